This is an optimization exercise on Yosys and OpenROAD, whose aim is small area, not a production implementation. RTL that was checked went through simulation tests only; none was proved equivalent to the original. Order is by start time. A run may have started before the one above it ended, and the first run may already hold edits. Some runs may be left out. An edit can pass the tests and still lose a function that they never use. For run 2, only the layout was checked, not whether the RTL still works. The clock input has no modelled driver; a real chip could not lean on it and would need a root buffer or a full tree.

==> flow/design.v <==
module irdec (
    input  wire        clk,
    input  wire        rst,
    input  wire        ir_in,
    output reg         act_valid,
    output reg  [2:0]  act_op,
    output reg  [15:0] act_duty,
    output reg         note_valid,
    output reg  [3:0]  note_action,
    output reg  [7:0]  note_code,
    output reg         dec_valid,
    output reg         dec_ok,
    output reg  [7:0]  dec_code
);
    localparam [17:0] T_EDGE_TO    = 18'd150000;
    localparam [17:0] T_LEAD_TO    = 18'd12000;
    localparam [17:0] T_LEAD_MIN   = 18'd8000;
    localparam [17:0] T_LEAD_MAX   = 18'd10000;
    localparam [17:0] T_SPACE_TO   = 18'd7000;
    localparam [17:0] T_SPACE_MIN  = 18'd3500;
    localparam [17:0] T_SPACE_MAX  = 18'd5000;
    localparam [17:0] T_BITLOW_TO  = 18'd1000;
    localparam [17:0] T_BITHIGH_TO = 18'd2500;
    localparam [17:0] T_BIT_MIN    = 18'd200;
    localparam [17:0] T_ONE        = 18'd1200;
    localparam [9:0]  IDLE_LIMIT   = 10'd800;
    localparam [9:0]  PAUSE_US     = 10'd1000;
    localparam [15:0] SPEED_RESET  = 16'd32768;
    localparam [15:0] SPEED_STEP   = 16'd6553;
    localparam [15:0] TURN_SPEED   = 16'd13107;
    localparam [2:0] W_EDGE    = 3'd0;
    localparam [2:0] W_LEAD    = 3'd1;
    localparam [2:0] W_SPACE   = 3'd2;
    localparam [2:0] W_BITLOW  = 3'd3;
    localparam [2:0] W_BITHIGH = 3'd4;
    localparam [2:0] GAP       = 3'd5;
    localparam [7:0] C_FORWARD  = 8'h18;
    localparam [7:0] C_LEFT     = 8'h08;
    localparam [7:0] C_STOP     = 8'h1C;
    localparam [7:0] C_RIGHT    = 8'h5A;
    localparam [7:0] C_BACKWARD = 8'h52;
    localparam [7:0] C_RESET_SP = 8'h09;
    localparam [7:0] C_INC_SP   = 8'h15;
    localparam [7:0] C_DEC_SP   = 8'h07;
    localparam [2:0] OP_STOP     = 3'd0;
    localparam [2:0] OP_FORWARD  = 3'd1;
    localparam [2:0] OP_BACKWARD = 3'd2;
    localparam [2:0] OP_LEFT     = 3'd3;
    localparam [2:0] OP_RIGHT    = 3'd4;
    reg [2:0]  phase;
    reg [17:0] e;
    reg [4:0]  bit_idx;
    reg [31:0] frame;
    reg [15:0] speed;
    reg [9:0]  idle;
    reg [9:0]  gap;
    reg        target;
    reg [17:0] timeout;
    always @(*) begin
        case (phase)
            W_EDGE:    begin target = 1'b0; timeout = T_EDGE_TO;    end
            W_LEAD:    begin target = 1'b1; timeout = T_LEAD_TO;    end
            W_SPACE:   begin target = 1'b0; timeout = T_SPACE_TO;   end
            W_BITLOW:  begin target = 1'b1; timeout = T_BITLOW_TO;  end
            default:   begin target = 1'b0; timeout = T_BITHIGH_TO; end
        endcase
    end
    wire in_wait   = (phase != GAP);
    wire seen      = (e <= timeout) && (ir_in == target);
    wire timed_out = !seen && (e == timeout + 18'd1);
    wire       bit_val = (e > T_ONE);
    reg [31:0] frame_next;
    always @(*) begin
        frame_next = frame;
        frame_next[bit_idx] = bit_val;
    end
    wire addr_ok = ((frame_next[7:0]   + frame_next[15:8])  == 8'hFF);
    wire cmd_ok  = ((frame_next[23:16] + frame_next[31:24]) == 8'hFF);
    wire [7:0] cmd = frame_next[23:16];
    reg attempt_end;
    reg attempt_ok;
    always @(*) begin
        attempt_end = 1'b0;
        attempt_ok  = 1'b0;
        if (in_wait) begin
            if (timed_out) begin
                attempt_end = 1'b1;
            end else if (seen) begin
                case (phase)
                    W_EDGE:  ;
                    W_LEAD:  attempt_end = (e < T_LEAD_MIN) || (e > T_LEAD_MAX);
                    W_SPACE: attempt_end = (e < T_SPACE_MIN) || (e > T_SPACE_MAX);
                    W_BITLOW: ;
                    default: begin
                        if (e < T_BIT_MIN) begin
                            attempt_end = 1'b1;
                        end else if (bit_idx == 5'd31) begin
                            attempt_end = 1'b1;
                            attempt_ok  = addr_ok && cmd_ok;
                        end
                    end
                endcase
            end
        end
    end
    wire [9:0] idle_inc    = idle + 10'd1;
    wire       force_stop  = attempt_end && !attempt_ok && (idle_inc > IDLE_LIMIT);
    always @(*) begin
        act_valid   = 1'b0;
        act_op      = 3'd0;
        act_duty    = 16'd0;
        note_valid  = 1'b0;
        note_action = 4'd0;
        note_code   = 8'd0;
        dec_valid   = 1'b0;
        dec_ok      = 1'b0;
        dec_code    = 8'd0;
        if (!rst && attempt_end) begin
            dec_valid = 1'b1;
            if (attempt_ok) begin
                dec_ok     = 1'b1;
                dec_code   = cmd;
                note_valid = 1'b1;
                note_code  = cmd;
                case (cmd)
                    C_FORWARD:  begin note_action = 4'd0; act_valid = 1'b1; act_op = OP_FORWARD;  act_duty = speed;      end
                    C_LEFT:     begin note_action = 4'd1; act_valid = 1'b1; act_op = OP_LEFT;     act_duty = TURN_SPEED; end
                    C_STOP:     begin note_action = 4'd2; act_valid = 1'b1; act_op = OP_STOP;                            end
                    C_RIGHT:    begin note_action = 4'd3; act_valid = 1'b1; act_op = OP_RIGHT;    act_duty = TURN_SPEED; end
                    C_BACKWARD: begin note_action = 4'd4; act_valid = 1'b1; act_op = OP_BACKWARD; act_duty = speed;      end
                    C_RESET_SP: note_action = 4'd5;
                    C_INC_SP:   note_action = 4'd6;
                    C_DEC_SP:   note_action = 4'd7;
                    default:    note_action = 4'd8;
                endcase
            end else if (force_stop) begin
                act_valid = 1'b1;
                act_op    = OP_STOP;
            end
        end
    end
    always @(posedge clk) begin
        if (rst) begin
            phase   <= W_EDGE;
            e       <= 18'd0;
            bit_idx <= 5'd0;
            frame   <= 32'd0;
            speed   <= SPEED_RESET;
            idle    <= 10'd0;
            gap     <= 10'd0;
        end else if (phase == GAP) begin
            if (gap == 10'd1) begin
                phase <= W_EDGE;
                e     <= 18'd0;
                gap   <= 10'd0;
            end else begin
                gap <= gap - 10'd1;
            end
        end else if (attempt_end) begin
            if (phase == W_BITHIGH && seen)
                frame <= frame_next;
            e <= 18'd0;
            if (attempt_ok) begin
                idle  <= 10'd0;
                phase <= W_EDGE;
                gap   <= 10'd0;
                case (cmd)
                    C_RESET_SP: speed <= SPEED_RESET;
                    C_INC_SP:   if ({1'b0, speed} + 17'd6553 < 17'd65536) speed <= speed + SPEED_STEP;
                    C_DEC_SP:   if (speed > SPEED_STEP) speed <= speed - SPEED_STEP;
                    default:    ;
                endcase
            end else if (force_stop) begin
                idle  <= 10'd0;
                phase <= W_EDGE;
                gap   <= 10'd0;
            end else begin
                idle  <= idle_inc;
                phase <= GAP;
                gap   <= PAUSE_US;
            end
        end else if (seen) begin
            e <= 18'd1;
            case (phase)
                W_EDGE:   phase <= W_LEAD;
                W_LEAD:   phase <= W_SPACE;
                W_SPACE:  begin phase <= W_BITLOW; bit_idx <= 5'd0; end
                W_BITLOW: phase <= W_BITHIGH;
                default:  begin
                    frame   <= frame_next;
                    bit_idx <= bit_idx + 5'd1;
                    phase   <= W_BITLOW;
                end
            endcase
        end else begin
            e <= e + 18'd1;
        end
    end
endmodule
==> flow/run.sh <==
#!/bin/bash
# synth_recipe.tcl (not shown) runs the flow's synth.tcl, then flattens the netlist and writes it again
# the make line also repeats each setting of config.mk as NAME=value (left out here)
make -C /OpenROAD-flow-scripts/flow DESIGN_CONFIG=/design/flow/config.mk WORK_HOME=/design/flow/orfs CLKGATE_MAP_FILE= SYNTH_SCRIPT=/design/flow/synth_recipe.tcl finish
==> flow/config.mk <==
export PLATFORM = sky130hd
export DESIGN_NAME = irdec
export DESIGN_NICKNAME = irdec
export VERILOG_FILES = /design/flow/design.v
export SDC_FILE = /design/flow/constraint.sdc
export NUM_CORES = 4
export LEC_CHECK = 0
export CAP_MARGIN = 20
export CORE_MARGIN = 2
export CORE_UTILIZATION = 40
export SLEW_MARGIN = 20
==> flow/constraint.sdc <==
create_clock -name core_clock -period 15.0 [get_ports {clk}]
set_input_delay 3.0000 -clock core_clock [delete_from_list [all_inputs] [get_ports {clk}]]
set_output_delay 3.0000 -clock core_clock [all_outputs]
set_load 0.01 [all_outputs]
==> results of run 1 <==
-- cell usage in the layout, fill, tap and decap left out, drive strengths merged, types with 11 or more instances in the layout --
| cell type | instances |
|---|---|
| nand2 | 142 |
| xor2 | 13 |
| and3 | 22 |
| a21o | 11 |
| nor3 | 42 |
| inv | 39 |
| o211ai | 12 |
| a31oi | 16 |
| nand3 | 49 |
| o21ai | 47 |
| nor4 | 17 |
| xnor2 | 17 |
| ha | 44 |
| nor2 | 108 |
| clkdlybuf4s50 | 44 |
| clkbuf | 13 |
| a21oi | 75 |
| a211oi | 12 |
| nand4 | 32 |
| a221oi | 14 |
| dfxtp | 94 |
| mux2 | 14 |
-- through the flow --
| step | util [%] | worst slack (ns) |
|---|---|---|
| floorplan | - | 6.68 |
| global placement | 43.2 | 5.34 |
| detailed placement | 43.2 | 5.11 |
| CTS | 44.8 | 4.70 |
| global route | 44.8 | 4.02 |
| finish | 44.8 | 4.62 |
-- registers in the layout (all words and copies together) (netlist names) --
| register | cells |
|---|---|
| gap | 10 |
| idle | 10 |
| phase | 3 |
| e | 18 |
| bit_idx | 5 |
| frame | 32 |
| speed | 16 |
-- critical path: cells and delay by family, from the launching register on --
kind / cells / cell delay, ns
AOI/OAI and AO/OA: 2 / 1.00
DFF: 1 / 0.77
muxes: 1 / 0.34
buffers and inverters: 5 / 1.50
adders and majority gates: 3 / 1.03
and+or+nand+nor: 10 / 2.38
-- cell families after synthesis --
| group | after synthesis | share of synthesized area, % |
|---|---|---|
| fa+ha+maj | 46 | 7.34 |
| compound gates | 303 | 27.1 |
| buf+inv | 127 | 7.25 |
| xor+xnor | 30 | 3.27 |
| simple gates | 473 | 29.3 |
| mux | 17 | 2.33 |
| flops | 94 | 23.4 |
-- how the worst max path moves through the flow --
stage	startpoint	end	slack, ns	cells past startpoint
floorplan	ir_in	note_code[7]	6.68	10
global placement	bit_idx[0]	act_valid	5.34	19
detailed placement	bit_idx[0]	act_duty[6]	5.11	21
CTS	bit_idx[0]	act_valid	4.70	19
global route	bit_idx[0]	act_duty[6]	4.02	21
finish	bit_idx[0]	act_duty[6]	4.62	21
-- final cells by class --
type,instances,area [µm²]
timing repair buffer,53,505
fill,2001,10800
clock buffer,13,260
inverter,41,156
tap,265,332
sequential,94,1880
multi-input combinational,869,5610
clock inverter,3,42.5
-- per-layer routing --
metal / vias up / GRT usage, % / part of all wire, %
met5: - / 0 / 0
met4: 0 / 7.40 / 2.0
met2: 225 / 34.6 / 45
met3: 35 / 2.70 / 4.6
met1: 3784 / 31.1 / 48
li1: 3999 / - / -
==> metrics.log, run 1 <==
INFO  metric worstPathMaxFanout = 23
INFO  metric cts.htree.levels = 3
INFO  metric rr_endpoint = speed[9]
INFO  metric ys_seq_area_share = 23.4%
INFO  metric worstSetupEndpointType = primary output
INFO  metric critical_path.reg2reg.startpoint = bit_idx[0]
INFO  metric worstPathRequired = around 12 ns
INFO  metric synth_top_cells_by_count = sky130_fd_sc_hd__nand2_1 (141), sky130_fd_sc_hd__nor2_1 (107), sky130_fd_sc_hd__dfxtp_1 (94)
INFO  metric drtIter0Drc = 668
INFO  metric grt_start_max_net_pins = 79
INFO  metric die_y = between 100 and 150 µm
INFO  metric ff2ff_setup_slack = between 8 and 9 ns
INFO  metric avgViaCountPerCell = approximately 6
INFO  metric dominantRegCellSynth = sky130_fd_sc_hd__dfxtp_1
INFO  metric critPathSlowestCell = sky130_fd_sc_hd__a311oi_2
INFO  metric io_pins = 46
INFO  metric netlist_top_cells_area = sky130_fd_sc_hd__dfxtp_1 (23%), sky130_fd_sc_hd__ha_1 (6.8%), sky130_fd_sc_hd__nand2_1 (6.6%)
INFO  metric placed_area = 8470 µm²
INFO  metric clkSinkCount = 94
INFO  metric first_pass_iters = 5
INFO  metric top_count_cell_post_synth = sky130_fd_sc_hd__nand2_1
INFO  metric synth_cell_types = 95
INFO  metric max_freq = 96.3 MHz
INFO  metric root_buffer = sky130_fd_sc_hd__clkbuf_16
INFO  metric dp_hpwl = 16700 µm
INFO  metric globalRouteTotalUtil = around 22%
INFO  metric critical_path_class = reg -> out
INFO  metric rows = 51
INFO  metric slew_headroom = 26.4%
INFO  metric routed_wirelength = 23400 µm
INFO  metric drtAntennaViolNets = 0
INFO  metric max_cap_viols = 0
INFO  metric hold_path.class = reg -> reg
INFO  metric core_area = about 20000 µm²
INFO  metric die_area = 21300 µm²
INFO  metric finalHoldViolations = 0
INFO  metric crit_path_cell_trace = inv_1 -> ha_1 -> nand2b_1 -> a311oi_2 -> or2_2 -> nand2_1 -> mux2_2 -> ha_1 -> inv_1 -> fa_1 -> nor3b_1 -> and4_1 -> nand4_1 -> nor4_1 -> o2111ai_1 -> nor4_2 -> buf_4 -> nand2_1 -> inv_1 -> and3_1 -> clkdlybuf4s50_1
INFO  metric syn_inst = about 1100
INFO  metric antenna_cells = 0
INFO  metric drive_above_1_share = 7.18%
INFO  metric syn-mean-instance-area = 7.38 µm²
INFO  metric cts-hold-fix-buffers = 0
INFO  metric final_max_slew_viol_count = 0
INFO  metric yosys_warnings = 1
INFO  metric start_util = 41.1%
INFO  metric clk_pin_slew = 0.07 ns
INFO  metric timing.hold.ws = about 0.46 ns
INFO  metric grt_pass1_vias = 7462
INFO  metric crit_path_frequent_cell = sky130_fd_sc_hd__inv_1
INFO  metric netlist.area_leader.share = 23.4%
INFO  metric outcome = finished clean
INFO  metric slowest_delay = 0.79 ns
INFO  metric worst_skew_pair.late_latency = 0.36 ns
INFO  metric setup_viol = 0
INFO  metric area_delta_synth_final = 9.21%
INFO  metric dr_total_vias = 8043
INFO  metric syn-cell-area = slightly above 8000 µm²
INFO  metric grt_antenna_before_repair = 0
INFO  metric cts_buffer_depth = 2
INFO  metric wire_per_inst = 17.5 µm
INFO  metric hold_path.startpoint = frame[6]
INFO  metric gp_congestion = roughly 0.85
INFO  metric holdPathStages = 2
INFO  metric number_of_cts_inserted_buffers = 9
INFO  metric dpl.cell_count = ~1300
INFO  metric timing.final.crit_period = 10.38 ns
INFO  metric tcrit_tclk_final = 69.2%
INFO  metric tritoncts = built
INFO  metric synth_edf_count = 0
INFO  metric postSynth.asyncResetShare = 0%
INFO  metric grt_setup_unrepaired = no
INFO  metric post_cts_buffers = 0
INFO  metric mappedNetlistNets = 1139
INFO  metric yosys_register_bits = 94
INFO  metric grt-ovfl-total = 0
INFO  metric worst_pin_slew = ~1.1 ns
INFO  metric place.port_buffers = 45
INFO  metric startpoint_type = register
INFO  metric post-route-drc-count = 0
INFO  metric die-width = approximately 150 µm
INFO  metric design.final.nets = 1117
INFO  metric stdcell_count = 1338
INFO  metric final_design_area_no_fill = 8780 µm²
INFO  metric r2r.worst_path.cells = 18
INFO  metric min_delay_worst_endpoint = frame[6]
INFO  metric worst_ep_arrival_time = 7.38 ns
INFO  metric final.setup_skew = around 0.016 ns
INFO  metric synth_largest_area_cell = sky130_fd_sc_hd__dfxtp_1
INFO  metric setup_total_negative_slack = 0 ns
INFO  metric post_cts_sizing = 0
INFO  metric global_route_wire_length_before_repair = 38900 µm
Power of run 1 is not shown: the default activity estimate is doubtful for this run.
==> run 2, diff against run 1 <==
==> flow/design.v (replaced) <==
module irdec (
    input  wire        clk,
    input  wire        rst,
    input  wire        ir_in,
    output reg         act_valid,
    output reg  [2:0]  act_op,
    output reg  [15:0] act_duty,
    output reg         note_valid,
    output reg  [3:0]  note_action,
    output reg  [7:0]  note_code,
    output reg         dec_valid,
    output reg         dec_ok,
    output reg  [7:0]  dec_code
);
    localparam [2:0] W_EDGE    = 3'd0;
    localparam [2:0] W_LEAD    = 3'd1;
    localparam [2:0] W_SPACE   = 3'd2;
    localparam [2:0] W_BITLOW  = 3'd3;
    localparam [2:0] W_BITHIGH = 3'd4;
    localparam [2:0] GAP       = 3'd5;
    reg [2:0]  phase;
    reg [17:0] e;        
    reg [4:0]  bit_idx;
    reg [7:0]  ring;     
    reg        sum_ok;   
    reg [3:0]  sidx;     
    reg [9:0]  idle;
    reg target;
    reg tmo;
    always @(*) begin
        case (phase)
            W_EDGE:    begin target = 1'b0; tmo = &{e[17], e[14], e[11], e[8:4], e[0]}; end  
            W_LEAD:    begin target = 1'b1; tmo = &{e[13], e[11:9], e[7:5], e[0]}; end  
            W_SPACE:   begin target = 1'b0; tmo = &{e[12:11], e[9:8], e[6], e[4:3], e[0]}; end  
            W_BITLOW:  begin target = 1'b1; tmo = &{e[9:5], e[3], e[0]}; end  
            default:   begin target = 1'b0; tmo = &{e[11], e[8:6], e[2], e[0]}; end  
        endcase
    end
    wire in_gap   = (phase == GAP);
    wire gap_done = &{e[9:5], e[2:0]};  
    wire seen     = !in_gap && !tmo && (ir_in == target);
    wire [11:0] eb   = e[11:0];
    wire bit_val     = (eb > 12'd1200);
    wire bit_short   = (eb < 12'd200);
    wire lead_bad    = (e[13:0] < 14'd8000) || (e[13:0] > 14'd10000);
    wire space_bad   = (e[12:0] < 13'd3500) || (e[12:0] > 13'd5000);
    wire last_bit    = (bit_idx == 5'd31);
    wire mism        = bit_idx[3] && (bit_val == ring[0]);
    wire [7:0] cmd   = {ring[0], ring[7:1]};
    reg attempt_end;
    reg attempt_ok;
    always @(*) begin
        attempt_end = tmo && !in_gap;
        attempt_ok  = 1'b0;
        if (seen) begin
            case (phase)
                W_LEAD:    attempt_end = lead_bad;
                W_SPACE:   attempt_end = space_bad;
                W_BITHIGH: begin
                    attempt_end = bit_short || last_bit;
                    attempt_ok  = !bit_short && last_bit && sum_ok && !mism;
                end
                default:   ;
            endcase
        end
    end
    wire force_stop = attempt_end && !attempt_ok && (idle[9] && idle[8] && idle[5]);  
    wire c_fwd = (cmd == 8'h18);
    wire c_lft = (cmd == 8'h08);
    wire c_stp = (cmd == 8'h1C);
    wire c_rgt = (cmd == 8'h5A);
    wire c_bwd = (cmd == 8'h52);
    wire c_rst = (cmd == 8'h09);
    wire c_inc = (cmd == 8'h15);
    wire c_dec = (cmd == 8'h07);
    reg [15:0] speed;
    always @(*) begin
        case (sidx)
            4'd0:    speed = 16'd3;
            4'd1:    speed = 16'd6556;
            4'd2:    speed = 16'd13109;
            4'd3:    speed = 16'd19662;
            4'd4:    speed = 16'd26215;
            4'd5:    speed = 16'd32768;
            4'd6:    speed = 16'd39321;
            4'd7:    speed = 16'd45874;
            4'd8:    speed = 16'd52427;
            4'd9:    speed = 16'd58980;
            default: speed = 16'd65533;
        endcase
    end
    always @(*) begin
        act_valid   = 1'b0;
        act_op      = 3'd0;
        act_duty    = 16'd0;
        note_valid  = 1'b0;
        note_action = 4'd0;
        note_code   = 8'd0;
        dec_valid   = 1'b0;
        dec_ok      = 1'b0;
        dec_code    = 8'd0;
        if (!rst && attempt_end) begin
            dec_valid = 1'b1;
            if (attempt_ok) begin
                dec_ok     = 1'b1;
                dec_code   = cmd;
                note_valid = 1'b1;
                note_code  = cmd;
                if (c_fwd)      begin note_action = 4'd0; act_valid = 1'b1; act_op = 3'd1; act_duty = speed;      end
                else if (c_lft) begin note_action = 4'd1; act_valid = 1'b1; act_op = 3'd3; act_duty = 16'd13107; end
                else if (c_stp) begin note_action = 4'd2; act_valid = 1'b1; act_op = 3'd0;                       end
                else if (c_rgt) begin note_action = 4'd3; act_valid = 1'b1; act_op = 3'd4; act_duty = 16'd13107; end
                else if (c_bwd) begin note_action = 4'd4; act_valid = 1'b1; act_op = 3'd2; act_duty = speed;      end
                else if (c_rst) note_action = 4'd5;
                else if (c_inc) note_action = 4'd6;
                else if (c_dec) note_action = 4'd7;
                else            note_action = 4'd8;
            end else if (force_stop) begin
                act_valid = 1'b1;
            end
        end
    end
    always @(posedge clk) begin
        if (rst) begin
            phase <= W_EDGE;
            e     <= 18'd0;
            sidx  <= 4'd5;
            idle  <= 10'd0;
        end else if (in_gap) begin
            if (gap_done) begin
                phase <= W_EDGE;
                e     <= 18'd0;
            end else begin
                e <= e + 18'd1;
            end
        end else if (attempt_end) begin
            e <= 18'd0;
            if (attempt_ok) begin
                idle  <= 10'd0;
                phase <= W_EDGE;
                if (c_rst) sidx <= 4'd5;
                else if (c_inc && sidx != 4'd10) sidx <= sidx + 4'd1;
                else if (c_dec && sidx != 4'd0)  sidx <= sidx - 4'd1;
            end else if (force_stop) begin
                idle  <= 10'd0;
                phase <= W_EDGE;
            end else begin
                idle  <= idle + 10'd1;
                phase <= GAP;
            end
        end else if (seen) begin
            e <= 18'd1;
            case (phase)
                W_EDGE:   phase <= W_LEAD;
                W_LEAD:   phase <= W_SPACE;
                W_SPACE:  begin phase <= W_BITLOW; bit_idx <= 5'd0; sum_ok <= 1'b1; end
                W_BITLOW: phase <= W_BITHIGH;
                default:  begin
                    ring    <= {bit_val ^ bit_idx[3], ring[7:1]};
                    sum_ok  <= sum_ok && !mism;
                    bit_idx <= bit_idx + 5'd1;
                    phase   <= W_BITLOW;
                end
            endcase
        end else begin
            e <= e + 18'd1;
        end
    end
endmodule
==> metrics.log, run 2 <==
INFO  metric r2r.worst_path.cells = 11 (-7)
INFO  metric globalRouteTotalUtil = 16.8% (-5.2 points)
INFO  metric critical_path.reg2reg.startpoint = ring[5]
INFO  metric syn_inst = 462 (-58%)
INFO  metric routed_wirelength = 8220 µm (-65%)
INFO  metric drtAntennaViolNets = 0 (unchanged)
INFO  metric timing.final.crit_period = 8.47 ns (-1.92 ns)
INFO  metric layout_commonest_cell = sky130_fd_sc_hd__nor2_1
INFO  metric mostFrequentLayoutCells = sky130_fd_sc_hd__nor2_1 (47), sky130_fd_sc_hd__clkdlybuf4s50_1 (45), sky130_fd_sc_hd__dfxtp_1 (43)
INFO  metric area_delta_synth_final = 13.9%
INFO  metric design.final.nets = 490 (-56%)
INFO  metric max_cap_viols = 0 (unchanged)
INFO  metric setup_total_negative_slack = 0 ns (unchanged)
INFO  metric hold_path.class = reg -> reg
INFO  metric yosys_warnings = 1 (unchanged)
INFO  metric max_reg_flops = 18 (-44%)
INFO  metric max_freq = 118 MHz (+23%)
INFO  metric post_cts_sizing = 0 (unchanged)
INFO  metric setup_viol = 0 (unchanged)
INFO  metric io_pins = 46 (unchanged)
INFO  metric grt_antenna_before_repair = 0 (unchanged)
INFO  metric slew_headroom = 34.2% (+7.7 points)
INFO  metric syn-mean-instance-area = 8.35 µm² (+13%)
INFO  metric drtIter0Drc = 117 (-82%)
INFO  metric startpoint_type = input port
INFO  metric cts.htree.levels = 3 (unchanged)
INFO  metric postSynth.asyncResetShare = 0% (unchanged)
INFO  metric grt_pass1_vias = 2936 (-61%)
INFO  metric die_area = 10500 µm² (-51%)
INFO  metric clkSinkCount = 57 (-39%)
INFO  metric grt_setup_unrepaired = no
INFO  metric ys_seq_area_share = 33.2% (+9.8 points)
INFO  metric worst_skew_pair.late_latency = 0.34 ns (-0.02 ns)
INFO  metric critical_path_class = in -> out
INFO  metric die-width = 102 µm (-30%)
INFO  metric core_area = 9280 µm² (-53%)
INFO  metric worstPathRequired = 12.00 ns (about the same)
INFO  metric timing.hold.ws = 0.462 ns (+0.00299 ns)
INFO  metric worst_pin_slew = 0.986 ns (-0.113 ns)
INFO  metric tcrit_tclk_final = 56.4% (-13 points)
INFO  metric synth_top_cells_by_count = sky130_fd_sc_hd__nor2_1 (47), sky130_fd_sc_hd__dfxtp_1 (43), sky130_fd_sc_hd__nand2_1 (42)
INFO  metric cts_buffer_depth = 2 (unchanged)
INFO  metric avgViaCountPerCell = 5.32 (-12%)
INFO  metric layout.filler_cells = 933 (-53%)
INFO  metric number_of_cts_inserted_buffers = 9 (unchanged)
INFO  metric post_cts_buffers = 0 (unchanged)
INFO  metric min_delay_worst_endpoint = idle[9]
INFO  metric dominantRegCellSynth = sky130_fd_sc_hd__dfxtp_1
INFO  metric yosys_register_bits = 57 (-39%)
INFO  metric start_util = 41.6% (+0.52 points)
INFO  metric synth_cell_types = 72 (-24%)
INFO  metric regMostFlops = e
INFO  metric root_buffer = sky130_fd_sc_hd__clkbuf_8
INFO  metric wire_per_inst = 13.5 µm (-23%)
INFO  metric post-route-drc-count = 0 (unchanged)
INFO  metric first_pass_iters = 4 (-1)
INFO  metric worstSetupEndpointType = primary output
INFO  metric final_max_slew_viol_count = 0 (unchanged)
INFO  metric rr_endpoint = speed[12]
INFO  metric die_y = 102 µm (-30%)
INFO  metric syn-cell-area = 3860 µm² (-52%)
INFO  metric grt_start_max_net_pins = 27 (-66%)
INFO  metric synth_largest_area_cell = sky130_fd_sc_hd__dfxtp_1
INFO  metric worst_ep_arrival_time = 5.47 ns (-1.91 ns)
INFO  metric netlist_top_cells_area = sky130_fd_sc_hd__dfxtp_1 (22%), sky130_fd_sc_hd__edfxtp_1 (11%), sky130_fd_sc_hd__nor2_1 (4.6%)
INFO  metric ff2ff_setup_slack = 11.57 ns (+3.40 ns)
INFO  metric dp_hpwl = 5990 µm (-64%)
INFO  metric top_count_cell_post_synth = sky130_fd_sc_hd__nor2_1
INFO  metric hold_path.startpoint = idle[9]
INFO  metric drive_above_1_share = 8.56% (+1.4 points)
INFO  metric holdPathStages = 2 (unchanged)
INFO  metric mappedNetlistNets = 478 (-58%)
INFO  metric clk_pin_slew = 0.06 ns (about the same)
INFO  metric rows = 35 (-31%)
INFO  metric netlist.area_leader.share = 22.3% (-1.1 points)
INFO  metric gp_congestion = 0.877 (+2.8%)
INFO  metric outcome = finished clean
INFO  metric place.port_buffers = 45 (unchanged)
INFO  metric grt-ovfl-total = 0 (unchanged)
INFO  metric synth_edf_count = 14 (+14)
INFO  metric antenna_cells = 0 (unchanged)
INFO  metric post-route-util = 47.4% (+2.5 points)
INFO  metric worstPathMaxFanout = 10 (-57%)
INFO  metric cts-hold-fix-buffers = 0 (unchanged)
INFO  metric finalHoldViolations = 0 (unchanged)
INFO  metric tritoncts = built
INFO  metric top_regs = e: 18 flops, idle: 10 flops
INFO  metric global_route_wire_length_before_repair = 14000 µm (-64%)
INFO  metric dr_total_vias = 3234 (-60%)
INFO  metric final.setup_skew = 0.0139 ns (-0.00169 ns)
run 2: metrics by stage:
| step | instances | setup WS [ns] | instance area, µm² |
|---|---|---|---|
| 6_report | 608 | 6.53 | 4400 |
| 5_1_grt | 608 | 6.33 | 4400 |
| 4_1_cts | 608 | 6.53 | 4400 |
| 3_5_place_dp | 592 | 6.53 | 4210 |
| 3_3_place_gp | 592 | 6.61 | 4210 |
| 2_1_floorplan | 462 | 7.70 | 3860 |
run 2: cells by family (layout without fill, tap and decap cells):
group,after synthesis,in the layout,synth area share (%)
adder cells (fa/ha/maj),13,13,4.41
AND/OR/NAND/NOR,202,202,28.0
XOR/XNOR,26,26,5.90
buffers and inverters,70,87,9.53
flip-flops,57,57,33.2
AO/OA/AOI/OAI,86,86,15.9
multiplexers,8,8,3.08
run 2: final cells by class:
type / count / area, µm² / share of cell area, %
clock inverter: 6 / 58.8 / 1.34
tap: 129 / 161 / 3.67
timing repair buffer: 46 / 458 / 10.4
inverter: 25 / 93.8 / 2.13
multi-input combinational: 335 / 2220 / 50.4
sequential: 57 / 1280 / 29.1
clock buffer: 10 / 128 / 2.90
run 2: per-layer routing:
metal / share of wire (%) / vias up / GRT usage (%)
li1: - / 1647 / -
met1: 48 / 1497 / 22.8
met2: 46 / 84 / 26.1
met3: 4.8 / 6 / 2.94
met4: 0.94 / 0 / 7.69
met5: 0 / - / 0
run 2: worst max-delay path by stage:
stage / endpoint / start / slack (ns)
after floorplan: act_duty[10] / ir_in / 7.70
after global placement: act_duty[3] / ir_in / 6.61
after detailed placement: act_duty[6] / ir_in / 6.53
after CTS: act_duty[6] / ir_in / 6.53
after global routing: act_duty[6] / ir_in / 6.33
final: act_duty[6] / ir_in / 6.53
run 2: critical path, cell delays in order:
cell                              delay (ns)
sky130_fd_sc_hd__clkdlybuf4s50_1        0.51
sky130_fd_sc_hd__a211oi_1               0.30
sky130_fd_sc_hd__nand2_1                0.12
sky130_fd_sc_hd__or3_1                  0.49
sky130_fd_sc_hd__a21oi_1                0.27
sky130_fd_sc_hd__and2_1                 0.20
sky130_fd_sc_hd__clkdlybuf4s50_1        0.56
Power of run 2 is not shown: the default activity estimate is doubtful for this run.
==> run 3, diff against run 2 <==
==> flow/design.v (replaced) <==
module irdec (
    input  wire        clk,
    input  wire        rst,
    input  wire        ir_in,
    output reg         act_valid,
    output reg  [2:0]  act_op,
    output reg  [15:0] act_duty,
    output reg         note_valid,
    output reg  [3:0]  note_action,
    output reg  [7:0]  note_code,
    output reg         dec_valid,
    output reg         dec_ok,
    output reg  [7:0]  dec_code
);
    localparam [1:0] M_EDGE  = 2'd0;
    localparam [1:0] M_LS    = 2'd1;
    localparam [1:0] M_BLOW  = 2'd2;
    localparam [1:0] M_BHIGH = 2'd3;
    localparam [17:0] GAP_START = 18'd262144 - 18'd1000;
    reg [1:0]  mode;
    reg [17:0] e;
    reg [7:0]  ring;     
    reg [3:0]  sidx;     
    reg [9:0]  idle;
    wire in_gap = (mode == M_EDGE) && e[17] && e[16];
    wire space  = e[17];
    reg target;
    reg tmo;
    always @(*) begin
        case (mode)
            M_EDGE:  begin target = 1'b0; tmo = !in_gap && &{e[17], e[14], e[11], e[8:4], e[0]}; end  
            M_LS:    begin
                target = !space;
                tmo = space ? &{e[12:11], e[9:8], e[6], e[4:3], e[0]}    
                            : &{e[13], e[11:9], e[7:5], e[0]};            
            end
            M_BLOW:  begin target = 1'b1; tmo = &{e[9:5], e[3], e[0]}; end  
            default: begin target = 1'b0; tmo = &{e[11], e[8:6], e[2], e[0]}; end  
        endcase
    end
    wire seen = !in_gap && !tmo && (ir_in == target);
    wire [11:0] eb   = e[11:0];
    wire [4:0] bit_idx = e[17:13];
    wire sum_ok      = e[12];
    wire bit_val     = (eb > 12'd1200);
    wire bit_short   = (eb < 12'd200);
    wire lead_bad    = (e[13:0] < 14'd8000) || (e[13:0] > 14'd10000);
    wire space_bad   = (e[12:0] < 13'd3500) || (e[12:0] > 13'd5000);
    wire last_bit    = (bit_idx == 5'd31);
    wire mism        = bit_idx[3] && (bit_val == ring[0]);
    wire [7:0] cmd   = {ring[0], ring[7:1]};
    reg attempt_end;
    reg attempt_ok;
    always @(*) begin
        attempt_end = tmo;
        attempt_ok  = 1'b0;
        if (seen) begin
            case (mode)
                M_LS:    attempt_end = space ? space_bad : lead_bad;
                M_BHIGH: begin
                    attempt_end = bit_short || last_bit;
                    attempt_ok  = !bit_short && last_bit && sum_ok && !mism;
                end
                default: ;
            endcase
        end
    end
    wire force_stop = attempt_end && !attempt_ok && (idle[9] && idle[8] && idle[5]);  
    wire c_fwd = (cmd == 8'h18);
    wire c_lft = (cmd == 8'h08);
    wire c_stp = (cmd == 8'h1C);
    wire c_rgt = (cmd == 8'h5A);
    wire c_bwd = (cmd == 8'h52);
    wire c_rst = (cmd == 8'h09);
    wire c_inc = (cmd == 8'h15);
    wire c_dec = (cmd == 8'h07);
    wire [15:0] speed =
        ({16{(sidx == 4'd0)}} & 16'd3) |
        ({16{(sidx == 4'd1)}} & 16'd6556) |
        ({16{(sidx == 4'd2)}} & 16'd13109) |
        ({16{(sidx == 4'd3)}} & 16'd19662) |
        ({16{(sidx == 4'd4)}} & 16'd26215) |
        ({16{(sidx == 4'd5)}} & 16'd32768) |
        ({16{(sidx == 4'd6)}} & 16'd39321) |
        ({16{(sidx == 4'd7)}} & 16'd45874) |
        ({16{(sidx == 4'd8)}} & 16'd52427) |
        ({16{(sidx == 4'd9)}} & 16'd58980) |
        ({16{(sidx[3] && sidx[1])}} & 16'd65533);
    always @(*) begin
        act_valid   = 1'b0;
        act_op      = 3'd0;
        act_duty    = 16'd0;
        note_valid  = 1'b0;
        note_action = 4'd0;
        note_code   = 8'd0;
        dec_valid   = 1'b0;
        dec_ok      = 1'b0;
        dec_code    = 8'd0;
        if (!rst && attempt_end) begin
            dec_valid = 1'b1;
            if (attempt_ok) begin
                dec_ok     = 1'b1;
                dec_code   = cmd;
                note_valid = 1'b1;
                note_code  = cmd;
                if (c_fwd)      begin note_action = 4'd0; act_valid = 1'b1; act_op = 3'd1; act_duty = speed;      end
                else if (c_lft) begin note_action = 4'd1; act_valid = 1'b1; act_op = 3'd3; act_duty = 16'd13107; end
                else if (c_stp) begin note_action = 4'd2; act_valid = 1'b1; act_op = 3'd0;                       end
                else if (c_rgt) begin note_action = 4'd3; act_valid = 1'b1; act_op = 3'd4; act_duty = 16'd13107; end
                else if (c_bwd) begin note_action = 4'd4; act_valid = 1'b1; act_op = 3'd2; act_duty = speed;      end
                else if (c_rst) note_action = 4'd5;
                else if (c_inc) note_action = 4'd6;
                else if (c_dec) note_action = 4'd7;
                else            note_action = 4'd8;
            end else if (force_stop) begin
                act_valid = 1'b1;
            end
        end
    end
    always @(posedge clk) begin
        if (rst) begin
            mode <= M_EDGE;
            e    <= 18'd0;
            sidx <= 4'd5;
            idle <= 10'd0;
        end else if (attempt_end) begin
            mode <= M_EDGE;
            if (attempt_ok) begin
                e    <= 18'd0;
                idle <= 10'd0;
                if (c_rst) sidx <= 4'd5;
                else if (c_inc && sidx != 4'd10) sidx <= sidx + 4'd1;
                else if (c_dec && sidx != 4'd0)  sidx <= sidx - 4'd1;
            end else if (force_stop) begin
                e    <= 18'd0;
                idle <= 10'd0;
            end else begin
                e    <= GAP_START;
                idle <= idle + 10'd1;
            end
        end else if (seen) begin
            case (mode)
                M_EDGE:  begin mode <= M_LS; e <= 18'd1; end
                M_LS:    begin
                    if (space) begin
                        mode <= M_BLOW;
                        e    <= {5'd0, 1'b1, 12'd1};
                    end else begin
                        e    <= {1'b1, 17'd1};
                    end
                end
                M_BLOW:  begin mode <= M_BHIGH; e <= {e[17:12], 12'd1}; end
                default: begin
                    mode <= M_BLOW;
                    e    <= {bit_idx + 5'd1, sum_ok && !mism, 12'd1};
                    ring <= {bit_val ^ bit_idx[3], ring[7:1]};
                end
            endcase
        end else begin
            e <= e + 18'd1;
        end
    end
endmodule
==> metrics.log, run 3 <==
INFO  metric rows = 33 (-5.7%)
INFO  metric top_count_cell_post_synth = sky130_fd_sc_hd__nor2_1
INFO  metric max_reg_flops = 18 (unchanged)
INFO  metric worst_skew_pair.late_latency = 0.29 ns (-0.05 ns)
INFO  metric ys_seq_area_share = 27.5% (-5.7 points)
INFO  metric antenna_cells = 0 (unchanged)
INFO  metric max_cap_viols = 0 (unchanged)
INFO  metric top_regs = e: 18 flops, idle: 10 flops, ring: 8 flops
INFO  metric wire_per_inst = 14.9 µm (+10%)
INFO  metric worstPathRequired = 12.00 ns (about the same)
INFO  metric max_freq = 110 MHz (-7.0%)
INFO  metric yosys_warnings = 2 (+1)
INFO  metric gp_congestion = 0.918 (+4.6%)
INFO  metric finalHoldViolations = 0 (unchanged)
INFO  metric yosys_register_bits = 42 (-26%)
INFO  metric critical_path.reg2reg.startpoint = e[0]
INFO  metric root_buffer = sky130_fd_sc_hd__clkbuf_8
INFO  metric drive_above_1_share = 4.98% (-3.6 points)
INFO  metric dr_total_vias = 3102 (-4.1%)
INFO  metric clk_pin_slew = 0.09 ns (+0.03 ns)
INFO  metric placed_area = 3680 µm² (-13%)
INFO  metric critical_path_class = in -> out
INFO  metric rr_endpoint = ring[7]
INFO  metric dominantRegCellSynth = sky130_fd_sc_hd__dfxtp_1
INFO  metric syn_inst = 431 (-6.7%)
INFO  metric timing.final.crit_period = 9.11 ns (+0.640 ns)
INFO  metric start_util = 41.0% (-0.62 points)
INFO  metric cts-hold-fix-buffers = 0 (unchanged)
INFO  metric routed_wirelength = 8130 µm (-1.0%)
INFO  metric final.setup_skew = 0.0113 ns (-0.00255 ns)
INFO  metric io_pins = 46 (unchanged)
INFO  metric grt_setup_unrepaired = no
INFO  metric crit_path_end = act_duty[3]
INFO  metric crit_path_start = ir_in
INFO  metric synth_edf_count = 8 (-6)
INFO  metric design.final.nets = 459 (-6.3%)
INFO  metric tritoncts = built
INFO  metric avgViaCountPerCell = 5.67 (+6.6%)
INFO  metric post_cts_buffers = 0 (unchanged)
INFO  metric syn-cell-area = 3350 µm² (-13%)
INFO  metric globalRouteTotalUtil = 18.2% (+1.4 points)
INFO  metric drtAntennaViolNets = 0 (unchanged)
INFO  metric die_area = 9120 µm² (-13%)
INFO  metric setup_viol = 0 (unchanged)
INFO  metric layout_commonest_cell = sky130_fd_sc_hd__clkdlybuf4s50_1
INFO  metric cts.htree.levels = 2 (-1)
INFO  metric outcome = finished clean
INFO  metric synth_top_cells_by_count = sky130_fd_sc_hd__nor2_1 (44), sky130_fd_sc_hd__dfxtp_1 (34), sky130_fd_sc_hd__nand2_1 (30)
INFO  metric global_route_wire_length_before_repair = 13300 µm (-4.7%)
INFO  metric grt_antenna_before_repair = 0 (unchanged)
INFO  metric startpoint_type = input port
INFO  metric setup_total_negative_slack = 0 ns (unchanged)
INFO  metric post-route-drc-count = 0 (unchanged)
INFO  metric place.port_buffers = 45 (unchanged)
INFO  metric cts_buffer_depth = 2 (unchanged)
INFO  metric ff2ff_setup_slack = 11.63 ns (+0.06 ns)
INFO  metric die_y = 95.5 µm (-6.6%)
INFO  metric die-width = 95.5 µm (-6.6%)
INFO  metric mostFrequentLayoutCells = sky130_fd_sc_hd__clkdlybuf4s50_1 (45), sky130_fd_sc_hd__nor2_1 (44), sky130_fd_sc_hd__dfxtp_1 (34)
INFO  metric mappedNetlistNets = 449 (-6.1%)
INFO  metric r2r.worst_path.cells = 10 (-1)
INFO  metric regMostFlops = e
INFO  metric core_area = 8180 µm² (-12%)
INFO  metric grt_start_max_net_pins = 36 (+33%)
INFO  metric final_design_area_no_fill = 3760 µm² (-14%)
INFO  metric drtIter0Drc = 176 (+50%)
INFO  metric final_max_slew_viol_count = 0 (unchanged)
INFO  metric post_cts_sizing = 0 (unchanged)
INFO  metric grt_pass1_vias = 2792 (-4.9%)
INFO  metric postSynth.asyncResetShare = 0% (unchanged)
INFO  metric netlist.area_leader.share = 20.3% (-2.0 points)
INFO  metric dp_hpwl = 5930 µm (-1.0%)
INFO  metric first_pass_iters = 5 (+1)
INFO  metric clkSinkCount = 42 (-26%)
INFO  metric synth_largest_area_cell = sky130_fd_sc_hd__dfxtp_1
INFO  metric tcrit_tclk_final = 60.7% (+4.3 points)
INFO  metric area_delta_synth_final = 12.4%
INFO  metric number_of_cts_inserted_buffers = 5 (-4)
INFO  metric worstSetupEndpointType = primary output
INFO  metric worstPathMaxFanout = 21 (+11)
INFO  metric netlist_top_cells_area = sky130_fd_sc_hd__dfxtp_1 (20%), sky130_fd_sc_hd__edfxtp_1 (7.2%), sky130_fd_sc_hd__ha_1 (5.6%)
INFO  metric hold_path.class = reg -> reg
INFO  metric synth_cell_types = 62 (-14%)
INFO  metric worst_pin_slew = 0.796 ns (-0.189 ns)
INFO  metric grt-ovfl-total = 0 (unchanged)
INFO  metric syn-mean-instance-area = 7.77 µm² (-7.0%)
INFO  metric slew_headroom = 46.2% (+12 points)
INFO  metric worst_ep_arrival_time = 6.11 ns (+0.64 ns)
==> run 3: cell count changes in the layout (fill, tap and decap cells not counted), moves of 5 or more <==
cell,previous run,this run
sky130_fd_sc_hd__nand2_1,42,30
sky130_fd_sc_hd__dfxtp_1,43,34
sky130_fd_sc_hd__inv_1,23,18
sky130_fd_sc_hd__a32o_1,0,7
sky130_fd_sc_hd__o21ai_0,8,25
sky130_fd_sc_hd__edfxtp_1,14,8
sky130_fd_sc_hd__nand4_1,12,3
sky130_fd_sc_hd__a21oi_1,27,22
sky130_fd_sc_hd__xor2_1,15,6
sky130_fd_sc_hd__nor2b_1,1,11
==> run 3: per-layer routing <==
metal  track usage, %  vias up  part of all wire (%)
met5                0        -                     0
met4             5.00        0                  0.93
met3             3.24        7                   5.2
met2             30.0       85                    45
met1             24.5     1454                    49
li1                 -     1556                     -
==> run 3: cell families (layout without fill, tap and decap cells) <==
group | Yosys count | count (layout) | share of synthesized area (%)
AND/OR/NAND/NOR | 189 | 189 | 30.1
XOR/XNOR | 19 | 19 | 4.97
AO/OA/AOI/OAI | 99 | 99 | 20.3
buffers and inverters | 62 | 73 | 9.90
flip-flops | 42 | 42 | 27.5
multiplexers | 5 | 5 | 1.57
adder cells (fa/ha/maj) | 15 | 15 | 5.61
==> run 3: layout make-up <==
cell class / count / area, µm²
clock buffers: 6 / 72.6
flip-flops and latches: 42 / 921
clock inverters: 2 / 8.76
repair buffers: 47 / 465
multi-input cells: 327 / 2100
well taps: 105 / 131
fillers: 838 / 4410
inverters: 18 / 67.6
==> run 3: how the worst min path moves through the flow <==
stage | from | end | slack [ns] | cells past startpoint
after floorplan | idle[1] | idle[1] | 0.47 | 2
after global placement | e[0] | e[0] | 0.51 | 1
final | e[0] | e[0] | 0.53 | 1
after detailed placement | e[0] | e[0] | 0.51 | 1
after CTS | mode[1] | mode[1] | 0.54 | 2
after global routing | idle[1] | idle[1] | 0.56 | 2
==> run 3: stage by stage <==
stage               hold WS (ns)  util [%]  cells  setup WS [ns]
global route               0.565      46.0    547           5.66
global placement           0.509      45.0    539           5.94
finish                     0.535      46.0    547           5.89
detailed placement         0.514      45.0    539           5.87
floorplan                  0.467         -    431           6.79
CTS                        0.536      46.0    547           5.87
==> run 3: critical path, cell delays in order <==
cell and delay, ns:
sky130_fd_sc_hd__clkdlybuf4s50_1 0.42, sky130_fd_sc_hd__nand2b_1 0.15, sky130_fd_sc_hd__mux2_2 0.34, sky130_fd_sc_hd__or2_2 0.34
sky130_fd_sc_hd__o211ai_1 0.09, sky130_fd_sc_hd__buf_4 0.24, sky130_fd_sc_hd__or3b_4 0.48, sky130_fd_sc_hd__inv_1 0.25
sky130_fd_sc_hd__and3_1 0.24, sky130_fd_sc_hd__clkdlybuf4s50_1 0.54
Power of run 3 is not shown: the default activity estimate is doubtful for this run.
==> run 4, diff against run 3 <==
==> flow/flow/run.sh (new file) <==
#!/bin/bash
# Own layout flow: the standard synthesis, a re-mapping of its
# combinational logic for area (registers untouched), then the standard
# ORFS steps with small port buffers and a single-level clock tree.
set -euo pipefail
W=$PWD
R=$W/orfs/results/$FLOW_PLATFORM/irdec/base
LIB=$FLOW_HOME/platforms/$FLOW_PLATFORM/lib/sky130_fd_sc_hd__tt_025C_1v80.lib
YOSYS=$(command -v yosys || echo $FLOW_HOME/../tools/install/yosys/bin/yosys)

# 1. standard synthesis
bash standard.sh "$R/1_2_yosys.v" > $W/log_1_std_synth.log 2>&1
cp "$R/1_2_yosys.v" $W/std_synth.v

# 2. re-map the combinational logic, keeping every register instance
bash flow/reopt.sh $W/std_synth.v $W/reopt.v "$LIB" "$YOSYS" > $W/log_2_reopt.log 2>&1
cp $W/reopt.v "$R/1_2_yosys.v"
touch "$R/1_2_yosys.v"

# 3. the rest of the standard flow
bash standard.sh \
  "BUFFER_PORTS_ARGS=-buffer_cell sky130_fd_sc_hd__buf_1" \
  "CTS_ARGS=$(cat flow/cts_args.txt)" \
  finish > $W/log_3_std_finish.log 2>&1
test -f $W/out/final.def
==> flow/flow/abc_scripts.txt (new file) <==
strash; &get -n; &fraig -x; &put; dc2; strash; &get -n; &dch -f; &nf -R 1000; &put; topo
strash; &get -n; &deepsyn -T 30; &put; &get -n; &dch -f; &nf -R 1000; &put; topo
strash; &get -n; &deepsyn -T 60 -S 7; &put; dch -f; amap; topo
==> flow/flow/cts_args.txt (new file) <==
-sink_clustering_enable -repair_clock_nets -dont_use_dummy_load -buf_list sky130_fd_sc_hd__clkbuf_8
==> flow/flow/reopt.sh (new file) <==
#!/bin/bash
# usage: reopt.sh in.v out.v lib yosys
# Re-maps the combinational cells of a mapped netlist with several ABC
# scripts and keeps the smallest result. Register instances are kept as they
# are (names and cell types).
set -euo pipefail
IN=$1; OUT=$2; LIB=$3; YOSYS=$4
D=$(dirname $OUT)/reopt_work; rm -rf $D; mkdir -p $D
DU="-dont_use *lpflow* -dont_use *probe*"
i=0
while IFS= read -r scr; do
  [[ -z "$scr" || "$scr" == \#* ]] && continue
  i=$((i+1))
  printf '%s\n' "$scr" | tr ';' '\n' > $D/s$i.abc
  cat > $D/r$i.ys <<EOY
read_liberty -ignore_miss_func $LIB
read_verilog -sv $IN
hierarchy -top $FLOW_TOP
setattr -mod -set keep_hierarchy 1 t:*df* %m
EOY
  # keep every sequential cell type as a submodule
  for c in $(grep -oE 'sky130_fd_sc_hd__[a-z]*df[a-z0-9_]*' $IN | sort -u); do
    echo "setattr -mod -set keep_hierarchy 1 $c" >> $D/r$i.ys
  done
  cat >> $D/r$i.ys <<EOY
flatten
opt -purge
abc -script $D/s$i.abc -liberty $LIB $DU
opt_clean -purge
setundef -zero
splitnets
opt_clean -purge
hilomap -singleton -hicell sky130_fd_sc_hd__conb_1 HI -locell sky130_fd_sc_hd__conb_1 LO
insbuf -buf sky130_fd_sc_hd__buf_4 A X
select -assert-none $FLOW_TOP/t:\$*
select $FLOW_TOP
tee -o $D/stat$i.txt stat -liberty $LIB
write_verilog -noattr -noexpr -nohex -nodec -selected $D/out$i.v
EOY
  if timeout 600 $YOSYS -q $D/r$i.ys > $D/y$i.log 2>&1; then
    a=$(grep 'Chip area' $D/stat$i.txt | awk '{print $NF}')
    echo "script $i area $a: $scr"
    echo "$a $i" >> $D/areas.txt
  else
    echo "script $i failed: $scr"
  fi
done < $(dirname $0)/abc_scripts.txt
best=$(sort -g $D/areas.txt | head -1 | awk '{print $2}')
echo "best: script $best"
cp $D/out$best.v $OUT
==> flow/standard.sh (new file) <==
#!/bin/bash
# synth_recipe.tcl (not shown) runs the flow's synth.tcl, then flattens the netlist and writes it again
# the make line also repeats each setting of config.mk as NAME=value (left out here)
make -C /OpenROAD-flow-scripts/flow DESIGN_CONFIG=/design/flow/config.mk WORK_HOME=/design/flow/orfs CLKGATE_MAP_FILE= SYNTH_SCRIPT=/design/flow/synth_recipe.tcl "${@:-finish}"
removed: flow/run.sh
==> metrics.log, run 4 <==
INFO  metric first_pass_iters = 4 (-1)
INFO  metric yosys_warnings = 2 (unchanged)
INFO  metric die_y = 81.5 µm (-15%)
INFO  metric worst_pin_slew = 0.702 ns (-0.0940 ns)
INFO  metric cts-hold-fix-buffers = 0 (unchanged)
INFO  metric area_delta_synth_final = 8.50%
INFO  metric max_freq = 109 MHz (-0.70%)
INFO  metric die_area = 6630 µm² (-27%)
INFO  metric grt_start_max_net_pins = 15 (-58%)
INFO  metric max_reg_flops = 18 (unchanged)
INFO  metric drtIter0Drc = 142 (-19%)
INFO  metric slowest_delay = 0.36 ns (-0.18 ns)
INFO  metric place.port_buffers = 45 (unchanged)
INFO  metric drtAntennaViolNets = 0 (unchanged)
INFO  metric regMostFlops = e
INFO  metric cts.htree.levels = 2 (unchanged)
INFO  metric worstPathRequired = 12.00 ns (about the same)
INFO  metric startpoint_type = input port
INFO  metric critPathSlowestCell = sky130_fd_sc_hd__a211oi_1
INFO  metric finalHoldViolations = 0 (unchanged)
INFO  metric routed_wirelength = 5600 µm (-31%)
INFO  metric grt_pass1_vias = 2047 (-27%)
INFO  metric top_regs = e: 18 flops, idle: 10 flops, ring: 8 flops
INFO  metric root_buffer = sky130_fd_sc_hd__clkbuf_8
INFO  metric grt_setup_unrepaired = no
INFO  metric timing.final.crit_period = 9.17 ns (+0.0638 ns)
INFO  metric global_route_wire_length_before_repair = 9410 µm (-29%)
INFO  metric grt-ovfl-total = 0 (unchanged)
INFO  metric rows = 28 (-15%)
INFO  metric multi_input_area = 1200 µm² (-43%)
INFO  metric post_cts_sizing = 0 (unchanged)
INFO  metric setup_viol = 0 (unchanged)
INFO  metric register_area = 921 µm² (unchanged)
INFO  metric grt_antenna_before_repair = 0 (unchanged)
INFO  metric syn_inst = 335 (-22%)
INFO  metric max_cap_viols = 0 (unchanged)
INFO  metric design.final.nets = 373 (-19%)
INFO  metric post_cts_buffers = 0 (unchanged)
INFO  metric avgViaCountPerCell = 5.31 (-6.4%)
INFO  metric slew_headroom = 53.1% (+6.9 points)
INFO  metric worstSetupEndpointType = primary output
INFO  metric critical_path_class = in -> out
INFO  metric wire_per_inst = 12.6 µm (-15%)
INFO  metric final.setup_skew = 0.0119 ns (+0.000594 ns)
INFO  metric path_delay_family = buffers and inverters
INFO  metric crit_path_cell_trace = buf_1 -> clkinv_1 -> nor3_1 -> o41ai_1 -> a211oi_1 -> nor3_1 -> nor2_1 -> clkinv_1 -> nor2_1 -> clkinv_1 -> nor2_1 -> clkinv_1 -> a211oi_1 -> a32o_1 -> buf_1
INFO  metric syn-cell-area = 2400 µm² (-28%)
INFO  metric post-route-drc-count = 0 (unchanged)
INFO  metric core_area = 5850 µm² (-28%)
INFO  metric layout.filler_cells = 625 (-25%)
INFO  metric layout_commonest_cell = sky130_fd_sc_hd__nor2_1
INFO  metric worst_ep_arrival_time = 6.17 ns (+0.06 ns)
INFO  metric drive_above_1_share = 1.36% (-3.6 points)
INFO  metric ff2ff_setup_slack = 11.61 ns (-0.02 ns)
INFO  metric tcrit_tclk_final = 61.1% (+0.43 points)
INFO  metric dr_total_vias = 2352 (-24%)
INFO  metric outcome = finished clean
INFO  metric clkSinkCount = 42 (unchanged)
INFO  metric antenna_cells = 0 (unchanged)
INFO  metric cp.buffers_inverters = 6 (+2)
INFO  metric tritoncts = built
INFO  metric worstPathMaxFanout = 14 (-33%)
INFO  metric mostFrequentLayoutCells = sky130_fd_sc_hd__nor2_1 (78), sky130_fd_sc_hd__buf_1 (45), sky130_fd_sc_hd__clkinv_1 (39)
INFO  metric die-width = 81.5 µm (-15%)
INFO  metric gp_congestion = 0.918 (about the same)
INFO  metric dp_hpwl = 4390 µm (-26%)
INFO  metric clk_pin_slew = 0.07 ns (-0.02 ns)
INFO  metric crit_path_frequent_cell = sky130_fd_sc_hd__clkinv_1
INFO  metric start_util = 41.0% (+0.063 points)
INFO  metric syn-mean-instance-area = 7.16 µm² (-7.8%)
INFO  metric io_pins = 46 (unchanged)
INFO  metric worst_skew_pair.late_latency = 0.29 ns (about the same)
INFO  metric final_max_slew_viol_count = 0 (unchanged)
INFO  metric number_of_cts_inserted_buffers = 5 (unchanged)
INFO  metric hold_path.class = reg -> reg
INFO  metric cts_buffer_depth = 2 (unchanged)
INFO  metric globalRouteTotalUtil = 18.3% (+0.12 points)
INFO  metric mappedNetlistNets = 338 (-25%)
INFO  metric setup_total_negative_slack = 0 ns (unchanged)
## run 4: final timing paths
kind | from | end | cells after the start
worst max-delay path | ir_in | act_duty[7] | 15
worst min-delay path | idle[0] | idle[0] | 2
worst max register to register | mode[0] | idle[8] | 14
worst min register to register | idle[0] | idle[0] | 2
## run 4: through the flow
stage | setup slack, ns | cells | area, µm² | hold slack (ns) | utilization [%]
after global routing | 5.42 | 443 | 2600 | 0.498 | 44.5
final | 5.83 | 443 | 2600 | 0.460 | 44.5
after floorplan | 6.06 | 335 | 2400 | 0.435 | -
after detailed placement | 5.88 | 438 | 2530 | 0.450 | 43.3
after global placement | 6.07 | 438 | 2530 | 0.448 | 43.3
after CTS | 5.86 | 443 | 2600 | 0.461 | 44.5
## run 4: cell type report
class	instances	area share [%]
Multi-Input combinational cell	237	46.3
Sequential cell	42	35.4
Tap cell	75	3.60
Inverter	39	5.62
Clock buffer	5	2.64
Timing Repair Buffer	45	6.49
## run 4: worst reg2reg max path: cells and delay by family, from the launching register on
family          cells  cell delay [ns]
flops               1             0.46
simple gates       10             1.78
compound gates      3             0.80
buf+inv             1             0.26
## run 4: routing by layer
metal  vias up  global-route usage [%]  share of wire (%)
met5         -                       0                  0
met4         0                    7.12                2.3
met3        11                    3.96                6.0
met2        74                    28.2                 43
met1      1033                    25.1                 49
li1       1234                       -                  -
Power of run 4 is not shown: the default activity estimate is doubtful for this run.
==> run 5, diff against run 4 <==
==> flow/flow/run.sh (replaced) <==
#!/bin/bash
# Own layout flow: the standard ORFS flow (standard.sh) with
#  - the standard flow's synthesis, but ABC maps the logic for area (flow/abc.script)
#    and adders are left to ABC instead of half/full-adder cells; registers,
#    their names and cell types are those of the standard synthesis;
#  - the smallest buffer on every port;
#  - a clock tree without dummy loads and without its root buffer (the
#    clock port drives the leaf buffers), leaves downsized where the
#    registers' clock slew stays low (flow/post_cts.tcl).
set -euo pipefail
W=$PWD
bash standard.sh \
  "SYNTH_SCRIPT=$W/flow/synth.tcl" \
  "AREA_ABC_SCRIPT=$W/flow/abc.script" \
  "ADDER_MAP_FILE=" \
  "BUFFER_PORTS_ARGS=-buffer_cell sky130_fd_sc_hd__buf_1" \
  "CTS_ARGS=-sink_clustering_enable -repair_clock_nets -dont_use_dummy_load -buf_list sky130_fd_sc_hd__clkbuf_8" \
  "POST_CTS_TCL=$W/flow/post_cts.tcl" \
  "CLOCK_TREE_MODE=root" \
  "CLOCK_LEAF_CELL=sky130_fd_sc_hd__clkbuf_4" \
  "CLOCK_LEAF_MAX_SLEW=0.100" \
  finish > $W/log_orfs.log 2>&1
test -f $W/out/final.def
==> flow/flow/abc.script (new file) <==
strash
&get -n
&deepsyn -T 60
&put
&get -n
&dch -f
&nf -R 1000
&put
topo
==> flow/flow/post_cts.tcl (new file) <==
set block [ord::get_db_block]
set mode $::env(CLOCK_TREE_MODE)
set root [$block findInst clkbuf_0_clk]
if { $root != "NULL" } {
  set root_in [[$root findITerm A] getNet]
  set root_net [[$root findITerm X] getNet]
  set leaves {}
  foreach it [$root_net getITerms] {
    set inst [$it getInst]
    if { $inst == $root } { continue }
    if { [string match "*clkbuf*" [[$inst getMaster] getName]] && [[$it getMTerm] getName] == "A" } {
      lappend leaves $inst
    }
  }
  if { $mode == "root" && [llength $leaves] <= 4 && [llength [$root_net getITerms]] == [expr {[llength $leaves] + 1}] } {
    foreach leaf $leaves {
      [$leaf findITerm A] disconnect
      [$leaf findITerm A] connect $root_in
    }
    [$root findITerm A] disconnect
    [$root findITerm X] disconnect
    odb::dbInst_destroy $root
    odb::dbNet_destroy $root_net
    puts "removed the clock root buffer; the clock port drives [llength $leaves] leaf buffers"
    if { [info exists ::env(CLOCK_LEAF_CELL)] } {
      # smaller leaf buffers where the registers' clock slew stays low
      set limit $::env(CLOCK_LEAF_MAX_SLEW)
      foreach leaf $leaves {
        set name [$leaf getName]
        set old_cell [[$leaf getMaster] getName]
        replace_cell [get_cells $name] $::env(CLOCK_LEAF_CELL)
        estimate_parasitics -placement
        set worst 0
        foreach it [[[$leaf findITerm X] getNet] getITerms] {
          if { [$it getInst] == $leaf } { continue }
          set pin [get_pins "[[$it getInst] getName]/[[$it getMTerm] getName]"]
          set s [get_property $pin slew_max]
          if { $s > $worst } { set worst $s }
        }
        if { $worst > $limit } {
          replace_cell [get_cells $name] $old_cell
          puts "leaf $name stays $old_cell (slew $worst with $::env(CLOCK_LEAF_CELL))"
        } else {
          puts "leaf $name now $::env(CLOCK_LEAF_CELL) (slew $worst)"
        }
      }
    }
  } elseif { $mode == "single" } {
    foreach leaf $leaves {
      set out_net [[$leaf findITerm X] getNet]
      foreach it [$out_net getITerms] {
        if { [$it getInst] == $leaf } { continue }
        $it disconnect
        $it connect $root_net
      }
      [$leaf findITerm A] disconnect
      [$leaf findITerm X] disconnect
      odb::dbInst_destroy $leaf
      odb::dbNet_destroy $out_net
    }
    puts "collapsed [llength $leaves] clock leaf buffers into the root buffer"
    if { [info exists ::env(CLOCK_ROOT_CELL)] } {
      replace_cell [get_cells clkbuf_0_clk] $::env(CLOCK_ROOT_CELL)
    }
  }
}
detailed_placement
estimate_parasitics -placement
report_clock_skew
==> flow/flow/synth.tcl (new file) <==
# The standard flow's synthesis script (synth_recipe.tcl) with ABC's mapping script
# replaced by an area-oriented one (flow/abc.script). Registers, their names
# and cell types are as in the standard synthesis.
proc synth {args} { yosys synth -nofsm -noshare {*}$args }
proc abc {args} {
  set i [lsearch -exact $args -script]
  if { $i >= 0 } {
    set args [lreplace $args [expr {$i + 1}] [expr {$i + 1}] $::env(AREA_ABC_SCRIPT)]
  }
  yosys abc {*}$args
}
source $::env(SCRIPTS_DIR)/synth.tcl
# left out here: clear keep_hierarchy, flatten, clean up, hide names made inside functions, write 1_2_yosys.v
removed: flow/flow/abc_scripts.txt
removed: flow/flow/cts_args.txt
removed: flow/flow/reopt.sh
==> metrics.log, run 5 <==
INFO  metric globalRouteTotalUtil = 16.3% (-2.0 points)
INFO  metric final_max_slew_viol_count = 0 (unchanged)
INFO  metric synth_edf_count = 8
INFO  metric clkSinkCount = 42 (unchanged)
INFO  metric tcrit_tclk_final = 64.9% (+3.8 points)
INFO  metric grt_setup_unrepaired = no
INFO  metric setup_viol = 0 (unchanged)
INFO  metric start_util = 41.4% (+0.40 points)
INFO  metric grt.met3_usage = 3.48% (-0.48 points)
INFO  metric regMostFlops = e
INFO  metric ff2ff_setup_slack = 11.14 ns (-0.47 ns)
INFO  metric grt_use_met2 = 26.0% (-2.1 points)
INFO  metric post_synth_and_or_nand_nor_area_fraction = 28.0%
INFO  metric synth_comb_area_leader = simple AND/OR/NAND/NOR gates
INFO  metric drtIter0Drc = 101 (-29%)
INFO  metric drtAntennaViolNets = 0 (unchanged)
INFO  metric avgViaCountPerCell = 5.57 (+4.9%)
INFO  metric design.final.nets = 339 (-9.1%)
INFO  metric grt_start_max_net_pins = 15 (unchanged)
INFO  metric max_reg_flops = 18 (unchanged)
INFO  metric hold_path.class = reg -> reg
INFO  metric critical_path_class = in -> out
INFO  metric setup_total_negative_slack = 0 ns (unchanged)
INFO  metric placed_area = 2590 µm² (+2.3%)
INFO  metric die_area = 6770 µm² (+2.1%)
INFO  metric critical_path.reg2reg.startpoint = e[0]
INFO  metric top_count_cell_post_synth = sky130_fd_sc_hd__dfxtp_1
INFO  metric dp_hpwl = 4040 µm (-7.8%)
INFO  metric worstPathRequired = 12.00 ns (about the same)
INFO  metric outcome = finished clean
INFO  metric layout_commonest_cell = sky130_fd_sc_hd__buf_1
INFO  metric syn_inst = 302 (-9.9%)
INFO  metric crit_path_start = ir_in
INFO  metric r2r.worst_path.cells = 10 (-4)
INFO  metric clk_pin_slew = 0.09 ns (+0.02 ns)
INFO  metric first_pass_iters = 4 (unchanged)
INFO  metric wire_per_inst = 13.4 µm (+6.2%)
INFO  metric grt_antenna_before_repair = 0 (unchanged)
INFO  metric yosys.area_share.xor_xnor = 6.07%
INFO  metric layout_setup_ws = 5.26 ns (-0.569 ns)
INFO  metric slew_headroom = 45.0% (-8.1 points)
INFO  metric yosys_warnings = 2 (unchanged)
INFO  metric dominantRegCellSynth = sky130_fd_sc_hd__dfxtp_1
INFO  metric layout.filler_cells = 601 (-3.8%)
INFO  metric netlist_top_cells_area = sky130_fd_sc_hd__dfxtp_1 (28%), sky130_fd_sc_hd__edfxtp_1 (9.8%), sky130_fd_sc_hd__buf_4 (5.2%)
INFO  metric max_freq = 103 MHz (-5.8%)
INFO  metric synth_compound_area_share = a little over a fifth
INFO  metric gp_congestion = 0.841 (-8.4%)
INFO  metric crit_path_end = act_duty[6]
INFO  metric stdcell_count = 409 (-7.7%)
INFO  metric max_cap_viols = 0 (unchanged)
INFO  metric startpoint_type = input port
INFO  metric mostFrequentLayoutCells = sky130_fd_sc_hd__buf_1 (45), sky130_fd_sc_hd__dfxtp_1 (34), sky130_fd_sc_hd__nor2_1 (30)
INFO  metric synth_cell_types = 43
INFO  metric die_y = 82.3 µm (+1.0%)
INFO  metric final_design_area_no_fill = 2660 µm² (+2.0%)
INFO  metric worstSetupEndpointType = primary output
INFO  metric grt.busiest_layer = met2
INFO  metric groute.layer.met1.usage = 23.1% (-2.0 points)
INFO  metric worstPathMaxFanout = 13 (-1)
INFO  metric synth_largest_area_cell = sky130_fd_sc_hd__dfxtp_1
INFO  metric worst_ep_arrival_time = 6.74 ns (+0.57 ns)
INFO  metric global_route_wire_length_before_repair = 8660 µm (-8.0%)
INFO  metric preCtsSetupSlack = 4.96 ns (-0.920 ns)
INFO  metric antenna_cells = 0 (unchanged)
INFO  metric synth_mux_area_share = 0.408%
INFO  metric worst_pin_slew = 0.824 ns (+0.122 ns)
INFO  metric netlist.area_leader.share = 27.8%
INFO  metric area_delta_synth_final = 8.27%
INFO  metric top_regs = e: 18 flops, idle: 10 flops, ring: 8 flops
INFO  metric final.setup_skew = 0.0241 ns (+0.0122 ns)
INFO  metric synth_top_cells_by_count = sky130_fd_sc_hd__dfxtp_1 (34), sky130_fd_sc_hd__nor2_1 (30), sky130_fd_sc_hd__nand2_1 (25)
INFO  metric rr_endpoint = ring[0]
INFO  metric syn-mean-instance-area = 8.12 µm² (+13%)
INFO  metric die-width = 82.3 µm (+1.0%)
INFO  metric postSynth.asyncResetShare = 0%
INFO  metric finalHoldViolations = 0 (unchanged)
INFO  metric syn-cell-area = 2450 µm² (+2.2%)
INFO  metric grt-ovfl-total = 0 (unchanged)
INFO  metric rows = 28 (unchanged)
INFO  metric core_area = 5920 µm² (+1.2%)
INFO  metric timing.final.crit_period = 9.74 ns (+0.569 ns)
INFO  metric mappedNetlistNets = 305 (-9.8%)
INFO  metric place.port_buffers = 45 (unchanged)
INFO  metric drive_above_1_share = 1.50% (+0.14 points)
INFO  metric synth_fa_ha_area_share = 0%
INFO  metric grt_pass1_vias = 1796 (-12%)
INFO  metric dpl.cell_count = 405 (-7.5%)
INFO  metric worst_skew_pair.late_latency = 0.15 ns (-0.14 ns)
INFO  metric yosys_register_bits = 42
INFO  metric dr_total_vias = 2277 (-3.2%)
INFO  metric post-route-drc-count = 0 (unchanged)
INFO  metric ys_seq_area_share = 37.6%
INFO  metric routed_wirelength = 5490 µm (-1.9%)
INFO  metric io_pins = 46 (unchanged)
==> run 5: logic make-up after synthesis <==
| logic type | after synthesis |
|---|---|
| mux | 1 |
| compound gates | 82 |
| xor+xnor | 17 |
| simple gates | 133 |
| buf+inv | 27 |
| flops | 42 |
==> run 5: worst min-delay path by stage <==
| stage | start | endpoint | cells after the start |
|---|---|---|---|
| after global placement | idle[4] | idle[4] | 2 |
| final | idle[4] | idle[4] | 2 |
| after floorplan | idle[4] | idle[4] | 2 |
| after detailed placement | idle[4] | idle[4] | 2 |
| after global routing | idle[2] | idle[2] | 2 |
==> run 5: stage by stage <==
step	hold WS [ns]	utilization [%]
2_1_floorplan	0.440	-
3_3_place_gp	0.456	43.8
3_5_place_dp	0.467	43.8
5_1_grt	0.492	44.8
6_report	0.477	44.8
==> run 5: cell type report <==
class	count	area, µm²	area share, %
multi-input cells	233	1390	52.2
flip-flops and latches	42	921	34.7
repair buffers	45	169	6.36
well taps	75	93.8	3.53
clock buffers	4	48.8	1.84
inverters	10	37.5	1.41
==> run 5: metal layers <==
metal,wire (µm),vias to the layer above
met5,0,-
li1,-,1162
met4,27,0
met1,2700,1028
met3,354,3
met2,2410,84
==> run 5: worst max-delay path, cell delays in order <==
cell                        delay, ns
sky130_fd_sc_hd__buf_1           0.12
sky130_fd_sc_hd__nand2b_1        0.20
sky130_fd_sc_hd__nor3b_1         0.35
sky130_fd_sc_hd__a31oi_1         0.14
sky130_fd_sc_hd__a21boi_0        0.18
sky130_fd_sc_hd__nand2b_1        0.28
sky130_fd_sc_hd__a2111oi_4       0.69
sky130_fd_sc_hd__and2_0          0.34
sky130_fd_sc_hd__clkinv_1        0.10
sky130_fd_sc_hd__or3_1           0.38
sky130_fd_sc_hd__a21boi_0        0.23
sky130_fd_sc_hd__a211oi_1        0.36
sky130_fd_sc_hd__a22o_1          0.22
sky130_fd_sc_hd__buf_1           0.15
Power of run 5 is not shown: the default activity estimate is doubtful for this run.
==> run 6, diff against run 5 <==
--- a/flow/design.v
+++ b/flow/design.v
@@ -21,7 +21,7 @@
     reg [17:0] e;
     reg [7:0]  ring;     
     reg [3:0]  sidx;     
-    reg [9:0]  idle;
+    reg [9:0]  idle;     
     wire in_gap = (mode == M_EDGE) && e[17] && e[16];
     wire space  = e[17];
     reg target;
@@ -65,7 +65,9 @@
             endcase
         end
     end
-    wire force_stop = attempt_end && !attempt_ok && (idle[9] && idle[8] && idle[5]);  
+    wire idle_full  = (!idle[8] && !idle[6] && idle[5] && idle[4] && !idle[3] && !idle[2] && idle[1] && idle[0]);
+    wire [9:0] idle_inc = {idle[8:0], ~(idle[9] ^ idle[6])};
+    wire force_stop = attempt_end && !attempt_ok && idle_full;
     wire c_fwd = (cmd == 8'h18);
     wire c_lft = (cmd == 8'h08);
     wire c_stp = (cmd == 8'h1C);
@@ -136,7 +138,7 @@
                 idle <= 10'd0;
             end else begin
                 e    <= GAP_START;
-                idle <= idle + 10'd1;
+                idle <= idle_inc;
             end
         end else if (seen) begin
             case (mode)
--- a/flow/flow/run.sh
+++ b/flow/flow/run.sh
@@ -1,6 +1,6 @@
 #!/bin/bash
 # Own layout flow: the standard ORFS flow (standard.sh) with
-#  - the standard flow's synthesis, but ABC maps the logic for area (flow/abc.script)
+#  - the standard flow's synthesis, but ABC maps the logic for area (flow/abc_*.script, the smallest result kept)
 #    and adders are left to ABC instead of half/full-adder cells; registers,
 #    their names and cell types are those of the standard synthesis;
 #  - the smallest buffer on every port;
@@ -11,7 +11,7 @@
 W=$PWD
 bash standard.sh \
   "SYNTH_SCRIPT=$W/flow/synth.tcl" \
-  "AREA_ABC_SCRIPT=$W/flow/abc.script" \
+  "AREA_ABC_DIR=$W/flow" \
   "ADDER_MAP_FILE=" \
   "BUFFER_PORTS_ARGS=-buffer_cell sky130_fd_sc_hd__buf_1" \
   "CTS_ARGS=-sink_clustering_enable -repair_clock_nets -dont_use_dummy_load -buf_list sky130_fd_sc_hd__clkbuf_8" \
==> flow/flow/abc_1.script (new file) <==
strash
&get -n
&deepsyn -T 25 -S 1
&put
&get -n
&dch -f
&nf -R 1000
&put
topo
==> flow/flow/abc_2.script (new file) <==
strash
&get -n
&deepsyn -T 25 -S 2
&put
&get -n
&dch -f
&nf -R 1000
&put
topo
==> flow/flow/abc_3.script (new file) <==
strash
&get -n
&deepsyn -T 25 -S 3
&put
&get -n
&dch -f
&nf -R 1000
&put
topo
==> flow/flow/abc_4.script (new file) <==
strash
&get -n
&deepsyn -T 25 -S 4
&put
&get -n
&dch -f
&nf -R 1000
&put
topo
==> flow/flow/abc_5.script (new file) <==
strash
&get -n
&deepsyn -T 25 -S 5
&put
dch -f
amap
topo
==> flow/flow/synth.tcl (replaced) <==
# The standard flow's synthesis script (synth_recipe.tcl), except that ABC maps the logic
# for area: each script in flow/abc_*.script is tried and the smallest
# mapping is kept. Registers, their names and cell types are those of the
# standard synthesis (ABC only maps the combinational logic).
proc synth {args} { yosys synth -nofsm -noshare {*}$args }
proc abc {args} {
  set i [lsearch -exact $args -script]
  set li [lsearch -exact $args -liberty]
  set lib [lindex $args [expr {$li + 1}]]
  set scripts [lsort [glob $::env(AREA_ABC_DIR)/abc_*.script]]
  yosys design -save pre_abc
  set best_area 1e30
  set best_k -1
  set k 0
  foreach s $scripts {
    yosys design -load pre_abc
    set a [lreplace $args [expr {$i + 1}] [expr {$i + 1}] $s]
    yosys abc {*}$a
    set st [tee -q -s result.string stat -liberty $lib]
    regexp {Chip area for module '[^']*': ([0-9.]+)} $st -> area
    puts "area-oriented ABC: $s gives $area um2"
    if { $area < $best_area } {
      set best_area $area
      set best_k $k
      yosys design -save best_abc
    }
    incr k
  }
  puts "area-oriented ABC: keeping [lindex $scripts $best_k] ($best_area um2)"
  yosys design -load best_abc
}
source $::env(SCRIPTS_DIR)/synth.tcl
# left out here: clear keep_hierarchy, flatten, clean up, hide names made inside functions, write 1_2_yosys.v
removed: flow/flow/abc.script
==> metrics.log, run 6 <==
INFO  metric mostFrequentLayoutCells = sky130_fd_sc_hd__buf_1 (45), sky130_fd_sc_hd__nor2_1 (38), sky130_fd_sc_hd__dfxtp_1 (34)
INFO  metric setup_viol = 0 (unchanged)
INFO  metric top_count_cell_post_synth = sky130_fd_sc_hd__nor2_1
INFO  metric grt_antenna_before_repair = 0 (unchanged)
INFO  metric yosys_register_bits = 42 (unchanged)
INFO  metric worst_pin_slew = 0.966 ns (+0.142 ns)
INFO  metric worstPathRequired = 12.00 ns (about the same)
INFO  metric timing.final.crit_period = 9.55 ns (-0.190 ns)
INFO  metric grt_pass1_vias = 1971 (+9.7%)
INFO  metric ff2ff_setup_slack = 11.26 ns (+0.12 ns)
INFO  metric grt_start_max_net_pins = 19 (+4)
INFO  metric start_util = 42.1% (+0.70 points)
INFO  metric die_y = 80.9 µm (-1.8%)
INFO  metric avgViaCountPerCell = 5.52 (-0.89%)
INFO  metric yosys_warnings = 2 (unchanged)
INFO  metric grt-ovfl-total = 0 (unchanged)
INFO  metric top_regs = e: 18 flops, idle: 10 flops, ring: 8 flops
INFO  metric outcome = finished clean
INFO  metric worst_ep_arrival_time = 6.55 ns (-0.19 ns)
INFO  metric post-route-drc-count = 0 (unchanged)
INFO  metric synth_largest_area_cell = sky130_fd_sc_hd__dfxtp_1
INFO  metric first_pass_iters = 4 (unchanged)
INFO  metric startpoint_type = input port
INFO  metric ys_seq_area_share = 39.0% (+1.4 points)
INFO  metric layout_commonest_cell = sky130_fd_sc_hd__buf_1
INFO  metric critical_path_class = in -> out
INFO  metric postSynth.asyncResetShare = 0% (unchanged)
INFO  metric synth_top_cells_by_count = sky130_fd_sc_hd__nor2_1 (38), sky130_fd_sc_hd__dfxtp_1 (34), sky130_fd_sc_hd__nand2_1 (28)
INFO  metric antenna_cells = 0 (unchanged)
INFO  metric drtIter0Drc = 109 (+7.9%)
INFO  metric worst_skew_pair.late_latency = 0.14 ns (about the same)
INFO  metric io_pins = 46 (unchanged)
INFO  metric rr_endpoint = sidx[2]
INFO  metric dr_total_vias = 2174 (-4.5%)
INFO  metric critical_path.reg2reg.startpoint = e[17]
INFO  metric register_area = 921 µm² (unchanged)
INFO  metric regMostFlops = e
INFO  metric syn-mean-instance-area = 8.20 µm² (+1.0%)
INFO  metric final_max_slew_viol_count = 0 (unchanged)
INFO  metric gp_congestion = 0.870 (+3.4%)
INFO  metric final.setup_skew = 0.00837 ns (-0.0157 ns)
INFO  metric hold_path.class = reg -> reg
INFO  metric drive_above_1_share = 1.86% (+0.37 points)
INFO  metric mappedNetlistNets = 291 (-4.6%)
INFO  metric worstPathMaxFanout = 13 (unchanged)
INFO  metric syn-cell-area = 2360 µm² (-3.7%)
INFO  metric setup_total_negative_slack = 0 ns (unchanged)
INFO  metric slew_headroom = 34.7% (-10 points)
INFO  metric r2r.worst_path.cells = 18 (+8)
INFO  metric netlist.area_leader.share = 28.8% (+1.1 points)
INFO  metric dominantRegCellSynth = sky130_fd_sc_hd__dfxtp_1
INFO  metric clk_pin_slew = 0.08 ns (about the same)
INFO  metric layout.filler_cells = 563 (-6.3%)
INFO  metric global_route_wire_length_before_repair = 8840 µm (+2.1%)
INFO  metric holdPathStages = 1 (-1)
INFO  metric die_area = 6540 µm² (-3.5%)
INFO  metric clkSinkCount = 42 (unchanged)
INFO  metric finalHoldViolations = 0 (unchanged)
INFO  metric synth_edf_count = 8 (unchanged)
INFO  metric synth_cell_types = 44 (+2.3%)
INFO  metric netlist_top_cells_area = sky130_fd_sc_hd__dfxtp_1 (29%), sky130_fd_sc_hd__edfxtp_1 (10%), sky130_fd_sc_hd__nor2_1 (6.0%)
INFO  metric wire_per_inst = 13.2 µm (-1.6%)
INFO  metric core_area = 5610 µm² (-5.3%)
INFO  metric hold_path.startpoint = idle[7]
INFO  metric max_cap_viols = 0 (unchanged)
INFO  metric area_delta_synth_final = 8.53%
INFO  metric max_reg_flops = 18 (unchanged)
INFO  metric max_freq = 105 MHz (+2.0%)
INFO  metric dp_hpwl = 3870 µm (-4.2%)
INFO  metric place.port_buffers = 45 (unchanged)
INFO  metric globalRouteTotalUtil = 16.7% (+0.39 points)
INFO  metric min_delay_worst_endpoint = idle[8]
INFO  metric worstSetupEndpointType = primary output
INFO  metric design.final.nets = 327 (-3.5%)
INFO  metric multi_input_area = 1290 µm² (-7.0%)
INFO  metric tcrit_tclk_final = 63.7% (-1.3 points)
INFO  metric drtAntennaViolNets = 0 (unchanged)
INFO  metric die-width = 80.9 µm (-1.8%)
INFO  metric routed_wirelength = 5200 µm (-5.2%)
INFO  metric grt_setup_unrepaired = no
INFO  metric syn_inst = 288 (-4.6%)
INFO  metric rows = 27 (-3.6%)
## run 6: changes by cell type after synthesis, sizes merged, moves of 4 or more
cell	change
a22o	+10
and3	-12
nor2	+8
a21oi	-8
nand4	+4
nor2b	+4
and2	+4
o211ai	+4
## run 6: cells by family after synthesis
| family | Yosys count | share of synthesized area [%] |
|---|---|---|
| and+or+nand+nor | 128 | 26.4 |
| AOI/OAI and AO/OA | 79 | 22.5 |
| DFF | 42 | 39.0 |
| buffers and inverters | 24 | 6.51 |
| xor gates and xnor gates | 14 | 5.19 |
| muxes | 1 | 0.477 |
## run 6: through the flow
stage / cells / hold WS, ns / utilization [%] / area (µm²) / setup WS [ns]
after floorplan: 288 / 0.443 / - / 2360 / 5.74
after global placement: 390 / 0.449 / 44.7 / 2510 / 5.64
after detailed placement: 390 / 0.458 / 44.7 / 2510 / 5.43
after global routing: 394 / 0.499 / 45.7 / 2560 / 4.84
final: 394 / 0.480 / 45.7 / 2560 / 5.45
## run 6: worst max-delay path by stage
stage,startpoint,to,cells after the start
2_1_floorplan,ir_in,act_duty[13],18
3_3_place_gp,ir_in,act_duty[5],19
3_5_place_dp,ir_in,act_duty[5],19
5_1_grt,ir_in,act_duty[13],19
6_report,ir_in,act_duty[5],19
## run 6: critical path, cell delays in order
cell and delay [ns]:
sky130_fd_sc_hd__buf_1 0.18, sky130_fd_sc_hd__clkinv_1 0.16, sky130_fd_sc_hd__a31oi_1 0.23, sky130_fd_sc_hd__a21oi_1 0.11, sky130_fd_sc_hd__o21ai_0 0.18, sky130_fd_sc_hd__nand2_1 0.13
sky130_fd_sc_hd__nor3_1 0.17, sky130_fd_sc_hd__o21ai_0 0.19, sky130_fd_sc_hd__nor2_1 0.54, sky130_fd_sc_hd__nand2_1 0.18, sky130_fd_sc_hd__clkinv_1 0.09, sky130_fd_sc_hd__a21boi_0 0.18
sky130_fd_sc_hd__nor2_1 0.26, sky130_fd_sc_hd__nor2_1 0.07, sky130_fd_sc_hd__nor2_1 0.11, sky130_fd_sc_hd__a21oi_1 0.07, sky130_fd_sc_hd__o21ai_0 0.33, sky130_fd_sc_hd__o2111ai_1 0.19
sky130_fd_sc_hd__buf_1 0.17
## run 6: per-layer routing
metal	track usage [%]	part of all wire (%)	wire length [µm]
met5	0	0	0
met3	3.11	5.6	290
met4	4.41	1.1	57
met1	21.9	47	2440
met2	28.3	46	2420
## run 6: layout make-up
class / count / area share [%]
Clock buffer: 4 / 2.15
Timing Repair Buffer: 47 / 7.17
Inverter: 7 / 1.02
Tap cell: 72 / 3.51
Multi-Input combinational cell: 222 / 50.2
Sequential cell: 42 / 35.9
Power of run 6 is not shown: the default activity estimate is doubtful for this run.
==> run 7, diff against run 6 <==
--- a/flow/design.v
+++ b/flow/design.v
@@ -31,21 +31,21 @@
             M_EDGE:  begin target = 1'b0; tmo = !in_gap && &{e[17], e[14], e[11], e[8:4], e[0]}; end  
             M_LS:    begin
                 target = !space;
-                tmo = space ? &{e[12:11], e[9:8], e[6], e[4:3], e[0]}    
-                            : &{e[13], e[11:9], e[7:5], e[0]};            
+                tmo = space ? &{e[12:11], e[9:8], e[6], e[4:3]}    
+                            : &{e[13], e[11:9], e[7:5]};            
             end
-            M_BLOW:  begin target = 1'b1; tmo = &{e[9:5], e[3], e[0]}; end  
-            default: begin target = 1'b0; tmo = &{e[11], e[8:6], e[2], e[0]}; end  
+            M_BLOW:  begin target = 1'b1; tmo = &{e[9:5], e[3]}; end  
+            default: begin target = 1'b0; tmo = &{e[11], e[8:6], e[2]}; end  
         endcase
     end
     wire seen = !in_gap && !tmo && (ir_in == target);
     wire [11:0] eb   = e[11:0];
     wire [4:0] bit_idx = e[17:13];
     wire sum_ok      = e[12];
-    wire bit_val     = (eb > 12'd1200);
-    wire bit_short   = (eb < 12'd200);
-    wire lead_bad    = (e[13:0] < 14'd8000) || (e[13:0] > 14'd10000);
-    wire space_bad   = (e[12:0] < 13'd3500) || (e[12:0] > 13'd5000);
+    wire bit_val     = (eb > 12'd1199);    
+    wire bit_short   = (eb < 12'd199);     
+    wire lead_bad    = (e[13:0] < 14'd7999) || (e[13:0] > 14'd9999);
+    wire space_bad   = (e[12:0] < 13'd3499) || (e[12:0] > 13'd4999);
     wire last_bit    = (bit_idx == 5'd31);
     wire mism        = bit_idx[3] && (bit_val == ring[0]);
     wire [7:0] cmd   = {ring[0], ring[7:1]};
@@ -142,19 +142,19 @@
             end
         end else if (seen) begin
             case (mode)
-                M_EDGE:  begin mode <= M_LS; e <= 18'd1; end
+                M_EDGE:  begin mode <= M_LS; e <= 18'd0; end
                 M_LS:    begin
                     if (space) begin
                         mode <= M_BLOW;
-                        e    <= {5'd0, 1'b1, 12'd1};
+                        e    <= {5'd0, 1'b1, 12'd0};
                     end else begin
-                        e    <= {1'b1, 17'd1};
+                        e    <= {1'b1, 17'd0};
                     end
                 end
-                M_BLOW:  begin mode <= M_BHIGH; e <= {e[17:12], 12'd1}; end
+                M_BLOW:  begin mode <= M_BHIGH; e <= {e[17:12], 12'd0}; end
                 default: begin
                     mode <= M_BLOW;
-                    e    <= {bit_idx + 5'd1, sum_ok && !mism, 12'd1};
+                    e    <= {bit_idx + 5'd1, sum_ok && !mism, 12'd0};
                     ring <= {bit_val ^ bit_idx[3], ring[7:1]};
                 end
             endcase
==> flow/flow/abc_6.script (new file) <==
strash
&get -n
&deepsyn -T 60 -S 7
&put
&get -n
&dch -f
&nf -R 1000
&put
topo
==> flow/flow/abc_7.script (new file) <==
strash
dc2
&get -n
&dch -f
&nf -R 1000
&put
topo
==> flow/flow/abc_8.script (new file) <==
strash
&get -n
&deepsyn -T 25 -S 11
&put
dc2
dch -f
amap
topo
==> metrics.log, run 7 <==
INFO  metric globalRouteTotalUtil = 16.8% (+0.048 points)
INFO  metric grt_start_max_net_pins = 17 (-2)
INFO  metric routed_wirelength = 5140 µm (-1.2%)
INFO  metric synth_edf_count = 8 (unchanged)
INFO  metric top_count_cell_post_synth = sky130_fd_sc_hd__nand2_1
INFO  metric start_util = 41.9% (-0.20 points)
INFO  metric critical_path.reg2reg.startpoint = mode[1]
INFO  metric grt_setup_unrepaired = no
INFO  metric critical_path_class = in -> out
INFO  metric gp_congestion = 0.859 (-1.3%)
INFO  metric crit_path_start = ir_in
INFO  metric yosys_register_bits = 42 (unchanged)
INFO  metric grt_pass1_vias = 1891 (-4.1%)
INFO  metric max_cap_viols = 0 (unchanged)
INFO  metric avgViaCountPerCell = 5.51 (-0.21%)
INFO  metric worstPathMaxFanout = 14 (+1)
INFO  metric clk_pin_slew = 0.08 ns (about the same)
INFO  metric synth_cell_types = 43 (-2.3%)
INFO  metric max_reg_flops = 18 (unchanged)
INFO  metric synth_top_cells_by_count = sky130_fd_sc_hd__nand2_1 (35), sky130_fd_sc_hd__dfxtp_1 (34), sky130_fd_sc_hd__nor2_1 (31)
INFO  metric postSynth.asyncResetShare = 0% (unchanged)
INFO  metric mostFrequentLayoutCells = sky130_fd_sc_hd__buf_1 (45), sky130_fd_sc_hd__nand2_1 (35), sky130_fd_sc_hd__dfxtp_1 (34)
INFO  metric global_route_wire_length_before_repair = 8760 µm (-0.93%)
INFO  metric ys_seq_area_share = 39.2% (+0.19 points)
INFO  metric finalHoldViolations = 0 (unchanged)
INFO  metric preCtsSetupSlack = 5.92 ns (+0.492 ns)
INFO  metric rows = 27 (unchanged)
INFO  metric worstSetupEndpointType = primary output
INFO  metric worst_skew_pair.late_latency = 0.15 ns (about the same)
INFO  metric drtIter0Drc = 70 (-36%)
INFO  metric synth_largest_area_cell = sky130_fd_sc_hd__dfxtp_1
INFO  metric netlist.area_leader.share = 29.0% (+0.14 points)
INFO  metric die_y = 80.7 µm (-0.23%)
INFO  metric yosys_warnings = 2 (unchanged)
INFO  metric dr_total_vias = 2164 (-0.46%)
INFO  metric antenna_cells = 0 (unchanged)
INFO  metric dominantRegCellSynth = sky130_fd_sc_hd__dfxtp_1
INFO  metric syn_inst = 288 (unchanged)
INFO  metric drive_above_1_share = 1.56% (-0.31 points)
INFO  metric layout_commonest_cell = sky130_fd_sc_hd__buf_1
INFO  metric regMostFlops = e
INFO  metric syn-cell-area = 2350 µm² (-0.48%)
INFO  metric max_freq = 109 MHz (+4.4%)
INFO  metric final.setup_skew = 0.0219 ns (+0.0135 ns)
INFO  metric first_pass_iters = 5 (+1)
INFO  metric netlist_top_cells_area = sky130_fd_sc_hd__dfxtp_1 (29%), sky130_fd_sc_hd__edfxtp_1 (10%), sky130_fd_sc_hd__nand2_1 (5.6%)
INFO  metric hold_path.class = reg -> reg
INFO  metric worst_pin_slew = 0.789 ns (-0.178 ns)
INFO  metric outcome = finished clean
INFO  metric final_max_slew_viol_count = 0 (unchanged)
INFO  metric wire_per_inst = 13.1 µm (-0.90%)
INFO  metric slew_headroom = 47.2% (+12 points)
INFO  metric hold_path.startpoint = idle[7]
INFO  metric io_pins = 46 (unchanged)
INFO  metric layout_setup_ws = 5.85 ns (+0.400 ns)
INFO  metric die-width = 80.7 µm (-0.23%)
INFO  metric tcrit_tclk_final = 61.0% (-2.7 points)
INFO  metric area_delta_synth_final = 7.98%
INFO  metric dp_hpwl = 3800 µm (-1.8%)
INFO  metric grt-ovfl-total = 0 (unchanged)
INFO  metric setup_total_negative_slack = 0 ns (unchanged)
INFO  metric setup_viol = 0 (unchanged)
INFO  metric core_area = 5610 µm² (unchanged)
INFO  metric startpoint_type = input port
INFO  metric timing.final.crit_period = 9.15 ns (-0.400 ns)
INFO  metric design.final.nets = 326 (-0.31%)
INFO  metric top_regs = e: 18 flops, idle: 10 flops, ring: 8 flops
INFO  metric post-route-drc-count = 0 (unchanged)
INFO  metric syn-mean-instance-area = 8.16 µm² (-0.48%)
INFO  metric worstPathRequired = 12.00 ns (about the same)
INFO  metric place.port_buffers = 45 (unchanged)
INFO  metric drtAntennaViolNets = 0 (unchanged)
INFO  metric ff2ff_setup_slack = 10.51 ns (-0.75 ns)
INFO  metric clkSinkCount = 42 (unchanged)
INFO  metric worst_ep_arrival_time = 6.15 ns (-0.40 ns)
INFO  metric grt_antenna_before_repair = 0 (unchanged)
INFO  metric die_area = 6510 µm² (-0.46%)
INFO  metric mappedNetlistNets = 291 (unchanged)
[run 7: metal layers]
layer / vias up / GRT usage, % / wire length, µm
met5: - / 0 / 0
met4: 0 / 3.73 / 65
met3: 6 / 2.81 / 299
met2: 70 / 28.5 / 2390
met1: 988 / 22.2 / 2390
li1: 1100 / - / -
[run 7: worst max-delay path: stages]
cell	delay, ns
sky130_fd_sc_hd__buf_1	0.26
sky130_fd_sc_hd__nand2_1	0.10
sky130_fd_sc_hd__a311oi_1	0.26
sky130_fd_sc_hd__nor4_1	0.11
sky130_fd_sc_hd__nor2_1	0.21
sky130_fd_sc_hd__clkinv_1	0.12
sky130_fd_sc_hd__nor2_1	0.63
sky130_fd_sc_hd__nand2_1	0.24
sky130_fd_sc_hd__or4_1	0.63
sky130_fd_sc_hd__nand2_1	0.12
sky130_fd_sc_hd__nor2_1	0.06
sky130_fd_sc_hd__o32ai_1	0.22
sky130_fd_sc_hd__buf_1	0.18
[run 7: area by class of cell]
| cell class | count | area (µm²) |
|---|---|---|
| repair buffers | 46 | 176 |
| fillers | 596 | 3070 |
| inverters | 6 | 22.5 |
| flip-flops and latches | 42 | 921 |
| well taps | 72 | 90.1 |
| clock buffers | 4 | 48.8 |
| multi-input cells | 223 | 1280 |
[run 7: cell families (layout without fill, tap and decap cells)]
logic type / after synthesis / in the layout / share of synthesized area, %
flip-flops: 42 / 42 / 39.2
multiplexers: 3 / 3 / 1.28
buffers and inverters: 23 / 56 / 6.39
AND/OR/NAND/NOR: 140 / 140 / 30.0
AO/OA/AOI/OAI: 67 / 67 / 18.4
XOR/XNOR: 13 / 13 / 4.84
[run 7: path summary, 6_finish.rpt]
check              endpoint  cells after the start
max          note_action[0]                     13
min                 idle[8]                      1
max reg2reg         sidx[3]                     16
min reg2reg         idle[8]                      1
[run 7: per-stage QoR]
stage / std cells / hold WS (ns) / instance area (µm²) / util [%]
finish: 393 / 0.479 / 2540 / 45.3
detailed placement: 388 / 0.461 / 2480 / 44.3
global placement: 388 / 0.456 / 2480 / 44.3
global route: 393 / 0.506 / 2540 / 45.3
floorplan: 288 / 0.440 / 2350 / -
Power of run 7 is not shown: the default activity estimate is doubtful for this run.
==> run 8, diff against run 7 <==
--- a/flow/design.v
+++ b/flow/design.v
@@ -76,18 +76,33 @@
     wire c_rst = (cmd == 8'h09);
     wire c_inc = (cmd == 8'h15);
     wire c_dec = (cmd == 8'h07);
-    wire [15:0] speed =
-        ({16{(sidx == 4'd0)}} & 16'd3) |
-        ({16{(sidx == 4'd1)}} & 16'd6556) |
-        ({16{(sidx == 4'd2)}} & 16'd13109) |
-        ({16{(sidx == 4'd3)}} & 16'd19662) |
-        ({16{(sidx == 4'd4)}} & 16'd26215) |
-        ({16{(sidx == 4'd5)}} & 16'd32768) |
-        ({16{(sidx == 4'd6)}} & 16'd39321) |
-        ({16{(sidx == 4'd7)}} & 16'd45874) |
-        ({16{(sidx == 4'd8)}} & 16'd52427) |
-        ({16{(sidx == 4'd9)}} & 16'd58980) |
-        ({16{(sidx[3] && sidx[1])}} & 16'd65533);
+    wire spd0 = ((!sidx[0]));
+    wire spd1 = ((!sidx[1] && !sidx[0]) || (sidx[1] && sidx[0]));
+    wire spd2 = ((!sidx[2] && sidx[0]) || (!sidx[2] && sidx[1]) || (sidx[2] && !sidx[1] && !sidx[0]));
+    wire spd3 = ((sidx[2] && sidx[1] && !sidx[0]) || (sidx[3] && !sidx[0]) || (!sidx[3] && !sidx[2] && sidx[0]));
+    wire spd4 = ((sidx[1] && !sidx[0]) || (sidx[2] && sidx[1]) || (!sidx[3] && !sidx[2] && !sidx[1] && sidx[0]));
+    wire spd5 = ((!sidx[2] && sidx[1] && !sidx[0]) || (sidx[2] && !sidx[1] && !sidx[0]) || (sidx[2] && sidx[1] && sidx[0]) || (sidx[3] && sidx[0]));
+    wire spd6 = ((!sidx[2] && sidx[1] && sidx[0]) || (sidx[2] && !sidx[1] && !sidx[0]) || (sidx[3]));
+    wire spd7 = ((sidx[2] && sidx[1] && !sidx[0]) || (sidx[3] && !sidx[0]) || (!sidx[3] && !sidx[2] && sidx[0]));
+    wire spd8 = ((sidx[1] && !sidx[0]) || (sidx[2] && sidx[1]) || (!sidx[3] && !sidx[2] && !sidx[1] && sidx[0]));
+    wire spd9 = ((!sidx[2] && sidx[1] && !sidx[0]) || (sidx[2] && !sidx[1] && !sidx[0]) || (sidx[2] && sidx[1] && sidx[0]) || (sidx[3] && sidx[0]));
+    wire spd10 = ((!sidx[2] && sidx[1] && sidx[0]) || (sidx[2] && !sidx[1] && !sidx[0]) || (sidx[3]));
+    wire spd11 = ((sidx[2] && sidx[1] && !sidx[0]) || (sidx[3] && !sidx[0]) || (!sidx[3] && !sidx[2] && sidx[0]));
+    wire spd12 = ((sidx[1] && !sidx[0]) || (sidx[2] && sidx[1]) || (!sidx[3] && !sidx[2] && !sidx[1] && sidx[0]));
+    wire spd13 = ((!sidx[2] && sidx[1] && !sidx[0]) || (sidx[2] && !sidx[1] && !sidx[0]) || (sidx[2] && sidx[1] && sidx[0]) || (sidx[3] && sidx[0]));
+    wire spd14 = ((!sidx[2] && sidx[1] && sidx[0]) || (sidx[2] && !sidx[1] && !sidx[0]) || (sidx[3]));
+    wire spd15 = !((sidx[2] && !sidx[1] && !sidx[0]) || (!sidx[3] && !sidx[2]));
+    wire [15:0] speed = {spd15, spd14, spd13, spd12, spd11, spd10, spd9, spd8, spd7, spd6, spd5, spd4, spd3, spd2, spd1, spd0};
+    wire sidx_up0 = !((sidx[0]) || (sidx[3] && sidx[1]));
+    wire sidx_up1 = ((!sidx[1] && sidx[0]) || (sidx[1] && !sidx[0]));
+    wire sidx_up2 = ((sidx[2] && !sidx[0]) || (sidx[2] && !sidx[1]) || (!sidx[2] && sidx[1] && sidx[0]));
+    wire sidx_up3 = ((sidx[2] && sidx[1] && sidx[0]) || (sidx[3]));
+    wire [3:0] sidx_up = {sidx_up3, sidx_up2, sidx_up1, sidx_up0};
+    wire sidx_dn0 = !((sidx[0]) || (!sidx[3] && !sidx[2] && !sidx[1]));
+    wire sidx_dn1 = !((!sidx[1] && sidx[0]) || (sidx[1] && !sidx[0]) || (!sidx[3] && !sidx[2] && !sidx[0]));
+    wire sidx_dn2 = ((sidx[2] && sidx[0]) || (sidx[2] && sidx[1]) || (sidx[3] && !sidx[1] && !sidx[0]));
+    wire sidx_dn3 = !((!sidx[1] && !sidx[0]) || (!sidx[3]));
+    wire [3:0] sidx_dn = {sidx_dn3, sidx_dn2, sidx_dn1, sidx_dn0};
     always @(*) begin
         act_valid   = 1'b0;
         act_op      = 3'd0;
@@ -131,8 +146,8 @@
                 e    <= 18'd0;
                 idle <= 10'd0;
                 if (c_rst) sidx <= 4'd5;
-                else if (c_inc && sidx != 4'd10) sidx <= sidx + 4'd1;
-                else if (c_dec && sidx != 4'd0)  sidx <= sidx - 4'd1;
+                else if (c_inc) sidx <= sidx_up;
+                else if (c_dec) sidx <= sidx_dn;
             end else if (force_stop) begin
                 e    <= 18'd0;
                 idle <= 10'd0;
--- a/flow/flow/run.sh
+++ b/flow/flow/run.sh
@@ -18,6 +18,6 @@
   "POST_CTS_TCL=$W/flow/post_cts.tcl" \
   "CLOCK_TREE_MODE=root" \
   "CLOCK_LEAF_CELL=sky130_fd_sc_hd__clkbuf_4" \
-  "CLOCK_LEAF_MAX_SLEW=0.100" \
+  "CLOCK_LEAF_MAX_SLEW=0.115" \
   finish > $W/log_orfs.log 2>&1
 test -f $W/out/final.def
--- a/flow/flow/post_cts.tcl
+++ b/flow/flow/post_cts.tcl
@@ -64,6 +64,16 @@
     }
   }
 }
+set extra {}
+foreach inst [get_cells -quiet {place* rebuffer* split*}] {
+  if { [string match "sky130_fd_sc_hd__buf_*" [get_property $inst ref_name]] } {
+    lappend extra $inst
+  }
+}
+if { [llength $extra] > 0 } {
+  puts "removing [llength $extra] placement buffers"
+  remove_buffers $extra
+}
 detailed_placement
 estimate_parasitics -placement
 report_clock_skew
==> metrics.log, run 8 <==
INFO  metric outcome = finished clean
INFO  metric syn-mean-instance-area = 7.35 µm² (-9.9%)
INFO  metric grt_setup_unrepaired = no
INFO  metric slew_headroom = 36.3% (-11 points)
INFO  metric holdPathStages = 2 (+1)
INFO  metric design.final.nets = 354 (+8.6%)
INFO  metric netlist_top_cells_area = sky130_fd_sc_hd__dfxtp_1 (29%), sky130_fd_sc_hd__edfxtp_1 (10%), sky130_fd_sc_hd__nor2_1 (8.7%)
INFO  metric gp_congestion = 0.914 (+6.5%)
INFO  metric clkSinkCount = 42 (unchanged)
INFO  metric drive_above_1_share = 1.43% (-0.12 points)
INFO  metric die_y = 80.3 µm (-0.41%)
INFO  metric synth_edf_count = 8 (unchanged)
INFO  metric stdcell_count = 421 (+7.1%)
INFO  metric placed_area = 2460 µm² (-0.81%)
INFO  metric max_reg_flops = 18 (unchanged)
INFO  metric first_pass_iters = 4 (-1)
INFO  metric postSynth.asyncResetShare = 0% (unchanged)
INFO  metric critical_path.reg2reg.startpoint = mode[1]
INFO  metric mostFrequentLayoutCells = sky130_fd_sc_hd__nor2_1 (54), sky130_fd_sc_hd__clkinv_1 (46), sky130_fd_sc_hd__buf_1 (45)
INFO  metric hold_path.class = reg -> reg
INFO  metric setup_total_negative_slack = 0 ns (unchanged)
INFO  metric worst_skew_pair.late_latency = 0.16 ns (about the same)
INFO  metric area_delta_synth_final = 7.68%
INFO  metric post-route-drc-count = 0 (unchanged)
INFO  metric critical_path_class = in -> out
INFO  metric worstPathRequired = 12.00 ns (about the same)
INFO  metric grt-ovfl-total = 0 (unchanged)
INFO  metric start_util = 41.8% (-0.11 points)
INFO  metric antenna_cells = 0 (unchanged)
INFO  metric grt_antenna_before_repair = 0 (unchanged)
INFO  metric routed_wirelength = 5370 µm (+4.4%)
INFO  metric yosys_register_bits = 42 (unchanged)
INFO  metric mappedNetlistNets = 320 (+10%)
INFO  metric worstPathMaxFanout = 11 (-3)
INFO  metric tcrit_tclk_final = 62.5% (+1.5 points)
INFO  metric grt_pass1_vias = 2015 (+6.6%)
INFO  metric global_route_wire_length_before_repair = 8910 µm (+1.7%)
INFO  metric dpl.cell_count = 417 (+7.5%)
INFO  metric drtAntennaViolNets = 0 (unchanged)
INFO  metric syn_inst = 317 (+10%)
INFO  metric io_pins = 46 (unchanged)
INFO  metric hold_path.startpoint = idle[7]
INFO  metric final_design_area_no_fill = 2510 µm² (-1.1%)
INFO  metric synth_top_cells_by_count = sky130_fd_sc_hd__nor2_1 (54), sky130_fd_sc_hd__clkinv_1 (46), sky130_fd_sc_hd__dfxtp_1 (34)
INFO  metric die_area = 6450 µm² (-0.82%)
INFO  metric grt_start_max_net_pins = 18 (+1)
INFO  metric rows = 27 (unchanged)
INFO  metric drtIter0Drc = 85 (+21%)
INFO  metric worstSetupEndpointType = primary output
INFO  metric worst_ep_arrival_time = 6.38 ns (+0.23 ns)
INFO  metric rr_endpoint = e[3]
INFO  metric wire_per_inst = 12.7 µm (-2.6%)
INFO  metric ys_seq_area_share = 39.5% (+0.34 points)
INFO  metric avgViaCountPerCell = 5.38 (-2.3%)
INFO  metric yosys_warnings = 2 (unchanged)
INFO  metric finalHoldViolations = 0 (unchanged)
INFO  metric setup_viol = 0 (unchanged)
INFO  metric final_max_slew_viol_count = 0 (unchanged)
INFO  metric die-width = 80.3 µm (-0.41%)
INFO  metric synth_largest_area_cell = sky130_fd_sc_hd__dfxtp_1
INFO  metric timing.final.crit_period = 9.38 ns (+0.229 ns)
INFO  metric clk_pin_slew = 0.07 ns (about the same)
INFO  metric regMostFlops = e
INFO  metric min_delay_worst_endpoint = idle[7]
INFO  metric core_area = 5570 µm² (-0.60%)
INFO  metric netlist.area_leader.share = 29.2% (+0.25 points)
INFO  metric layout_commonest_cell = sky130_fd_sc_hd__nor2_1
INFO  metric top_regs = e: 18 flops, idle: 10 flops, ring: 8 flops
INFO  metric max_freq = 107 MHz (-2.4%)
INFO  metric dp_hpwl = 4110 µm (+8.0%)
INFO  metric syn-cell-area = 2330 µm² (-0.85%)
INFO  metric max_cap_viols = 0 (unchanged)
INFO  metric r2r.worst_path.cells = 10 (-6)
INFO  metric dominantRegCellSynth = sky130_fd_sc_hd__dfxtp_1
INFO  metric startpoint_type = input port
INFO  metric dr_total_vias = 2264 (+4.6%)
INFO  metric globalRouteTotalUtil = 17.1% (+0.37 points)
INFO  metric worst_pin_slew = 0.955 ns (+0.166 ns)
INFO  metric ff2ff_setup_slack = 11.47 ns (+0.96 ns)
INFO  metric synth_cell_types = 31 (-28%)
INFO  metric place.port_buffers = 45 (unchanged)
INFO  metric top_count_cell_post_synth = sky130_fd_sc_hd__nor2_1
INFO  metric final.setup_skew = 0.0320 ns (+0.0102 ns)
==> run 8: cell count changes in the layout (fill, tap and decap cells not counted), sizes merged, moves of 6 or more <==
cell    change
and2        -9
nor3       +13
nand3       -7
nand2b      -6
xnor2       -8
clkinv     +40
nor2       +23
nand2       -8
a21oi       -6
o22ai      +15
a22o        -9
==> run 8: cells by family after synthesis <==
group                  count (synthesis)  synth area share, %
flip-flops                            42                 39.5
AND/OR/NAND/NOR                      129                 24.5
AO/OA/AOI/OAI                         83                 23.1
buffers and inverters                 63                 12.9
==> run 8: final cells by class <==
cell class	count	area, µm²
sequential	42	921
timing repair buffer	45	169
multi-input combinational	212	1110
fill	598	3060
tap	72	90.1
inverter	46	173
clock buffer	4	42.5
==> run 8: worst max-delay path, stage by stage <==
cell and delay (ns):
sky130_fd_sc_hd__buf_1 0.14, sky130_fd_sc_hd__clkinv_1 0.09, sky130_fd_sc_hd__o21ai_0 0.11, sky130_fd_sc_hd__nor2_1 0.09
sky130_fd_sc_hd__a21oi_1 0.12, sky130_fd_sc_hd__nor2_1 0.07, sky130_fd_sc_hd__nor2_1 0.15, sky130_fd_sc_hd__nand2_1 0.16
sky130_fd_sc_hd__or3_1 0.42, sky130_fd_sc_hd__nor3_1 0.38, sky130_fd_sc_hd__clkinv_1 0.38, sky130_fd_sc_hd__nor2_1 0.26
sky130_fd_sc_hd__nand3_1 0.15, sky130_fd_sc_hd__nor2_1 0.16, sky130_fd_sc_hd__nor2_1 0.12, sky130_fd_sc_hd__a211oi_1 0.37
sky130_fd_sc_hd__buf_1 0.20
==> run 8: how the worst max path moves through the flow <==
stage               start           end  slack (ns)  cells past startpoint
floorplan           ir_in  act_duty[11]        5.81                     16
global placement    ir_in   act_duty[3]        5.86                     17
detailed placement  ir_in   act_duty[3]        5.68                     17
global route        ir_in   act_duty[8]        5.15                     16
finish              ir_in   act_duty[3]        5.62                     17
==> run 8: per-layer routing <==
metal	part of all wire [%]	GRT usage (%)	vias up	wire length (µm)
li1	-	-	1179	-
met1	49	22.5	986	2640
met2	43	27.8	90	2330
met3	5.9	3.71	9	319
met4	1.3	5.76	0	71
met5	0	0	-	0
==> run 8: stage by stage <==
step                setup slack (ns)  hold slack, ns  util, %
floorplan                       5.81           0.427        -
finish                          5.62           0.470     45.0
global placement                5.86           0.439     44.2
global route                    5.15           0.487     45.0
detailed placement              5.68           0.447     44.2
Power of run 8 is not shown: the default activity estimate is doubtful for this run.
==> run 9, diff against run 8 <==
--- a/flow/design.v
+++ b/flow/design.v
@@ -16,7 +16,7 @@
     localparam [1:0] M_LS    = 2'd1;
     localparam [1:0] M_BLOW  = 2'd2;
     localparam [1:0] M_BHIGH = 2'd3;
-    localparam [17:0] GAP_START = 18'd262144 - 18'd1000;
+    localparam [17:0] GAP_START = 18'h30000;
     reg [1:0]  mode;
     reg [17:0] e;
     reg [7:0]  ring;     
@@ -39,6 +39,7 @@
         endcase
     end
     wire seen = !in_gap && !tmo && (ir_in == target);
+    wire gap_done = in_gap && &{e[9:5], e[2:0]};  
     wire [11:0] eb   = e[11:0];
     wire [4:0] bit_idx = e[17:13];
     wire sum_ok      = e[12];
@@ -173,6 +174,8 @@
                     ring <= {bit_val ^ bit_idx[3], ring[7:1]};
                 end
             endcase
+        end else if (gap_done) begin
+            e <= 18'd0;
         end else begin
             e <= e + 18'd1;
         end
==> metrics.log, run 9 <==
INFO  metric final_max_slew_viol_count = 0 (unchanged)
INFO  metric die-width = 79.7 µm (-0.82%)
INFO  metric first_pass_iters = 4 (unchanged)
INFO  metric global_route_wire_length_before_repair = 8200 µm (-7.9%)
INFO  metric antenna_cells = 0 (unchanged)
INFO  metric synth_cell_types = 37 (+19%)
INFO  metric netlist_top_cells_area = sky130_fd_sc_hd__dfxtp_1 (30%), sky130_fd_sc_hd__edfxtp_1 (10%), sky130_fd_sc_hd__nor2_1 (7.2%)
INFO  metric placed_area = 2430 µm² (-1.3%)
INFO  metric ys_seq_area_share = 40.2% (+0.69 points)
INFO  metric synth_top_cells_by_count = sky130_fd_sc_hd__nor2_1 (44), sky130_fd_sc_hd__dfxtp_1 (34), sky130_fd_sc_hd__nand2_1 (25)
INFO  metric avgViaCountPerCell = 5.32 (-0.99%)
INFO  metric final.setup_skew = 0.0242 ns (-0.00786 ns)
INFO  metric design.final.nets = 318 (-10%)
INFO  metric routed_wirelength = 4930 µm (-8.1%)
INFO  metric setup_viol = 0 (unchanged)
INFO  metric top_regs = e: 18 flops, idle: 10 flops, ring: 8 flops
INFO  metric wire_per_inst = 12.8 µm (+0.53%)
INFO  metric grt_setup_unrepaired = no
INFO  metric drtAntennaViolNets = 0 (unchanged)
INFO  metric rows = 27 (unchanged)
INFO  metric mostFrequentLayoutCells = sky130_fd_sc_hd__buf_1 (45), sky130_fd_sc_hd__nor2_1 (44), sky130_fd_sc_hd__dfxtp_1 (34)
INFO  metric syn-mean-instance-area = 8.15 µm² (+11%)
INFO  metric worstPathRequired = 12.00 ns (about the same)
INFO  metric max_freq = 116 MHz (+9.2%)
INFO  metric grt_start_max_net_pins = 16 (-2)
INFO  metric outcome = finished clean
INFO  metric final_design_area_no_fill = 2460 µm² (-1.8%)
INFO  metric netlist.area_leader.share = 29.7% (+0.51 points)
INFO  metric start_util = 41.6% (-0.21 points)
INFO  metric register_area = 921 µm² (unchanged)
INFO  metric multi_input_area = 1220 µm² (+9.9%)
INFO  metric worstPathMaxFanout = 15 (+4)
INFO  metric dp_hpwl = 3750 µm (-8.8%)
INFO  metric place.port_buffers = 45 (unchanged)
INFO  metric die_y = 79.7 µm (-0.82%)
INFO  metric drtIter0Drc = 88 (+3.5%)
INFO  metric mappedNetlistNets = 284 (-11%)
INFO  metric core_area = 5510 µm² (-1.2%)
INFO  metric hold_path.class = reg -> reg
INFO  metric io_pins = 46 (unchanged)
INFO  metric worstSetupEndpointType = primary output
INFO  metric grt-ovfl-total = 0 (unchanged)
INFO  metric setup_total_negative_slack = 0 ns (unchanged)
INFO  metric finalHoldViolations = 0 (unchanged)
INFO  metric slew_headroom = 41.2% (+4.9 points)
INFO  metric postSynth.asyncResetShare = 0% (unchanged)
INFO  metric globalRouteTotalUtil = 15.8% (-1.3 points)
INFO  metric dr_total_vias = 2050 (-9.5%)
INFO  metric timing.hold.ws = 0.481 ns (+0.0113 ns)
INFO  metric worst_ep_arrival_time = 5.58 ns (-0.80 ns)
INFO  metric clkSinkCount = 42 (unchanged)
INFO  metric yosys_register_bits = 42 (unchanged)
INFO  metric gp_congestion = 0.910 (-0.49%)
INFO  metric tcrit_tclk_final = 57.2% (-5.3 points)
INFO  metric worst_pin_slew = 0.880 ns (-0.0754 ns)
INFO  metric area_delta_synth_final = 7.54%
INFO  metric dominantRegCellSynth = sky130_fd_sc_hd__dfxtp_1
INFO  metric syn_inst = 281 (-11%)
INFO  metric layout_commonest_cell = sky130_fd_sc_hd__buf_1
INFO  metric syn-cell-area = 2290 µm² (-1.7%)
INFO  metric grt_antenna_before_repair = 0 (unchanged)
INFO  metric startpoint_type = input port
INFO  metric max_reg_flops = 18 (unchanged)
INFO  metric clk_pin_slew = 0.10 ns (+0.03 ns)
INFO  metric worst_skew_pair.late_latency = 0.16 ns (about the same)
INFO  metric synth_largest_area_cell = sky130_fd_sc_hd__dfxtp_1
INFO  metric timing.final.crit_period = 8.58 ns (-0.793 ns)
INFO  metric yosys_warnings = 1 (-1)
INFO  metric top_count_cell_post_synth = sky130_fd_sc_hd__nor2_1
INFO  metric synth_edf_count = 8 (unchanged)
INFO  metric regMostFlops = e
INFO  metric drive_above_1_share = 1.60% (+0.16 points)
INFO  metric max_cap_viols = 0 (unchanged)
INFO  metric critical_path_class = in -> out
INFO  metric grt_pass1_vias = 1836 (-8.9%)
INFO  metric layout.filler_cells = 576 (-3.7%)
INFO  metric post-route-drc-count = 0 (unchanged)
INFO  metric die_area = 6350 µm² (-1.6%)
## run 9: metrics by stage
stage	setup slack [ns]	utilization (%)	std cells
global placement	6.83	44.1	382
detailed placement	6.67	44.1	382
finish	6.42	44.7	385
floorplan	6.27	-	281
global route	6.09	44.7	385
## run 9: worst max-delay path: stages
cell,delay (ns)
sky130_fd_sc_hd__buf_1,0.20
sky130_fd_sc_hd__nand3b_1,0.16
sky130_fd_sc_hd__a21oi_1,0.14
sky130_fd_sc_hd__o41ai_1,0.09
sky130_fd_sc_hd__o311a_1,0.19
sky130_fd_sc_hd__nor3_2,0.58
sky130_fd_sc_hd__and3_1,0.32
sky130_fd_sc_hd__a21boi_0,0.28
sky130_fd_sc_hd__o31ai_1,0.42
sky130_fd_sc_hd__buf_1,0.19
## run 9: final timing paths
kind / startpoint / to / slack (ns) / cells after the start
worst max-delay path: ir_in / act_duty[8] / 6.42 / 10
worst min-delay path: idle[7] / idle[8] / 0.48 / 1
worst max register to register: e[0] / e[5] / 10.88 / 12
worst min register to register: idle[7] / idle[8] / 0.48 / 1
## run 9: area by class of cell
class	count	share of cell area, %
Sequential cell	42	37.4
Multi-Input combinational cell	216	49.7
Tap cell	72	3.66
Timing Repair Buffer	45	6.86
Inverter	6	0.914
Clock buffer	4	1.47
## run 9: metal layers
layer / global-route usage (%) / vias to the layer above / part of all wire, %
met4: 4.48 / 0 / 0.65
met5: 0 / - / 0
met3: 2.71 / 2 / 4.1
li1: - / 1072 / -
met2: 26.4 / 55 / 44
met1: 21.0 / 921 / 51
## run 9: kinds of logic after synthesis
kind of cell           synth area share (%)
AND/OR/NAND/NOR                        31.0
AO/OA/AOI/OAI                          18.7
flip-flops                             40.2
buffers and inverters                  6.55
XOR/XNOR                               3.06
multiplexers                          0.491
Power of run 9 is not shown: the default activity estimate is doubtful for this run.
==> run 10, diff against run 9 <==
--- a/flow/flow/run.sh
+++ b/flow/flow/run.sh
@@ -18,6 +18,6 @@
   "POST_CTS_TCL=$W/flow/post_cts.tcl" \
   "CLOCK_TREE_MODE=root" \
   "CLOCK_LEAF_CELL=sky130_fd_sc_hd__clkbuf_4" \
-  "CLOCK_LEAF_MAX_SLEW=0.115" \
+  "CLOCK_LEAF_MAX_SLEW=0.122" \
   finish > $W/log_orfs.log 2>&1
 test -f $W/out/final.def
--- a/flow/config.mk
+++ b/flow/config.mk
@@ -7,5 +7,6 @@
 export LEC_CHECK = 0
 export CAP_MARGIN = 20
 export CORE_MARGIN = 2
-export CORE_UTILIZATION = 40
+export CORE_UTILIZATION = 65
+export PLACE_DENSITY = 0.8
 export SLEW_MARGIN = 20
==> metrics.log, run 10 <==
INFO  metric avgViaCountPerCell = 6.02 (+13%)
INFO  metric design.final.nets = 311 (-2.2%)
INFO  metric slew_headroom = 36.9% (-4.3 points)
INFO  metric worstPathMaxFanout = 10 (-5)
INFO  metric worst_pin_slew = 0.944 ns (+0.0647 ns)
INFO  metric grt_use_met2 = 40.8% (+14 points)
INFO  metric syn_inst = 274 (-2.5%)
INFO  metric mappedNetlistNets = 277 (-2.5%)
INFO  metric grt-ovfl-total = 0 (unchanged)
INFO  metric min_delay_worst_endpoint = idle[9]
INFO  metric first_pass_iters = 4 (unchanged)
INFO  metric setup_total_negative_slack = 0 ns (unchanged)
INFO  metric place.port_buffers = 45 (unchanged)
INFO  metric yosys_register_bits = 42 (unchanged)
INFO  metric die_area = 4020 µm² (-37%)
INFO  metric dr_total_vias = 2119 (+3.4%)
INFO  metric rr_endpoint = e[8]
INFO  metric hold_path.class = reg -> reg
INFO  metric r2r.worst_path.cells = 12 (unchanged)
INFO  metric drive_above_1_share = 1.63% (+0.037 points)
INFO  metric final.setup_skew = 0.0235 ns (-0.000701 ns)
INFO  metric rows = 21 (-22%)
INFO  metric timing.final.crit_period = 9.92 ns (+1.34 ns)
INFO  metric top_regs = e: 18 flops, idle: 10 flops, ring: 8 flops
INFO  metric max_cap_viols = 0 (unchanged)
INFO  metric dpl.cell_count = 348 (-8.9%)
INFO  metric worst_skew_pair.late_latency = 0.17 ns (about the same)
INFO  metric global_route_wire_length_before_repair = 8250 µm (+0.59%)
INFO  metric grt.met3_usage = 5.00% (+2.3 points)
INFO  metric yosys_warnings = 1 (unchanged)
INFO  metric crit_path_cell_trace = buf_1 -> nand3_1 -> a31oi_1 -> o41ai_1 -> o311ai_0 -> a31oi_1 -> nor3_1 -> clkinv_1 -> or4_1 -> nor4_1 -> a21oi_1 -> o31ai_1 -> buf_1
INFO  metric grt.busiest_layer = met2
INFO  metric clk_pin_slew = 0.11 ns (about the same)
INFO  metric critPathSlowestCell = sky130_fd_sc_hd__nor3_1
INFO  metric syn-cell-area = 2290 µm² (unchanged)
INFO  metric layout_commonest_cell = sky130_fd_sc_hd__buf_1
INFO  metric synth_edf_count = 8 (unchanged)
INFO  metric grt_pass1_vias = 1805 (-1.7%)
INFO  metric worstPathRequired = 12.00 ns (about the same)
INFO  metric holdPathStages = 1 (unchanged)
INFO  metric netlist.area_leader.share = 29.7% (unchanged)
INFO  metric outcome = finished clean
INFO  metric top_count_cell_post_synth = sky130_fd_sc_hd__nor2_1
INFO  metric start_util = 68.1% (+27 points)
INFO  metric io_pins = 46 (unchanged)
INFO  metric layout.filler_cells = 298 (-48%)
INFO  metric synth_cell_types = 43 (+16%)
INFO  metric grt_start_max_net_pins = 16 (unchanged)
INFO  metric antenna_cells = 0 (unchanged)
INFO  metric setup_viol = 0 (unchanged)
INFO  metric stdcell_count = 352 (-8.6%)
INFO  metric hold_path.startpoint = idle[8]
INFO  metric drtAntennaViolNets = 0 (unchanged)
INFO  metric synth_largest_area_cell = sky130_fd_sc_hd__dfxtp_1
INFO  metric critical_path_class = in -> out
INFO  metric dominantRegCellSynth = sky130_fd_sc_hd__dfxtp_1
INFO  metric final_max_slew_viol_count = 0 (unchanged)
INFO  metric routed_wirelength = 4810 µm (-2.4%)
INFO  metric grt_antenna_before_repair = 0 (unchanged)
INFO  metric tcrit_tclk_final = 66.1% (+8.9 points)
INFO  metric worstSetupEndpointType = primary output
INFO  metric area_delta_synth_final = 5.84%
INFO  metric path_delay_family = simple AND/OR/NAND/NOR gates
INFO  metric mostFrequentLayoutCells = sky130_fd_sc_hd__buf_1 (45), sky130_fd_sc_hd__nor2_1 (40), sky130_fd_sc_hd__dfxtp_1 (34)
INFO  metric die_y = 63.4 µm (-20%)
INFO  metric critical_path.reg2reg.startpoint = e[0]
INFO  metric finalHoldViolations = 0 (unchanged)
INFO  metric netlist_top_cells_area = sky130_fd_sc_hd__dfxtp_1 (30%), sky130_fd_sc_hd__edfxtp_1 (10%), sky130_fd_sc_hd__nor2_1 (6.6%)
INFO  metric startpoint_type = input port
INFO  metric post-route-drc-count = 0 (unchanged)
INFO  metric groute.layer.met1.usage = 34.0% (+13 points)
INFO  metric cp.buffers_inverters = 3 (+1)
INFO  metric ff2ff_setup_slack = 10.52 ns (-0.36 ns)
INFO  metric clkSinkCount = 42 (unchanged)
INFO  metric wire_per_inst = 13.7 µm (+6.7%)
INFO  metric postSynth.asyncResetShare = 0% (unchanged)
INFO  metric worst_ep_arrival_time = 6.92 ns (+1.34 ns)
INFO  metric syn-mean-instance-area = 8.36 µm² (+2.6%)
INFO  metric grt_setup_unrepaired = no
INFO  metric gp_congestion = 0.856 (-5.9%)
INFO  metric ys_seq_area_share = 40.2% (unchanged)
INFO  metric slowest_delay = 0.76 ns (+0.18 ns)
INFO  metric core_area = 3360 µm² (-39%)
INFO  metric max_freq = 101 MHz (-13%)
INFO  metric die-width = 63.4 µm (-20%)
INFO  metric drtIter0Drc = 95 (+8.0%)
INFO  metric max_reg_flops = 18 (unchanged)
INFO  metric dp_hpwl = 3590 µm (-4.3%)
INFO  metric regMostFlops = e
INFO  metric synth_top_cells_by_count = sky130_fd_sc_hd__nor2_1 (40), sky130_fd_sc_hd__dfxtp_1 (34), sky130_fd_sc_hd__a21oi_1 (21)
INFO  metric globalRouteTotalUtil = 25.2% (+9.4 points)
-- run 10: area by class of cell --
class / count / area [µm²] / area share (%)
tap: 46 / 57.6 / 2.37
multi-input combinational: 212 / 1240 / 51.0
inverter: 3 / 11.3 / 0.464
timing repair buffer: 45 / 169 / 6.97
sequential: 42 / 921 / 38.0
clock buffer: 4 / 30.0 / 1.24
-- run 10: logic make-up after synthesis --
family,count (synthesis),share of synthesized area (%)
muxes,1,0.491
buffers and inverters,20,6.06
and+or+nand+nor,130,28.8
DFF,42,40.2
AOI/OAI and AO/OA,71,20.6
xor gates and xnor gates,10,3.82
-- run 10: through the flow --
stage	worst slack [ns]	hold WS [ns]	util [%]	cell area, µm²
finish	5.08	0.487	72.1	2420
floorplan	5.35	0.443	-	2290
detailed placement	5.03	0.475	71.2	2390
global route	4.58	0.492	72.1	2420
global placement	5.35	0.458	71.1	2390
-- run 10: worst max-delay path by stage --
| stage | startpoint | end | slack (ns) | cells past startpoint |
|---|---|---|---|---|
| after floorplan | ir_in | act_duty[12] | 5.35 | 13 |
| final | ir_in | act_duty[12] | 5.08 | 13 |
| after global routing | ir_in | act_duty[8] | 4.58 | 13 |
| after global placement | ir_in | act_duty[12] | 5.35 | 13 |
| after detailed placement | ir_in | act_duty[12] | 5.03 | 13 |
-- run 10: per-layer routing --
layer | wire, µm | vias up
li1 | - | 1059
met1 | 2210 | 960
met2 | 2180 | 89
met3 | 329 | 11
met4 | 97 | 0
met5 | 0 | -
Power of run 10 is not shown: the default activity estimate is doubtful for this run.
==> run 11, diff against run 10 <==
==> flow/flow/abc_10.script (new file) <==
strash
&get -n
&deepsyn -T 40 -S 70
&put
&get -n
&dch -f
&nf -R 1000
&put
topo
==> flow/flow/abc_11.script (new file) <==
strash
&get -n
&deepsyn -T 40 -S 77
&put
&get -n
&dch -f
&nf -R 1000
&put
topo
==> flow/flow/abc_12.script (new file) <==
strash
&get -n
&deepsyn -T 40 -S 84
&put
&get -n
&dch -f
&nf -R 1000
&put
topo
==> flow/flow/abc_9.script (new file) <==
strash
&get -n
&deepsyn -T 40 -S 63
&put
&get -n
&dch -f
&nf -R 1000
&put
topo
removed: flow/flow/abc_7.script
==> metrics.log, run 11 <==
INFO  metric synth_edf_count = 8 (unchanged)
INFO  metric post_synth_and_or_nand_nor_area_fraction = 28.8% (unchanged)
INFO  metric worstPathRequired = 12.00 ns (about the same)
INFO  metric start_util = 68.1% (unchanged)
INFO  metric first_pass_iters = 4 (unchanged)
INFO  metric worst_pin_slew = 0.944 ns (unchanged)
INFO  metric slew_headroom = 36.9% (unchanged)
INFO  metric final.setup_skew = 0.0235 ns (unchanged)
INFO  metric dpl.cell_count = 348 (unchanged)
INFO  metric dp_hpwl = 3590 µm (unchanged)
INFO  metric worstPathMaxFanout = 10 (unchanged)
INFO  metric dominantRegCellSynth = sky130_fd_sc_hd__dfxtp_1
INFO  metric dr_total_vias = 2119 (unchanged)
INFO  metric worstSetupEndpointType = primary output
INFO  metric yosys.area_share.xor_xnor = 3.82% (unchanged)
INFO  metric clkSinkCount = 42 (unchanged)
INFO  metric grt_setup_unrepaired = no
INFO  metric timing.final.crit_period = 9.92 ns (unchanged)
INFO  metric multi_input_area = 1240 µm² (unchanged)
INFO  metric gp_congestion = 0.856 (unchanged)
INFO  metric grt_pass1_vias = 1805 (unchanged)
INFO  metric postSynth.asyncResetShare = 0% (unchanged)
INFO  metric netlist.area_leader.share = 29.7% (unchanged)
INFO  metric worst_skew_pair.late_latency = 0.17 ns (about the same)
INFO  metric synth_top_cells_by_count = sky130_fd_sc_hd__nor2_1 (40), sky130_fd_sc_hd__dfxtp_1 (34), sky130_fd_sc_hd__a21oi_1 (21)
INFO  metric synth_comb_area_leader = simple AND/OR/NAND/NOR gates
INFO  metric synth_largest_area_cell = sky130_fd_sc_hd__dfxtp_1
INFO  metric grt_start_max_net_pins = 16 (unchanged)
INFO  metric regMostFlops = e
INFO  metric syn-mean-instance-area = 8.36 µm² (unchanged)
INFO  metric yosys_warnings = 1 (unchanged)
INFO  metric holdPathStages = 1 (unchanged)
INFO  metric globalRouteTotalUtil = 25.2% (unchanged)
INFO  metric critical_path_class = in -> out
INFO  metric clk_pin_slew = 0.11 ns (about the same)
INFO  metric yosys_register_bits = 42 (unchanged)
INFO  metric finalHoldViolations = 0 (unchanged)
INFO  metric drtAntennaViolNets = 0 (unchanged)
INFO  metric max_reg_flops = 18 (unchanged)
INFO  metric grt-ovfl-total = 0 (unchanged)
INFO  metric grt.busiest_layer = met2
INFO  metric drtIter0Drc = 95 (unchanged)
INFO  metric layout.filler_cells = 298 (unchanged)
INFO  metric max_freq = 101 MHz (unchanged)
INFO  metric tcrit_tclk_final = 66.1% (unchanged)
INFO  metric register_area = 921 µm² (unchanged)
INFO  metric grt_use_met2 = 40.8% (unchanged)
INFO  metric global_route_wire_length_before_repair = 8250 µm (unchanged)
INFO  metric syn_inst = 274 (unchanged)
INFO  metric max_cap_viols = 0 (unchanged)
INFO  metric mappedNetlistNets = 277 (unchanged)
INFO  metric die_y = 63.4 µm (unchanged)
INFO  metric groute.layer.met1.usage = 34.0% (unchanged)
INFO  metric area_delta_synth_final = 5.84% (unchanged)
INFO  metric r2r.worst_path.cells = 12 (unchanged)
INFO  metric die_area = 4020 µm² (unchanged)
INFO  metric antenna_cells = 0 (unchanged)
INFO  metric top_regs = e: 18 flops, idle: 10 flops, ring: 8 flops
INFO  metric io_pins = 46 (unchanged)
INFO  metric stdcell_count = 352 (unchanged)
INFO  metric final_max_slew_viol_count = 0 (unchanged)
INFO  metric synth_mux_area_share = 0.492% (unchanged)
INFO  metric synth_compound_area_share = 20.6% (unchanged)
INFO  metric worst_ep_arrival_time = 6.92 ns (about the same)
INFO  metric ys_seq_area_share = 40.2% (unchanged)
INFO  metric avgViaCountPerCell = 6.02 (unchanged)
INFO  metric mostFrequentLayoutCells = sky130_fd_sc_hd__buf_1 (45), sky130_fd_sc_hd__nor2_1 (40), sky130_fd_sc_hd__dfxtp_1 (34)
INFO  metric top_count_cell_post_synth = sky130_fd_sc_hd__nor2_1
INFO  metric netlist_top_cells_area = sky130_fd_sc_hd__dfxtp_1 (30%), sky130_fd_sc_hd__edfxtp_1 (10%), sky130_fd_sc_hd__nor2_1 (6.6%)
INFO  metric die-width = 63.4 µm (unchanged)
INFO  metric layout_commonest_cell = sky130_fd_sc_hd__buf_1
INFO  metric synth_fa_ha_area_share = 0% (unchanged)
INFO  metric outcome = finished clean
INFO  metric synth_cell_types = 43 (unchanged)
INFO  metric wire_per_inst = 13.7 µm (unchanged)
INFO  metric syn-cell-area = 2290 µm² (unchanged)
INFO  metric setup_total_negative_slack = 0 ns (unchanged)
INFO  metric hold_path.class = reg -> reg
INFO  metric rows = 21 (unchanged)
INFO  metric place.port_buffers = 45 (unchanged)
INFO  metric post-route-drc-count = 0 (unchanged)
INFO  metric grt.met3_usage = 5.00% (unchanged)
INFO  metric grt_antenna_before_repair = 0 (unchanged)
INFO  metric design.final.nets = 311 (unchanged)
INFO  metric routed_wirelength = 4810 µm (unchanged)
INFO  metric drive_above_1_share = 1.63% (unchanged)
INFO  metric core_area = 3360 µm² (unchanged)
INFO  metric setup_viol = 0 (unchanged)
INFO  metric startpoint_type = input port
run 11: cells by family (layout without fill, tap and decap cells):
| family | count (synthesis) | in the layout |
|---|---|---|
| compound gates | 71 | 71 |
| xor+xnor | 10 | 10 |
| buf+inv | 20 | 52 |
| flops | 42 | 42 |
| mux | 1 | 1 |
| simple gates | 130 | 130 |
run 11: cell type report:
class                   instances  share of cell area (%)
repair buffers                 45                    6.97
well taps                      46                    2.37
multi-input cells             212                    51.0
clock buffers                   4                    1.24
inverters                       3                   0.464
flip-flops and latches         42                    38.0
run 11: path summary, 6_finish.rpt:
kind / start / endpoint / slack, ns
setup / recovery: ir_in / act_duty[12] / 5.08
hold / removal: idle[8] / idle[9] / 0.49
setup reg to reg: e[0] / e[8] / 10.52
hold reg to reg: idle[8] / idle[9] / 0.49
run 11: critical path, cell delays in order:
cell                       delay (ns)
sky130_fd_sc_hd__buf_1           0.29
sky130_fd_sc_hd__nand3_1         0.24
sky130_fd_sc_hd__a31oi_1         0.19
sky130_fd_sc_hd__o41ai_1         0.09
sky130_fd_sc_hd__o311ai_0        0.09
sky130_fd_sc_hd__a31oi_1         0.15
sky130_fd_sc_hd__nor3_1          0.76
sky130_fd_sc_hd__clkinv_1        0.33
sky130_fd_sc_hd__or4_1           0.53
sky130_fd_sc_hd__nor4_1          0.42
sky130_fd_sc_hd__a21oi_1         0.25
sky130_fd_sc_hd__o31ai_1         0.38
sky130_fd_sc_hd__buf_1           0.19
run 11: routing by layer:
layer	share of wire [%]	wire length [µm]
met4	2.0	97
met3	6.8	329
met2	45	2180
met5	0	0
met1	46	2210
run 11: per-stage QoR:
| step | cell area, µm² | utilization, % | hold WS (ns) | setup slack, ns |
|---|---|---|---|---|
| after floorplan | 2290 | - | 0.443 | 5.35 |
| after global placement | 2390 | 71.1 | 0.458 | 5.35 |
| after detailed placement | 2390 | 71.2 | 0.475 | 5.03 |
| after global routing | 2420 | 72.1 | 0.492 | 4.58 |
| final | 2420 | 72.1 | 0.487 | 5.08 |
Power of run 11 is not shown: the default activity estimate is doubtful for this run.
==> run 12, diff against run 11 <==
--- a/flow/design.v
+++ b/flow/design.v
@@ -28,7 +28,7 @@
     reg tmo;
     always @(*) begin
         case (mode)
-            M_EDGE:  begin target = 1'b0; tmo = !in_gap && &{e[17], e[14], e[11], e[8:4], e[0]}; end  
+            M_EDGE:  begin target = 1'b0; tmo = !e[16] && &{e[17], e[14], e[11], e[8:4], e[0]}; end  
             M_LS:    begin
                 target = !space;
                 tmo = space ? &{e[12:11], e[9:8], e[6], e[4:3]}    
@@ -42,7 +42,7 @@
     wire gap_done = in_gap && &{e[9:5], e[2:0]};  
     wire [11:0] eb   = e[11:0];
     wire [4:0] bit_idx = e[17:13];
-    wire sum_ok      = e[12];
+    wire sum_ok      = !e[12];
     wire bit_val     = (eb > 12'd1199);    
     wire bit_short   = (eb < 12'd199);     
     wire lead_bad    = (e[13:0] < 14'd7999) || (e[13:0] > 14'd9999);
@@ -66,8 +66,8 @@
             endcase
         end
     end
-    wire idle_full  = (!idle[8] && !idle[6] && idle[5] && idle[4] && !idle[3] && !idle[2] && idle[1] && idle[0]);
-    wire [9:0] idle_inc = {idle[8:0], ~(idle[9] ^ idle[6])};
+    wire idle_full  = (!idle[7] && !idle[6] && !idle[5] && !idle[4] && !idle[3] && !idle[2] && !idle[1]);
+    wire [9:0] idle_inc = {idle[8:0], idle[9] ^ idle[6]};
     wire force_stop = attempt_end && !attempt_ok && idle_full;
     wire c_fwd = (cmd == 8'h18);
     wire c_lft = (cmd == 8'h08);
@@ -140,18 +140,18 @@
             mode <= M_EDGE;
             e    <= 18'd0;
             sidx <= 4'd5;
-            idle <= 10'd0;
+            idle <= 10'd5;
         end else if (attempt_end) begin
             mode <= M_EDGE;
             if (attempt_ok) begin
                 e    <= 18'd0;
-                idle <= 10'd0;
+                idle <= 10'd5;
                 if (c_rst) sidx <= 4'd5;
                 else if (c_inc) sidx <= sidx_up;
                 else if (c_dec) sidx <= sidx_dn;
             end else if (force_stop) begin
                 e    <= 18'd0;
-                idle <= 10'd0;
+                idle <= 10'd5;
             end else begin
                 e    <= GAP_START;
                 idle <= idle_inc;
@@ -162,7 +162,7 @@
                 M_LS:    begin
                     if (space) begin
                         mode <= M_BLOW;
-                        e    <= {5'd0, 1'b1, 12'd0};
+                        e    <= 18'd0;
                     end else begin
                         e    <= {1'b1, 17'd0};
                     end
@@ -170,7 +170,7 @@
                 M_BLOW:  begin mode <= M_BHIGH; e <= {e[17:12], 12'd0}; end
                 default: begin
                     mode <= M_BLOW;
-                    e    <= {bit_idx + 5'd1, sum_ok && !mism, 12'd0};
+                    e    <= {bit_idx + 5'd1, !sum_ok || mism, 12'd0};
                     ring <= {bit_val ^ bit_idx[3], ring[7:1]};
                 end
             endcase
==> metrics.log, run 12 <==
INFO  metric outcome = finished clean
INFO  metric dominantRegCellSynth = sky130_fd_sc_hd__dfxtp_1
INFO  metric layout.filler_cells = 283 (-5.0%)
INFO  metric grt-ovfl-total = 0 (unchanged)
INFO  metric netlist.area_leader.share = 30.0% (+0.29 points)
INFO  metric drive_above_1_share = 1.59% (-0.042 points)
INFO  metric synth_top_cells_by_count = sky130_fd_sc_hd__nor2_1 (39), sky130_fd_sc_hd__dfxtp_1 (34), sky130_fd_sc_hd__nand2_1 (25)
INFO  metric crit_path_frequent_cell = sky130_fd_sc_hd__clkinv_1
INFO  metric die_y = 63.1 µm (-0.46%)
INFO  metric grt_pass1_vias = 1968 (+9.0%)
INFO  metric path_delay_family = simple AND/OR/NAND/NOR gates
INFO  metric crit_path_end = act_duty[8]
INFO  metric hold_path.class = reg -> reg
INFO  metric syn_inst = 282 (+2.9%)
INFO  metric rows = 21 (unchanged)
INFO  metric ff2ff_setup_slack = 11.02 ns (+0.50 ns)
INFO  metric final.setup_skew = 0.0320 ns (+0.00852 ns)
INFO  metric startpoint_type = input port
INFO  metric crit_path_cell_trace = buf_1 -> o21ai_0 -> o211a_1 -> clkinv_1 -> nor4_1 -> clkinv_1 -> nor3_1 -> clkinv_1 -> or3_1 -> a21boi_0 -> o31ai_1 -> buf_1
INFO  metric setup_total_negative_slack = 0 ns (unchanged)
INFO  metric yosys_warnings = 1 (unchanged)
INFO  metric layout_commonest_cell = sky130_fd_sc_hd__buf_1
INFO  metric worstSetupPathDepth = 12 (-1)
INFO  metric top_count_cell_post_synth = sky130_fd_sc_hd__nor2_1
INFO  metric final_max_slew_viol_count = 0 (unchanged)
INFO  metric start_util = 68.0% (-0.14 points)
INFO  metric synth_cell_types = 39 (-9.3%)
INFO  metric worstPathRequired = 12.00 ns (about the same)
INFO  metric worst_skew_pair.late_latency = 0.17 ns (about the same)
INFO  metric cp.buffers_inverters = 5 (+2)
INFO  metric critical_path_class = in -> out
INFO  metric syn-mean-instance-area = 8.04 µm² (-3.8%)
INFO  metric timing.final.crit_period = 9.55 ns (-0.370 ns)
INFO  metric worstPathMaxFanout = 8 (-2)
INFO  metric clk_pin_slew = 0.11 ns (about the same)
INFO  metric synth_largest_area_cell = sky130_fd_sc_hd__dfxtp_1
INFO  metric ys_seq_area_share = 40.6% (+0.40 points)
INFO  metric slowest_delay = 0.68 ns (-0.08 ns)
INFO  metric r2r.worst_path.cells = 15 (+3)
INFO  metric clkSinkCount = 42 (unchanged)
INFO  metric netlist_top_cells_area = sky130_fd_sc_hd__dfxtp_1 (30%), sky130_fd_sc_hd__edfxtp_1 (11%), sky130_fd_sc_hd__nor2_1 (6.5%)
INFO  metric design.final.nets = 319 (+2.6%)
INFO  metric grt_antenna_before_repair = 0 (unchanged)
INFO  metric worst_ep_arrival_time = 6.55 ns (-0.37 ns)
INFO  metric drtAntennaViolNets = 0 (unchanged)
INFO  metric avgViaCountPerCell = 5.98 (-0.65%)
INFO  metric gp_congestion = 0.911 (+6.5%)
INFO  metric first_pass_iters = 5 (+1)
INFO  metric setup_viol = 0 (unchanged)
INFO  metric worst_pin_slew = 0.927 ns (-0.0177 ns)
INFO  metric postSynth.asyncResetShare = 0% (unchanged)
INFO  metric critPathSlowestCell = sky130_fd_sc_hd__nor4_1
INFO  metric max_reg_flops = 18 (unchanged)
INFO  metric die-width = 63.1 µm (-0.46%)
INFO  metric synth_edf_count = 8 (unchanged)
INFO  metric finalHoldViolations = 0 (unchanged)
INFO  metric area_delta_synth_final = 6.18%
INFO  metric globalRouteTotalUtil = 28.0% (+2.8 points)
INFO  metric die_area = 3980 µm² (-0.91%)
INFO  metric wire_per_inst = 14.1 µm (+3.3%)
INFO  metric syn-cell-area = 2270 µm² (-0.98%)
INFO  metric top_regs = e: 18 flops, idle: 10 flops, ring: 8 flops
INFO  metric max_freq = 105 MHz (+3.9%)
INFO  metric antenna_cells = 0 (unchanged)
INFO  metric drtIter0Drc = 197 (+110%)
INFO  metric slew_headroom = 37.7% (+0.74 points)
INFO  metric yosys_register_bits = 42 (unchanged)
INFO  metric worstSetupEndpointType = primary output
INFO  metric mappedNetlistNets = 285 (+2.9%)
INFO  metric grt_start_max_net_pins = 15 (-1)
INFO  metric io_pins = 46 (unchanged)
INFO  metric global_route_wire_length_before_repair = 9070 µm (+9.9%)
INFO  metric place.port_buffers = 45 (unchanged)
INFO  metric max_cap_viols = 0 (unchanged)
INFO  metric dr_total_vias = 2153 (+1.6%)
INFO  metric mostFrequentLayoutCells = sky130_fd_sc_hd__buf_1 (45), sky130_fd_sc_hd__nor2_1 (39), sky130_fd_sc_hd__dfxtp_1 (34)
INFO  metric regMostFlops = e
INFO  metric grt_setup_unrepaired = no
INFO  metric critical_path.reg2reg.startpoint = mode[0]
INFO  metric routed_wirelength = 5090 µm (+5.7%)
INFO  metric crit_path_start = ir_in
INFO  metric dp_hpwl = 3840 µm (+7.2%)
INFO  metric tcrit_tclk_final = 63.7% (-2.5 points)
INFO  metric post-route-drc-count = 0 (unchanged)
INFO  metric rr_endpoint = sidx[1]
INFO  metric core_area = 3340 µm² (-0.78%)
[run 12: changes by cell type after synthesis, sizes merged, moves of 3 or more]
cell,change
and3,+4
a31oi,+5
a22o,-3
nor4,+9
nand3,-4
nand2,+9
or2,-3
nand3b,-3
nor2b,-5
clkinv,+8
and2,-7
o21ai,+7
[run 12: cell families after synthesis]
group / share of synthesized area (%)
AO/OA/AOI/OAI: 20.9
XOR/XNOR: 3.86
flip-flops: 40.6
AND/OR/NAND/NOR: 27.2
buffers and inverters: 7.45
[run 12: per-stage QoR]
stage               instance area [µm²]  utilization [%]  instances  hold slack [ns]  setup WS (ns)
floorplan                          2270                -        282            0.434           5.73
global placement                   2370             71.2        357            0.448           5.72
detailed placement                 2370             71.2        357            0.452           5.53
global route                       2410             72.2        360            0.492           4.81
finish                             2410             72.2        360            0.467           5.45
[run 12: final cells by class]
class | count | area, µm² | share of cell area [%]
clock buffers | 4 | 36.3 | 1.51
inverters | 11 | 41.3 | 1.71
multi-input cells | 212 | 1180 | 49.1
flip-flops and latches | 42 | 921 | 38.2
well taps | 46 | 57.6 | 2.39
repair buffers | 45 | 169 | 7.01
[run 12: per-layer routing]
metal	GRT usage, %	vias up	wire (µm)
met2	52.1	61	2660
met5	0	-	0
met4	5.56	0	7
met1	33.7	999	2180
met3	4.64	2	240
li1	-	1091	-
[run 12: worst min-delay path by stage]
stage,start,cells after the start,to,slack [ns]
final,idle[1],2,idle[2],0.47
after global routing,ring[3],0,ring[2],0.49
after detailed placement,idle[1],2,idle[2],0.45
after global placement,idle[1],2,idle[2],0.45
after floorplan,idle[1],2,idle[2],0.43
[run 12: worst register-to-register path, cell delays in order (launching register included)]
cell and delay (ns):
sky130_fd_sc_hd__dfxtp_1 0.42, sky130_fd_sc_hd__clkinv_1 0.19, sky130_fd_sc_hd__nand4_1 0.14, sky130_fd_sc_hd__nor4_1 0.05, sky130_fd_sc_hd__a31oi_1 0.18, sky130_fd_sc_hd__o21ai_0 0.11, sky130_fd_sc_hd__a21oi_1 0.23, sky130_fd_sc_hd__o211a_1 0.25
sky130_fd_sc_hd__clkinv_1 0.08, sky130_fd_sc_hd__nor4_1 0.68, sky130_fd_sc_hd__clkinv_1 0.21, sky130_fd_sc_hd__nor3_1 0.43, sky130_fd_sc_hd__clkinv_1 0.27, sky130_fd_sc_hd__nor2_1 0.38, sky130_fd_sc_hd__o41ai_1 0.17, sky130_fd_sc_hd__o21ai_0 0.16
Power of run 12 is not shown: the default activity estimate is doubtful for this run.
==> run 13, diff against run 12 <==
==> flow/flow/run.sh (replaced) <==
#!/bin/bash
# Own layout flow: the standard ORFS flow (standard.sh) with
#  - the standard flow's synthesis, except that ABC maps the logic for area: every
#    flow/abc_*.script is tried and the smallest mapping kept, and adders are
#    left to ABC instead of half/full-adder cells; the registers, their names
#    and cell types are those of the standard synthesis (flow/synth.tcl);
#  - the smallest buffer (buf_1) on every port;
#  - a clock tree without dummy loads and without its root buffer (the clock
#    port drives the four leaf buffers), leaves downsized to clkbuf_4 where
#    the registers' clock slew stays low, and the buffers that timing-driven
#    placement adds on signal nets removed (flow/post_cts.tcl).
# make's output goes to log_orfs.log; ORFS keeps each step's full tool log
# under orfs/logs/.
set -euo pipefail
W=$PWD
bash standard.sh \
  "SYNTH_SCRIPT=$W/flow/synth.tcl" \
  "AREA_ABC_DIR=$W/flow" \
  "ADDER_MAP_FILE=" \
  "BUFFER_PORTS_ARGS=-buffer_cell sky130_fd_sc_hd__buf_1" \
  "CTS_ARGS=-sink_clustering_enable -repair_clock_nets -dont_use_dummy_load -buf_list sky130_fd_sc_hd__clkbuf_8" \
  "POST_CTS_TCL=$W/flow/post_cts.tcl" \
  "CLOCK_TREE_MODE=root" \
  "CLOCK_LEAF_CELL=sky130_fd_sc_hd__clkbuf_4" \
  "CLOCK_LEAF_MAX_SLEW=0.122" \
  finish > $W/log_orfs.log 2>&1
test -f $W/out/final.def
==> metrics.log, run 13 <==
INFO  metric outcome = finished clean
INFO  metric dominantRegCellSynth = sky130_fd_sc_hd__dfxtp_1
INFO  metric drtAntennaViolNets = 0 (unchanged)
INFO  metric worst_ep_arrival_time = 5.72 ns (-0.83 ns)
INFO  metric grt_antenna_before_repair = 0 (unchanged)
INFO  metric globalRouteTotalUtil = 25.6% (-2.3 points)
INFO  metric worst_skew_pair.late_latency = 0.17 ns (about the same)
INFO  metric startpoint_type = input port
INFO  metric syn_inst = 279 (-1.1%)
INFO  metric dp_hpwl = 3530 µm (-8.1%)
INFO  metric yosys.area_share.xor_xnor = 3.86% (-0.0043 points)
INFO  metric gp_congestion = 0.926 (+1.6%)
INFO  metric yosys_register_bits = 42 (unchanged)
INFO  metric layout_commonest_cell = sky130_fd_sc_hd__buf_1
INFO  metric syn-cell-area = 2270 µm² (+0.11%)
INFO  metric met3WireLength = 352 µm (+47%)
INFO  metric netlist.area_leader.share = 30.0% (-0.033 points)
INFO  metric final_max_slew_viol_count = 0 (unchanged)
INFO  metric final_design_area_no_fill = 2400 µm² (-0.26%)
INFO  metric final.setup_skew = 0.0224 ns (-0.00964 ns)
INFO  metric yosys_warnings = 1 (unchanged)
INFO  metric start_util = 68.1% (+0.075 points)
INFO  metric hold_path.class = reg -> reg
INFO  metric worstPathRequired = 12.00 ns (about the same)
INFO  metric rows = 21 (unchanged)
INFO  metric crit_path_start = ir_in
INFO  metric setup_viol = 0 (unchanged)
INFO  metric regMostFlops = e
INFO  metric avgViaCountPerCell = 5.94 (-0.75%)
INFO  metric wl_met1 = 2140 µm (-1.9%)
INFO  metric syn-mean-instance-area = 8.14 µm² (+1.2%)
INFO  metric timing.final.crit_period = 8.72 ns (-0.834 ns)
INFO  metric post_synth_and_or_nand_nor_area_fraction = 26.5% (-0.75 points)
INFO  metric layout.filler_cells = 303 (+7.1%)
INFO  metric top_count_cell_post_synth = sky130_fd_sc_hd__nor2_1
INFO  metric wire_per_inst = 13.3 µm (-6.2%)
INFO  metric route.top_layer_used = met4
INFO  metric postSynth.asyncResetShare = 0% (unchanged)
INFO  metric die_area = 3980 µm² (about the same)
INFO  metric dr_wl_met2 = 2180 µm (-18%)
INFO  metric dr_total_vias = 2119 (-1.6%)
INFO  metric netlist_top_cells_area = sky130_fd_sc_hd__dfxtp_1 (30%), sky130_fd_sc_hd__edfxtp_1 (11%), sky130_fd_sc_hd__nor2_1 (6.3%)
INFO  metric grt_setup_unrepaired = no
INFO  metric grt_start_max_net_pins = 19 (+4)
INFO  metric die_y = 63.1 µm (about the same)
INFO  metric grt_pass1_vias = 1872 (-4.9%)
INFO  metric die-width = 63.1 µm (about the same)
INFO  metric finalHoldViolations = 0 (unchanged)
INFO  metric synth_top_cells_by_count = sky130_fd_sc_hd__nor2_1 (38), sky130_fd_sc_hd__dfxtp_1 (34), sky130_fd_sc_hd__nand2_1 (19), sky130_fd_sc_hd__o21ai_0 (19), sky130_fd_sc_hd__nand3_1 (18)
INFO  metric antenna_cells = 0 (unchanged)
INFO  metric place.port_buffers = 45 (unchanged)
INFO  metric tcrit_tclk_final = 58.1% (-5.6 points)
INFO  metric critical_path_class = in -> out
INFO  metric drtIter0Drc = 205 (+4.1%)
INFO  metric synth_cell_types = 39 (unchanged)
INFO  metric slew_headroom = 47.6% (+10 points)
INFO  metric synth_fa_ha_area_share = 0% (unchanged)
INFO  metric mappedNetlistNets = 282 (-1.1%)
INFO  metric dpl.cell_count = 354 (-0.84%)
INFO  metric post-route-drc-count = 0 (unchanged)
INFO  metric first_pass_iters = 4 (-1)
INFO  metric placed_area = 2380 µm² (+0.11%)
INFO  metric synth_mux_area_share = 0% (unchanged)
INFO  metric io_pins = 46 (unchanged)
INFO  metric synth_largest_area_cell = sky130_fd_sc_hd__dfxtp_1
INFO  metric critical_path.reg2reg.startpoint = e[0]
INFO  metric synth_compound_area_share = 21.5% (+0.64 points)
INFO  metric routed_wirelength = 4730 µm (-7.0%)
INFO  metric mostFrequentLayoutCells = sky130_fd_sc_hd__buf_1 (45), sky130_fd_sc_hd__nor2_1 (38), sky130_fd_sc_hd__dfxtp_1 (34)
INFO  metric synth_edf_count = 8 (unchanged)
INFO  metric worstPathMaxFanout = 14 (+6)
INFO  metric worstSetupEndpointType = primary output
INFO  metric worst_pin_slew = 0.783 ns (-0.144 ns)
INFO  metric hold_path.startpoint = idle[1]
INFO  metric synth_comb_area_leader = simple AND/OR/NAND/NOR gates
INFO  metric max_cap_viols = 0 (unchanged)
INFO  metric drive_above_1_share = 1.61% (+0.015 points)
INFO  metric top_regs = e: 18 flops, idle: 10 flops, ring: 8 flops
INFO  metric max_freq = 115 MHz (+9.6%)
INFO  metric core_area = 3340 µm² (unchanged)
INFO  metric clk_pin_slew = 0.12 ns (about the same)
INFO  metric clkSinkCount = 42 (unchanged)
INFO  metric ys_seq_area_share = 40.6% (-0.045 points)
INFO  metric setup_total_negative_slack = 0 ns (unchanged)
INFO  metric design.final.nets = 316 (-0.94%)
INFO  metric grt-ovfl-total = 0 (unchanged)
INFO  metric global_route_wire_length_before_repair = 8350 µm (-8.0%)
INFO  metric area_delta_synth_final = 5.78%
INFO  metric max_reg_flops = 18 (unchanged)
INFO  metric stdcell_count = 357 (-0.83%)
INFO  metric timing.hold.ws = 0.476 ns (+0.00906 ns)
## run 13: cell types whose count changed after synthesis, moves of 3 or more
| cell | before | now |
|---|---|---|
| sky130_fd_sc_hd__and2_0 | 5 | 8 |
| sky130_fd_sc_hd__and3_1 | 12 | 7 |
| sky130_fd_sc_hd__nand2_1 | 25 | 19 |
| sky130_fd_sc_hd__nand3_1 | 7 | 18 |
| sky130_fd_sc_hd__nand4_1 | 5 | 2 |
| sky130_fd_sc_hd__nor2b_1 | 2 | 7 |
| sky130_fd_sc_hd__nor3_1 | 16 | 12 |
| sky130_fd_sc_hd__nor4_1 | 11 | 2 |
| sky130_fd_sc_hd__o211ai_1 | 1 | 4 |
| sky130_fd_sc_hd__or4_1 | 0 | 4 |
## run 13: cell families (layout without fill, tap and decap cells)
group | after synthesis | in the layout
DFF | 42 | 42
AOI/OAI and AO/OA | 75 | 75
buffers and inverters | 29 | 61
and+or+nand+nor | 123 | 123
xor gates and xnor gates | 10 | 10
## run 13: final cells by class
| class | count | area (µm²) | share of cell area [%] |
|---|---|---|---|
| multi-input cells | 208 | 1180 | 49.1 |
| flip-flops and latches | 42 | 921 | 38.3 |
| repair buffers | 45 | 169 | 7.03 |
| well taps | 46 | 57.6 | 2.40 |
| inverters | 12 | 45.0 | 1.88 |
| clock buffers | 4 | 30.0 | 1.25 |
## run 13: through the flow
stage,util [%],setup WS (ns)
after floorplan,-,6.48
after global placement,71.2,6.43
after detailed placement,71.2,6.27
after global routing,72.0,5.83
final,72.0,6.28
## run 13: worst paths after layout
kind | cells after the start | endpoint | slack [ns]
worst max-delay path | 14 | act_duty[4] | 6.28
worst min-delay path | 2 | idle[2] | 0.48
worst max register to register | 13 | sidx[2] | 11.58
worst min register to register | 2 | idle[2] | 0.48
## run 13: worst max-delay path, stage by stage
cell and delay, ns:
sky130_fd_sc_hd__buf_1 0.12, sky130_fd_sc_hd__nor2_1 0.17, sky130_fd_sc_hd__a21oi_1 0.11, sky130_fd_sc_hd__nand3b_1 0.10, sky130_fd_sc_hd__nand2_1 0.09, sky130_fd_sc_hd__nand3_1 0.10
sky130_fd_sc_hd__o211a_1 0.17, sky130_fd_sc_hd__nand3_1 0.18, sky130_fd_sc_hd__nor2_1 0.66, sky130_fd_sc_hd__nand2_1 0.19, sky130_fd_sc_hd__clkinv_1 0.09, sky130_fd_sc_hd__a21boi_0 0.23
sky130_fd_sc_hd__o21ai_0 0.34, sky130_fd_sc_hd__buf_1 0.19
## run 13: per-layer routing
layer	up-vias	global-route usage [%]
li1	1078	-
met1	935	35.6
met2	100	41.5
met3	6	3.93
met4	0	7.22
met5	-	0
Power of run 13 is not shown: the default activity estimate is doubtful for this run.

## what the ideal ports hide
No port has a modelled driver above. Below, the same layouts with a new extraction and two added sets of constraints. Step 1 sets driving cells, clkbuf_16 on the clock port and buf_2 on the other inputs (assumed; they add their load-dependent delay and slew). Step 2 adds t to the input delays and takes it off the output delays; t is the mean of the earliest and latest rising clock arrival at the registers after step 1. Input paths then give back, and output paths get back, about the clock's delay inside the block. Slacks: ideal / step 1 / step 2; pairs: ideal / step 1.
run | shift t [ns] | setup slack, ns | worst setup path after step 2 | worst register clock-pin slew, ns | worst data-port slew with drivers (ns)
run 1 | 0.396 | 4.616 / 4.575 / 4.971 | register to output | 0.08 / 0.08 | 0.03
run 2 | 0.366 | 6.534 / 6.509 / 6.509 | input to output | 0.07 / 0.07 | 0.04
run 3 | 0.318 | 5.895 / 5.874 / 5.874 | input to output | 0.09 / 0.09 | 0.03
run 4 | 0.313 | 5.831 / 5.799 / 5.799 | input to output | 0.08 / 0.08 | 0.03
run 5 | 0.189 | 5.262 / 5.232 / 5.232 | input to output | 0.09 / 0.09 | 0.04
run 6 | 0.185 | 5.452 / 5.429 / 5.429 | input to output | 0.08 / 0.08 | 0.03
run 7 | 0.186 | 5.852 / 5.832 / 5.832 | input to output | 0.08 / 0.08 | 0.03
run 8 | 0.199 | 5.623 / 5.598 / 5.598 | input to output | 0.10 / 0.10 | 0.03
run 9 | 0.196 | 6.416 / 6.392 / 6.392 | input to output | 0.10 / 0.10 | 0.03
run 10 | 0.203 | 5.080 / 5.058 / 5.058 | input to output | 0.11 / 0.11 | 0.03
run 11 | 0.203 | 5.080 / 5.058 / 5.058 | input to output | 0.11 / 0.11 | 0.03
run 12 | 0.198 | 5.450 / 5.423 / 5.423 | input to output | 0.11 / 0.11 | 0.03
run 13 | 0.204 | 6.284 / 6.260 / 6.260 | input to output | 0.12 / 0.12 | 0.03
After both steps setup and hold are still met in every run listed. The setup slack of run 4, which loses most, moves by -0.032 ns with the drivers and by -0.032 ns with both steps.
